This design comes from an exercise in tuning for a short achievable clock period, few clock cycles per item and low power on the open sky130 flow, not from production work.
Function was checked by simulation only, so behaviour that the tests miss may differ from the original.
The runs stand in the order in which they began. Some may have run side by side, so a run need not build on the results above it, and the first need not be the original design.
Some runs may be left out. An edit can pass the tests and still lose a function that they never use.
Power is estimated from default activity; no workload was simulated.

$ cat design/flow/run.sh
#!/bin/bash
# synth_recipe.tcl (not shown) runs the flow's synth.tcl, then flattens the netlist and writes it again
# the make line also repeats each setting of config.mk as NAME=value (left out here)
make -C /OpenROAD-flow-scripts/flow DESIGN_CONFIG=/design/flow/config.mk WORK_HOME=/design/flow/orfs CLKGATE_MAP_FILE= SYNTH_SCRIPT=/design/flow/synth_recipe.tcl finish
$ cat design/flow/config.mk
export PLATFORM = sky130hd
export DESIGN_NAME = pck_arith
export DESIGN_NICKNAME = pck_arith
export VERILOG_FILES = /design/flow/design.v
export SDC_FILE = /design/flow/constraint.sdc
export NUM_CORES = 4
export LEC_CHECK = 0
export CAP_MARGIN = 20
export CORE_MARGIN = 2
export CORE_UTILIZATION = 30
export SLEW_MARGIN = 20
$ cat design/flow/constraint.sdc
create_clock -name core_clock -period 20.0 [get_ports {clk}]
set_input_delay 4.0000 -clock core_clock [delete_from_list [all_inputs] [get_ports {clk}]]
set_output_delay 4.0000 -clock core_clock [all_outputs]
set_load 0.01 [all_outputs]
$ cat design/flow/design.v
module pck_arith (
    input  wire        clk,
    input  wire        rst,
    input  wire        cmd_valid_i,
    output wire        cmd_ready_o,
    input  wire [31:0] cmd_i,
    input  wire [31:0] arg0_i,
    input  wire [31:0] arg1_i,
    input  wire [31:0] arg2_i,
    output wire        done_o,
    output wire [31:0] result_o,
    output wire [31:0] result_hi_o,
    output wire [2:0]  flags_o,      
    output wire [3:0]  err_o         
);
    localparam [7:0] OP_NOP   = 8'h00;
    localparam [7:0] OP_MUL   = 8'h34;
    localparam [7:0] OP_MULSC = 8'h35;
    localparam [7:0] OP_SAT   = 8'h36;
    localparam [7:0] OP_CLAMP = 8'h37;
    localparam [7:0] OP_DIVT  = 8'h38;
    localparam [1:0] K_OTHER = 2'd0;
    localparam [1:0] K_MUL   = 2'd1;
    localparam [1:0] K_MULSC = 2'd2;
    localparam [1:0] K_DIV   = 2'd3;
    reg         ready_q;
    reg         vA;
    reg  [7:0]  opA;
    reg  [5:0]  immA;
    reg  [31:0] a0A, a1A, a2A;
    reg  [5:0]  dv_cnt;      
    reg  [31:0] dv_rem;
    reg  [31:0] dv_d;
    reg  [31:0] dv_q;
    reg         dv_sq, dv_sr;
    wire dv_busy  = (dv_cnt != 6'd0);
    wire dv_last  = dv_busy & (dv_cnt[5:2] == 4'd0) & (dv_cnt[1:0] != 2'd0) & ~(dv_cnt[1] & dv_cnt[0]);
    wire can_fire = ~dv_busy | dv_last;
    wire fire     = vA & can_fire;
    wire accept   = cmd_valid_i & ready_q;
    assign cmd_ready_o = ready_q;
    wire is_addsub = (opA[7:2] == 6'b001100);
    wire is_mul    = (opA == OP_MUL);
    wire is_mulsc  = (opA == OP_MULSC);
    wire is_sat    = (opA == OP_SAT);
    wire is_clamp  = (opA == OP_CLAMP);
    wire is_div    = (opA == OP_DIVT);
    wire is_nop    = (opA == OP_NOP);
    wire a1_zero   = (a1A == 32'd0);
    wire a0_zero   = (a0A == 32'd0);
    wire div0      = is_div & a1_zero;
    wire legal     = is_addsub | is_mul | is_mulsc | is_sat | is_clamp | is_div | is_nop;
    wire start_div = fire & is_div & ~a1_zero;
    wire        sub = opA[0];            
    wire [33:0] t_full = {a0A[31], a0A, 1'b1} + ({a1A[31], a1A, sub} ^ {{33{sub}}, 1'b0});
    wire [32:0] t   = t_full[33:1];
    wire        t_ov = t[32] ^ t[31];
    wire [31:0] t_sat = t_ov ? (t[32] ? 32'h8000_0000 : 32'h7FFF_FFFF) : t[31:0];
    wire [31:0] r_as  = opA[1] ? t_sat : t[31:0];
    wire [31:0] hm    = 32'hFFFF_FFFF << immA[4:0];
    wire        fits  = (((a0A ^ {32{a0A[31]}}) & hm) == 32'd0);
    wire [31:0] r_sat = fits ? a0A : (a0A[31] ? hm : ~hm);
    wire        lt01  = t[32];           
    wire        c02   = ($signed(a0A) > $signed(a2A));
    wire        c12   = ($signed(a1A) > $signed(a2A));
    wire        eq20  = (a2A == a0A);
    wire [31:0] r_cl  = lt01 ? (c12 ? a2A : a1A) : (c02 ? a2A : a0A);
    wire        v_cl  = lt01 ? ~(c12 & eq20) : c02;
    wire [31:0] r_o = is_addsub ? r_as : (is_sat ? r_sat : r_cl);
    wire        v_o = is_addsub ? t_ov : (is_sat ? ~fits : v_cl);
    wire [2:0]  f_o = {v_o, r_o[31], r_o == 32'd0};
    wire        p_neg = (a0A[31] ^ a1A[31]) & ~a0_zero & ~a1_zero;
    wire [63:0] bias  = (is_mulsc & p_neg) ? ~(64'hFFFF_FFFF_FFFF_FFFF << immA) : 64'd0;
    wire [63:0] m_s, m_c;
    pck_mul_cs u_mul (.a(a0A), .b(a1A), .x(bias), .s(m_s), .c(m_c));
    function [5:0] clz32(input [31:0] x);
        reg [15:0] y16; reg [7:0] y8; reg [3:0] y4; reg [1:0] y2;
        reg z16, z8, z4, z2, z1;
        begin
            z16 = (x[31:16] == 16'd0); y16 = z16 ? x[15:0] : x[31:16];
            z8  = (y16[15:8] == 8'd0); y8  = z8 ? y16[7:0] : y16[15:8];
            z4  = (y8[7:4] == 4'd0);   y4  = z4 ? y8[3:0] : y8[7:4];
            z2  = (y4[3:2] == 2'd0);   y2  = z2 ? y4[1:0] : y4[3:2];
            z1  = ~y2[1];
            clz32 = (x == 32'd0) ? 6'd32 : {1'b0, z16, z8, z4, z2, z1};
        end
    endfunction
    wire [31:0] m0 = a0A[31] ? (~a0A + 32'd1) : a0A;
    wire [31:0] m1 = a1A[31] ? (~a1A + 32'd1) : a1A;
    wire [5:0]  lz0 = clz32(m0);
    wire [5:0]  lz1 = clz32(m1);
    wire [6:0]  dsh = {1'b0, lz1} - {1'b0, lz0};           
    wire        dsh_neg = dsh[6];
    wire [4:0]  dsh_amt = dsh_neg ? 5'd0 : dsh[4:0];
    wire [5:0]  dv_bits = dsh_neg ? 6'd1 : ({1'b0, dsh[4:0]} + 6'd1);
    wire [31:0] dv_d0   = m1 << dsh_amt;
    wire [32:0] dt1 = {1'b0, dv_rem} - {1'b0, dv_d};
    wire        db1 = ~dt1[32];
    wire [31:0] dr1 = db1 ? dt1[31:0] : dv_rem;
    wire [32:0] dt2 = {1'b0, dr1} - {2'b0, dv_d[31:1]};
    wire        db2 = ~dt2[32];
    wire [31:0] dr2 = db2 ? dt2[31:0] : dr1;
    wire        dv_one = (dv_cnt == 6'd1);
    wire [31:0] dq_nx  = dv_one ? {dv_q[30:0], db1} : {dv_q[29:0], db1, db2};
    wire [31:0] dr_nx  = dv_one ? dr1 : dr2;
    reg         vS;
    reg  [1:0]  kindS;
    reg  [5:0]  kS;
    reg         wrS, whS;
    reg  [1:0]  errS;
    reg  [2:0]  fS;
    reg  [63:0] sS, cS;
    reg         vP;
    reg  [1:0]  kindP;
    reg  [5:0]  kP;
    reg         wrP, whP;
    reg  [1:0]  errP;
    reg  [2:0]  fP;
    reg  [63:0] pP;
    wire [63:0] sum = sS + cS;
    wire        p63 = pP[63];
    wire [63:0] sh5 = kP[5] ? {{32{p63}}, pP[63:32]} : pP;
    wire [63:0] sh4 = kP[4] ? {{16{p63}}, sh5[63:16]} : sh5;
    wire [63:0] sh3 = kP[3] ? {{8{p63}},  sh4[63:8]}  : sh4;
    wire [63:0] sh2 = kP[2] ? {{4{p63}},  sh3[63:4]}  : sh3;
    wire [63:0] sh1 = kP[1] ? {{2{p63}},  sh2[63:2]}  : sh2;
    wire [63:0] sh0 = kP[0] ? {p63,       sh1[63:1]}  : sh1;
    wire [31:0] sc_e    = pP[62:31] ^ {32{p63}};
    wire [31:0] sc_mask = kP[5] ? 32'd0 : (32'hFFFF_FFFF << kP[4:0]);
    wire        sc_ov   = |(sc_e & sc_mask);
    wire [31:0] r_sc    = sc_ov ? {p63, {31{~p63}}} : sh0[31:0];
    wire        sq = fP[0], sr = fP[1];
    wire [31:0] q_mag = pP[31:0];
    wire [31:0] q_s   = sq ? (~q_mag + 32'd1) : q_mag;
    wire        v_dv  = ~sq & q_mag[31];
    wire [31:0] r_dv  = v_dv ? 32'h7FFF_FFFF : q_s;
    wire [31:0] h_dv  = sr ? (~pP[63:32] + 32'd1) : pP[63:32];
    reg  [31:0] res_f, hi_f;
    reg  [2:0]  flg_f;
    always @(*) begin
        hi_f = pP[63:32];
        case (kindP)
            K_MUL: begin
                res_f = pP[31:0];
                flg_f = {1'b0, p63, pP == 64'd0};
            end
            K_MULSC: begin
                res_f = r_sc;
                flg_f = {sc_ov, r_sc[31], r_sc == 32'd0};
            end
            K_DIV: begin
                res_f = r_dv;
                hi_f  = h_dv;
                flg_f = {v_dv, r_dv[31], q_mag == 32'd0};
            end
            default: begin
                res_f = pP[31:0];
                flg_f = fP;
            end
        endcase
    end
    reg  [31:0] result_q, result_hi_q;
    reg  [2:0]  flags_q;
    reg  [1:0]  err_q;
    reg         done_q;
    assign done_o      = done_q;
    assign result_o    = result_q;
    assign result_hi_o = result_hi_q;
    assign flags_o     = flags_q;
    assign err_o       = {2'b00, err_q};
    wire       vA_nx     = accept | (vA & ~fire);
    wire [5:0] dv_cnt_nx = start_div ? dv_bits :
                           (dv_busy ? (dv_one ? 6'd0 : dv_cnt - 6'd2) : 6'd0);
    wire       cf_nx     = (dv_cnt_nx == 6'd0) | (dv_cnt_nx == 6'd1) | (dv_cnt_nx == 6'd2);
    always @(posedge clk) begin
        if (rst) begin
            ready_q <= 1'b1;
            vA      <= 1'b0;
            vS      <= 1'b0;
            vP      <= 1'b0;
            dv_cnt  <= 6'd0;
            done_q  <= 1'b0;
            result_q    <= 32'd0;
            result_hi_q <= 32'd0;
            flags_q     <= 3'd0;
        end else begin
            ready_q <= ~vA_nx | cf_nx;
            vA      <= vA_nx;
            dv_cnt  <= dv_cnt_nx;
            vS      <= fire & ~start_div;
            vP      <= vS | dv_last;
            done_q  <= vP;
            if (vP) begin
                if (wrP) begin
                    result_q <= res_f;
                    flags_q  <= flg_f;
                end
                if (whP)
                    result_hi_q <= hi_f;
            end
        end
    end
    always @(posedge clk) begin
        if (accept) begin
            opA  <= cmd_i[31:24];
            immA <= cmd_i[5:0];
            a0A  <= arg0_i;
            a1A  <= arg1_i;
            a2A  <= arg2_i;
        end
        if (start_div) begin
            dv_rem <= m0;
            dv_d   <= dv_d0;
            dv_q   <= 32'd0;
            dv_sq  <= a0A[31] ^ a1A[31];
            dv_sr  <= a0A[31];
        end else if (dv_busy) begin
            dv_rem <= dr_nx;
            dv_q   <= dq_nx;
            dv_d   <= {2'b00, dv_d[31:2]};
        end
        kindS <= is_mul ? K_MUL : (is_mulsc ? K_MULSC : K_OTHER);
        kS    <= immA;
        wrS   <= ~is_nop & legal & ~div0;
        whS   <= is_mul;
        errS  <= ~legal ? 2'd1 : (div0 ? 2'd3 : 2'd0);
        fS    <= f_o;
        sS    <= {m_s[63:32], (is_mul | is_mulsc) ? m_s[31:0] : r_o};
        cS    <= {m_c[63:32], (is_mul | is_mulsc) ? m_c[31:0] : 32'd0};
        if (dv_last) begin
            kindP <= K_DIV;
            wrP   <= 1'b1;
            whP   <= 1'b1;
            errP  <= 2'd0;
            fP    <= {1'b0, dv_sr, dv_sq};
            pP    <= {dr_nx, dq_nx};
        end else begin
            kindP <= kindS;
            kP    <= kS;
            wrP   <= wrS;
            whP   <= whS;
            errP  <= errS;
            fP    <= fS;
            pP    <= sum;
        end
        err_q <= errP;
    end
endmodule
module pck_mul_cs (
    input  wire [31:0] a,
    input  wire [31:0] b,
    input  wire [63:0] x,
    output wire [63:0] s,
    output wire [63:0] c
);
    wire [32:0] ax = {a[31], a};
    wire [32:0] bx = {b, 1'b0};   
    wire neg0 = bx[2];
    wire one0 = bx[1] ^ bx[0];
    wire two0 = (bx[2] & ~bx[1] & ~bx[0]) | (~bx[2] & bx[1] & bx[0]);
    wire [32:0] pp0;
    assign pp0[0] = ((one0 & ax[0]) | (two0 & 1'b0)) ^ neg0;
    assign pp0[1] = ((one0 & ax[1]) | (two0 & ax[0])) ^ neg0;
    assign pp0[2] = ((one0 & ax[2]) | (two0 & ax[1])) ^ neg0;
    assign pp0[3] = ((one0 & ax[3]) | (two0 & ax[2])) ^ neg0;
    assign pp0[4] = ((one0 & ax[4]) | (two0 & ax[3])) ^ neg0;
    assign pp0[5] = ((one0 & ax[5]) | (two0 & ax[4])) ^ neg0;
    assign pp0[6] = ((one0 & ax[6]) | (two0 & ax[5])) ^ neg0;
    assign pp0[7] = ((one0 & ax[7]) | (two0 & ax[6])) ^ neg0;
    assign pp0[8] = ((one0 & ax[8]) | (two0 & ax[7])) ^ neg0;
    assign pp0[9] = ((one0 & ax[9]) | (two0 & ax[8])) ^ neg0;
    assign pp0[10] = ((one0 & ax[10]) | (two0 & ax[9])) ^ neg0;
    assign pp0[11] = ((one0 & ax[11]) | (two0 & ax[10])) ^ neg0;
    assign pp0[12] = ((one0 & ax[12]) | (two0 & ax[11])) ^ neg0;
    assign pp0[13] = ((one0 & ax[13]) | (two0 & ax[12])) ^ neg0;
    assign pp0[14] = ((one0 & ax[14]) | (two0 & ax[13])) ^ neg0;
    assign pp0[15] = ((one0 & ax[15]) | (two0 & ax[14])) ^ neg0;
    assign pp0[16] = ((one0 & ax[16]) | (two0 & ax[15])) ^ neg0;
    assign pp0[17] = ((one0 & ax[17]) | (two0 & ax[16])) ^ neg0;
    assign pp0[18] = ((one0 & ax[18]) | (two0 & ax[17])) ^ neg0;
    assign pp0[19] = ((one0 & ax[19]) | (two0 & ax[18])) ^ neg0;
    assign pp0[20] = ((one0 & ax[20]) | (two0 & ax[19])) ^ neg0;
    assign pp0[21] = ((one0 & ax[21]) | (two0 & ax[20])) ^ neg0;
    assign pp0[22] = ((one0 & ax[22]) | (two0 & ax[21])) ^ neg0;
    assign pp0[23] = ((one0 & ax[23]) | (two0 & ax[22])) ^ neg0;
    assign pp0[24] = ((one0 & ax[24]) | (two0 & ax[23])) ^ neg0;
    assign pp0[25] = ((one0 & ax[25]) | (two0 & ax[24])) ^ neg0;
    assign pp0[26] = ((one0 & ax[26]) | (two0 & ax[25])) ^ neg0;
    assign pp0[27] = ((one0 & ax[27]) | (two0 & ax[26])) ^ neg0;
    assign pp0[28] = ((one0 & ax[28]) | (two0 & ax[27])) ^ neg0;
    assign pp0[29] = ((one0 & ax[29]) | (two0 & ax[28])) ^ neg0;
    assign pp0[30] = ((one0 & ax[30]) | (two0 & ax[29])) ^ neg0;
    assign pp0[31] = ((one0 & ax[31]) | (two0 & ax[30])) ^ neg0;
    assign pp0[32] = ((one0 & ax[32]) | (two0 & ax[31])) ^ neg0;
    wire ns0 = ~pp0[32];
    wire neg1 = bx[4];
    wire one1 = bx[3] ^ bx[2];
    wire two1 = (bx[4] & ~bx[3] & ~bx[2]) | (~bx[4] & bx[3] & bx[2]);
    wire [32:0] pp1;
    assign pp1[0] = ((one1 & ax[0]) | (two1 & 1'b0)) ^ neg1;
    assign pp1[1] = ((one1 & ax[1]) | (two1 & ax[0])) ^ neg1;
    assign pp1[2] = ((one1 & ax[2]) | (two1 & ax[1])) ^ neg1;
    assign pp1[3] = ((one1 & ax[3]) | (two1 & ax[2])) ^ neg1;
    assign pp1[4] = ((one1 & ax[4]) | (two1 & ax[3])) ^ neg1;
    assign pp1[5] = ((one1 & ax[5]) | (two1 & ax[4])) ^ neg1;
    assign pp1[6] = ((one1 & ax[6]) | (two1 & ax[5])) ^ neg1;
    assign pp1[7] = ((one1 & ax[7]) | (two1 & ax[6])) ^ neg1;
    assign pp1[8] = ((one1 & ax[8]) | (two1 & ax[7])) ^ neg1;
    assign pp1[9] = ((one1 & ax[9]) | (two1 & ax[8])) ^ neg1;
    assign pp1[10] = ((one1 & ax[10]) | (two1 & ax[9])) ^ neg1;
    assign pp1[11] = ((one1 & ax[11]) | (two1 & ax[10])) ^ neg1;
    assign pp1[12] = ((one1 & ax[12]) | (two1 & ax[11])) ^ neg1;
    assign pp1[13] = ((one1 & ax[13]) | (two1 & ax[12])) ^ neg1;
    assign pp1[14] = ((one1 & ax[14]) | (two1 & ax[13])) ^ neg1;
    assign pp1[15] = ((one1 & ax[15]) | (two1 & ax[14])) ^ neg1;
    assign pp1[16] = ((one1 & ax[16]) | (two1 & ax[15])) ^ neg1;
    assign pp1[17] = ((one1 & ax[17]) | (two1 & ax[16])) ^ neg1;
    assign pp1[18] = ((one1 & ax[18]) | (two1 & ax[17])) ^ neg1;
    assign pp1[19] = ((one1 & ax[19]) | (two1 & ax[18])) ^ neg1;
    assign pp1[20] = ((one1 & ax[20]) | (two1 & ax[19])) ^ neg1;
    assign pp1[21] = ((one1 & ax[21]) | (two1 & ax[20])) ^ neg1;
    assign pp1[22] = ((one1 & ax[22]) | (two1 & ax[21])) ^ neg1;
    assign pp1[23] = ((one1 & ax[23]) | (two1 & ax[22])) ^ neg1;
    assign pp1[24] = ((one1 & ax[24]) | (two1 & ax[23])) ^ neg1;
    assign pp1[25] = ((one1 & ax[25]) | (two1 & ax[24])) ^ neg1;
    assign pp1[26] = ((one1 & ax[26]) | (two1 & ax[25])) ^ neg1;
    assign pp1[27] = ((one1 & ax[27]) | (two1 & ax[26])) ^ neg1;
    assign pp1[28] = ((one1 & ax[28]) | (two1 & ax[27])) ^ neg1;
    assign pp1[29] = ((one1 & ax[29]) | (two1 & ax[28])) ^ neg1;
    assign pp1[30] = ((one1 & ax[30]) | (two1 & ax[29])) ^ neg1;
    assign pp1[31] = ((one1 & ax[31]) | (two1 & ax[30])) ^ neg1;
    assign pp1[32] = ((one1 & ax[32]) | (two1 & ax[31])) ^ neg1;
    wire ns1 = ~pp1[32];
    wire neg2 = bx[6];
    wire one2 = bx[5] ^ bx[4];
    wire two2 = (bx[6] & ~bx[5] & ~bx[4]) | (~bx[6] & bx[5] & bx[4]);
    wire [32:0] pp2;
    assign pp2[0] = ((one2 & ax[0]) | (two2 & 1'b0)) ^ neg2;
    assign pp2[1] = ((one2 & ax[1]) | (two2 & ax[0])) ^ neg2;
    assign pp2[2] = ((one2 & ax[2]) | (two2 & ax[1])) ^ neg2;
    assign pp2[3] = ((one2 & ax[3]) | (two2 & ax[2])) ^ neg2;
    assign pp2[4] = ((one2 & ax[4]) | (two2 & ax[3])) ^ neg2;
    assign pp2[5] = ((one2 & ax[5]) | (two2 & ax[4])) ^ neg2;
    assign pp2[6] = ((one2 & ax[6]) | (two2 & ax[5])) ^ neg2;
    assign pp2[7] = ((one2 & ax[7]) | (two2 & ax[6])) ^ neg2;
    assign pp2[8] = ((one2 & ax[8]) | (two2 & ax[7])) ^ neg2;
    assign pp2[9] = ((one2 & ax[9]) | (two2 & ax[8])) ^ neg2;
    assign pp2[10] = ((one2 & ax[10]) | (two2 & ax[9])) ^ neg2;
    assign pp2[11] = ((one2 & ax[11]) | (two2 & ax[10])) ^ neg2;
    assign pp2[12] = ((one2 & ax[12]) | (two2 & ax[11])) ^ neg2;
    assign pp2[13] = ((one2 & ax[13]) | (two2 & ax[12])) ^ neg2;
    assign pp2[14] = ((one2 & ax[14]) | (two2 & ax[13])) ^ neg2;
    assign pp2[15] = ((one2 & ax[15]) | (two2 & ax[14])) ^ neg2;
    assign pp2[16] = ((one2 & ax[16]) | (two2 & ax[15])) ^ neg2;
    assign pp2[17] = ((one2 & ax[17]) | (two2 & ax[16])) ^ neg2;
    assign pp2[18] = ((one2 & ax[18]) | (two2 & ax[17])) ^ neg2;
    assign pp2[19] = ((one2 & ax[19]) | (two2 & ax[18])) ^ neg2;
    assign pp2[20] = ((one2 & ax[20]) | (two2 & ax[19])) ^ neg2;
    assign pp2[21] = ((one2 & ax[21]) | (two2 & ax[20])) ^ neg2;
    assign pp2[22] = ((one2 & ax[22]) | (two2 & ax[21])) ^ neg2;
    assign pp2[23] = ((one2 & ax[23]) | (two2 & ax[22])) ^ neg2;
    assign pp2[24] = ((one2 & ax[24]) | (two2 & ax[23])) ^ neg2;
    assign pp2[25] = ((one2 & ax[25]) | (two2 & ax[24])) ^ neg2;
    assign pp2[26] = ((one2 & ax[26]) | (two2 & ax[25])) ^ neg2;
    assign pp2[27] = ((one2 & ax[27]) | (two2 & ax[26])) ^ neg2;
    assign pp2[28] = ((one2 & ax[28]) | (two2 & ax[27])) ^ neg2;
    assign pp2[29] = ((one2 & ax[29]) | (two2 & ax[28])) ^ neg2;
    assign pp2[30] = ((one2 & ax[30]) | (two2 & ax[29])) ^ neg2;
    assign pp2[31] = ((one2 & ax[31]) | (two2 & ax[30])) ^ neg2;
    assign pp2[32] = ((one2 & ax[32]) | (two2 & ax[31])) ^ neg2;
    wire ns2 = ~pp2[32];
    wire neg3 = bx[8];
    wire one3 = bx[7] ^ bx[6];
    wire two3 = (bx[8] & ~bx[7] & ~bx[6]) | (~bx[8] & bx[7] & bx[6]);
    wire [32:0] pp3;
    assign pp3[0] = ((one3 & ax[0]) | (two3 & 1'b0)) ^ neg3;
    assign pp3[1] = ((one3 & ax[1]) | (two3 & ax[0])) ^ neg3;
    assign pp3[2] = ((one3 & ax[2]) | (two3 & ax[1])) ^ neg3;
    assign pp3[3] = ((one3 & ax[3]) | (two3 & ax[2])) ^ neg3;
    assign pp3[4] = ((one3 & ax[4]) | (two3 & ax[3])) ^ neg3;
    assign pp3[5] = ((one3 & ax[5]) | (two3 & ax[4])) ^ neg3;
    assign pp3[6] = ((one3 & ax[6]) | (two3 & ax[5])) ^ neg3;
    assign pp3[7] = ((one3 & ax[7]) | (two3 & ax[6])) ^ neg3;
    assign pp3[8] = ((one3 & ax[8]) | (two3 & ax[7])) ^ neg3;
    assign pp3[9] = ((one3 & ax[9]) | (two3 & ax[8])) ^ neg3;
    assign pp3[10] = ((one3 & ax[10]) | (two3 & ax[9])) ^ neg3;
    assign pp3[11] = ((one3 & ax[11]) | (two3 & ax[10])) ^ neg3;
    assign pp3[12] = ((one3 & ax[12]) | (two3 & ax[11])) ^ neg3;
    assign pp3[13] = ((one3 & ax[13]) | (two3 & ax[12])) ^ neg3;
    assign pp3[14] = ((one3 & ax[14]) | (two3 & ax[13])) ^ neg3;
    assign pp3[15] = ((one3 & ax[15]) | (two3 & ax[14])) ^ neg3;
    assign pp3[16] = ((one3 & ax[16]) | (two3 & ax[15])) ^ neg3;
    assign pp3[17] = ((one3 & ax[17]) | (two3 & ax[16])) ^ neg3;
    assign pp3[18] = ((one3 & ax[18]) | (two3 & ax[17])) ^ neg3;
    assign pp3[19] = ((one3 & ax[19]) | (two3 & ax[18])) ^ neg3;
    assign pp3[20] = ((one3 & ax[20]) | (two3 & ax[19])) ^ neg3;
    assign pp3[21] = ((one3 & ax[21]) | (two3 & ax[20])) ^ neg3;
    assign pp3[22] = ((one3 & ax[22]) | (two3 & ax[21])) ^ neg3;
    assign pp3[23] = ((one3 & ax[23]) | (two3 & ax[22])) ^ neg3;
    assign pp3[24] = ((one3 & ax[24]) | (two3 & ax[23])) ^ neg3;
    assign pp3[25] = ((one3 & ax[25]) | (two3 & ax[24])) ^ neg3;
    assign pp3[26] = ((one3 & ax[26]) | (two3 & ax[25])) ^ neg3;
    assign pp3[27] = ((one3 & ax[27]) | (two3 & ax[26])) ^ neg3;
    assign pp3[28] = ((one3 & ax[28]) | (two3 & ax[27])) ^ neg3;
    assign pp3[29] = ((one3 & ax[29]) | (two3 & ax[28])) ^ neg3;
    assign pp3[30] = ((one3 & ax[30]) | (two3 & ax[29])) ^ neg3;
    assign pp3[31] = ((one3 & ax[31]) | (two3 & ax[30])) ^ neg3;
    assign pp3[32] = ((one3 & ax[32]) | (two3 & ax[31])) ^ neg3;
    wire ns3 = ~pp3[32];
    wire neg4 = bx[10];
    wire one4 = bx[9] ^ bx[8];
    wire two4 = (bx[10] & ~bx[9] & ~bx[8]) | (~bx[10] & bx[9] & bx[8]);
    wire [32:0] pp4;
    assign pp4[0] = ((one4 & ax[0]) | (two4 & 1'b0)) ^ neg4;
    assign pp4[1] = ((one4 & ax[1]) | (two4 & ax[0])) ^ neg4;
    assign pp4[2] = ((one4 & ax[2]) | (two4 & ax[1])) ^ neg4;
    assign pp4[3] = ((one4 & ax[3]) | (two4 & ax[2])) ^ neg4;
    assign pp4[4] = ((one4 & ax[4]) | (two4 & ax[3])) ^ neg4;
    assign pp4[5] = ((one4 & ax[5]) | (two4 & ax[4])) ^ neg4;
    assign pp4[6] = ((one4 & ax[6]) | (two4 & ax[5])) ^ neg4;
    assign pp4[7] = ((one4 & ax[7]) | (two4 & ax[6])) ^ neg4;
    assign pp4[8] = ((one4 & ax[8]) | (two4 & ax[7])) ^ neg4;
    assign pp4[9] = ((one4 & ax[9]) | (two4 & ax[8])) ^ neg4;
    assign pp4[10] = ((one4 & ax[10]) | (two4 & ax[9])) ^ neg4;
    assign pp4[11] = ((one4 & ax[11]) | (two4 & ax[10])) ^ neg4;
    assign pp4[12] = ((one4 & ax[12]) | (two4 & ax[11])) ^ neg4;
    assign pp4[13] = ((one4 & ax[13]) | (two4 & ax[12])) ^ neg4;
    assign pp4[14] = ((one4 & ax[14]) | (two4 & ax[13])) ^ neg4;
    assign pp4[15] = ((one4 & ax[15]) | (two4 & ax[14])) ^ neg4;
    assign pp4[16] = ((one4 & ax[16]) | (two4 & ax[15])) ^ neg4;
    assign pp4[17] = ((one4 & ax[17]) | (two4 & ax[16])) ^ neg4;
    assign pp4[18] = ((one4 & ax[18]) | (two4 & ax[17])) ^ neg4;
    assign pp4[19] = ((one4 & ax[19]) | (two4 & ax[18])) ^ neg4;
    assign pp4[20] = ((one4 & ax[20]) | (two4 & ax[19])) ^ neg4;
    assign pp4[21] = ((one4 & ax[21]) | (two4 & ax[20])) ^ neg4;
    assign pp4[22] = ((one4 & ax[22]) | (two4 & ax[21])) ^ neg4;
    assign pp4[23] = ((one4 & ax[23]) | (two4 & ax[22])) ^ neg4;
    assign pp4[24] = ((one4 & ax[24]) | (two4 & ax[23])) ^ neg4;
    assign pp4[25] = ((one4 & ax[25]) | (two4 & ax[24])) ^ neg4;
    assign pp4[26] = ((one4 & ax[26]) | (two4 & ax[25])) ^ neg4;
    assign pp4[27] = ((one4 & ax[27]) | (two4 & ax[26])) ^ neg4;
    assign pp4[28] = ((one4 & ax[28]) | (two4 & ax[27])) ^ neg4;
    assign pp4[29] = ((one4 & ax[29]) | (two4 & ax[28])) ^ neg4;
    assign pp4[30] = ((one4 & ax[30]) | (two4 & ax[29])) ^ neg4;
    assign pp4[31] = ((one4 & ax[31]) | (two4 & ax[30])) ^ neg4;
    assign pp4[32] = ((one4 & ax[32]) | (two4 & ax[31])) ^ neg4;
    wire ns4 = ~pp4[32];
    wire neg5 = bx[12];
    wire one5 = bx[11] ^ bx[10];
    wire two5 = (bx[12] & ~bx[11] & ~bx[10]) | (~bx[12] & bx[11] & bx[10]);
    wire [32:0] pp5;
    assign pp5[0] = ((one5 & ax[0]) | (two5 & 1'b0)) ^ neg5;
    assign pp5[1] = ((one5 & ax[1]) | (two5 & ax[0])) ^ neg5;
    assign pp5[2] = ((one5 & ax[2]) | (two5 & ax[1])) ^ neg5;
    assign pp5[3] = ((one5 & ax[3]) | (two5 & ax[2])) ^ neg5;
    assign pp5[4] = ((one5 & ax[4]) | (two5 & ax[3])) ^ neg5;
    assign pp5[5] = ((one5 & ax[5]) | (two5 & ax[4])) ^ neg5;
    assign pp5[6] = ((one5 & ax[6]) | (two5 & ax[5])) ^ neg5;
    assign pp5[7] = ((one5 & ax[7]) | (two5 & ax[6])) ^ neg5;
    assign pp5[8] = ((one5 & ax[8]) | (two5 & ax[7])) ^ neg5;
    assign pp5[9] = ((one5 & ax[9]) | (two5 & ax[8])) ^ neg5;
    assign pp5[10] = ((one5 & ax[10]) | (two5 & ax[9])) ^ neg5;
    assign pp5[11] = ((one5 & ax[11]) | (two5 & ax[10])) ^ neg5;
    assign pp5[12] = ((one5 & ax[12]) | (two5 & ax[11])) ^ neg5;
    assign pp5[13] = ((one5 & ax[13]) | (two5 & ax[12])) ^ neg5;
    assign pp5[14] = ((one5 & ax[14]) | (two5 & ax[13])) ^ neg5;
    assign pp5[15] = ((one5 & ax[15]) | (two5 & ax[14])) ^ neg5;
    assign pp5[16] = ((one5 & ax[16]) | (two5 & ax[15])) ^ neg5;
    assign pp5[17] = ((one5 & ax[17]) | (two5 & ax[16])) ^ neg5;
    assign pp5[18] = ((one5 & ax[18]) | (two5 & ax[17])) ^ neg5;
    assign pp5[19] = ((one5 & ax[19]) | (two5 & ax[18])) ^ neg5;
    assign pp5[20] = ((one5 & ax[20]) | (two5 & ax[19])) ^ neg5;
    assign pp5[21] = ((one5 & ax[21]) | (two5 & ax[20])) ^ neg5;
    assign pp5[22] = ((one5 & ax[22]) | (two5 & ax[21])) ^ neg5;
    assign pp5[23] = ((one5 & ax[23]) | (two5 & ax[22])) ^ neg5;
    assign pp5[24] = ((one5 & ax[24]) | (two5 & ax[23])) ^ neg5;
    assign pp5[25] = ((one5 & ax[25]) | (two5 & ax[24])) ^ neg5;
    assign pp5[26] = ((one5 & ax[26]) | (two5 & ax[25])) ^ neg5;
    assign pp5[27] = ((one5 & ax[27]) | (two5 & ax[26])) ^ neg5;
    assign pp5[28] = ((one5 & ax[28]) | (two5 & ax[27])) ^ neg5;
    assign pp5[29] = ((one5 & ax[29]) | (two5 & ax[28])) ^ neg5;
    assign pp5[30] = ((one5 & ax[30]) | (two5 & ax[29])) ^ neg5;
    assign pp5[31] = ((one5 & ax[31]) | (two5 & ax[30])) ^ neg5;
    assign pp5[32] = ((one5 & ax[32]) | (two5 & ax[31])) ^ neg5;
    wire ns5 = ~pp5[32];
    wire neg6 = bx[14];
    wire one6 = bx[13] ^ bx[12];
    wire two6 = (bx[14] & ~bx[13] & ~bx[12]) | (~bx[14] & bx[13] & bx[12]);
    wire [32:0] pp6;
    assign pp6[0] = ((one6 & ax[0]) | (two6 & 1'b0)) ^ neg6;
    assign pp6[1] = ((one6 & ax[1]) | (two6 & ax[0])) ^ neg6;
    assign pp6[2] = ((one6 & ax[2]) | (two6 & ax[1])) ^ neg6;
    assign pp6[3] = ((one6 & ax[3]) | (two6 & ax[2])) ^ neg6;
    assign pp6[4] = ((one6 & ax[4]) | (two6 & ax[3])) ^ neg6;
    assign pp6[5] = ((one6 & ax[5]) | (two6 & ax[4])) ^ neg6;
    assign pp6[6] = ((one6 & ax[6]) | (two6 & ax[5])) ^ neg6;
    assign pp6[7] = ((one6 & ax[7]) | (two6 & ax[6])) ^ neg6;
    assign pp6[8] = ((one6 & ax[8]) | (two6 & ax[7])) ^ neg6;
    assign pp6[9] = ((one6 & ax[9]) | (two6 & ax[8])) ^ neg6;
    assign pp6[10] = ((one6 & ax[10]) | (two6 & ax[9])) ^ neg6;
    assign pp6[11] = ((one6 & ax[11]) | (two6 & ax[10])) ^ neg6;
    assign pp6[12] = ((one6 & ax[12]) | (two6 & ax[11])) ^ neg6;
    assign pp6[13] = ((one6 & ax[13]) | (two6 & ax[12])) ^ neg6;
    assign pp6[14] = ((one6 & ax[14]) | (two6 & ax[13])) ^ neg6;
    assign pp6[15] = ((one6 & ax[15]) | (two6 & ax[14])) ^ neg6;
    assign pp6[16] = ((one6 & ax[16]) | (two6 & ax[15])) ^ neg6;
    assign pp6[17] = ((one6 & ax[17]) | (two6 & ax[16])) ^ neg6;
    assign pp6[18] = ((one6 & ax[18]) | (two6 & ax[17])) ^ neg6;
    assign pp6[19] = ((one6 & ax[19]) | (two6 & ax[18])) ^ neg6;
    assign pp6[20] = ((one6 & ax[20]) | (two6 & ax[19])) ^ neg6;
    assign pp6[21] = ((one6 & ax[21]) | (two6 & ax[20])) ^ neg6;
    assign pp6[22] = ((one6 & ax[22]) | (two6 & ax[21])) ^ neg6;
    assign pp6[23] = ((one6 & ax[23]) | (two6 & ax[22])) ^ neg6;
    assign pp6[24] = ((one6 & ax[24]) | (two6 & ax[23])) ^ neg6;
    assign pp6[25] = ((one6 & ax[25]) | (two6 & ax[24])) ^ neg6;
    assign pp6[26] = ((one6 & ax[26]) | (two6 & ax[25])) ^ neg6;
    assign pp6[27] = ((one6 & ax[27]) | (two6 & ax[26])) ^ neg6;
    assign pp6[28] = ((one6 & ax[28]) | (two6 & ax[27])) ^ neg6;
    assign pp6[29] = ((one6 & ax[29]) | (two6 & ax[28])) ^ neg6;
    assign pp6[30] = ((one6 & ax[30]) | (two6 & ax[29])) ^ neg6;
    assign pp6[31] = ((one6 & ax[31]) | (two6 & ax[30])) ^ neg6;
    assign pp6[32] = ((one6 & ax[32]) | (two6 & ax[31])) ^ neg6;
    wire ns6 = ~pp6[32];
    wire neg7 = bx[16];
    wire one7 = bx[15] ^ bx[14];
    wire two7 = (bx[16] & ~bx[15] & ~bx[14]) | (~bx[16] & bx[15] & bx[14]);
    wire [32:0] pp7;
    assign pp7[0] = ((one7 & ax[0]) | (two7 & 1'b0)) ^ neg7;
    assign pp7[1] = ((one7 & ax[1]) | (two7 & ax[0])) ^ neg7;
    assign pp7[2] = ((one7 & ax[2]) | (two7 & ax[1])) ^ neg7;
    assign pp7[3] = ((one7 & ax[3]) | (two7 & ax[2])) ^ neg7;
    assign pp7[4] = ((one7 & ax[4]) | (two7 & ax[3])) ^ neg7;
    assign pp7[5] = ((one7 & ax[5]) | (two7 & ax[4])) ^ neg7;
    assign pp7[6] = ((one7 & ax[6]) | (two7 & ax[5])) ^ neg7;
    assign pp7[7] = ((one7 & ax[7]) | (two7 & ax[6])) ^ neg7;
    assign pp7[8] = ((one7 & ax[8]) | (two7 & ax[7])) ^ neg7;
    assign pp7[9] = ((one7 & ax[9]) | (two7 & ax[8])) ^ neg7;
    assign pp7[10] = ((one7 & ax[10]) | (two7 & ax[9])) ^ neg7;
    assign pp7[11] = ((one7 & ax[11]) | (two7 & ax[10])) ^ neg7;
    assign pp7[12] = ((one7 & ax[12]) | (two7 & ax[11])) ^ neg7;
    assign pp7[13] = ((one7 & ax[13]) | (two7 & ax[12])) ^ neg7;
    assign pp7[14] = ((one7 & ax[14]) | (two7 & ax[13])) ^ neg7;
    assign pp7[15] = ((one7 & ax[15]) | (two7 & ax[14])) ^ neg7;
    assign pp7[16] = ((one7 & ax[16]) | (two7 & ax[15])) ^ neg7;
    assign pp7[17] = ((one7 & ax[17]) | (two7 & ax[16])) ^ neg7;
    assign pp7[18] = ((one7 & ax[18]) | (two7 & ax[17])) ^ neg7;
    assign pp7[19] = ((one7 & ax[19]) | (two7 & ax[18])) ^ neg7;
    assign pp7[20] = ((one7 & ax[20]) | (two7 & ax[19])) ^ neg7;
    assign pp7[21] = ((one7 & ax[21]) | (two7 & ax[20])) ^ neg7;
    assign pp7[22] = ((one7 & ax[22]) | (two7 & ax[21])) ^ neg7;
    assign pp7[23] = ((one7 & ax[23]) | (two7 & ax[22])) ^ neg7;
    assign pp7[24] = ((one7 & ax[24]) | (two7 & ax[23])) ^ neg7;
    assign pp7[25] = ((one7 & ax[25]) | (two7 & ax[24])) ^ neg7;
    assign pp7[26] = ((one7 & ax[26]) | (two7 & ax[25])) ^ neg7;
    assign pp7[27] = ((one7 & ax[27]) | (two7 & ax[26])) ^ neg7;
    assign pp7[28] = ((one7 & ax[28]) | (two7 & ax[27])) ^ neg7;
    assign pp7[29] = ((one7 & ax[29]) | (two7 & ax[28])) ^ neg7;
    assign pp7[30] = ((one7 & ax[30]) | (two7 & ax[29])) ^ neg7;
    assign pp7[31] = ((one7 & ax[31]) | (two7 & ax[30])) ^ neg7;
    assign pp7[32] = ((one7 & ax[32]) | (two7 & ax[31])) ^ neg7;
    wire ns7 = ~pp7[32];
    wire neg8 = bx[18];
    wire one8 = bx[17] ^ bx[16];
    wire two8 = (bx[18] & ~bx[17] & ~bx[16]) | (~bx[18] & bx[17] & bx[16]);
    wire [32:0] pp8;
    assign pp8[0] = ((one8 & ax[0]) | (two8 & 1'b0)) ^ neg8;
    assign pp8[1] = ((one8 & ax[1]) | (two8 & ax[0])) ^ neg8;
    assign pp8[2] = ((one8 & ax[2]) | (two8 & ax[1])) ^ neg8;
    assign pp8[3] = ((one8 & ax[3]) | (two8 & ax[2])) ^ neg8;
    assign pp8[4] = ((one8 & ax[4]) | (two8 & ax[3])) ^ neg8;
    assign pp8[5] = ((one8 & ax[5]) | (two8 & ax[4])) ^ neg8;
    assign pp8[6] = ((one8 & ax[6]) | (two8 & ax[5])) ^ neg8;
    assign pp8[7] = ((one8 & ax[7]) | (two8 & ax[6])) ^ neg8;
    assign pp8[8] = ((one8 & ax[8]) | (two8 & ax[7])) ^ neg8;
    assign pp8[9] = ((one8 & ax[9]) | (two8 & ax[8])) ^ neg8;
    assign pp8[10] = ((one8 & ax[10]) | (two8 & ax[9])) ^ neg8;
    assign pp8[11] = ((one8 & ax[11]) | (two8 & ax[10])) ^ neg8;
    assign pp8[12] = ((one8 & ax[12]) | (two8 & ax[11])) ^ neg8;
    assign pp8[13] = ((one8 & ax[13]) | (two8 & ax[12])) ^ neg8;
    assign pp8[14] = ((one8 & ax[14]) | (two8 & ax[13])) ^ neg8;
    assign pp8[15] = ((one8 & ax[15]) | (two8 & ax[14])) ^ neg8;
    assign pp8[16] = ((one8 & ax[16]) | (two8 & ax[15])) ^ neg8;
    assign pp8[17] = ((one8 & ax[17]) | (two8 & ax[16])) ^ neg8;
    assign pp8[18] = ((one8 & ax[18]) | (two8 & ax[17])) ^ neg8;
    assign pp8[19] = ((one8 & ax[19]) | (two8 & ax[18])) ^ neg8;
    assign pp8[20] = ((one8 & ax[20]) | (two8 & ax[19])) ^ neg8;
    assign pp8[21] = ((one8 & ax[21]) | (two8 & ax[20])) ^ neg8;
    assign pp8[22] = ((one8 & ax[22]) | (two8 & ax[21])) ^ neg8;
    assign pp8[23] = ((one8 & ax[23]) | (two8 & ax[22])) ^ neg8;
    assign pp8[24] = ((one8 & ax[24]) | (two8 & ax[23])) ^ neg8;
    assign pp8[25] = ((one8 & ax[25]) | (two8 & ax[24])) ^ neg8;
    assign pp8[26] = ((one8 & ax[26]) | (two8 & ax[25])) ^ neg8;
    assign pp8[27] = ((one8 & ax[27]) | (two8 & ax[26])) ^ neg8;
    assign pp8[28] = ((one8 & ax[28]) | (two8 & ax[27])) ^ neg8;
    assign pp8[29] = ((one8 & ax[29]) | (two8 & ax[28])) ^ neg8;
    assign pp8[30] = ((one8 & ax[30]) | (two8 & ax[29])) ^ neg8;
    assign pp8[31] = ((one8 & ax[31]) | (two8 & ax[30])) ^ neg8;
    assign pp8[32] = ((one8 & ax[32]) | (two8 & ax[31])) ^ neg8;
    wire ns8 = ~pp8[32];
    wire neg9 = bx[20];
    wire one9 = bx[19] ^ bx[18];
    wire two9 = (bx[20] & ~bx[19] & ~bx[18]) | (~bx[20] & bx[19] & bx[18]);
    wire [32:0] pp9;
    assign pp9[0] = ((one9 & ax[0]) | (two9 & 1'b0)) ^ neg9;
    assign pp9[1] = ((one9 & ax[1]) | (two9 & ax[0])) ^ neg9;
    assign pp9[2] = ((one9 & ax[2]) | (two9 & ax[1])) ^ neg9;
    assign pp9[3] = ((one9 & ax[3]) | (two9 & ax[2])) ^ neg9;
    assign pp9[4] = ((one9 & ax[4]) | (two9 & ax[3])) ^ neg9;
    assign pp9[5] = ((one9 & ax[5]) | (two9 & ax[4])) ^ neg9;
    assign pp9[6] = ((one9 & ax[6]) | (two9 & ax[5])) ^ neg9;
    assign pp9[7] = ((one9 & ax[7]) | (two9 & ax[6])) ^ neg9;
    assign pp9[8] = ((one9 & ax[8]) | (two9 & ax[7])) ^ neg9;
    assign pp9[9] = ((one9 & ax[9]) | (two9 & ax[8])) ^ neg9;
    assign pp9[10] = ((one9 & ax[10]) | (two9 & ax[9])) ^ neg9;
    assign pp9[11] = ((one9 & ax[11]) | (two9 & ax[10])) ^ neg9;
    assign pp9[12] = ((one9 & ax[12]) | (two9 & ax[11])) ^ neg9;
    assign pp9[13] = ((one9 & ax[13]) | (two9 & ax[12])) ^ neg9;
    assign pp9[14] = ((one9 & ax[14]) | (two9 & ax[13])) ^ neg9;
    assign pp9[15] = ((one9 & ax[15]) | (two9 & ax[14])) ^ neg9;
    assign pp9[16] = ((one9 & ax[16]) | (two9 & ax[15])) ^ neg9;
    assign pp9[17] = ((one9 & ax[17]) | (two9 & ax[16])) ^ neg9;
    assign pp9[18] = ((one9 & ax[18]) | (two9 & ax[17])) ^ neg9;
    assign pp9[19] = ((one9 & ax[19]) | (two9 & ax[18])) ^ neg9;
    assign pp9[20] = ((one9 & ax[20]) | (two9 & ax[19])) ^ neg9;
    assign pp9[21] = ((one9 & ax[21]) | (two9 & ax[20])) ^ neg9;
    assign pp9[22] = ((one9 & ax[22]) | (two9 & ax[21])) ^ neg9;
    assign pp9[23] = ((one9 & ax[23]) | (two9 & ax[22])) ^ neg9;
    assign pp9[24] = ((one9 & ax[24]) | (two9 & ax[23])) ^ neg9;
    assign pp9[25] = ((one9 & ax[25]) | (two9 & ax[24])) ^ neg9;
    assign pp9[26] = ((one9 & ax[26]) | (two9 & ax[25])) ^ neg9;
    assign pp9[27] = ((one9 & ax[27]) | (two9 & ax[26])) ^ neg9;
    assign pp9[28] = ((one9 & ax[28]) | (two9 & ax[27])) ^ neg9;
    assign pp9[29] = ((one9 & ax[29]) | (two9 & ax[28])) ^ neg9;
    assign pp9[30] = ((one9 & ax[30]) | (two9 & ax[29])) ^ neg9;
    assign pp9[31] = ((one9 & ax[31]) | (two9 & ax[30])) ^ neg9;
    assign pp9[32] = ((one9 & ax[32]) | (two9 & ax[31])) ^ neg9;
    wire ns9 = ~pp9[32];
    wire neg10 = bx[22];
    wire one10 = bx[21] ^ bx[20];
    wire two10 = (bx[22] & ~bx[21] & ~bx[20]) | (~bx[22] & bx[21] & bx[20]);
    wire [32:0] pp10;
    assign pp10[0] = ((one10 & ax[0]) | (two10 & 1'b0)) ^ neg10;
    assign pp10[1] = ((one10 & ax[1]) | (two10 & ax[0])) ^ neg10;
    assign pp10[2] = ((one10 & ax[2]) | (two10 & ax[1])) ^ neg10;
    assign pp10[3] = ((one10 & ax[3]) | (two10 & ax[2])) ^ neg10;
    assign pp10[4] = ((one10 & ax[4]) | (two10 & ax[3])) ^ neg10;
    assign pp10[5] = ((one10 & ax[5]) | (two10 & ax[4])) ^ neg10;
    assign pp10[6] = ((one10 & ax[6]) | (two10 & ax[5])) ^ neg10;
    assign pp10[7] = ((one10 & ax[7]) | (two10 & ax[6])) ^ neg10;
    assign pp10[8] = ((one10 & ax[8]) | (two10 & ax[7])) ^ neg10;
    assign pp10[9] = ((one10 & ax[9]) | (two10 & ax[8])) ^ neg10;
    assign pp10[10] = ((one10 & ax[10]) | (two10 & ax[9])) ^ neg10;
    assign pp10[11] = ((one10 & ax[11]) | (two10 & ax[10])) ^ neg10;
    assign pp10[12] = ((one10 & ax[12]) | (two10 & ax[11])) ^ neg10;
    assign pp10[13] = ((one10 & ax[13]) | (two10 & ax[12])) ^ neg10;
    assign pp10[14] = ((one10 & ax[14]) | (two10 & ax[13])) ^ neg10;
    assign pp10[15] = ((one10 & ax[15]) | (two10 & ax[14])) ^ neg10;
    assign pp10[16] = ((one10 & ax[16]) | (two10 & ax[15])) ^ neg10;
    assign pp10[17] = ((one10 & ax[17]) | (two10 & ax[16])) ^ neg10;
    assign pp10[18] = ((one10 & ax[18]) | (two10 & ax[17])) ^ neg10;
    assign pp10[19] = ((one10 & ax[19]) | (two10 & ax[18])) ^ neg10;
    assign pp10[20] = ((one10 & ax[20]) | (two10 & ax[19])) ^ neg10;
    assign pp10[21] = ((one10 & ax[21]) | (two10 & ax[20])) ^ neg10;
    assign pp10[22] = ((one10 & ax[22]) | (two10 & ax[21])) ^ neg10;
    assign pp10[23] = ((one10 & ax[23]) | (two10 & ax[22])) ^ neg10;
    assign pp10[24] = ((one10 & ax[24]) | (two10 & ax[23])) ^ neg10;
    assign pp10[25] = ((one10 & ax[25]) | (two10 & ax[24])) ^ neg10;
    assign pp10[26] = ((one10 & ax[26]) | (two10 & ax[25])) ^ neg10;
    assign pp10[27] = ((one10 & ax[27]) | (two10 & ax[26])) ^ neg10;
    assign pp10[28] = ((one10 & ax[28]) | (two10 & ax[27])) ^ neg10;
    assign pp10[29] = ((one10 & ax[29]) | (two10 & ax[28])) ^ neg10;
    assign pp10[30] = ((one10 & ax[30]) | (two10 & ax[29])) ^ neg10;
    assign pp10[31] = ((one10 & ax[31]) | (two10 & ax[30])) ^ neg10;
    assign pp10[32] = ((one10 & ax[32]) | (two10 & ax[31])) ^ neg10;
    wire ns10 = ~pp10[32];
    wire neg11 = bx[24];
    wire one11 = bx[23] ^ bx[22];
    wire two11 = (bx[24] & ~bx[23] & ~bx[22]) | (~bx[24] & bx[23] & bx[22]);
    wire [32:0] pp11;
    assign pp11[0] = ((one11 & ax[0]) | (two11 & 1'b0)) ^ neg11;
    assign pp11[1] = ((one11 & ax[1]) | (two11 & ax[0])) ^ neg11;
    assign pp11[2] = ((one11 & ax[2]) | (two11 & ax[1])) ^ neg11;
    assign pp11[3] = ((one11 & ax[3]) | (two11 & ax[2])) ^ neg11;
    assign pp11[4] = ((one11 & ax[4]) | (two11 & ax[3])) ^ neg11;
    assign pp11[5] = ((one11 & ax[5]) | (two11 & ax[4])) ^ neg11;
    assign pp11[6] = ((one11 & ax[6]) | (two11 & ax[5])) ^ neg11;
    assign pp11[7] = ((one11 & ax[7]) | (two11 & ax[6])) ^ neg11;
    assign pp11[8] = ((one11 & ax[8]) | (two11 & ax[7])) ^ neg11;
    assign pp11[9] = ((one11 & ax[9]) | (two11 & ax[8])) ^ neg11;
    assign pp11[10] = ((one11 & ax[10]) | (two11 & ax[9])) ^ neg11;
    assign pp11[11] = ((one11 & ax[11]) | (two11 & ax[10])) ^ neg11;
    assign pp11[12] = ((one11 & ax[12]) | (two11 & ax[11])) ^ neg11;
    assign pp11[13] = ((one11 & ax[13]) | (two11 & ax[12])) ^ neg11;
    assign pp11[14] = ((one11 & ax[14]) | (two11 & ax[13])) ^ neg11;
    assign pp11[15] = ((one11 & ax[15]) | (two11 & ax[14])) ^ neg11;
    assign pp11[16] = ((one11 & ax[16]) | (two11 & ax[15])) ^ neg11;
    assign pp11[17] = ((one11 & ax[17]) | (two11 & ax[16])) ^ neg11;
    assign pp11[18] = ((one11 & ax[18]) | (two11 & ax[17])) ^ neg11;
    assign pp11[19] = ((one11 & ax[19]) | (two11 & ax[18])) ^ neg11;
    assign pp11[20] = ((one11 & ax[20]) | (two11 & ax[19])) ^ neg11;
    assign pp11[21] = ((one11 & ax[21]) | (two11 & ax[20])) ^ neg11;
    assign pp11[22] = ((one11 & ax[22]) | (two11 & ax[21])) ^ neg11;
    assign pp11[23] = ((one11 & ax[23]) | (two11 & ax[22])) ^ neg11;
    assign pp11[24] = ((one11 & ax[24]) | (two11 & ax[23])) ^ neg11;
    assign pp11[25] = ((one11 & ax[25]) | (two11 & ax[24])) ^ neg11;
    assign pp11[26] = ((one11 & ax[26]) | (two11 & ax[25])) ^ neg11;
    assign pp11[27] = ((one11 & ax[27]) | (two11 & ax[26])) ^ neg11;
    assign pp11[28] = ((one11 & ax[28]) | (two11 & ax[27])) ^ neg11;
    assign pp11[29] = ((one11 & ax[29]) | (two11 & ax[28])) ^ neg11;
    assign pp11[30] = ((one11 & ax[30]) | (two11 & ax[29])) ^ neg11;
    assign pp11[31] = ((one11 & ax[31]) | (two11 & ax[30])) ^ neg11;
    assign pp11[32] = ((one11 & ax[32]) | (two11 & ax[31])) ^ neg11;
    wire ns11 = ~pp11[32];
    wire neg12 = bx[26];
    wire one12 = bx[25] ^ bx[24];
    wire two12 = (bx[26] & ~bx[25] & ~bx[24]) | (~bx[26] & bx[25] & bx[24]);
    wire [32:0] pp12;
    assign pp12[0] = ((one12 & ax[0]) | (two12 & 1'b0)) ^ neg12;
    assign pp12[1] = ((one12 & ax[1]) | (two12 & ax[0])) ^ neg12;
    assign pp12[2] = ((one12 & ax[2]) | (two12 & ax[1])) ^ neg12;
    assign pp12[3] = ((one12 & ax[3]) | (two12 & ax[2])) ^ neg12;
    assign pp12[4] = ((one12 & ax[4]) | (two12 & ax[3])) ^ neg12;
    assign pp12[5] = ((one12 & ax[5]) | (two12 & ax[4])) ^ neg12;
    assign pp12[6] = ((one12 & ax[6]) | (two12 & ax[5])) ^ neg12;
    assign pp12[7] = ((one12 & ax[7]) | (two12 & ax[6])) ^ neg12;
    assign pp12[8] = ((one12 & ax[8]) | (two12 & ax[7])) ^ neg12;
    assign pp12[9] = ((one12 & ax[9]) | (two12 & ax[8])) ^ neg12;
    assign pp12[10] = ((one12 & ax[10]) | (two12 & ax[9])) ^ neg12;
    assign pp12[11] = ((one12 & ax[11]) | (two12 & ax[10])) ^ neg12;
    assign pp12[12] = ((one12 & ax[12]) | (two12 & ax[11])) ^ neg12;
    assign pp12[13] = ((one12 & ax[13]) | (two12 & ax[12])) ^ neg12;
    assign pp12[14] = ((one12 & ax[14]) | (two12 & ax[13])) ^ neg12;
    assign pp12[15] = ((one12 & ax[15]) | (two12 & ax[14])) ^ neg12;
    assign pp12[16] = ((one12 & ax[16]) | (two12 & ax[15])) ^ neg12;
    assign pp12[17] = ((one12 & ax[17]) | (two12 & ax[16])) ^ neg12;
    assign pp12[18] = ((one12 & ax[18]) | (two12 & ax[17])) ^ neg12;
    assign pp12[19] = ((one12 & ax[19]) | (two12 & ax[18])) ^ neg12;
    assign pp12[20] = ((one12 & ax[20]) | (two12 & ax[19])) ^ neg12;
    assign pp12[21] = ((one12 & ax[21]) | (two12 & ax[20])) ^ neg12;
    assign pp12[22] = ((one12 & ax[22]) | (two12 & ax[21])) ^ neg12;
    assign pp12[23] = ((one12 & ax[23]) | (two12 & ax[22])) ^ neg12;
    assign pp12[24] = ((one12 & ax[24]) | (two12 & ax[23])) ^ neg12;
    assign pp12[25] = ((one12 & ax[25]) | (two12 & ax[24])) ^ neg12;
    assign pp12[26] = ((one12 & ax[26]) | (two12 & ax[25])) ^ neg12;
    assign pp12[27] = ((one12 & ax[27]) | (two12 & ax[26])) ^ neg12;
    assign pp12[28] = ((one12 & ax[28]) | (two12 & ax[27])) ^ neg12;
    assign pp12[29] = ((one12 & ax[29]) | (two12 & ax[28])) ^ neg12;
    assign pp12[30] = ((one12 & ax[30]) | (two12 & ax[29])) ^ neg12;
    assign pp12[31] = ((one12 & ax[31]) | (two12 & ax[30])) ^ neg12;
    assign pp12[32] = ((one12 & ax[32]) | (two12 & ax[31])) ^ neg12;
    wire ns12 = ~pp12[32];
    wire neg13 = bx[28];
    wire one13 = bx[27] ^ bx[26];
    wire two13 = (bx[28] & ~bx[27] & ~bx[26]) | (~bx[28] & bx[27] & bx[26]);
    wire [32:0] pp13;
    assign pp13[0] = ((one13 & ax[0]) | (two13 & 1'b0)) ^ neg13;
    assign pp13[1] = ((one13 & ax[1]) | (two13 & ax[0])) ^ neg13;
    assign pp13[2] = ((one13 & ax[2]) | (two13 & ax[1])) ^ neg13;
    assign pp13[3] = ((one13 & ax[3]) | (two13 & ax[2])) ^ neg13;
    assign pp13[4] = ((one13 & ax[4]) | (two13 & ax[3])) ^ neg13;
    assign pp13[5] = ((one13 & ax[5]) | (two13 & ax[4])) ^ neg13;
    assign pp13[6] = ((one13 & ax[6]) | (two13 & ax[5])) ^ neg13;
    assign pp13[7] = ((one13 & ax[7]) | (two13 & ax[6])) ^ neg13;
    assign pp13[8] = ((one13 & ax[8]) | (two13 & ax[7])) ^ neg13;
    assign pp13[9] = ((one13 & ax[9]) | (two13 & ax[8])) ^ neg13;
    assign pp13[10] = ((one13 & ax[10]) | (two13 & ax[9])) ^ neg13;
    assign pp13[11] = ((one13 & ax[11]) | (two13 & ax[10])) ^ neg13;
    assign pp13[12] = ((one13 & ax[12]) | (two13 & ax[11])) ^ neg13;
    assign pp13[13] = ((one13 & ax[13]) | (two13 & ax[12])) ^ neg13;
    assign pp13[14] = ((one13 & ax[14]) | (two13 & ax[13])) ^ neg13;
    assign pp13[15] = ((one13 & ax[15]) | (two13 & ax[14])) ^ neg13;
    assign pp13[16] = ((one13 & ax[16]) | (two13 & ax[15])) ^ neg13;
    assign pp13[17] = ((one13 & ax[17]) | (two13 & ax[16])) ^ neg13;
    assign pp13[18] = ((one13 & ax[18]) | (two13 & ax[17])) ^ neg13;
    assign pp13[19] = ((one13 & ax[19]) | (two13 & ax[18])) ^ neg13;
    assign pp13[20] = ((one13 & ax[20]) | (two13 & ax[19])) ^ neg13;
    assign pp13[21] = ((one13 & ax[21]) | (two13 & ax[20])) ^ neg13;
    assign pp13[22] = ((one13 & ax[22]) | (two13 & ax[21])) ^ neg13;
    assign pp13[23] = ((one13 & ax[23]) | (two13 & ax[22])) ^ neg13;
    assign pp13[24] = ((one13 & ax[24]) | (two13 & ax[23])) ^ neg13;
    assign pp13[25] = ((one13 & ax[25]) | (two13 & ax[24])) ^ neg13;
    assign pp13[26] = ((one13 & ax[26]) | (two13 & ax[25])) ^ neg13;
    assign pp13[27] = ((one13 & ax[27]) | (two13 & ax[26])) ^ neg13;
    assign pp13[28] = ((one13 & ax[28]) | (two13 & ax[27])) ^ neg13;
    assign pp13[29] = ((one13 & ax[29]) | (two13 & ax[28])) ^ neg13;
    assign pp13[30] = ((one13 & ax[30]) | (two13 & ax[29])) ^ neg13;
    assign pp13[31] = ((one13 & ax[31]) | (two13 & ax[30])) ^ neg13;
    assign pp13[32] = ((one13 & ax[32]) | (two13 & ax[31])) ^ neg13;
    wire ns13 = ~pp13[32];
    wire neg14 = bx[30];
    wire one14 = bx[29] ^ bx[28];
    wire two14 = (bx[30] & ~bx[29] & ~bx[28]) | (~bx[30] & bx[29] & bx[28]);
    wire [32:0] pp14;
    assign pp14[0] = ((one14 & ax[0]) | (two14 & 1'b0)) ^ neg14;
    assign pp14[1] = ((one14 & ax[1]) | (two14 & ax[0])) ^ neg14;
    assign pp14[2] = ((one14 & ax[2]) | (two14 & ax[1])) ^ neg14;
    assign pp14[3] = ((one14 & ax[3]) | (two14 & ax[2])) ^ neg14;
    assign pp14[4] = ((one14 & ax[4]) | (two14 & ax[3])) ^ neg14;
    assign pp14[5] = ((one14 & ax[5]) | (two14 & ax[4])) ^ neg14;
    assign pp14[6] = ((one14 & ax[6]) | (two14 & ax[5])) ^ neg14;
    assign pp14[7] = ((one14 & ax[7]) | (two14 & ax[6])) ^ neg14;
    assign pp14[8] = ((one14 & ax[8]) | (two14 & ax[7])) ^ neg14;
    assign pp14[9] = ((one14 & ax[9]) | (two14 & ax[8])) ^ neg14;
    assign pp14[10] = ((one14 & ax[10]) | (two14 & ax[9])) ^ neg14;
    assign pp14[11] = ((one14 & ax[11]) | (two14 & ax[10])) ^ neg14;
    assign pp14[12] = ((one14 & ax[12]) | (two14 & ax[11])) ^ neg14;
    assign pp14[13] = ((one14 & ax[13]) | (two14 & ax[12])) ^ neg14;
    assign pp14[14] = ((one14 & ax[14]) | (two14 & ax[13])) ^ neg14;
    assign pp14[15] = ((one14 & ax[15]) | (two14 & ax[14])) ^ neg14;
    assign pp14[16] = ((one14 & ax[16]) | (two14 & ax[15])) ^ neg14;
    assign pp14[17] = ((one14 & ax[17]) | (two14 & ax[16])) ^ neg14;
    assign pp14[18] = ((one14 & ax[18]) | (two14 & ax[17])) ^ neg14;
    assign pp14[19] = ((one14 & ax[19]) | (two14 & ax[18])) ^ neg14;
    assign pp14[20] = ((one14 & ax[20]) | (two14 & ax[19])) ^ neg14;
    assign pp14[21] = ((one14 & ax[21]) | (two14 & ax[20])) ^ neg14;
    assign pp14[22] = ((one14 & ax[22]) | (two14 & ax[21])) ^ neg14;
    assign pp14[23] = ((one14 & ax[23]) | (two14 & ax[22])) ^ neg14;
    assign pp14[24] = ((one14 & ax[24]) | (two14 & ax[23])) ^ neg14;
    assign pp14[25] = ((one14 & ax[25]) | (two14 & ax[24])) ^ neg14;
    assign pp14[26] = ((one14 & ax[26]) | (two14 & ax[25])) ^ neg14;
    assign pp14[27] = ((one14 & ax[27]) | (two14 & ax[26])) ^ neg14;
    assign pp14[28] = ((one14 & ax[28]) | (two14 & ax[27])) ^ neg14;
    assign pp14[29] = ((one14 & ax[29]) | (two14 & ax[28])) ^ neg14;
    assign pp14[30] = ((one14 & ax[30]) | (two14 & ax[29])) ^ neg14;
    assign pp14[31] = ((one14 & ax[31]) | (two14 & ax[30])) ^ neg14;
    assign pp14[32] = ((one14 & ax[32]) | (two14 & ax[31])) ^ neg14;
    wire ns14 = ~pp14[32];
    wire neg15 = bx[32];
    wire one15 = bx[31] ^ bx[30];
    wire two15 = (bx[32] & ~bx[31] & ~bx[30]) | (~bx[32] & bx[31] & bx[30]);
    wire [32:0] pp15;
    assign pp15[0] = ((one15 & ax[0]) | (two15 & 1'b0)) ^ neg15;
    assign pp15[1] = ((one15 & ax[1]) | (two15 & ax[0])) ^ neg15;
    assign pp15[2] = ((one15 & ax[2]) | (two15 & ax[1])) ^ neg15;
    assign pp15[3] = ((one15 & ax[3]) | (two15 & ax[2])) ^ neg15;
    assign pp15[4] = ((one15 & ax[4]) | (two15 & ax[3])) ^ neg15;
    assign pp15[5] = ((one15 & ax[5]) | (two15 & ax[4])) ^ neg15;
    assign pp15[6] = ((one15 & ax[6]) | (two15 & ax[5])) ^ neg15;
    assign pp15[7] = ((one15 & ax[7]) | (two15 & ax[6])) ^ neg15;
    assign pp15[8] = ((one15 & ax[8]) | (two15 & ax[7])) ^ neg15;
    assign pp15[9] = ((one15 & ax[9]) | (two15 & ax[8])) ^ neg15;
    assign pp15[10] = ((one15 & ax[10]) | (two15 & ax[9])) ^ neg15;
    assign pp15[11] = ((one15 & ax[11]) | (two15 & ax[10])) ^ neg15;
    assign pp15[12] = ((one15 & ax[12]) | (two15 & ax[11])) ^ neg15;
    assign pp15[13] = ((one15 & ax[13]) | (two15 & ax[12])) ^ neg15;
    assign pp15[14] = ((one15 & ax[14]) | (two15 & ax[13])) ^ neg15;
    assign pp15[15] = ((one15 & ax[15]) | (two15 & ax[14])) ^ neg15;
    assign pp15[16] = ((one15 & ax[16]) | (two15 & ax[15])) ^ neg15;
    assign pp15[17] = ((one15 & ax[17]) | (two15 & ax[16])) ^ neg15;
    assign pp15[18] = ((one15 & ax[18]) | (two15 & ax[17])) ^ neg15;
    assign pp15[19] = ((one15 & ax[19]) | (two15 & ax[18])) ^ neg15;
    assign pp15[20] = ((one15 & ax[20]) | (two15 & ax[19])) ^ neg15;
    assign pp15[21] = ((one15 & ax[21]) | (two15 & ax[20])) ^ neg15;
    assign pp15[22] = ((one15 & ax[22]) | (two15 & ax[21])) ^ neg15;
    assign pp15[23] = ((one15 & ax[23]) | (two15 & ax[22])) ^ neg15;
    assign pp15[24] = ((one15 & ax[24]) | (two15 & ax[23])) ^ neg15;
    assign pp15[25] = ((one15 & ax[25]) | (two15 & ax[24])) ^ neg15;
    assign pp15[26] = ((one15 & ax[26]) | (two15 & ax[25])) ^ neg15;
    assign pp15[27] = ((one15 & ax[27]) | (two15 & ax[26])) ^ neg15;
    assign pp15[28] = ((one15 & ax[28]) | (two15 & ax[27])) ^ neg15;
    assign pp15[29] = ((one15 & ax[29]) | (two15 & ax[28])) ^ neg15;
    assign pp15[30] = ((one15 & ax[30]) | (two15 & ax[29])) ^ neg15;
    assign pp15[31] = ((one15 & ax[31]) | (two15 & ax[30])) ^ neg15;
    assign pp15[32] = ((one15 & ax[32]) | (two15 & ax[31])) ^ neg15;
    wire ns15 = ~pp15[32];
    wire s1 = pp0[22] ^ pp1[20];
    wire c2 = pp0[22] & pp1[20];
    wire s3 = pp0[23] ^ pp1[21];
    wire c4 = pp0[23] & pp1[21];
    wire s5 = pp0[24] ^ pp1[22] ^ pp2[20];
    wire c6 = (pp0[24] & pp1[22]) | (pp0[24] & pp2[20]) | (pp1[22] & pp2[20]);
    wire s7 = pp3[18] ^ pp4[16];
    wire c8 = pp3[18] & pp4[16];
    wire s9 = pp0[25] ^ pp1[23] ^ pp2[21];
    wire c10 = (pp0[25] & pp1[23]) | (pp0[25] & pp2[21]) | (pp1[23] & pp2[21]);
    wire s11 = pp3[19] ^ pp4[17];
    wire c12 = pp3[19] & pp4[17];
    wire s13 = pp0[26] ^ pp1[24] ^ pp2[22];
    wire c14 = (pp0[26] & pp1[24]) | (pp0[26] & pp2[22]) | (pp1[24] & pp2[22]);
    wire s15 = pp3[20] ^ pp4[18] ^ pp5[16];
    wire c16 = (pp3[20] & pp4[18]) | (pp3[20] & pp5[16]) | (pp4[18] & pp5[16]);
    wire s17 = pp6[14] ^ pp7[12];
    wire c18 = pp6[14] & pp7[12];
    wire s19 = pp0[27] ^ pp1[25] ^ pp2[23];
    wire c20 = (pp0[27] & pp1[25]) | (pp0[27] & pp2[23]) | (pp1[25] & pp2[23]);
    wire s21 = pp3[21] ^ pp4[19] ^ pp5[17];
    wire c22 = (pp3[21] & pp4[19]) | (pp3[21] & pp5[17]) | (pp4[19] & pp5[17]);
    wire s23 = pp6[15] ^ pp7[13];
    wire c24 = pp6[15] & pp7[13];
    wire s25 = pp0[28] ^ pp1[26] ^ pp2[24];
    wire c26 = (pp0[28] & pp1[26]) | (pp0[28] & pp2[24]) | (pp1[26] & pp2[24]);
    wire s27 = pp3[22] ^ pp4[20] ^ pp5[18];
    wire c28 = (pp3[22] & pp4[20]) | (pp3[22] & pp5[18]) | (pp4[20] & pp5[18]);
    wire s29 = pp6[16] ^ pp7[14] ^ pp8[12];
    wire c30 = (pp6[16] & pp7[14]) | (pp6[16] & pp8[12]) | (pp7[14] & pp8[12]);
    wire s31 = pp9[10] ^ pp10[8];
    wire c32 = pp9[10] & pp10[8];
    wire s33 = pp0[29] ^ pp1[27] ^ pp2[25];
    wire c34 = (pp0[29] & pp1[27]) | (pp0[29] & pp2[25]) | (pp1[27] & pp2[25]);
    wire s35 = pp3[23] ^ pp4[21] ^ pp5[19];
    wire c36 = (pp3[23] & pp4[21]) | (pp3[23] & pp5[19]) | (pp4[21] & pp5[19]);
    wire s37 = pp6[17] ^ pp7[15] ^ pp8[13];
    wire c38 = (pp6[17] & pp7[15]) | (pp6[17] & pp8[13]) | (pp7[15] & pp8[13]);
    wire s39 = pp9[11] ^ pp10[9];
    wire c40 = pp9[11] & pp10[9];
    wire s41 = pp0[30] ^ pp1[28] ^ pp2[26];
    wire c42 = (pp0[30] & pp1[28]) | (pp0[30] & pp2[26]) | (pp1[28] & pp2[26]);
    wire s43 = pp3[24] ^ pp4[22] ^ pp5[20];
    wire c44 = (pp3[24] & pp4[22]) | (pp3[24] & pp5[20]) | (pp4[22] & pp5[20]);
    wire s45 = pp6[18] ^ pp7[16] ^ pp8[14];
    wire c46 = (pp6[18] & pp7[16]) | (pp6[18] & pp8[14]) | (pp7[16] & pp8[14]);
    wire s47 = pp9[12] ^ pp10[10] ^ pp11[8];
    wire c48 = (pp9[12] & pp10[10]) | (pp9[12] & pp11[8]) | (pp10[10] & pp11[8]);
    wire s49 = pp12[6] ^ pp13[4];
    wire c50 = pp12[6] & pp13[4];
    wire s51 = pp0[31] ^ pp1[29] ^ pp2[27];
    wire c52 = (pp0[31] & pp1[29]) | (pp0[31] & pp2[27]) | (pp1[29] & pp2[27]);
    wire s53 = pp3[25] ^ pp4[23] ^ pp5[21];
    wire c54 = (pp3[25] & pp4[23]) | (pp3[25] & pp5[21]) | (pp4[23] & pp5[21]);
    wire s55 = pp6[19] ^ pp7[17] ^ pp8[15];
    wire c56 = (pp6[19] & pp7[17]) | (pp6[19] & pp8[15]) | (pp7[17] & pp8[15]);
    wire s57 = pp9[13] ^ pp10[11] ^ pp11[9];
    wire c58 = (pp9[13] & pp10[11]) | (pp9[13] & pp11[9]) | (pp10[11] & pp11[9]);
    wire s59 = pp12[7] ^ pp13[5];
    wire c60 = pp12[7] & pp13[5];
    wire s61 = pp0[32] ^ pp1[30] ^ pp2[28];
    wire c62 = (pp0[32] & pp1[30]) | (pp0[32] & pp2[28]) | (pp1[30] & pp2[28]);
    wire s63 = pp3[26] ^ pp4[24] ^ pp5[22];
    wire c64 = (pp3[26] & pp4[24]) | (pp3[26] & pp5[22]) | (pp4[24] & pp5[22]);
    wire s65 = pp6[20] ^ pp7[18] ^ pp8[16];
    wire c66 = (pp6[20] & pp7[18]) | (pp6[20] & pp8[16]) | (pp7[18] & pp8[16]);
    wire s67 = pp9[14] ^ pp10[12] ^ pp11[10];
    wire c68 = (pp9[14] & pp10[12]) | (pp9[14] & pp11[10]) | (pp10[12] & pp11[10]);
    wire s69 = pp12[8] ^ pp13[6];
    wire c70 = pp12[8] & pp13[6];
    wire s71 = ns0 ^ pp1[31] ^ pp2[29];
    wire c72 = (ns0 & pp1[31]) | (ns0 & pp2[29]) | (pp1[31] & pp2[29]);
    wire s73 = pp3[27] ^ pp4[25] ^ pp5[23];
    wire c74 = (pp3[27] & pp4[25]) | (pp3[27] & pp5[23]) | (pp4[25] & pp5[23]);
    wire s75 = pp6[21] ^ pp7[19] ^ pp8[17];
    wire c76 = (pp6[21] & pp7[19]) | (pp6[21] & pp8[17]) | (pp7[19] & pp8[17]);
    wire s77 = pp9[15] ^ pp10[13] ^ pp11[11];
    wire c78 = (pp9[15] & pp10[13]) | (pp9[15] & pp11[11]) | (pp10[13] & pp11[11]);
    wire s79 = pp12[9] ^ pp13[7] ^ pp14[5];
    wire c80 = (pp12[9] & pp13[7]) | (pp12[9] & pp14[5]) | (pp13[7] & pp14[5]);
    wire s81 = pp1[32] ^ pp2[30] ^ pp3[28];
    wire c82 = (pp1[32] & pp2[30]) | (pp1[32] & pp3[28]) | (pp2[30] & pp3[28]);
    wire s83 = pp4[26] ^ pp5[24] ^ pp6[22];
    wire c84 = (pp4[26] & pp5[24]) | (pp4[26] & pp6[22]) | (pp5[24] & pp6[22]);
    wire s85 = pp7[20] ^ pp8[18] ^ pp9[16];
    wire c86 = (pp7[20] & pp8[18]) | (pp7[20] & pp9[16]) | (pp8[18] & pp9[16]);
    wire s87 = pp10[14] ^ pp11[12] ^ pp12[10];
    wire c88 = (pp10[14] & pp11[12]) | (pp10[14] & pp12[10]) | (pp11[12] & pp12[10]);
    wire s89 = pp13[8] ^ pp14[6];
    wire c90 = pp13[8] & pp14[6];
    wire s91 = ns1 ^ pp2[31] ^ pp3[29];
    wire c92 = (ns1 & pp2[31]) | (ns1 & pp3[29]) | (pp2[31] & pp3[29]);
    wire s93 = pp4[27] ^ pp5[25] ^ pp6[23];
    wire c94 = (pp4[27] & pp5[25]) | (pp4[27] & pp6[23]) | (pp5[25] & pp6[23]);
    wire s95 = pp7[21] ^ pp8[19] ^ pp9[17];
    wire c96 = (pp7[21] & pp8[19]) | (pp7[21] & pp9[17]) | (pp8[19] & pp9[17]);
    wire s97 = pp10[15] ^ pp11[13] ^ pp12[11];
    wire c98 = (pp10[15] & pp11[13]) | (pp10[15] & pp12[11]) | (pp11[13] & pp12[11]);
    wire s99 = pp2[32] ^ pp3[30] ^ pp4[28];
    wire c100 = (pp2[32] & pp3[30]) | (pp2[32] & pp4[28]) | (pp3[30] & pp4[28]);
    wire s101 = pp5[26] ^ pp6[24] ^ pp7[22];
    wire c102 = (pp5[26] & pp6[24]) | (pp5[26] & pp7[22]) | (pp6[24] & pp7[22]);
    wire s103 = pp8[20] ^ pp9[18] ^ pp10[16];
    wire c104 = (pp8[20] & pp9[18]) | (pp8[20] & pp10[16]) | (pp9[18] & pp10[16]);
    wire s105 = pp11[14] ^ pp12[12];
    wire c106 = pp11[14] & pp12[12];
    wire s107 = ns2 ^ pp3[31] ^ pp4[29];
    wire c108 = (ns2 & pp3[31]) | (ns2 & pp4[29]) | (pp3[31] & pp4[29]);
    wire s109 = pp5[27] ^ pp6[25] ^ pp7[23];
    wire c110 = (pp5[27] & pp6[25]) | (pp5[27] & pp7[23]) | (pp6[25] & pp7[23]);
    wire s111 = pp8[21] ^ pp9[19] ^ pp10[17];
    wire c112 = (pp8[21] & pp9[19]) | (pp8[21] & pp10[17]) | (pp9[19] & pp10[17]);
    wire s113 = pp3[32] ^ pp4[30] ^ pp5[28];
    wire c114 = (pp3[32] & pp4[30]) | (pp3[32] & pp5[28]) | (pp4[30] & pp5[28]);
    wire s115 = pp6[26] ^ pp7[24] ^ pp8[22];
    wire c116 = (pp6[26] & pp7[24]) | (pp6[26] & pp8[22]) | (pp7[24] & pp8[22]);
    wire s117 = pp9[20] ^ pp10[18];
    wire c118 = pp9[20] & pp10[18];
    wire s119 = ns3 ^ pp4[31] ^ pp5[29];
    wire c120 = (ns3 & pp4[31]) | (ns3 & pp5[29]) | (pp4[31] & pp5[29]);
    wire s121 = pp6[27] ^ pp7[25] ^ pp8[23];
    wire c122 = (pp6[27] & pp7[25]) | (pp6[27] & pp8[23]) | (pp7[25] & pp8[23]);
    wire s123 = pp4[32] ^ pp5[30] ^ pp6[28];
    wire c124 = (pp4[32] & pp5[30]) | (pp4[32] & pp6[28]) | (pp5[30] & pp6[28]);
    wire s125 = pp7[26] ^ pp8[24];
    wire c126 = pp7[26] & pp8[24];
    wire s127 = ns4 ^ pp5[31] ^ pp6[29];
    wire c128 = (ns4 & pp5[31]) | (ns4 & pp6[29]) | (pp5[31] & pp6[29]);
    wire s129 = pp5[32] ^ pp6[30];
    wire c130 = pp5[32] & pp6[30];
    wire s131 = pp0[14] ^ pp1[12];
    wire c132 = pp0[14] & pp1[12];
    wire s133 = pp0[15] ^ pp1[13];
    wire c134 = pp0[15] & pp1[13];
    wire s135 = pp0[16] ^ pp1[14] ^ pp2[12];
    wire c136 = (pp0[16] & pp1[14]) | (pp0[16] & pp2[12]) | (pp1[14] & pp2[12]);
    wire s137 = pp3[10] ^ pp4[8];
    wire c138 = pp3[10] & pp4[8];
    wire s139 = pp0[17] ^ pp1[15] ^ pp2[13];
    wire c140 = (pp0[17] & pp1[15]) | (pp0[17] & pp2[13]) | (pp1[15] & pp2[13]);
    wire s141 = pp3[11] ^ pp4[9];
    wire c142 = pp3[11] & pp4[9];
    wire s143 = pp0[18] ^ pp1[16] ^ pp2[14];
    wire c144 = (pp0[18] & pp1[16]) | (pp0[18] & pp2[14]) | (pp1[16] & pp2[14]);
    wire s145 = pp3[12] ^ pp4[10] ^ pp5[8];
    wire c146 = (pp3[12] & pp4[10]) | (pp3[12] & pp5[8]) | (pp4[10] & pp5[8]);
    wire s147 = pp6[6] ^ pp7[4];
    wire c148 = pp6[6] & pp7[4];
    wire s149 = pp0[19] ^ pp1[17] ^ pp2[15];
    wire c150 = (pp0[19] & pp1[17]) | (pp0[19] & pp2[15]) | (pp1[17] & pp2[15]);
    wire s151 = pp3[13] ^ pp4[11] ^ pp5[9];
    wire c152 = (pp3[13] & pp4[11]) | (pp3[13] & pp5[9]) | (pp4[11] & pp5[9]);
    wire s153 = pp6[7] ^ pp7[5];
    wire c154 = pp6[7] & pp7[5];
    wire s155 = pp0[20] ^ pp1[18] ^ pp2[16];
    wire c156 = (pp0[20] & pp1[18]) | (pp0[20] & pp2[16]) | (pp1[18] & pp2[16]);
    wire s157 = pp3[14] ^ pp4[12] ^ pp5[10];
    wire c158 = (pp3[14] & pp4[12]) | (pp3[14] & pp5[10]) | (pp4[12] & pp5[10]);
    wire s159 = pp6[8] ^ pp7[6] ^ pp8[4];
    wire c160 = (pp6[8] & pp7[6]) | (pp6[8] & pp8[4]) | (pp7[6] & pp8[4]);
    wire s161 = pp9[2] ^ pp10[0];
    wire c162 = pp9[2] & pp10[0];
    wire s163 = pp0[21] ^ pp1[19] ^ pp2[17];
    wire c164 = (pp0[21] & pp1[19]) | (pp0[21] & pp2[17]) | (pp1[19] & pp2[17]);
    wire s165 = pp3[15] ^ pp4[13] ^ pp5[11];
    wire c166 = (pp3[15] & pp4[13]) | (pp3[15] & pp5[11]) | (pp4[13] & pp5[11]);
    wire s167 = pp6[9] ^ pp7[7] ^ pp8[5];
    wire c168 = (pp6[9] & pp7[7]) | (pp6[9] & pp8[5]) | (pp7[7] & pp8[5]);
    wire s169 = pp9[3] ^ pp10[1];
    wire c170 = pp9[3] & pp10[1];
    wire s171 = s1 ^ pp2[18] ^ pp3[16];
    wire c172 = (s1 & pp2[18]) | (s1 & pp3[16]) | (pp2[18] & pp3[16]);
    wire s173 = pp4[14] ^ pp5[12] ^ pp6[10];
    wire c174 = (pp4[14] & pp5[12]) | (pp4[14] & pp6[10]) | (pp5[12] & pp6[10]);
    wire s175 = pp7[8] ^ pp8[6] ^ pp9[4];
    wire c176 = (pp7[8] & pp8[6]) | (pp7[8] & pp9[4]) | (pp8[6] & pp9[4]);
    wire s177 = pp10[2] ^ pp11[0] ^ neg11;
    wire c178 = (pp10[2] & pp11[0]) | (pp10[2] & neg11) | (pp11[0] & neg11);
    wire s179 = s3 ^ pp2[19] ^ pp3[17];
    wire c180 = (s3 & pp2[19]) | (s3 & pp3[17]) | (pp2[19] & pp3[17]);
    wire s181 = pp4[15] ^ pp5[13] ^ pp6[11];
    wire c182 = (pp4[15] & pp5[13]) | (pp4[15] & pp6[11]) | (pp5[13] & pp6[11]);
    wire s183 = pp7[9] ^ pp8[7] ^ pp9[5];
    wire c184 = (pp7[9] & pp8[7]) | (pp7[9] & pp9[5]) | (pp8[7] & pp9[5]);
    wire s185 = pp10[3] ^ pp11[1] ^ x[23];
    wire c186 = (pp10[3] & pp11[1]) | (pp10[3] & x[23]) | (pp11[1] & x[23]);
    wire s187 = s5 ^ s7 ^ pp5[14];
    wire c188 = (s5 & s7) | (s5 & pp5[14]) | (s7 & pp5[14]);
    wire s189 = pp6[12] ^ pp7[10] ^ pp8[8];
    wire c190 = (pp6[12] & pp7[10]) | (pp6[12] & pp8[8]) | (pp7[10] & pp8[8]);
    wire s191 = pp9[6] ^ pp10[4] ^ pp11[2];
    wire c192 = (pp9[6] & pp10[4]) | (pp9[6] & pp11[2]) | (pp10[4] & pp11[2]);
    wire s193 = pp12[0] ^ neg12 ^ x[24];
    wire c194 = (pp12[0] & neg12) | (pp12[0] & x[24]) | (neg12 & x[24]);
    wire s195 = s9 ^ s11 ^ pp5[15];
    wire c196 = (s9 & s11) | (s9 & pp5[15]) | (s11 & pp5[15]);
    wire s197 = pp6[13] ^ pp7[11] ^ pp8[9];
    wire c198 = (pp6[13] & pp7[11]) | (pp6[13] & pp8[9]) | (pp7[11] & pp8[9]);
    wire s199 = pp9[7] ^ pp10[5] ^ pp11[3];
    wire c200 = (pp9[7] & pp10[5]) | (pp9[7] & pp11[3]) | (pp10[5] & pp11[3]);
    wire s201 = pp12[1] ^ x[25] ^ c6;
    wire c202 = (pp12[1] & x[25]) | (pp12[1] & c6) | (x[25] & c6);
    wire s203 = s13 ^ s15 ^ s17;
    wire c204 = (s13 & s15) | (s13 & s17) | (s15 & s17);
    wire s205 = pp8[10] ^ pp9[8] ^ pp10[6];
    wire c206 = (pp8[10] & pp9[8]) | (pp8[10] & pp10[6]) | (pp9[8] & pp10[6]);
    wire s207 = pp11[4] ^ pp12[2] ^ pp13[0];
    wire c208 = (pp11[4] & pp12[2]) | (pp11[4] & pp13[0]) | (pp12[2] & pp13[0]);
    wire s209 = neg13 ^ x[26] ^ c10;
    wire c210 = (neg13 & x[26]) | (neg13 & c10) | (x[26] & c10);
    wire s211 = s19 ^ s21 ^ s23;
    wire c212 = (s19 & s21) | (s19 & s23) | (s21 & s23);
    wire s213 = pp8[11] ^ pp9[9] ^ pp10[7];
    wire c214 = (pp8[11] & pp9[9]) | (pp8[11] & pp10[7]) | (pp9[9] & pp10[7]);
    wire s215 = pp11[5] ^ pp12[3] ^ pp13[1];
    wire c216 = (pp11[5] & pp12[3]) | (pp11[5] & pp13[1]) | (pp12[3] & pp13[1]);
    wire s217 = x[27] ^ c14 ^ c16;
    wire c218 = (x[27] & c14) | (x[27] & c16) | (c14 & c16);
    wire s219 = s25 ^ s27 ^ s29;
    wire c220 = (s25 & s27) | (s25 & s29) | (s27 & s29);
    wire s221 = s31 ^ pp11[6] ^ pp12[4];
    wire c222 = (s31 & pp11[6]) | (s31 & pp12[4]) | (pp11[6] & pp12[4]);
    wire s223 = pp13[2] ^ pp14[0] ^ neg14;
    wire c224 = (pp13[2] & pp14[0]) | (pp13[2] & neg14) | (pp14[0] & neg14);
    wire s225 = x[28] ^ c20 ^ c22;
    wire c226 = (x[28] & c20) | (x[28] & c22) | (c20 & c22);
    wire s227 = s33 ^ s35 ^ s37;
    wire c228 = (s33 & s35) | (s33 & s37) | (s35 & s37);
    wire s229 = s39 ^ pp11[7] ^ pp12[5];
    wire c230 = (s39 & pp11[7]) | (s39 & pp12[5]) | (pp11[7] & pp12[5]);
    wire s231 = pp13[3] ^ pp14[1] ^ x[29];
    wire c232 = (pp13[3] & pp14[1]) | (pp13[3] & x[29]) | (pp14[1] & x[29]);
    wire s233 = c26 ^ c28 ^ c30;
    wire c234 = (c26 & c28) | (c26 & c30) | (c28 & c30);
    wire s235 = s41 ^ s43 ^ s45;
    wire c236 = (s41 & s43) | (s41 & s45) | (s43 & s45);
    wire s237 = s47 ^ s49 ^ pp14[2];
    wire c238 = (s47 & s49) | (s47 & pp14[2]) | (s49 & pp14[2]);
    wire s239 = pp15[0] ^ neg15 ^ x[30];
    wire c240 = (pp15[0] & neg15) | (pp15[0] & x[30]) | (neg15 & x[30]);
    wire s241 = c34 ^ c36 ^ c38;
    wire c242 = (c34 & c36) | (c34 & c38) | (c36 & c38);
    wire s243 = s51 ^ s53 ^ s55;
    wire c244 = (s51 & s53) | (s51 & s55) | (s53 & s55);
    wire s245 = s57 ^ s59 ^ pp14[3];
    wire c246 = (s57 & s59) | (s57 & pp14[3]) | (s59 & pp14[3]);
    wire s247 = pp15[1] ^ x[31] ^ c42;
    wire c248 = (pp15[1] & x[31]) | (pp15[1] & c42) | (x[31] & c42);
    wire s249 = c44 ^ c46 ^ c48;
    wire c250 = (c44 & c46) | (c44 & c48) | (c46 & c48);
    wire s251 = s61 ^ s63 ^ s65;
    wire c252 = (s61 & s63) | (s61 & s65) | (s63 & s65);
    wire s253 = s67 ^ s69 ^ pp14[4];
    wire c254 = (s67 & s69) | (s67 & pp14[4]) | (s69 & pp14[4]);
    wire s255 = pp15[2] ^ x[32] ^ c52;
    wire c256 = (pp15[2] & x[32]) | (pp15[2] & c52) | (x[32] & c52);
    wire s257 = c54 ^ c56 ^ c58;
    wire c258 = (c54 & c56) | (c54 & c58) | (c56 & c58);
    wire s259 = s71 ^ s73 ^ s75;
    wire c260 = (s71 & s73) | (s71 & s75) | (s73 & s75);
    wire s261 = s77 ^ s79 ^ pp15[3];
    wire c262 = (s77 & s79) | (s77 & pp15[3]) | (s79 & pp15[3]);
    wire s263 = 1'b1 ^ x[33] ^ c62;
    wire c264 = (1'b1 & x[33]) | (1'b1 & c62) | (x[33] & c62);
    wire s265 = c64 ^ c66 ^ c68;
    wire c266 = (c64 & c66) | (c64 & c68) | (c66 & c68);
    wire s267 = s81 ^ s83 ^ s85;
    wire c268 = (s81 & s83) | (s81 & s85) | (s83 & s85);
    wire s269 = s87 ^ s89 ^ pp15[4];
    wire c270 = (s87 & s89) | (s87 & pp15[4]) | (s89 & pp15[4]);
    wire s271 = 1'b1 ^ x[34] ^ c72;
    wire c272 = (1'b1 & x[34]) | (1'b1 & c72) | (x[34] & c72);
    wire s273 = c74 ^ c76 ^ c78;
    wire c274 = (c74 & c76) | (c74 & c78) | (c76 & c78);
    wire s275 = s91 ^ s93 ^ s95;
    wire c276 = (s91 & s93) | (s91 & s95) | (s93 & s95);
    wire s277 = s97 ^ pp13[9] ^ pp14[7];
    wire c278 = (s97 & pp13[9]) | (s97 & pp14[7]) | (pp13[9] & pp14[7]);
    wire s279 = pp15[5] ^ x[35] ^ c82;
    wire c280 = (pp15[5] & x[35]) | (pp15[5] & c82) | (x[35] & c82);
    wire s281 = c84 ^ c86 ^ c88;
    wire c282 = (c84 & c86) | (c84 & c88) | (c86 & c88);
    wire s283 = s99 ^ s101 ^ s103;
    wire c284 = (s99 & s101) | (s99 & s103) | (s101 & s103);
    wire s285 = s105 ^ pp13[10] ^ pp14[8];
    wire c286 = (s105 & pp13[10]) | (s105 & pp14[8]) | (pp13[10] & pp14[8]);
    wire s287 = pp15[6] ^ 1'b1 ^ x[36];
    wire c288 = (pp15[6] & 1'b1) | (pp15[6] & x[36]) | (1'b1 & x[36]);
    wire s289 = c92 ^ c94 ^ c96;
    wire c290 = (c92 & c94) | (c92 & c96) | (c94 & c96);
    wire s291 = s107 ^ s109 ^ s111;
    wire c292 = (s107 & s109) | (s107 & s111) | (s109 & s111);
    wire s293 = pp11[15] ^ pp12[13] ^ pp13[11];
    wire c294 = (pp11[15] & pp12[13]) | (pp11[15] & pp13[11]) | (pp12[13] & pp13[11]);
    wire s295 = pp14[9] ^ pp15[7] ^ x[37];
    wire c296 = (pp14[9] & pp15[7]) | (pp14[9] & x[37]) | (pp15[7] & x[37]);
    wire s297 = c100 ^ c102 ^ c104;
    wire c298 = (c100 & c102) | (c100 & c104) | (c102 & c104);
    wire s299 = s113 ^ s115 ^ s117;
    wire c300 = (s113 & s115) | (s113 & s117) | (s115 & s117);
    wire s301 = pp11[16] ^ pp12[14] ^ pp13[12];
    wire c302 = (pp11[16] & pp12[14]) | (pp11[16] & pp13[12]) | (pp12[14] & pp13[12]);
    wire s303 = pp14[10] ^ pp15[8] ^ 1'b1;
    wire c304 = (pp14[10] & pp15[8]) | (pp14[10] & 1'b1) | (pp15[8] & 1'b1);
    wire s305 = x[38] ^ c108 ^ c110;
    wire c306 = (x[38] & c108) | (x[38] & c110) | (c108 & c110);
    wire s307 = s119 ^ s121 ^ pp9[21];
    wire c308 = (s119 & s121) | (s119 & pp9[21]) | (s121 & pp9[21]);
    wire s309 = pp10[19] ^ pp11[17] ^ pp12[15];
    wire c310 = (pp10[19] & pp11[17]) | (pp10[19] & pp12[15]) | (pp11[17] & pp12[15]);
    wire s311 = pp13[13] ^ pp14[11] ^ pp15[9];
    wire c312 = (pp13[13] & pp14[11]) | (pp13[13] & pp15[9]) | (pp14[11] & pp15[9]);
    wire s313 = x[39] ^ c114 ^ c116;
    wire c314 = (x[39] & c114) | (x[39] & c116) | (c114 & c116);
    wire s315 = s123 ^ s125 ^ pp9[22];
    wire c316 = (s123 & s125) | (s123 & pp9[22]) | (s125 & pp9[22]);
    wire s317 = pp10[20] ^ pp11[18] ^ pp12[16];
    wire c318 = (pp10[20] & pp11[18]) | (pp10[20] & pp12[16]) | (pp11[18] & pp12[16]);
    wire s319 = pp13[14] ^ pp14[12] ^ pp15[10];
    wire c320 = (pp13[14] & pp14[12]) | (pp13[14] & pp15[10]) | (pp14[12] & pp15[10]);
    wire s321 = 1'b1 ^ x[40] ^ c120;
    wire c322 = (1'b1 & x[40]) | (1'b1 & c120) | (x[40] & c120);
    wire s323 = s127 ^ pp7[27] ^ pp8[25];
    wire c324 = (s127 & pp7[27]) | (s127 & pp8[25]) | (pp7[27] & pp8[25]);
    wire s325 = pp9[23] ^ pp10[21] ^ pp11[19];
    wire c326 = (pp9[23] & pp10[21]) | (pp9[23] & pp11[19]) | (pp10[21] & pp11[19]);
    wire s327 = pp12[17] ^ pp13[15] ^ pp14[13];
    wire c328 = (pp12[17] & pp13[15]) | (pp12[17] & pp14[13]) | (pp13[15] & pp14[13]);
    wire s329 = pp15[11] ^ x[41] ^ c124;
    wire c330 = (pp15[11] & x[41]) | (pp15[11] & c124) | (x[41] & c124);
    wire s331 = s129 ^ pp7[28] ^ pp8[26];
    wire c332 = (s129 & pp7[28]) | (s129 & pp8[26]) | (pp7[28] & pp8[26]);
    wire s333 = pp9[24] ^ pp10[22] ^ pp11[20];
    wire c334 = (pp9[24] & pp10[22]) | (pp9[24] & pp11[20]) | (pp10[22] & pp11[20]);
    wire s335 = pp12[18] ^ pp13[16] ^ pp14[14];
    wire c336 = (pp12[18] & pp13[16]) | (pp12[18] & pp14[14]) | (pp13[16] & pp14[14]);
    wire s337 = pp15[12] ^ 1'b1 ^ x[42];
    wire c338 = (pp15[12] & 1'b1) | (pp15[12] & x[42]) | (1'b1 & x[42]);
    wire s339 = ns5 ^ pp6[31] ^ pp7[29];
    wire c340 = (ns5 & pp6[31]) | (ns5 & pp7[29]) | (pp6[31] & pp7[29]);
    wire s341 = pp8[27] ^ pp9[25] ^ pp10[23];
    wire c342 = (pp8[27] & pp9[25]) | (pp8[27] & pp10[23]) | (pp9[25] & pp10[23]);
    wire s343 = pp11[21] ^ pp12[19] ^ pp13[17];
    wire c344 = (pp11[21] & pp12[19]) | (pp11[21] & pp13[17]) | (pp12[19] & pp13[17]);
    wire s345 = pp14[15] ^ pp15[13] ^ x[43];
    wire c346 = (pp14[15] & pp15[13]) | (pp14[15] & x[43]) | (pp15[13] & x[43]);
    wire s347 = pp6[32] ^ pp7[30] ^ pp8[28];
    wire c348 = (pp6[32] & pp7[30]) | (pp6[32] & pp8[28]) | (pp7[30] & pp8[28]);
    wire s349 = pp9[26] ^ pp10[24] ^ pp11[22];
    wire c350 = (pp9[26] & pp10[24]) | (pp9[26] & pp11[22]) | (pp10[24] & pp11[22]);
    wire s351 = pp12[20] ^ pp13[18] ^ pp14[16];
    wire c352 = (pp12[20] & pp13[18]) | (pp12[20] & pp14[16]) | (pp13[18] & pp14[16]);
    wire s353 = pp15[14] ^ 1'b1;
    wire c354 = pp15[14] & 1'b1;
    wire s355 = ns6 ^ pp7[31] ^ pp8[29];
    wire c356 = (ns6 & pp7[31]) | (ns6 & pp8[29]) | (pp7[31] & pp8[29]);
    wire s357 = pp9[27] ^ pp10[25] ^ pp11[23];
    wire c358 = (pp9[27] & pp10[25]) | (pp9[27] & pp11[23]) | (pp10[25] & pp11[23]);
    wire s359 = pp12[21] ^ pp13[19] ^ pp14[17];
    wire c360 = (pp12[21] & pp13[19]) | (pp12[21] & pp14[17]) | (pp13[19] & pp14[17]);
    wire s361 = pp7[32] ^ pp8[30] ^ pp9[28];
    wire c362 = (pp7[32] & pp8[30]) | (pp7[32] & pp9[28]) | (pp8[30] & pp9[28]);
    wire s363 = pp10[26] ^ pp11[24] ^ pp12[22];
    wire c364 = (pp10[26] & pp11[24]) | (pp10[26] & pp12[22]) | (pp11[24] & pp12[22]);
    wire s365 = pp13[20] ^ pp14[18];
    wire c366 = pp13[20] & pp14[18];
    wire s367 = ns7 ^ pp8[31] ^ pp9[29];
    wire c368 = (ns7 & pp8[31]) | (ns7 & pp9[29]) | (pp8[31] & pp9[29]);
    wire s369 = pp10[27] ^ pp11[25] ^ pp12[23];
    wire c370 = (pp10[27] & pp11[25]) | (pp10[27] & pp12[23]) | (pp11[25] & pp12[23]);
    wire s371 = pp8[32] ^ pp9[30] ^ pp10[28];
    wire c372 = (pp8[32] & pp9[30]) | (pp8[32] & pp10[28]) | (pp9[30] & pp10[28]);
    wire s373 = pp11[26] ^ pp12[24];
    wire c374 = pp11[26] & pp12[24];
    wire s375 = ns8 ^ pp9[31] ^ pp10[29];
    wire c376 = (ns8 & pp9[31]) | (ns8 & pp10[29]) | (pp9[31] & pp10[29]);
    wire s377 = pp9[32] ^ pp10[30];
    wire c378 = pp9[32] & pp10[30];
    wire s379 = pp0[8] ^ pp1[6];
    wire c380 = pp0[8] & pp1[6];
    wire s381 = pp0[9] ^ pp1[7];
    wire c382 = pp0[9] & pp1[7];
    wire s383 = pp0[10] ^ pp1[8] ^ pp2[6];
    wire c384 = (pp0[10] & pp1[8]) | (pp0[10] & pp2[6]) | (pp1[8] & pp2[6]);
    wire s385 = pp3[4] ^ pp4[2];
    wire c386 = pp3[4] & pp4[2];
    wire s387 = pp0[11] ^ pp1[9] ^ pp2[7];
    wire c388 = (pp0[11] & pp1[9]) | (pp0[11] & pp2[7]) | (pp1[9] & pp2[7]);
    wire s389 = pp3[5] ^ pp4[3];
    wire c390 = pp3[5] & pp4[3];
    wire s391 = pp0[12] ^ pp1[10] ^ pp2[8];
    wire c392 = (pp0[12] & pp1[10]) | (pp0[12] & pp2[8]) | (pp1[10] & pp2[8]);
    wire s393 = pp3[6] ^ pp4[4] ^ pp5[2];
    wire c394 = (pp3[6] & pp4[4]) | (pp3[6] & pp5[2]) | (pp4[4] & pp5[2]);
    wire s395 = pp6[0] ^ neg6;
    wire c396 = pp6[0] & neg6;
    wire s397 = pp0[13] ^ pp1[11] ^ pp2[9];
    wire c398 = (pp0[13] & pp1[11]) | (pp0[13] & pp2[9]) | (pp1[11] & pp2[9]);
    wire s399 = pp3[7] ^ pp4[5] ^ pp5[3];
    wire c400 = (pp3[7] & pp4[5]) | (pp3[7] & pp5[3]) | (pp4[5] & pp5[3]);
    wire s401 = pp6[1] ^ x[13];
    wire c402 = pp6[1] & x[13];
    wire s403 = s131 ^ pp2[10] ^ pp3[8];
    wire c404 = (s131 & pp2[10]) | (s131 & pp3[8]) | (pp2[10] & pp3[8]);
    wire s405 = pp4[6] ^ pp5[4] ^ pp6[2];
    wire c406 = (pp4[6] & pp5[4]) | (pp4[6] & pp6[2]) | (pp5[4] & pp6[2]);
    wire s407 = pp7[0] ^ neg7 ^ x[14];
    wire c408 = (pp7[0] & neg7) | (pp7[0] & x[14]) | (neg7 & x[14]);
    wire s409 = s133 ^ pp2[11] ^ pp3[9];
    wire c410 = (s133 & pp2[11]) | (s133 & pp3[9]) | (pp2[11] & pp3[9]);
    wire s411 = pp4[7] ^ pp5[5] ^ pp6[3];
    wire c412 = (pp4[7] & pp5[5]) | (pp4[7] & pp6[3]) | (pp5[5] & pp6[3]);
    wire s413 = pp7[1] ^ x[15] ^ c132;
    wire c414 = (pp7[1] & x[15]) | (pp7[1] & c132) | (x[15] & c132);
    wire s415 = s135 ^ s137 ^ pp5[6];
    wire c416 = (s135 & s137) | (s135 & pp5[6]) | (s137 & pp5[6]);
    wire s417 = pp6[4] ^ pp7[2] ^ pp8[0];
    wire c418 = (pp6[4] & pp7[2]) | (pp6[4] & pp8[0]) | (pp7[2] & pp8[0]);
    wire s419 = neg8 ^ x[16] ^ c134;
    wire c420 = (neg8 & x[16]) | (neg8 & c134) | (x[16] & c134);
    wire s421 = s139 ^ s141 ^ pp5[7];
    wire c422 = (s139 & s141) | (s139 & pp5[7]) | (s141 & pp5[7]);
    wire s423 = pp6[5] ^ pp7[3] ^ pp8[1];
    wire c424 = (pp6[5] & pp7[3]) | (pp6[5] & pp8[1]) | (pp7[3] & pp8[1]);
    wire s425 = x[17] ^ c136 ^ c138;
    wire c426 = (x[17] & c136) | (x[17] & c138) | (c136 & c138);
    wire s427 = s143 ^ s145 ^ s147;
    wire c428 = (s143 & s145) | (s143 & s147) | (s145 & s147);
    wire s429 = pp8[2] ^ pp9[0] ^ neg9;
    wire c430 = (pp8[2] & pp9[0]) | (pp8[2] & neg9) | (pp9[0] & neg9);
    wire s431 = x[18] ^ c140 ^ c142;
    wire c432 = (x[18] & c140) | (x[18] & c142) | (c140 & c142);
    wire s433 = s149 ^ s151 ^ s153;
    wire c434 = (s149 & s151) | (s149 & s153) | (s151 & s153);
    wire s435 = pp8[3] ^ pp9[1] ^ x[19];
    wire c436 = (pp8[3] & pp9[1]) | (pp8[3] & x[19]) | (pp9[1] & x[19]);
    wire s437 = c144 ^ c146 ^ c148;
    wire c438 = (c144 & c146) | (c144 & c148) | (c146 & c148);
    wire s439 = s155 ^ s157 ^ s159;
    wire c440 = (s155 & s157) | (s155 & s159) | (s157 & s159);
    wire s441 = s161 ^ neg10 ^ x[20];
    wire c442 = (s161 & neg10) | (s161 & x[20]) | (neg10 & x[20]);
    wire s443 = c150 ^ c152 ^ c154;
    wire c444 = (c150 & c152) | (c150 & c154) | (c152 & c154);
    wire s445 = s163 ^ s165 ^ s167;
    wire c446 = (s163 & s165) | (s163 & s167) | (s165 & s167);
    wire s447 = s169 ^ x[21] ^ c156;
    wire c448 = (s169 & x[21]) | (s169 & c156) | (x[21] & c156);
    wire s449 = c158 ^ c160 ^ c162;
    wire c450 = (c158 & c160) | (c158 & c162) | (c160 & c162);
    wire s451 = s171 ^ s173 ^ s175;
    wire c452 = (s171 & s173) | (s171 & s175) | (s173 & s175);
    wire s453 = s177 ^ x[22] ^ c164;
    wire c454 = (s177 & x[22]) | (s177 & c164) | (x[22] & c164);
    wire s455 = c166 ^ c168 ^ c170;
    wire c456 = (c166 & c168) | (c166 & c170) | (c168 & c170);
    wire s457 = s179 ^ s181 ^ s183;
    wire c458 = (s179 & s181) | (s179 & s183) | (s181 & s183);
    wire s459 = s185 ^ c2 ^ c172;
    wire c460 = (s185 & c2) | (s185 & c172) | (c2 & c172);
    wire s461 = c174 ^ c176 ^ c178;
    wire c462 = (c174 & c176) | (c174 & c178) | (c176 & c178);
    wire s463 = s187 ^ s189 ^ s191;
    wire c464 = (s187 & s189) | (s187 & s191) | (s189 & s191);
    wire s465 = s193 ^ c4 ^ c180;
    wire c466 = (s193 & c4) | (s193 & c180) | (c4 & c180);
    wire s467 = c182 ^ c184 ^ c186;
    wire c468 = (c182 & c184) | (c182 & c186) | (c184 & c186);
    wire s469 = s195 ^ s197 ^ s199;
    wire c470 = (s195 & s197) | (s195 & s199) | (s197 & s199);
    wire s471 = s201 ^ c8 ^ c188;
    wire c472 = (s201 & c8) | (s201 & c188) | (c8 & c188);
    wire s473 = c190 ^ c192 ^ c194;
    wire c474 = (c190 & c192) | (c190 & c194) | (c192 & c194);
    wire s475 = s203 ^ s205 ^ s207;
    wire c476 = (s203 & s205) | (s203 & s207) | (s205 & s207);
    wire s477 = s209 ^ c12 ^ c196;
    wire c478 = (s209 & c12) | (s209 & c196) | (c12 & c196);
    wire s479 = c198 ^ c200 ^ c202;
    wire c480 = (c198 & c200) | (c198 & c202) | (c200 & c202);
    wire s481 = s211 ^ s213 ^ s215;
    wire c482 = (s211 & s213) | (s211 & s215) | (s213 & s215);
    wire s483 = s217 ^ c18 ^ c204;
    wire c484 = (s217 & c18) | (s217 & c204) | (c18 & c204);
    wire s485 = c206 ^ c208 ^ c210;
    wire c486 = (c206 & c208) | (c206 & c210) | (c208 & c210);
    wire s487 = s219 ^ s221 ^ s223;
    wire c488 = (s219 & s221) | (s219 & s223) | (s221 & s223);
    wire s489 = s225 ^ c24 ^ c212;
    wire c490 = (s225 & c24) | (s225 & c212) | (c24 & c212);
    wire s491 = c214 ^ c216 ^ c218;
    wire c492 = (c214 & c216) | (c214 & c218) | (c216 & c218);
    wire s493 = s227 ^ s229 ^ s231;
    wire c494 = (s227 & s229) | (s227 & s231) | (s229 & s231);
    wire s495 = s233 ^ c32 ^ c220;
    wire c496 = (s233 & c32) | (s233 & c220) | (c32 & c220);
    wire s497 = c222 ^ c224 ^ c226;
    wire c498 = (c222 & c224) | (c222 & c226) | (c224 & c226);
    wire s499 = s235 ^ s237 ^ s239;
    wire c500 = (s235 & s237) | (s235 & s239) | (s237 & s239);
    wire s501 = s241 ^ c40 ^ c228;
    wire c502 = (s241 & c40) | (s241 & c228) | (c40 & c228);
    wire s503 = c230 ^ c232 ^ c234;
    wire c504 = (c230 & c232) | (c230 & c234) | (c232 & c234);
    wire s505 = s243 ^ s245 ^ s247;
    wire c506 = (s243 & s245) | (s243 & s247) | (s245 & s247);
    wire s507 = s249 ^ c50 ^ c236;
    wire c508 = (s249 & c50) | (s249 & c236) | (c50 & c236);
    wire s509 = c238 ^ c240 ^ c242;
    wire c510 = (c238 & c240) | (c238 & c242) | (c240 & c242);
    wire s511 = s251 ^ s253 ^ s255;
    wire c512 = (s251 & s253) | (s251 & s255) | (s253 & s255);
    wire s513 = s257 ^ c60 ^ c244;
    wire c514 = (s257 & c60) | (s257 & c244) | (c60 & c244);
    wire s515 = c246 ^ c248 ^ c250;
    wire c516 = (c246 & c248) | (c246 & c250) | (c248 & c250);
    wire s517 = s259 ^ s261 ^ s263;
    wire c518 = (s259 & s261) | (s259 & s263) | (s261 & s263);
    wire s519 = s265 ^ c70 ^ c252;
    wire c520 = (s265 & c70) | (s265 & c252) | (c70 & c252);
    wire s521 = c254 ^ c256 ^ c258;
    wire c522 = (c254 & c256) | (c254 & c258) | (c256 & c258);
    wire s523 = s267 ^ s269 ^ s271;
    wire c524 = (s267 & s269) | (s267 & s271) | (s269 & s271);
    wire s525 = s273 ^ c80 ^ c260;
    wire c526 = (s273 & c80) | (s273 & c260) | (c80 & c260);
    wire s527 = c262 ^ c264 ^ c266;
    wire c528 = (c262 & c264) | (c262 & c266) | (c264 & c266);
    wire s529 = s275 ^ s277 ^ s279;
    wire c530 = (s275 & s277) | (s275 & s279) | (s277 & s279);
    wire s531 = s281 ^ c90 ^ c268;
    wire c532 = (s281 & c90) | (s281 & c268) | (c90 & c268);
    wire s533 = c270 ^ c272 ^ c274;
    wire c534 = (c270 & c272) | (c270 & c274) | (c272 & c274);
    wire s535 = s283 ^ s285 ^ s287;
    wire c536 = (s283 & s285) | (s283 & s287) | (s285 & s287);
    wire s537 = s289 ^ c98 ^ c276;
    wire c538 = (s289 & c98) | (s289 & c276) | (c98 & c276);
    wire s539 = c278 ^ c280 ^ c282;
    wire c540 = (c278 & c280) | (c278 & c282) | (c280 & c282);
    wire s541 = s291 ^ s293 ^ s295;
    wire c542 = (s291 & s293) | (s291 & s295) | (s293 & s295);
    wire s543 = s297 ^ c106 ^ c284;
    wire c544 = (s297 & c106) | (s297 & c284) | (c106 & c284);
    wire s545 = c286 ^ c288 ^ c290;
    wire c546 = (c286 & c288) | (c286 & c290) | (c288 & c290);
    wire s547 = s299 ^ s301 ^ s303;
    wire c548 = (s299 & s301) | (s299 & s303) | (s301 & s303);
    wire s549 = s305 ^ c112 ^ c292;
    wire c550 = (s305 & c112) | (s305 & c292) | (c112 & c292);
    wire s551 = c294 ^ c296 ^ c298;
    wire c552 = (c294 & c296) | (c294 & c298) | (c296 & c298);
    wire s553 = s307 ^ s309 ^ s311;
    wire c554 = (s307 & s309) | (s307 & s311) | (s309 & s311);
    wire s555 = s313 ^ c118 ^ c300;
    wire c556 = (s313 & c118) | (s313 & c300) | (c118 & c300);
    wire s557 = c302 ^ c304 ^ c306;
    wire c558 = (c302 & c304) | (c302 & c306) | (c304 & c306);
    wire s559 = s315 ^ s317 ^ s319;
    wire c560 = (s315 & s317) | (s315 & s319) | (s317 & s319);
    wire s561 = s321 ^ c122 ^ c308;
    wire c562 = (s321 & c122) | (s321 & c308) | (c122 & c308);
    wire s563 = c310 ^ c312 ^ c314;
    wire c564 = (c310 & c312) | (c310 & c314) | (c312 & c314);
    wire s565 = s323 ^ s325 ^ s327;
    wire c566 = (s323 & s325) | (s323 & s327) | (s325 & s327);
    wire s567 = s329 ^ c126 ^ c316;
    wire c568 = (s329 & c126) | (s329 & c316) | (c126 & c316);
    wire s569 = c318 ^ c320 ^ c322;
    wire c570 = (c318 & c320) | (c318 & c322) | (c320 & c322);
    wire s571 = s331 ^ s333 ^ s335;
    wire c572 = (s331 & s333) | (s331 & s335) | (s333 & s335);
    wire s573 = s337 ^ c128 ^ c324;
    wire c574 = (s337 & c128) | (s337 & c324) | (c128 & c324);
    wire s575 = c326 ^ c328 ^ c330;
    wire c576 = (c326 & c328) | (c326 & c330) | (c328 & c330);
    wire s577 = s339 ^ s341 ^ s343;
    wire c578 = (s339 & s341) | (s339 & s343) | (s341 & s343);
    wire s579 = s345 ^ c130 ^ c332;
    wire c580 = (s345 & c130) | (s345 & c332) | (c130 & c332);
    wire s581 = c334 ^ c336 ^ c338;
    wire c582 = (c334 & c336) | (c334 & c338) | (c336 & c338);
    wire s583 = s347 ^ s349 ^ s351;
    wire c584 = (s347 & s349) | (s347 & s351) | (s349 & s351);
    wire s585 = s353 ^ x[44] ^ c340;
    wire c586 = (s353 & x[44]) | (s353 & c340) | (x[44] & c340);
    wire s587 = c342 ^ c344 ^ c346;
    wire c588 = (c342 & c344) | (c342 & c346) | (c344 & c346);
    wire s589 = s355 ^ s357 ^ s359;
    wire c590 = (s355 & s357) | (s355 & s359) | (s357 & s359);
    wire s591 = pp15[15] ^ x[45] ^ c348;
    wire c592 = (pp15[15] & x[45]) | (pp15[15] & c348) | (x[45] & c348);
    wire s593 = c350 ^ c352 ^ c354;
    wire c594 = (c350 & c352) | (c350 & c354) | (c352 & c354);
    wire s595 = s361 ^ s363 ^ s365;
    wire c596 = (s361 & s363) | (s361 & s365) | (s363 & s365);
    wire s597 = pp15[16] ^ 1'b1 ^ x[46];
    wire c598 = (pp15[16] & 1'b1) | (pp15[16] & x[46]) | (1'b1 & x[46]);
    wire s599 = c356 ^ c358 ^ c360;
    wire c600 = (c356 & c358) | (c356 & c360) | (c358 & c360);
    wire s601 = s367 ^ s369 ^ pp13[21];
    wire c602 = (s367 & s369) | (s367 & pp13[21]) | (s369 & pp13[21]);
    wire s603 = pp14[19] ^ pp15[17] ^ x[47];
    wire c604 = (pp14[19] & pp15[17]) | (pp14[19] & x[47]) | (pp15[17] & x[47]);
    wire s605 = c362 ^ c364 ^ c366;
    wire c606 = (c362 & c364) | (c362 & c366) | (c364 & c366);
    wire s607 = s371 ^ s373 ^ pp13[22];
    wire c608 = (s371 & s373) | (s371 & pp13[22]) | (s373 & pp13[22]);
    wire s609 = pp14[20] ^ pp15[18] ^ 1'b1;
    wire c610 = (pp14[20] & pp15[18]) | (pp14[20] & 1'b1) | (pp15[18] & 1'b1);
    wire s611 = x[48] ^ c368 ^ c370;
    wire c612 = (x[48] & c368) | (x[48] & c370) | (c368 & c370);
    wire s613 = s375 ^ pp11[27] ^ pp12[25];
    wire c614 = (s375 & pp11[27]) | (s375 & pp12[25]) | (pp11[27] & pp12[25]);
    wire s615 = pp13[23] ^ pp14[21] ^ pp15[19];
    wire c616 = (pp13[23] & pp14[21]) | (pp13[23] & pp15[19]) | (pp14[21] & pp15[19]);
    wire s617 = x[49] ^ c372 ^ c374;
    wire c618 = (x[49] & c372) | (x[49] & c374) | (c372 & c374);
    wire s619 = s377 ^ pp11[28] ^ pp12[26];
    wire c620 = (s377 & pp11[28]) | (s377 & pp12[26]) | (pp11[28] & pp12[26]);
    wire s621 = pp13[24] ^ pp14[22] ^ pp15[20];
    wire c622 = (pp13[24] & pp14[22]) | (pp13[24] & pp15[20]) | (pp14[22] & pp15[20]);
    wire s623 = 1'b1 ^ x[50] ^ c376;
    wire c624 = (1'b1 & x[50]) | (1'b1 & c376) | (x[50] & c376);
    wire s625 = ns9 ^ pp10[31] ^ pp11[29];
    wire c626 = (ns9 & pp10[31]) | (ns9 & pp11[29]) | (pp10[31] & pp11[29]);
    wire s627 = pp12[27] ^ pp13[25] ^ pp14[23];
    wire c628 = (pp12[27] & pp13[25]) | (pp12[27] & pp14[23]) | (pp13[25] & pp14[23]);
    wire s629 = pp15[21] ^ x[51] ^ c378;
    wire c630 = (pp15[21] & x[51]) | (pp15[21] & c378) | (x[51] & c378);
    wire s631 = pp10[32] ^ pp11[30] ^ pp12[28];
    wire c632 = (pp10[32] & pp11[30]) | (pp10[32] & pp12[28]) | (pp11[30] & pp12[28]);
    wire s633 = pp13[26] ^ pp14[24] ^ pp15[22];
    wire c634 = (pp13[26] & pp14[24]) | (pp13[26] & pp15[22]) | (pp14[24] & pp15[22]);
    wire s635 = 1'b1 ^ x[52];
    wire c636 = 1'b1 & x[52];
    wire s637 = ns10 ^ pp11[31] ^ pp12[29];
    wire c638 = (ns10 & pp11[31]) | (ns10 & pp12[29]) | (pp11[31] & pp12[29]);
    wire s639 = pp13[27] ^ pp14[25] ^ pp15[23];
    wire c640 = (pp13[27] & pp14[25]) | (pp13[27] & pp15[23]) | (pp14[25] & pp15[23]);
    wire s641 = pp11[32] ^ pp12[30] ^ pp13[28];
    wire c642 = (pp11[32] & pp12[30]) | (pp11[32] & pp13[28]) | (pp12[30] & pp13[28]);
    wire s643 = pp14[26] ^ pp15[24];
    wire c644 = pp14[26] & pp15[24];
    wire s645 = ns11 ^ pp12[31] ^ pp13[29];
    wire c646 = (ns11 & pp12[31]) | (ns11 & pp13[29]) | (pp12[31] & pp13[29]);
    wire s647 = pp12[32] ^ pp13[30];
    wire c648 = pp12[32] & pp13[30];
    wire s649 = pp0[4] ^ pp1[2];
    wire c650 = pp0[4] & pp1[2];
    wire s651 = pp0[5] ^ pp1[3];
    wire c652 = pp0[5] & pp1[3];
    wire s653 = pp0[6] ^ pp1[4] ^ pp2[2];
    wire c654 = (pp0[6] & pp1[4]) | (pp0[6] & pp2[2]) | (pp1[4] & pp2[2]);
    wire s655 = pp3[0] ^ neg3;
    wire c656 = pp3[0] & neg3;
    wire s657 = pp0[7] ^ pp1[5] ^ pp2[3];
    wire c658 = (pp0[7] & pp1[5]) | (pp0[7] & pp2[3]) | (pp1[5] & pp2[3]);
    wire s659 = pp3[1] ^ x[7];
    wire c660 = pp3[1] & x[7];
    wire s661 = s379 ^ pp2[4] ^ pp3[2];
    wire c662 = (s379 & pp2[4]) | (s379 & pp3[2]) | (pp2[4] & pp3[2]);
    wire s663 = pp4[0] ^ neg4 ^ x[8];
    wire c664 = (pp4[0] & neg4) | (pp4[0] & x[8]) | (neg4 & x[8]);
    wire s665 = s381 ^ pp2[5] ^ pp3[3];
    wire c666 = (s381 & pp2[5]) | (s381 & pp3[3]) | (pp2[5] & pp3[3]);
    wire s667 = pp4[1] ^ x[9] ^ c380;
    wire c668 = (pp4[1] & x[9]) | (pp4[1] & c380) | (x[9] & c380);
    wire s669 = s383 ^ s385 ^ pp5[0];
    wire c670 = (s383 & s385) | (s383 & pp5[0]) | (s385 & pp5[0]);
    wire s671 = neg5 ^ x[10] ^ c382;
    wire c672 = (neg5 & x[10]) | (neg5 & c382) | (x[10] & c382);
    wire s673 = s387 ^ s389 ^ pp5[1];
    wire c674 = (s387 & s389) | (s387 & pp5[1]) | (s389 & pp5[1]);
    wire s675 = x[11] ^ c384 ^ c386;
    wire c676 = (x[11] & c384) | (x[11] & c386) | (c384 & c386);
    wire s677 = s391 ^ s393 ^ s395;
    wire c678 = (s391 & s393) | (s391 & s395) | (s393 & s395);
    wire s679 = x[12] ^ c388 ^ c390;
    wire c680 = (x[12] & c388) | (x[12] & c390) | (c388 & c390);
    wire s681 = s397 ^ s399 ^ s401;
    wire c682 = (s397 & s399) | (s397 & s401) | (s399 & s401);
    wire s683 = c392 ^ c394 ^ c396;
    wire c684 = (c392 & c394) | (c392 & c396) | (c394 & c396);
    wire s685 = s403 ^ s405 ^ s407;
    wire c686 = (s403 & s405) | (s403 & s407) | (s405 & s407);
    wire s687 = c398 ^ c400 ^ c402;
    wire c688 = (c398 & c400) | (c398 & c402) | (c400 & c402);
    wire s689 = s409 ^ s411 ^ s413;
    wire c690 = (s409 & s411) | (s409 & s413) | (s411 & s413);
    wire s691 = c404 ^ c406 ^ c408;
    wire c692 = (c404 & c406) | (c404 & c408) | (c406 & c408);
    wire s693 = s415 ^ s417 ^ s419;
    wire c694 = (s415 & s417) | (s415 & s419) | (s417 & s419);
    wire s695 = c410 ^ c412 ^ c414;
    wire c696 = (c410 & c412) | (c410 & c414) | (c412 & c414);
    wire s697 = s421 ^ s423 ^ s425;
    wire c698 = (s421 & s423) | (s421 & s425) | (s423 & s425);
    wire s699 = c416 ^ c418 ^ c420;
    wire c700 = (c416 & c418) | (c416 & c420) | (c418 & c420);
    wire s701 = s427 ^ s429 ^ s431;
    wire c702 = (s427 & s429) | (s427 & s431) | (s429 & s431);
    wire s703 = c422 ^ c424 ^ c426;
    wire c704 = (c422 & c424) | (c422 & c426) | (c424 & c426);
    wire s705 = s433 ^ s435 ^ s437;
    wire c706 = (s433 & s435) | (s433 & s437) | (s435 & s437);
    wire s707 = c428 ^ c430 ^ c432;
    wire c708 = (c428 & c430) | (c428 & c432) | (c430 & c432);
    wire s709 = s439 ^ s441 ^ s443;
    wire c710 = (s439 & s441) | (s439 & s443) | (s441 & s443);
    wire s711 = c434 ^ c436 ^ c438;
    wire c712 = (c434 & c436) | (c434 & c438) | (c436 & c438);
    wire s713 = s445 ^ s447 ^ s449;
    wire c714 = (s445 & s447) | (s445 & s449) | (s447 & s449);
    wire s715 = c440 ^ c442 ^ c444;
    wire c716 = (c440 & c442) | (c440 & c444) | (c442 & c444);
    wire s717 = s451 ^ s453 ^ s455;
    wire c718 = (s451 & s453) | (s451 & s455) | (s453 & s455);
    wire s719 = c446 ^ c448 ^ c450;
    wire c720 = (c446 & c448) | (c446 & c450) | (c448 & c450);
    wire s721 = s457 ^ s459 ^ s461;
    wire c722 = (s457 & s459) | (s457 & s461) | (s459 & s461);
    wire s723 = c452 ^ c454 ^ c456;
    wire c724 = (c452 & c454) | (c452 & c456) | (c454 & c456);
    wire s725 = s463 ^ s465 ^ s467;
    wire c726 = (s463 & s465) | (s463 & s467) | (s465 & s467);
    wire s727 = c458 ^ c460 ^ c462;
    wire c728 = (c458 & c460) | (c458 & c462) | (c460 & c462);
    wire s729 = s469 ^ s471 ^ s473;
    wire c730 = (s469 & s471) | (s469 & s473) | (s471 & s473);
    wire s731 = c464 ^ c466 ^ c468;
    wire c732 = (c464 & c466) | (c464 & c468) | (c466 & c468);
    wire s733 = s475 ^ s477 ^ s479;
    wire c734 = (s475 & s477) | (s475 & s479) | (s477 & s479);
    wire s735 = c470 ^ c472 ^ c474;
    wire c736 = (c470 & c472) | (c470 & c474) | (c472 & c474);
    wire s737 = s481 ^ s483 ^ s485;
    wire c738 = (s481 & s483) | (s481 & s485) | (s483 & s485);
    wire s739 = c476 ^ c478 ^ c480;
    wire c740 = (c476 & c478) | (c476 & c480) | (c478 & c480);
    wire s741 = s487 ^ s489 ^ s491;
    wire c742 = (s487 & s489) | (s487 & s491) | (s489 & s491);
    wire s743 = c482 ^ c484 ^ c486;
    wire c744 = (c482 & c484) | (c482 & c486) | (c484 & c486);
    wire s745 = s493 ^ s495 ^ s497;
    wire c746 = (s493 & s495) | (s493 & s497) | (s495 & s497);
    wire s747 = c488 ^ c490 ^ c492;
    wire c748 = (c488 & c490) | (c488 & c492) | (c490 & c492);
    wire s749 = s499 ^ s501 ^ s503;
    wire c750 = (s499 & s501) | (s499 & s503) | (s501 & s503);
    wire s751 = c494 ^ c496 ^ c498;
    wire c752 = (c494 & c496) | (c494 & c498) | (c496 & c498);
    wire s753 = s505 ^ s507 ^ s509;
    wire c754 = (s505 & s507) | (s505 & s509) | (s507 & s509);
    wire s755 = c500 ^ c502 ^ c504;
    wire c756 = (c500 & c502) | (c500 & c504) | (c502 & c504);
    wire s757 = s511 ^ s513 ^ s515;
    wire c758 = (s511 & s513) | (s511 & s515) | (s513 & s515);
    wire s759 = c506 ^ c508 ^ c510;
    wire c760 = (c506 & c508) | (c506 & c510) | (c508 & c510);
    wire s761 = s517 ^ s519 ^ s521;
    wire c762 = (s517 & s519) | (s517 & s521) | (s519 & s521);
    wire s763 = c512 ^ c514 ^ c516;
    wire c764 = (c512 & c514) | (c512 & c516) | (c514 & c516);
    wire s765 = s523 ^ s525 ^ s527;
    wire c766 = (s523 & s525) | (s523 & s527) | (s525 & s527);
    wire s767 = c518 ^ c520 ^ c522;
    wire c768 = (c518 & c520) | (c518 & c522) | (c520 & c522);
    wire s769 = s529 ^ s531 ^ s533;
    wire c770 = (s529 & s531) | (s529 & s533) | (s531 & s533);
    wire s771 = c524 ^ c526 ^ c528;
    wire c772 = (c524 & c526) | (c524 & c528) | (c526 & c528);
    wire s773 = s535 ^ s537 ^ s539;
    wire c774 = (s535 & s537) | (s535 & s539) | (s537 & s539);
    wire s775 = c530 ^ c532 ^ c534;
    wire c776 = (c530 & c532) | (c530 & c534) | (c532 & c534);
    wire s777 = s541 ^ s543 ^ s545;
    wire c778 = (s541 & s543) | (s541 & s545) | (s543 & s545);
    wire s779 = c536 ^ c538 ^ c540;
    wire c780 = (c536 & c538) | (c536 & c540) | (c538 & c540);
    wire s781 = s547 ^ s549 ^ s551;
    wire c782 = (s547 & s549) | (s547 & s551) | (s549 & s551);
    wire s783 = c542 ^ c544 ^ c546;
    wire c784 = (c542 & c544) | (c542 & c546) | (c544 & c546);
    wire s785 = s553 ^ s555 ^ s557;
    wire c786 = (s553 & s555) | (s553 & s557) | (s555 & s557);
    wire s787 = c548 ^ c550 ^ c552;
    wire c788 = (c548 & c550) | (c548 & c552) | (c550 & c552);
    wire s789 = s559 ^ s561 ^ s563;
    wire c790 = (s559 & s561) | (s559 & s563) | (s561 & s563);
    wire s791 = c554 ^ c556 ^ c558;
    wire c792 = (c554 & c556) | (c554 & c558) | (c556 & c558);
    wire s793 = s565 ^ s567 ^ s569;
    wire c794 = (s565 & s567) | (s565 & s569) | (s567 & s569);
    wire s795 = c560 ^ c562 ^ c564;
    wire c796 = (c560 & c562) | (c560 & c564) | (c562 & c564);
    wire s797 = s571 ^ s573 ^ s575;
    wire c798 = (s571 & s573) | (s571 & s575) | (s573 & s575);
    wire s799 = c566 ^ c568 ^ c570;
    wire c800 = (c566 & c568) | (c566 & c570) | (c568 & c570);
    wire s801 = s577 ^ s579 ^ s581;
    wire c802 = (s577 & s579) | (s577 & s581) | (s579 & s581);
    wire s803 = c572 ^ c574 ^ c576;
    wire c804 = (c572 & c574) | (c572 & c576) | (c574 & c576);
    wire s805 = s583 ^ s585 ^ s587;
    wire c806 = (s583 & s585) | (s583 & s587) | (s585 & s587);
    wire s807 = c578 ^ c580 ^ c582;
    wire c808 = (c578 & c580) | (c578 & c582) | (c580 & c582);
    wire s809 = s589 ^ s591 ^ s593;
    wire c810 = (s589 & s591) | (s589 & s593) | (s591 & s593);
    wire s811 = c584 ^ c586 ^ c588;
    wire c812 = (c584 & c586) | (c584 & c588) | (c586 & c588);
    wire s813 = s595 ^ s597 ^ s599;
    wire c814 = (s595 & s597) | (s595 & s599) | (s597 & s599);
    wire s815 = c590 ^ c592 ^ c594;
    wire c816 = (c590 & c592) | (c590 & c594) | (c592 & c594);
    wire s817 = s601 ^ s603 ^ s605;
    wire c818 = (s601 & s603) | (s601 & s605) | (s603 & s605);
    wire s819 = c596 ^ c598 ^ c600;
    wire c820 = (c596 & c598) | (c596 & c600) | (c598 & c600);
    wire s821 = s607 ^ s609 ^ s611;
    wire c822 = (s607 & s609) | (s607 & s611) | (s609 & s611);
    wire s823 = c602 ^ c604 ^ c606;
    wire c824 = (c602 & c604) | (c602 & c606) | (c604 & c606);
    wire s825 = s613 ^ s615 ^ s617;
    wire c826 = (s613 & s615) | (s613 & s617) | (s615 & s617);
    wire s827 = c608 ^ c610 ^ c612;
    wire c828 = (c608 & c610) | (c608 & c612) | (c610 & c612);
    wire s829 = s619 ^ s621 ^ s623;
    wire c830 = (s619 & s621) | (s619 & s623) | (s621 & s623);
    wire s831 = c614 ^ c616 ^ c618;
    wire c832 = (c614 & c616) | (c614 & c618) | (c616 & c618);
    wire s833 = s625 ^ s627 ^ s629;
    wire c834 = (s625 & s627) | (s625 & s629) | (s627 & s629);
    wire s835 = c620 ^ c622 ^ c624;
    wire c836 = (c620 & c622) | (c620 & c624) | (c622 & c624);
    wire s837 = s631 ^ s633 ^ s635;
    wire c838 = (s631 & s633) | (s631 & s635) | (s633 & s635);
    wire s839 = c626 ^ c628 ^ c630;
    wire c840 = (c626 & c628) | (c626 & c630) | (c628 & c630);
    wire s841 = s637 ^ s639 ^ x[53];
    wire c842 = (s637 & s639) | (s637 & x[53]) | (s639 & x[53]);
    wire s843 = c632 ^ c634 ^ c636;
    wire c844 = (c632 & c634) | (c632 & c636) | (c634 & c636);
    wire s845 = s641 ^ s643 ^ 1'b1;
    wire c846 = (s641 & s643) | (s641 & 1'b1) | (s643 & 1'b1);
    wire s847 = x[54] ^ c638 ^ c640;
    wire c848 = (x[54] & c638) | (x[54] & c640) | (c638 & c640);
    wire s849 = s645 ^ pp14[27] ^ pp15[25];
    wire c850 = (s645 & pp14[27]) | (s645 & pp15[25]) | (pp14[27] & pp15[25]);
    wire s851 = x[55] ^ c642 ^ c644;
    wire c852 = (x[55] & c642) | (x[55] & c644) | (c642 & c644);
    wire s853 = s647 ^ pp14[28] ^ pp15[26];
    wire c854 = (s647 & pp14[28]) | (s647 & pp15[26]) | (pp14[28] & pp15[26]);
    wire s855 = 1'b1 ^ x[56] ^ c646;
    wire c856 = (1'b1 & x[56]) | (1'b1 & c646) | (x[56] & c646);
    wire s857 = ns12 ^ pp13[31] ^ pp14[29];
    wire c858 = (ns12 & pp13[31]) | (ns12 & pp14[29]) | (pp13[31] & pp14[29]);
    wire s859 = pp15[27] ^ x[57] ^ c648;
    wire c860 = (pp15[27] & x[57]) | (pp15[27] & c648) | (x[57] & c648);
    wire s861 = pp13[32] ^ pp14[30] ^ pp15[28];
    wire c862 = (pp13[32] & pp14[30]) | (pp13[32] & pp15[28]) | (pp14[30] & pp15[28]);
    wire s863 = 1'b1 ^ x[58];
    wire c864 = 1'b1 & x[58];
    wire s865 = ns13 ^ pp14[31] ^ pp15[29];
    wire c866 = (ns13 & pp14[31]) | (ns13 & pp15[29]) | (pp14[31] & pp15[29]);
    wire s867 = pp14[32] ^ pp15[30];
    wire c868 = pp14[32] & pp15[30];
    wire s869 = pp0[2] ^ pp1[0];
    wire c870 = pp0[2] & pp1[0];
    wire s871 = pp0[3] ^ pp1[1];
    wire c872 = pp0[3] & pp1[1];
    wire s873 = s649 ^ pp2[0] ^ neg2;
    wire c874 = (s649 & pp2[0]) | (s649 & neg2) | (pp2[0] & neg2);
    wire s875 = s651 ^ pp2[1] ^ x[5];
    wire c876 = (s651 & pp2[1]) | (s651 & x[5]) | (pp2[1] & x[5]);
    wire s877 = s653 ^ s655 ^ x[6];
    wire c878 = (s653 & s655) | (s653 & x[6]) | (s655 & x[6]);
    wire s879 = s657 ^ s659 ^ c654;
    wire c880 = (s657 & s659) | (s657 & c654) | (s659 & c654);
    wire s881 = s661 ^ s663 ^ c658;
    wire c882 = (s661 & s663) | (s661 & c658) | (s663 & c658);
    wire s883 = s665 ^ s667 ^ c662;
    wire c884 = (s665 & s667) | (s665 & c662) | (s667 & c662);
    wire s885 = s669 ^ s671 ^ c666;
    wire c886 = (s669 & s671) | (s669 & c666) | (s671 & c666);
    wire s887 = s673 ^ s675 ^ c670;
    wire c888 = (s673 & s675) | (s673 & c670) | (s675 & c670);
    wire s889 = s677 ^ s679 ^ c674;
    wire c890 = (s677 & s679) | (s677 & c674) | (s679 & c674);
    wire s891 = s681 ^ s683 ^ c678;
    wire c892 = (s681 & s683) | (s681 & c678) | (s683 & c678);
    wire s893 = s685 ^ s687 ^ c682;
    wire c894 = (s685 & s687) | (s685 & c682) | (s687 & c682);
    wire s895 = s689 ^ s691 ^ c686;
    wire c896 = (s689 & s691) | (s689 & c686) | (s691 & c686);
    wire s897 = s693 ^ s695 ^ c690;
    wire c898 = (s693 & s695) | (s693 & c690) | (s695 & c690);
    wire s899 = s697 ^ s699 ^ c694;
    wire c900 = (s697 & s699) | (s697 & c694) | (s699 & c694);
    wire s901 = s701 ^ s703 ^ c698;
    wire c902 = (s701 & s703) | (s701 & c698) | (s703 & c698);
    wire s903 = s705 ^ s707 ^ c702;
    wire c904 = (s705 & s707) | (s705 & c702) | (s707 & c702);
    wire s905 = s709 ^ s711 ^ c706;
    wire c906 = (s709 & s711) | (s709 & c706) | (s711 & c706);
    wire s907 = s713 ^ s715 ^ c710;
    wire c908 = (s713 & s715) | (s713 & c710) | (s715 & c710);
    wire s909 = s717 ^ s719 ^ c714;
    wire c910 = (s717 & s719) | (s717 & c714) | (s719 & c714);
    wire s911 = s721 ^ s723 ^ c718;
    wire c912 = (s721 & s723) | (s721 & c718) | (s723 & c718);
    wire s913 = s725 ^ s727 ^ c722;
    wire c914 = (s725 & s727) | (s725 & c722) | (s727 & c722);
    wire s915 = s729 ^ s731 ^ c726;
    wire c916 = (s729 & s731) | (s729 & c726) | (s731 & c726);
    wire s917 = s733 ^ s735 ^ c730;
    wire c918 = (s733 & s735) | (s733 & c730) | (s735 & c730);
    wire s919 = s737 ^ s739 ^ c734;
    wire c920 = (s737 & s739) | (s737 & c734) | (s739 & c734);
    wire s921 = s741 ^ s743 ^ c738;
    wire c922 = (s741 & s743) | (s741 & c738) | (s743 & c738);
    wire s923 = s745 ^ s747 ^ c742;
    wire c924 = (s745 & s747) | (s745 & c742) | (s747 & c742);
    wire s925 = s749 ^ s751 ^ c746;
    wire c926 = (s749 & s751) | (s749 & c746) | (s751 & c746);
    wire s927 = s753 ^ s755 ^ c750;
    wire c928 = (s753 & s755) | (s753 & c750) | (s755 & c750);
    wire s929 = s757 ^ s759 ^ c754;
    wire c930 = (s757 & s759) | (s757 & c754) | (s759 & c754);
    wire s931 = s761 ^ s763 ^ c758;
    wire c932 = (s761 & s763) | (s761 & c758) | (s763 & c758);
    wire s933 = s765 ^ s767 ^ c762;
    wire c934 = (s765 & s767) | (s765 & c762) | (s767 & c762);
    wire s935 = s769 ^ s771 ^ c766;
    wire c936 = (s769 & s771) | (s769 & c766) | (s771 & c766);
    wire s937 = s773 ^ s775 ^ c770;
    wire c938 = (s773 & s775) | (s773 & c770) | (s775 & c770);
    wire s939 = s777 ^ s779 ^ c774;
    wire c940 = (s777 & s779) | (s777 & c774) | (s779 & c774);
    wire s941 = s781 ^ s783 ^ c778;
    wire c942 = (s781 & s783) | (s781 & c778) | (s783 & c778);
    wire s943 = s785 ^ s787 ^ c782;
    wire c944 = (s785 & s787) | (s785 & c782) | (s787 & c782);
    wire s945 = s789 ^ s791 ^ c786;
    wire c946 = (s789 & s791) | (s789 & c786) | (s791 & c786);
    wire s947 = s793 ^ s795 ^ c790;
    wire c948 = (s793 & s795) | (s793 & c790) | (s795 & c790);
    wire s949 = s797 ^ s799 ^ c794;
    wire c950 = (s797 & s799) | (s797 & c794) | (s799 & c794);
    wire s951 = s801 ^ s803 ^ c798;
    wire c952 = (s801 & s803) | (s801 & c798) | (s803 & c798);
    wire s953 = s805 ^ s807 ^ c802;
    wire c954 = (s805 & s807) | (s805 & c802) | (s807 & c802);
    wire s955 = s809 ^ s811 ^ c806;
    wire c956 = (s809 & s811) | (s809 & c806) | (s811 & c806);
    wire s957 = s813 ^ s815 ^ c810;
    wire c958 = (s813 & s815) | (s813 & c810) | (s815 & c810);
    wire s959 = s817 ^ s819 ^ c814;
    wire c960 = (s817 & s819) | (s817 & c814) | (s819 & c814);
    wire s961 = s821 ^ s823 ^ c818;
    wire c962 = (s821 & s823) | (s821 & c818) | (s823 & c818);
    wire s963 = s825 ^ s827 ^ c822;
    wire c964 = (s825 & s827) | (s825 & c822) | (s827 & c822);
    wire s965 = s829 ^ s831 ^ c826;
    wire c966 = (s829 & s831) | (s829 & c826) | (s831 & c826);
    wire s967 = s833 ^ s835 ^ c830;
    wire c968 = (s833 & s835) | (s833 & c830) | (s835 & c830);
    wire s969 = s837 ^ s839 ^ c834;
    wire c970 = (s837 & s839) | (s837 & c834) | (s839 & c834);
    wire s971 = s841 ^ s843 ^ c838;
    wire c972 = (s841 & s843) | (s841 & c838) | (s843 & c838);
    wire s973 = s845 ^ s847 ^ c842;
    wire c974 = (s845 & s847) | (s845 & c842) | (s847 & c842);
    wire s975 = s849 ^ s851 ^ c846;
    wire c976 = (s849 & s851) | (s849 & c846) | (s851 & c846);
    wire s977 = s853 ^ s855 ^ c850;
    wire c978 = (s853 & s855) | (s853 & c850) | (s855 & c850);
    wire s979 = s857 ^ s859 ^ c854;
    wire c980 = (s857 & s859) | (s857 & c854) | (s859 & c854);
    wire s981 = s861 ^ s863 ^ c858;
    wire c982 = (s861 & s863) | (s861 & c858) | (s863 & c858);
    wire s983 = s865 ^ x[59] ^ c862;
    wire c984 = (s865 & x[59]) | (s865 & c862) | (x[59] & c862);
    wire s985 = s867 ^ 1'b1 ^ x[60];
    wire c986 = (s867 & 1'b1) | (s867 & x[60]) | (1'b1 & x[60]);
    wire s987 = ns14 ^ pp15[31] ^ x[61];
    wire c988 = (ns14 & pp15[31]) | (ns14 & x[61]) | (pp15[31] & x[61]);
    wire s989 = pp15[32] ^ 1'b1;
    wire c990 = pp15[32] & 1'b1;
    wire s991 = pp0[0] ^ neg0;
    wire c992 = pp0[0] & neg0;
    wire s993 = pp0[1] ^ x[1];
    wire c994 = pp0[1] & x[1];
    wire s995 = s869 ^ neg1 ^ x[2];
    wire c996 = (s869 & neg1) | (s869 & x[2]) | (neg1 & x[2]);
    wire s997 = s871 ^ x[3] ^ c870;
    wire c998 = (s871 & x[3]) | (s871 & c870) | (x[3] & c870);
    wire s999 = s873 ^ x[4] ^ c872;
    wire c1000 = (s873 & x[4]) | (s873 & c872) | (x[4] & c872);
    wire s1001 = s875 ^ c650 ^ c874;
    wire c1002 = (s875 & c650) | (s875 & c874) | (c650 & c874);
    wire s1003 = s877 ^ c652 ^ c876;
    wire c1004 = (s877 & c652) | (s877 & c876) | (c652 & c876);
    wire s1005 = s879 ^ c656 ^ c878;
    wire c1006 = (s879 & c656) | (s879 & c878) | (c656 & c878);
    wire s1007 = s881 ^ c660 ^ c880;
    wire c1008 = (s881 & c660) | (s881 & c880) | (c660 & c880);
    wire s1009 = s883 ^ c664 ^ c882;
    wire c1010 = (s883 & c664) | (s883 & c882) | (c664 & c882);
    wire s1011 = s885 ^ c668 ^ c884;
    wire c1012 = (s885 & c668) | (s885 & c884) | (c668 & c884);
    wire s1013 = s887 ^ c672 ^ c886;
    wire c1014 = (s887 & c672) | (s887 & c886) | (c672 & c886);
    wire s1015 = s889 ^ c676 ^ c888;
    wire c1016 = (s889 & c676) | (s889 & c888) | (c676 & c888);
    wire s1017 = s891 ^ c680 ^ c890;
    wire c1018 = (s891 & c680) | (s891 & c890) | (c680 & c890);
    wire s1019 = s893 ^ c684 ^ c892;
    wire c1020 = (s893 & c684) | (s893 & c892) | (c684 & c892);
    wire s1021 = s895 ^ c688 ^ c894;
    wire c1022 = (s895 & c688) | (s895 & c894) | (c688 & c894);
    wire s1023 = s897 ^ c692 ^ c896;
    wire c1024 = (s897 & c692) | (s897 & c896) | (c692 & c896);
    wire s1025 = s899 ^ c696 ^ c898;
    wire c1026 = (s899 & c696) | (s899 & c898) | (c696 & c898);
    wire s1027 = s901 ^ c700 ^ c900;
    wire c1028 = (s901 & c700) | (s901 & c900) | (c700 & c900);
    wire s1029 = s903 ^ c704 ^ c902;
    wire c1030 = (s903 & c704) | (s903 & c902) | (c704 & c902);
    wire s1031 = s905 ^ c708 ^ c904;
    wire c1032 = (s905 & c708) | (s905 & c904) | (c708 & c904);
    wire s1033 = s907 ^ c712 ^ c906;
    wire c1034 = (s907 & c712) | (s907 & c906) | (c712 & c906);
    wire s1035 = s909 ^ c716 ^ c908;
    wire c1036 = (s909 & c716) | (s909 & c908) | (c716 & c908);
    wire s1037 = s911 ^ c720 ^ c910;
    wire c1038 = (s911 & c720) | (s911 & c910) | (c720 & c910);
    wire s1039 = s913 ^ c724 ^ c912;
    wire c1040 = (s913 & c724) | (s913 & c912) | (c724 & c912);
    wire s1041 = s915 ^ c728 ^ c914;
    wire c1042 = (s915 & c728) | (s915 & c914) | (c728 & c914);
    wire s1043 = s917 ^ c732 ^ c916;
    wire c1044 = (s917 & c732) | (s917 & c916) | (c732 & c916);
    wire s1045 = s919 ^ c736 ^ c918;
    wire c1046 = (s919 & c736) | (s919 & c918) | (c736 & c918);
    wire s1047 = s921 ^ c740 ^ c920;
    wire c1048 = (s921 & c740) | (s921 & c920) | (c740 & c920);
    wire s1049 = s923 ^ c744 ^ c922;
    wire c1050 = (s923 & c744) | (s923 & c922) | (c744 & c922);
    wire s1051 = s925 ^ c748 ^ c924;
    wire c1052 = (s925 & c748) | (s925 & c924) | (c748 & c924);
    wire s1053 = s927 ^ c752 ^ c926;
    wire c1054 = (s927 & c752) | (s927 & c926) | (c752 & c926);
    wire s1055 = s929 ^ c756 ^ c928;
    wire c1056 = (s929 & c756) | (s929 & c928) | (c756 & c928);
    wire s1057 = s931 ^ c760 ^ c930;
    wire c1058 = (s931 & c760) | (s931 & c930) | (c760 & c930);
    wire s1059 = s933 ^ c764 ^ c932;
    wire c1060 = (s933 & c764) | (s933 & c932) | (c764 & c932);
    wire s1061 = s935 ^ c768 ^ c934;
    wire c1062 = (s935 & c768) | (s935 & c934) | (c768 & c934);
    wire s1063 = s937 ^ c772 ^ c936;
    wire c1064 = (s937 & c772) | (s937 & c936) | (c772 & c936);
    wire s1065 = s939 ^ c776 ^ c938;
    wire c1066 = (s939 & c776) | (s939 & c938) | (c776 & c938);
    wire s1067 = s941 ^ c780 ^ c940;
    wire c1068 = (s941 & c780) | (s941 & c940) | (c780 & c940);
    wire s1069 = s943 ^ c784 ^ c942;
    wire c1070 = (s943 & c784) | (s943 & c942) | (c784 & c942);
    wire s1071 = s945 ^ c788 ^ c944;
    wire c1072 = (s945 & c788) | (s945 & c944) | (c788 & c944);
    wire s1073 = s947 ^ c792 ^ c946;
    wire c1074 = (s947 & c792) | (s947 & c946) | (c792 & c946);
    wire s1075 = s949 ^ c796 ^ c948;
    wire c1076 = (s949 & c796) | (s949 & c948) | (c796 & c948);
    wire s1077 = s951 ^ c800 ^ c950;
    wire c1078 = (s951 & c800) | (s951 & c950) | (c800 & c950);
    wire s1079 = s953 ^ c804 ^ c952;
    wire c1080 = (s953 & c804) | (s953 & c952) | (c804 & c952);
    wire s1081 = s955 ^ c808 ^ c954;
    wire c1082 = (s955 & c808) | (s955 & c954) | (c808 & c954);
    wire s1083 = s957 ^ c812 ^ c956;
    wire c1084 = (s957 & c812) | (s957 & c956) | (c812 & c956);
    wire s1085 = s959 ^ c816 ^ c958;
    wire c1086 = (s959 & c816) | (s959 & c958) | (c816 & c958);
    wire s1087 = s961 ^ c820 ^ c960;
    wire c1088 = (s961 & c820) | (s961 & c960) | (c820 & c960);
    wire s1089 = s963 ^ c824 ^ c962;
    wire c1090 = (s963 & c824) | (s963 & c962) | (c824 & c962);
    wire s1091 = s965 ^ c828 ^ c964;
    wire c1092 = (s965 & c828) | (s965 & c964) | (c828 & c964);
    wire s1093 = s967 ^ c832 ^ c966;
    wire c1094 = (s967 & c832) | (s967 & c966) | (c832 & c966);
    wire s1095 = s969 ^ c836 ^ c968;
    wire c1096 = (s969 & c836) | (s969 & c968) | (c836 & c968);
    wire s1097 = s971 ^ c840 ^ c970;
    wire c1098 = (s971 & c840) | (s971 & c970) | (c840 & c970);
    wire s1099 = s973 ^ c844 ^ c972;
    wire c1100 = (s973 & c844) | (s973 & c972) | (c844 & c972);
    wire s1101 = s975 ^ c848 ^ c974;
    wire c1102 = (s975 & c848) | (s975 & c974) | (c848 & c974);
    wire s1103 = s977 ^ c852 ^ c976;
    wire c1104 = (s977 & c852) | (s977 & c976) | (c852 & c976);
    wire s1105 = s979 ^ c856 ^ c978;
    wire c1106 = (s979 & c856) | (s979 & c978) | (c856 & c978);
    wire s1107 = s981 ^ c860 ^ c980;
    wire c1108 = (s981 & c860) | (s981 & c980) | (c860 & c980);
    wire s1109 = s983 ^ c864 ^ c982;
    wire c1110 = (s983 & c864) | (s983 & c982) | (c864 & c982);
    wire s1111 = s985 ^ c866 ^ c984;
    wire c1112 = (s985 & c866) | (s985 & c984) | (c866 & c984);
    wire s1113 = s987 ^ c868 ^ c986;
    wire c1114 = (s987 & c868) | (s987 & c986) | (c868 & c986);
    wire s1115 = s989 ^ x[62] ^ c988;
    wire c1116 = (s989 & x[62]) | (s989 & c988) | (x[62] & c988);
    wire s1117 = ns15 ^ x[63] ^ c990;
    wire c1118 = (ns15 & x[63]) | (ns15 & c990) | (x[63] & c990);
    assign s[0] = s991;
    assign c[0] = x[0];
    assign s[1] = s993;
    assign c[1] = c992;
    assign s[2] = s995;
    assign c[2] = c994;
    assign s[3] = s997;
    assign c[3] = c996;
    assign s[4] = s999;
    assign c[4] = c998;
    assign s[5] = s1001;
    assign c[5] = c1000;
    assign s[6] = s1003;
    assign c[6] = c1002;
    assign s[7] = s1005;
    assign c[7] = c1004;
    assign s[8] = s1007;
    assign c[8] = c1006;
    assign s[9] = s1009;
    assign c[9] = c1008;
    assign s[10] = s1011;
    assign c[10] = c1010;
    assign s[11] = s1013;
    assign c[11] = c1012;
    assign s[12] = s1015;
    assign c[12] = c1014;
    assign s[13] = s1017;
    assign c[13] = c1016;
    assign s[14] = s1019;
    assign c[14] = c1018;
    assign s[15] = s1021;
    assign c[15] = c1020;
    assign s[16] = s1023;
    assign c[16] = c1022;
    assign s[17] = s1025;
    assign c[17] = c1024;
    assign s[18] = s1027;
    assign c[18] = c1026;
    assign s[19] = s1029;
    assign c[19] = c1028;
    assign s[20] = s1031;
    assign c[20] = c1030;
    assign s[21] = s1033;
    assign c[21] = c1032;
    assign s[22] = s1035;
    assign c[22] = c1034;
    assign s[23] = s1037;
    assign c[23] = c1036;
    assign s[24] = s1039;
    assign c[24] = c1038;
    assign s[25] = s1041;
    assign c[25] = c1040;
    assign s[26] = s1043;
    assign c[26] = c1042;
    assign s[27] = s1045;
    assign c[27] = c1044;
    assign s[28] = s1047;
    assign c[28] = c1046;
    assign s[29] = s1049;
    assign c[29] = c1048;
    assign s[30] = s1051;
    assign c[30] = c1050;
    assign s[31] = s1053;
    assign c[31] = c1052;
    assign s[32] = s1055;
    assign c[32] = c1054;
    assign s[33] = s1057;
    assign c[33] = c1056;
    assign s[34] = s1059;
    assign c[34] = c1058;
    assign s[35] = s1061;
    assign c[35] = c1060;
    assign s[36] = s1063;
    assign c[36] = c1062;
    assign s[37] = s1065;
    assign c[37] = c1064;
    assign s[38] = s1067;
    assign c[38] = c1066;
    assign s[39] = s1069;
    assign c[39] = c1068;
    assign s[40] = s1071;
    assign c[40] = c1070;
    assign s[41] = s1073;
    assign c[41] = c1072;
    assign s[42] = s1075;
    assign c[42] = c1074;
    assign s[43] = s1077;
    assign c[43] = c1076;
    assign s[44] = s1079;
    assign c[44] = c1078;
    assign s[45] = s1081;
    assign c[45] = c1080;
    assign s[46] = s1083;
    assign c[46] = c1082;
    assign s[47] = s1085;
    assign c[47] = c1084;
    assign s[48] = s1087;
    assign c[48] = c1086;
    assign s[49] = s1089;
    assign c[49] = c1088;
    assign s[50] = s1091;
    assign c[50] = c1090;
    assign s[51] = s1093;
    assign c[51] = c1092;
    assign s[52] = s1095;
    assign c[52] = c1094;
    assign s[53] = s1097;
    assign c[53] = c1096;
    assign s[54] = s1099;
    assign c[54] = c1098;
    assign s[55] = s1101;
    assign c[55] = c1100;
    assign s[56] = s1103;
    assign c[56] = c1102;
    assign s[57] = s1105;
    assign c[57] = c1104;
    assign s[58] = s1107;
    assign c[58] = c1106;
    assign s[59] = s1109;
    assign c[59] = c1108;
    assign s[60] = s1111;
    assign c[60] = c1110;
    assign s[61] = s1113;
    assign c[61] = c1112;
    assign s[62] = s1115;
    assign c[62] = c1114;
    assign s[63] = s1117;
    assign c[63] = c1116;
endmodule
==> results of run 1 <==
-- through the flow --
stage          area, um2  hold WS, ns  setup slack [ns]  util, %  instances
2_1_floorplan      62110       0.3096             12.03        -       7398
3_3_place_gp       66590       0.3169             10.61    32.26       9857
3_5_place_dp       66600       0.3157             10.53    32.26       9857
4_1_cts            68670       0.3304             10.48    33.27       9970
5_1_grt            68680       0.3448             9.849    33.27       9971
6_report           68710       0.3270             10.32    33.28       9980
-- cell families after synthesis --
| family | Yosys count |
|---|---|
| AO/OA/AOI/OAI | 2098 |
| XOR/XNOR | 829 |
| adder cells (fa/ha/maj) | 802 |
| buffers and inverters | 1264 |
| flip-flops | 508 |
| multiplexers | 277 |
| other | 1 |
| AND/OR/NAND/NOR | 1618 |
-- layout by cell type (no fill, tap or decap), drive strengths merged, types with 105 or more instances in the layout --
| cell type | Yosys | layout |
|---|---|---|
| xnor2 | 698 | 698 |
| inv | 635 | 642 |
| nor2 | 556 | 556 |
| nand2 | 524 | 524 |
| a22oi | 508 | 508 |
| fa | 494 | 494 |
| o21ai | 452 | 452 |
| a21oi | 421 | 421 |
| dfxtp | 326 | 326 |
| ha | 308 | 308 |
| mux2i | 198 | 198 |
| buf | 158 | 196 |
| edfxtp | 182 | 182 |
| clkdlybuf4s50 | 0 | 182 |
| xor2 | 131 | 131 |
| a211oi | 105 | 105 |
-- cells in the mapped netlist (15+ instances only) --
cell	n	area [um2]
xnor2_1	698	6113
inv_1	624	2342
nor2_1	555	2083
nand2_1	521	1956
a22oi_1	508	3814
fa_1	494	9889
clkbuf_1	463	1738
o21ai_0	427	2137
a21oi_1	418	2092
dfxtp_1	326	6526
ha_1	308	3854
mux2i_1	198	1982
edfxtp_1	182	5465
xor2_1	131	1147
buf_1	130	488.0
a211oi_1	105	788.3
nand3_1	98	490.5
a21o_1	87	653.1
nor3_1	84	420.4
a31oi_1	79	494.2
o22ai_1	70	437.9
o21a_1	58	435.4
o211ai_1	54	405.4
and2_1	51	319.1
mux2_2	50	563.0
nand4_1	44	275.3
nor4_1	40	250.2
o31ai_1	39	292.8
or3_1	38	237.7
nor2b_1	37	231.5
and3_1	36	225.2
nand2b_1	34	212.7
mux4_2	29	653.1
a311oi_1	24	210.2
o21ai_1	24	120.1
o21bai_1	24	180.2
buf_2	17	85.08
o41ai_1	17	148.9
or4_1	15	112.6
-- metal layers --
metal	vias to the layer above	track usage [%]
met5	-	0
met2	3988	37.39
met4	8	14.63
met3	971	8.280
met1	28720	33.80
li1	25470	-
-- final cells by class --
cell class	count	area share (%)
tap	2704	4.924
antenna	10	0.03642
inverter	641	3.502
clock buffer	79	2.438
clock inverter	34	0.5827
sequential	508	17.46
multi-input combinational	5626	66.27
timing repair buffer	378	4.789
-- worst max-delay path by stage --
stage	endpoint	depth (start not counted)	startpoint
after detailed placement	pP[61]$_DFF_P_	28	dv_rem[0]$_DFFE_PP_
after CTS	pP[61]$_DFF_P_	28	dv_rem[0]$_DFFE_PP_
after global routing	dv_d[16]$_DFFE_PP_	31	a1A[1]$_DFFE_PP_
after global placement	dv_d[29]$_DFFE_PP_	30	a1A[1]$_DFFE_PP_
after floorplan	dv_d[29]$_DFFE_PP_	34	a1A[3]$_DFFE_PP_
final	dv_d[25]$_DFFE_PP_	31	a1A[1]$_DFFE_PP_
-- critical path, delay by kind of cell, from the launching register on --
| family | cells | cell delay [ns] |
|---|---|---|
| AO/OA/AOI/OAI | 15 | 3.76 |
| buffers and inverters | 2 | 1.06 |
| AND/OR/NAND/NOR | 7 | 1.83 |
| adder cells (fa/ha/maj) | 3 | 1.07 |
| multiplexers | 2 | 0.49 |
| XOR/XNOR | 2 | 0.66 |
| flip-flops | 1 | 0.58 |
==> impl_metrics.json, run 1 <==
{
  "status": "no timing/DRC/antenna violations",
  "postCtsSetupRepairBufs": 0,
  "dr.pass1.iters": 6,
  "row_count": 167,
  "worstSetupStartpointType": "flip-flop",
  "dr_total_vias": 59150,
  "area_growth_pct": 10.63,
  "min_path_type": "flip-flop to flip-flop",
  "whs_path_depth": 0,
  "max_slew_margin_pct": 20.77,
  "hpwl_um": 204000,
  "synth_adder_area_share_pct": 22.13,
  "io-pin-count": 204,
  "yosysWarnings": 1,
  "root_buffer": "clkbuf_16",
  "drtIter0Drc": 7312,
  "grt_setup_unrepaired": "false",
  "synth_seq_cells": 508,
  "gp_congestion": 1.009,
  "dr.max_layer_used": "met5",
  "routedWlPerCell_um": 28.40,
  "worst-setup-path-type": "flip-flop to flip-flop",
  "post-route-min-period_ns": 9.681,
  "drive_gt1_share_pct": 6.826,
  "dr_wl_met2_um": 115600,
  "drv_cap": 0,
  "dr_wl_met3_um": 35220,
  "register_area_mm2": 0.01199,
  "antenna_found_initial": 10,
  "synth_compound_area_share_pct": 22.08,
  "synth_cell_type_count": 105,
  "grt_pass1_wl_um": 403200,
  "wirelength_um": 283400,
  "grt_max_degree": 78,
  "cts_buffers": 60,
  "via_per_inst": 5.927,
  "crit_fanout": 31,
  "nNetsFinal": 8148,
  "yosysSeqAreaShare_pct": 19.31,
  "synthXorXnorAreaFrac_pct": 11.69,
  "cp_common_cell": "o21ai_0",
  "die_width_um": 459.0,
  "setup_violations": 0,
  "crit_required_ns": 20.55,
  "ctsLongestPathBuffers": 3,
  "critPathMaxStageDelay_ns": 0.70,
  "synthFlopType": "dfxtp_1",
  "reg2reg_to": "dv_d[25]$_DFFE_PP_",
  "dieArea_mm2": 0.2107,
  "timing.fmax_mhz": 103.3,
  "tightest_slew_ns": 1.183,
  "syn_area_per_cell_um2": 8.396,
  "clk_pin_slew_ns": 0.06,
  "crit_arrival_ns": 10.23,
  "holdCritStartpoint": "errP[1]$_SDFF_PP0_",
  "ctsResizeCount": 0,
  "initial_core_util_pct": 30.08,
  "core_mm2": 0.2064,
  "ant_nets": 0,
  "cts.sinks": 508,
  "grt_pass1_vias": 56990,
  "clock_latency_ns": 0.73,
  "fin_skew_ns": 0.02436,
  "synth_area_mm2": 0.06210,
  "synthSimpleGateAreaFrac_pct": 11.87,
  "slew_viol_final": 0,
  "setup_tns_ns": 0,
  "synthMuxAreaShare_pct": 5.149,
  "fp.dieH_um": 459.0,
  "reg2reg_depth": 31,
  "cts_hold_buf": 0,
  "cts_tree": "done",
  "portBuffers": 183,
  "finalHoldViolations": 0,
  "largest_registers": "cS: 64 flops, pP: 64 flops, sS: 63 flops",
  "drc": 0,
  "async_reset_ff_share_pct": 0,
  "ff2ff_setup_slack_ns": 10.32,
  "crit_slowest_cell": "inv_2",
  "postSynthCellCount": 7397,
  "grtUsageTotal_pct": 25.87,
  "synth-edff-count": 182,
  "fillCellCount": 21560,
  "h-tree-depth": 2,
  "wl_met1_um": 113100,
  "finalCritPeriodShare_pct": 48.40,
  "synth_comb_area_leader": "adder cells",
  "regToRegStartpoint": "a1A[1]$_DFFE_PP_",
  "critPathCaptureType": "flip-flop",
  "whs_endpoint": "err_q[1]$_DFF_P_",
  "grt_overflow_total": 0,
  "multi_input_area_mm2": 0.04553
}
Testbench counts, summed over its fixed seeds: cycles 29,777, ops 24,000.
Power of run 1 is left out: the tool's default activity adds up to more than one toggle a clock period on the data nets, which glitch-free logic cannot reach.
==> inputs of run 2 (changes only) <==
--- a/design/flow/design.v
+++ b/design/flow/design.v
@@ -16,2 +16,6 @@
     localparam [7:0] OP_NOP   = 8'h00;
+    localparam [7:0] OP_ADD   = 8'h30;
+    localparam [7:0] OP_SUB   = 8'h31;
+    localparam [7:0] OP_ADDS  = 8'h32;
+    localparam [7:0] OP_SUBS  = 8'h33;
     localparam [7:0] OP_MUL   = 8'h34;
@@ -30,14 +34,9 @@
     reg  [31:0] a0A, a1A, a2A;
-    reg  [5:0]  dv_cnt;      
-    reg  [31:0] dv_rem;
-    reg  [31:0] dv_d;
-    reg  [31:0] dv_q;
-    reg         dv_sq, dv_sr;
-    wire dv_busy  = (dv_cnt != 6'd0);
-    wire dv_last  = dv_busy & (dv_cnt[5:2] == 4'd0) & (dv_cnt[1:0] != 2'd0) & ~(dv_cnt[1] & dv_cnt[0]);
-    wire can_fire = ~dv_busy | dv_last;
-    wire fire     = vA & can_fire;
     wire accept   = cmd_valid_i & ready_q;
+    wire cmd_args = (cmd_i[31:28] == 4'h3) & (~cmd_i[27] | (cmd_i[26:24] == 3'd0));   
     assign cmd_ready_o = ready_q;
-    wire is_addsub = (opA[7:2] == 6'b001100);
+    wire is_add    = (opA == OP_ADD);
+    wire is_sub    = (opA == OP_SUB);
+    wire is_adds   = (opA == OP_ADDS);
+    wire is_subs   = (opA == OP_SUBS);
     wire is_mul    = (opA == OP_MUL);
@@ -48,8 +47,9 @@
     wire is_nop    = (opA == OP_NOP);
+    wire is_addsub = is_add | is_sub | is_adds | is_subs;
+    wire is_mulx   = is_mul | is_mulsc;
+    wire legal     = is_addsub | is_mulx | is_sat | is_clamp | is_div | is_nop;
     wire a1_zero   = (a1A == 32'd0);
-    wire a0_zero   = (a0A == 32'd0);
     wire div0      = is_div & a1_zero;
-    wire legal     = is_addsub | is_mul | is_mulsc | is_sat | is_clamp | is_div | is_nop;
-    wire start_div = fire & is_div & ~a1_zero;
-    wire        sub = opA[0];            
+    wire divA      = is_div & ~a1_zero;
+    wire        sub = is_sub | is_subs | is_clamp;
     wire [33:0] t_full = {a0A[31], a0A, 1'b1} + ({a1A[31], a1A, sub} ^ {{33{sub}}, 1'b0});
@@ -58,3 +58,3 @@
     wire [31:0] t_sat = t_ov ? (t[32] ? 32'h8000_0000 : 32'h7FFF_FFFF) : t[31:0];
-    wire [31:0] r_as  = opA[1] ? t_sat : t[31:0];
+    wire [31:0] r_as  = (is_adds | is_subs) ? t_sat : t[31:0];
     wire [31:0] hm    = 32'hFFFF_FFFF << immA[4:0];
@@ -71,3 +71,3 @@
     wire [2:0]  f_o = {v_o, r_o[31], r_o == 32'd0};
-    wire        p_neg = (a0A[31] ^ a1A[31]) & ~a0_zero & ~a1_zero;
+    wire        p_neg = a0A[31] ^ a1A[31];
     wire [63:0] bias  = (is_mulsc & p_neg) ? ~(64'hFFFF_FFFF_FFFF_FFFF << immA) : 64'd0;
@@ -76,11 +76,21 @@
     function [5:0] clz32(input [31:0] x);
-        reg [15:0] y16; reg [7:0] y8; reg [3:0] y4; reg [1:0] y2;
-        reg z16, z8, z4, z2, z1;
+        reg [7:0] nz;
+        reg [1:0] c [0:7];
+        integer i;
         begin
-            z16 = (x[31:16] == 16'd0); y16 = z16 ? x[15:0] : x[31:16];
-            z8  = (y16[15:8] == 8'd0); y8  = z8 ? y16[7:0] : y16[15:8];
-            z4  = (y8[7:4] == 4'd0);   y4  = z4 ? y8[3:0] : y8[7:4];
-            z2  = (y4[3:2] == 2'd0);   y2  = z2 ? y4[1:0] : y4[3:2];
-            z1  = ~y2[1];
-            clz32 = (x == 32'd0) ? 6'd32 : {1'b0, z16, z8, z4, z2, z1};
+            for (i = 0; i < 8; i = i + 1) begin
+                nz[i] = |x[4*i +: 4];
+                c[i]  = x[4*i+3] ? 2'd0 : (x[4*i+2] ? 2'd1 : (x[4*i+1] ? 2'd2 : 2'd3));
+            end
+            casez (nz)
+                8'b1???????: clz32 = {3'd0, 1'b0, c[7]};
+                8'b01??????: clz32 = {3'd0, 1'b1, c[6]};
+                8'b001?????: clz32 = {3'd1, 1'b0, c[5]};
+                8'b0001????: clz32 = {3'd1, 1'b1, c[4]};
+                8'b00001???: clz32 = {3'd2, 1'b0, c[3]};
+                8'b000001??: clz32 = {3'd2, 1'b1, c[2]};
+                8'b0000001?: clz32 = {3'd3, 1'b0, c[1]};
+                8'b00000001: clz32 = {3'd3, 1'b1, c[0]};
+                default:     clz32 = 6'd32;
+            endcase
         end
@@ -89,25 +99,34 @@
     wire [31:0] m1 = a1A[31] ? (~a1A + 32'd1) : a1A;
-    wire [5:0]  lz0 = clz32(m0);
-    wire [5:0]  lz1 = clz32(m1);
-    wire [6:0]  dsh = {1'b0, lz1} - {1'b0, lz0};           
-    wire        dsh_neg = dsh[6];
-    wire [4:0]  dsh_amt = dsh_neg ? 5'd0 : dsh[4:0];
-    wire [5:0]  dv_bits = dsh_neg ? 6'd1 : ({1'b0, dsh[4:0]} + 6'd1);
-    wire [31:0] dv_d0   = m1 << dsh_amt;
-    wire [32:0] dt1 = {1'b0, dv_rem} - {1'b0, dv_d};
-    wire        db1 = ~dt1[32];
-    wire [31:0] dr1 = db1 ? dt1[31:0] : dv_rem;
-    wire [32:0] dt2 = {1'b0, dr1} - {2'b0, dv_d[31:1]};
-    wire        db2 = ~dt2[32];
-    wire [31:0] dr2 = db2 ? dt2[31:0] : dr1;
-    wire        dv_one = (dv_cnt == 6'd1);
-    wire [31:0] dq_nx  = dv_one ? {dv_q[30:0], db1} : {dv_q[29:0], db1, db2};
-    wire [31:0] dr_nx  = dv_one ? dr1 : dr2;
+    wire        pow0 = a0A[31] & ~|(~a0A[31:1] & a0A[30:0]);
+    wire [5:0]  lz0  = clz32(a0A ^ {32{a0A[31]}});
+    wire [5:0]  lz1  = clz32(a1A ^ {32{a1A[31]}});
+    wire [6:0]  dv_u   = 7'd31 - {1'b0, lz1} + {1'b0, lz0} - {6'd0, pow0};
+    wire [4:0]  dv_sh  = dv_u[6] ? 5'd0 :
+                         ((dv_u[5] || dv_u[4:0] == 5'd31) ? 5'd30 : {dv_u[4:1], 1'b0});
+    wire [4:0]  dv_it0 = 5'd16 - {1'b0, dv_sh[4:1]};
+    wire [63:0] dv_x1 = dv_sh[1] ? {30'd0, m0, 2'd0}  : {32'd0, m0};
+    wire [63:0] dv_x2 = dv_sh[2] ? {dv_x1[59:0], 4'd0}  : dv_x1;
+    wire [63:0] dv_x3 = dv_sh[3] ? {dv_x2[55:0], 8'd0}  : dv_x2;
+    wire [63:0] dv_x0 = dv_sh[4] ? {dv_x3[47:0], 16'd0} : dv_x3;
     reg         vS;
     reg  [1:0]  kindS;
-    reg  [5:0]  kS;
+    reg  [5:0]  kS;          
     reg         wrS, whS;
     reg  [1:0]  errS;
-    reg  [2:0]  fS;
-    reg  [63:0] sS, cS;
+    reg  [2:0]  fS;          
+    reg  [63:0] sS, cS;      
+    wire [30:0] dR  = sS[62:32];
+    wire [31:0] dQ  = sS[31:0];
+    wire [31:0] dD  = cS[31:0];
+    wire [32:0] dR4 = {dR, dQ[31:30]};
+    wire [34:0] dt1 = {2'b0, dR4} - {3'b0, dD};
+    wire [34:0] dt2 = {2'b0, dR4} - {2'b0, dD, 1'b0};
+    wire [34:0] dt3 = {2'b0, dR4} - {2'b0, dD, 1'b0} - {3'b0, dD};
+    wire [1:0]  dk  = ~dt3[34] ? 2'd3 : (~dt2[34] ? 2'd2 : (~dt1[34] ? 2'd1 : 2'd0));
+    wire [30:0] dRn = ~dt3[34] ? dt3[30:0] : (~dt2[34] ? dt2[30:0] : (~dt1[34] ? dt1[30:0] : dR4[30:0]));
+    wire [31:0] dQn = {dQ[29:0], dk};
+    wire s_div   = vS & (kindS == K_DIV);
+    wire s_iter  = s_div & (kS[5:1] != 5'd0);        
+    wire s_last  = s_div & ~s_iter;
+    wire fire    = vA & ~s_iter;
     reg         vP;
@@ -170,6 +189,6 @@
     assign err_o       = {2'b00, err_q};
-    wire       vA_nx     = accept | (vA & ~fire);
-    wire [5:0] dv_cnt_nx = start_div ? dv_bits :
-                           (dv_busy ? (dv_one ? 6'd0 : dv_cnt - 6'd2) : 6'd0);
-    wire       cf_nx     = (dv_cnt_nx == 6'd0) | (dv_cnt_nx == 6'd1) | (dv_cnt_nx == 6'd2);
+    wire       vA_nx    = accept | (vA & ~fire);
+    wire       s_div_nx = fire ? divA : s_div;
+    wire [4:0] s_it_nx  = fire ? dv_it0 : kS[4:0] - 5'd1;
+    wire       s_iter_nx = s_div_nx & ~(s_it_nx[4:1] == 4'd0) & ~(~fire & s_last);
     always @(posedge clk) begin
@@ -180,3 +199,2 @@
             vP      <= 1'b0;
-            dv_cnt  <= 6'd0;
             done_q  <= 1'b0;
@@ -186,7 +204,6 @@
         end else begin
-            ready_q <= ~vA_nx | cf_nx;
+            ready_q <= ~vA_nx | ~s_iter_nx;
             vA      <= vA_nx;
-            dv_cnt  <= dv_cnt_nx;
-            vS      <= fire & ~start_div;
-            vP      <= vS | dv_last;
+            vS      <= fire | s_iter;
+            vP      <= (vS & ~s_iter);
             done_q  <= vP;
@@ -203,4 +220,5 @@
     always @(posedge clk) begin
-        if (accept) begin
-            opA  <= cmd_i[31:24];
+        if (accept)
+            opA <= cmd_i[31:24];
+        if (accept & cmd_args) begin
             immA <= cmd_i[5:0];
@@ -210,29 +228,24 @@
         end
-        if (start_div) begin
-            dv_rem <= m0;
-            dv_d   <= dv_d0;
-            dv_q   <= 32'd0;
-            dv_sq  <= a0A[31] ^ a1A[31];
-            dv_sr  <= a0A[31];
-        end else if (dv_busy) begin
-            dv_rem <= dr_nx;
-            dv_q   <= dq_nx;
-            dv_d   <= {2'b00, dv_d[31:2]};
-        end
-        kindS <= is_mul ? K_MUL : (is_mulsc ? K_MULSC : K_OTHER);
-        kS    <= immA;
-        wrS   <= ~is_nop & legal & ~div0;
-        whS   <= is_mul;
-        errS  <= ~legal ? 2'd1 : (div0 ? 2'd3 : 2'd0);
-        fS    <= f_o;
-        sS    <= {m_s[63:32], (is_mul | is_mulsc) ? m_s[31:0] : r_o};
-        cS    <= {m_c[63:32], (is_mul | is_mulsc) ? m_c[31:0] : 32'd0};
-        if (dv_last) begin
-            kindP <= K_DIV;
-            wrP   <= 1'b1;
-            whP   <= 1'b1;
-            errP  <= 2'd0;
-            fP    <= {1'b0, dv_sr, dv_sq};
-            pP    <= {dr_nx, dq_nx};
-        end else begin
+        if (fire) begin
+            kindS <= is_mulx ? (is_mul ? K_MUL : K_MULSC) : (divA ? K_DIV : K_OTHER);
+            kS    <= divA ? {1'b0, dv_it0} : immA;
+            wrS   <= ~is_nop & legal & ~div0;
+            whS   <= is_mul | divA;
+            errS  <= ~legal ? 2'd1 : (div0 ? 2'd3 : 2'd0);
+            fS    <= divA ? {1'b0, a0A[31], a0A[31] ^ a1A[31]} : f_o;
+        end else if (s_iter) begin
+            kS    <= kS - 6'd1;
+        end
+        if ((fire & (is_mulx | divA | is_addsub | is_sat | is_clamp)) | s_iter) begin
+            if (s_iter) begin
+                sS <= {1'b0, dRn, dQn};
+            end else if (divA) begin
+                sS <= {dv_x0[63], dv_x0[62:0]};
+                cS <= {32'd0, m1};
+            end else begin
+                sS <= {m_s[63:32], is_mulx ? m_s[31:0] : r_o};
+                cS <= {m_c[63:32], is_mulx ? m_c[31:0] : 32'd0};
+            end
+        end
+        if (vS & ~s_iter) begin
             kindP <= kindS;
@@ -243,5 +256,6 @@
             fP    <= fS;
-            pP    <= sum;
+            pP    <= s_div ? {1'b0, dRn, dQn} : sum;
         end
-        err_q <= errP;
+        if (vP)
+            err_q <= errP;
     end
==> impl_metrics.json, run 2 <==
{
  "p_int_w": 0.001944,
  "crit_required_ns": 20.40,
  "synth-edff-count": 334,
  "ant_nets": 0,
  "grtUsageMet3_pct": 8.012,
  "crit_fanout": 72,
  "status": "no timing/DRC/antenna violations",
  "dr_total_vias": 61020,
  "crit_slowest_cell": "buf_4",
  "ctsResizeCount": 0,
  "io-pin-count": 204,
  "synthFlopType": "edfxtp_1",
  "layout.cells.non_filler": 10210,
  "crit_arrival_ns": 9.38,
  "clock_latency_ns": 0.68,
  "wirelength_um": 286700,
  "cp_common_cell": "buf_4",
  "combPwrFrac_pct": 40.0,
  "h-tree-depth": 2,
  "grt_pass1_vias": 58970,
  "timing.fmax_mhz": 111.3,
  "worst-setup-path-type": "flip-flop to flip-flop",
  "synth_top_area_share_pct": 15.82,
  "path_buf_inv": 9,
  "async_reset_ff_share_pct": 0,
  "p_sw_share_pct": 38.34,
  "final_common_cell": "xnor2_1",
  "grt_max_degree": 77,
  "power_frac_clock_pct": 28.5,
  "slew_viol_final": 0,
  "dieArea_mm2": 0.2150,
  "via_per_inst": 5.977,
  "grtUsageTotal_pct": 25.65,
  "largest_registers": "cS: 64 flops, pP: 64 flops, sS: 64 flops",
  "gp_congestion": 1.037,
  "drc": 0,
  "row_count": 168,
  "yosysWarnings": 3,
  "dr.pass1.iters": 10,
  "ir_worst_vdd_mv": 0.06464,
  "setup_tns_ns": 0,
  "die_width_um": 463.6,
  "drtIter0Drc": 8523,
  "fillCellCount": 22000,
  "min_path_type": "flip-flop to flip-flop",
  "synth_top_area_cell": "edfxtp_1",
  "post-route-min-period_ns": 8.981,
  "syn_area_per_cell_um2": 8.365,
  "p_seq_share_pct": 31.6,
  "use_met1_pct": 33.59,
  "antenna_found_initial": 17,
  "dp_cells": 10110,
  "cts_buffers": 47,
  "ctsLongestPathBuffers": 3,
  "yosysSeqAreaShare_pct": 18.10,
  "finalCritPeriodShare_pct": 44.91,
  "layout_common_cells": "xnor2_1, inv_1, nand2_1",
  "postCtsSetupRepairBufs": 0,
  "gr-usage-met2_pct": 37.71,
  "routedWlPerCell_um": 28.09,
  "p_per_area_mw_per_mm2": 45.34,
  "postSynthCellCount": 7577,
  "portBuffers": 183,
  "nNetsFinal": 8339,
  "synth_seq_cells": 406,
  "grt_pass1_wl_um": 412000,
  "cts_hold_buf": 0,
  "cts_tree": "done",
  "synth_cell_type_count": 99,
  "busiest_layer": "met2",
  "tightest_slew_ns": 1.371,
  "ff2ff_setup_slack_ns": 11.02,
  "synthTopCellsByCount": "xnor2_1, inv_1, nand2_1",
  "cts.sinks": 406,
  "max_slew_margin_pct": 7.762,
  "critPathMaxStageDelay_ns": 0.77,
  "cp_top_family": "buffers and inverters",
  "grt_overflow_total": 0,
  "synth_most_common_cell": "xnor2_1",
  "synth_area_mm2": 0.06338,
  "worstSetupStartpointType": "flip-flop",
  "power.switching_w": 0.001209,
  "setup_violations": 0,
  "critPathCaptureType": "flip-flop",
  "core_mm2": 0.2098,
  "leakagePower_nw": 27.45,
  "root_buffer": "clkbuf_16",
  "drive_gt1_share_pct": 5.975,
  "grt_setup_unrepaired": "false",
  "finalHoldViolations": 0,
  "area_growth_pct": 9.695,
  "synthTopCellsByArea": "edfxtp_1, fa_1, xnor2_1",
  "initial_core_util_pct": 30.21,
  "hpwl_um": 213100,
  "clk_pin_slew_ns": 0.06,
  "fp.dieH_um": 463.6,
  "fin_skew_ns": 0.05127,
  "drv_cap": 0
}
## run 2: changes by cell type after synthesis, sizes merged, moves of 49 or more
cell	change
clkbuf	+49
dfxtp	-254
edfxtp	+152
inv	+64
mux2i	-76
nor3	+58
o21ai	-71
xnor2	+50
## run 2: layout make-up
class | instances | area (um2) | area share (%)
Clock buffer | 58 | 1250 | 1.798
Inverter | 707 | 2654 | 3.817
Antenna cell | 7 | 17.52 | 0.02519
Clock inverter | 30 | 319.1 | 0.4589
Sequential cell | 406 | 11470 | 16.50
Tap cell | 2805 | 3510 | 5.048
Timing Repair Buffer | 386 | 3351 | 4.819
Multi-Input combinational cell | 5810 | 46950 | 67.53
## run 2: worst reg2reg max path, delay by kind of cell (launching register included)
family | cells | cell delay, ns
buffers and inverters | 9 | 3.10
AOI/OAI and AO/OA | 10 | 2.64
adders and majority gates | 4 | 1.17
and+or+nand+nor | 6 | 1.10
DFF | 1 | 0.33
muxes | 1 | 0.26
xor gates and xnor gates | 1 | 0.15
## run 2: through the flow
| stage | power [W] | cell area [um2] | hold slack, ns | utilization, % | setup WS, ns |
|---|---|---|---|---|---|
| detailed placement | 0.002211 | 67930 | 0.4179 | 32.38 | 11.31 |
| CTS | 0.003111 | 69500 | 0.4325 | 33.13 | 11.29 |
| global placement | 0.002197 | 67920 | 0.4098 | 32.38 | 11.29 |
| global route | 0.003293 | 69510 | 0.4487 | 33.13 | 10.36 |
| finish | 0.003152 | 69530 | 0.4294 | 33.14 | 11.02 |
| floorplan | 0.001666 | 63380 | 0.4003 | - | 10.08 |
## run 2: kinds of logic (layout without fill, tap and decap cells)
group,count (synthesis),count (layout),share of synthesized area [%]
AOI/OAI and AO/OA,2158,2158,22.82
buffers and inverters,1362,1181,8.121
DFF,406,406,18.10
adders and majority gates,850,850,22.64
other,1,9,0.005917
xor gates and xnor gates,855,855,11.81
and+or+nand+nor,1747,1747,12.67
muxes,198,198,3.828
## run 2: per-layer routing
| layer | part of all wire [%] | routed length [um] | vias up |
|---|---|---|---|
| met3 | 12 | 35480 | 832 |
| met4 | 6.2 | 17830 | 12 |
| li1 | - | - | 26320 |
| met1 | 40 | 114600 | 29870 |
| met2 | 41 | 118800 | 3982 |
| met5 | 0.027 | 76 | - |
## run 2: worst paths after layout
path | startpoint | end | depth (start not counted)
worst max register to register | a0A[31]$_DFFE_PP_ | sS[50]$_DFFE_PP_ | 31
worst max-delay path | a0A[31]$_DFFE_PP_ | sS[50]$_DFFE_PP_ | 31
worst min-delay path | errS[1]$_SDFFCE_PN0P_ | errP[1]$_DFFE_PP_ | 0
worst min register to register | errS[1]$_SDFFCE_PN0P_ | errP[1]$_DFFE_PP_ | 0
## run 2: power by group through the flow
stage	clock network, W	logic [W]	registers [W]
final	0.000898	0.00126	0.000995
after global routing	0.000948	0.00135	0.000995
after CTS	0.000914	0.00120	0.000994
after detailed placement	0	0.00120	0.00101
after global placement	0	0.00119	0.00101
after floorplan	0	0.000673	0.000994
Testbench counts for the RTL of run 2, summed over its fixed seeds: cycles 29,797, ops 24,000.
==> inputs of run 3 (changes only) <==
--- a/design/flow/design.v
+++ b/design/flow/design.v
@@ -25,13 +25,13 @@
     localparam [7:0] OP_DIVT  = 8'h38;
-    localparam [1:0] K_OTHER = 2'd0;
-    localparam [1:0] K_MUL   = 2'd1;
-    localparam [1:0] K_MULSC = 2'd2;
-    localparam [1:0] K_DIV   = 2'd3;
     reg         ready_q;
     reg         vA;
-    reg  [7:0]  opA;
+    reg         xnopA, xillA;    
+    reg  [7:0]  opA;             
     reg  [5:0]  immA;
     reg  [31:0] a0A, a1A, a2A;
+    reg         mA, dA, lA;      
     wire accept   = cmd_valid_i & ready_q;
     wire cmd_args = (cmd_i[31:28] == 4'h3) & (~cmd_i[27] | (cmd_i[26:24] == 3'd0));   
+    wire cmd_mul  = (cmd_i[31:25] == 7'b0011_010);                                     
+    wire cmd_div  = (cmd_i[31:24] == OP_DIVT);
     assign cmd_ready_o = ready_q;
@@ -46,11 +46,17 @@
     wire is_div    = (opA == OP_DIVT);
-    wire is_nop    = (opA == OP_NOP);
     wire is_addsub = is_add | is_sub | is_adds | is_subs;
     wire is_mulx   = is_mul | is_mulsc;
-    wire legal     = is_addsub | is_mulx | is_sat | is_clamp | is_div | is_nop;
+    wire is_alu    = is_addsub | is_sat | is_clamp;
+    wire argsA     = ~xnopA & ~xillA;
     wire a1_zero   = (a1A == 32'd0);
     wire div0      = is_div & a1_zero;
-    wire divA      = is_div & ~a1_zero;
+    wire divA      = argsA & is_div & ~a1_zero;
+    wire [31:0] la0 = a0A & {32{lA}};
+    wire [31:0] la1 = a1A & {32{lA}};
+    wire [31:0] la2 = a2A & {32{lA}};
+    wire [31:0] mb  = a1A & {32{mA}};           
+    wire [31:0] da0 = a0A & {32{dA}};
+    wire [31:0] da1 = a1A & {32{dA}};
     wire        sub = is_sub | is_subs | is_clamp;
-    wire [33:0] t_full = {a0A[31], a0A, 1'b1} + ({a1A[31], a1A, sub} ^ {{33{sub}}, 1'b0});
+    wire [33:0] t_full = {la0[31], la0, 1'b1} + ({la1[31], la1, sub} ^ {{33{sub}}, 1'b0});
     wire [32:0] t   = t_full[33:1];
@@ -60,9 +66,9 @@
     wire [31:0] hm    = 32'hFFFF_FFFF << immA[4:0];
-    wire        fits  = (((a0A ^ {32{a0A[31]}}) & hm) == 32'd0);
-    wire [31:0] r_sat = fits ? a0A : (a0A[31] ? hm : ~hm);
+    wire        fits  = (((la0 ^ {32{la0[31]}}) & hm) == 32'd0);
+    wire [31:0] r_sat = fits ? la0 : (la0[31] ? hm : ~hm);
     wire        lt01  = t[32];           
-    wire        c02   = ($signed(a0A) > $signed(a2A));
-    wire        c12   = ($signed(a1A) > $signed(a2A));
-    wire        eq20  = (a2A == a0A);
-    wire [31:0] r_cl  = lt01 ? (c12 ? a2A : a1A) : (c02 ? a2A : a0A);
+    wire        c02   = ($signed(la0) > $signed(la2));
+    wire        c12   = ($signed(la1) > $signed(la2));
+    wire        eq20  = (la2 == la0);
+    wire [31:0] r_cl  = lt01 ? (c12 ? la2 : la1) : (c02 ? la2 : la0);
     wire        v_cl  = lt01 ? ~(c12 & eq20) : c02;
@@ -74,3 +80,3 @@
     wire [63:0] m_s, m_c;
-    pck_mul_cs u_mul (.a(a0A), .b(a1A), .x(bias), .s(m_s), .c(m_c));
+    pck_mul_cs u_mul (.a(a0A), .b(mb), .x(bias), .s(m_s), .c(m_c));
     function [5:0] clz32(input [31:0] x);
@@ -97,17 +103,40 @@
     endfunction
-    wire [31:0] m0 = a0A[31] ? (~a0A + 32'd1) : a0A;
-    wire [31:0] m1 = a1A[31] ? (~a1A + 32'd1) : a1A;
-    wire        pow0 = a0A[31] & ~|(~a0A[31:1] & a0A[30:0]);
-    wire [5:0]  lz0  = clz32(a0A ^ {32{a0A[31]}});
-    wire [5:0]  lz1  = clz32(a1A ^ {32{a1A[31]}});
-    wire [6:0]  dv_u   = 7'd31 - {1'b0, lz1} + {1'b0, lz0} - {6'd0, pow0};
-    wire [4:0]  dv_sh  = dv_u[6] ? 5'd0 :
-                         ((dv_u[5] || dv_u[4:0] == 5'd31) ? 5'd30 : {dv_u[4:1], 1'b0});
-    wire [4:0]  dv_it0 = 5'd16 - {1'b0, dv_sh[4:1]};
-    wire [63:0] dv_x1 = dv_sh[1] ? {30'd0, m0, 2'd0}  : {32'd0, m0};
-    wire [63:0] dv_x2 = dv_sh[2] ? {dv_x1[59:0], 4'd0}  : dv_x1;
-    wire [63:0] dv_x3 = dv_sh[3] ? {dv_x2[55:0], 8'd0}  : dv_x2;
-    wire [63:0] dv_x0 = dv_sh[4] ? {dv_x3[47:0], 16'd0} : dv_x3;
+    wire [31:0] m0 = da0[31] ? (~da0 + 32'd1) : da0;
+    wire [31:0] m1 = da1[31] ? (~da1 + 32'd1) : da1;
+    wire        pow0 = da0[31] & ~|(~da0[31:1] & da0[30:0]);
+    wire [5:0]  lz0  = clz32(da0 ^ {32{da0[31]}});
+    wire [5:0]  lz1  = clz32(da1 ^ {32{da1[31]}});
+    wire [6:0]  dv_n   = {1'b0, lz1} - {1'b0, lz0} + {6'd0, pow0} + 7'd1;
+    reg  [3:0]  dv_it0;
+    always @(*) begin
+        if (dv_n[6] || dv_n[5:0] <= 6'd3) dv_it0 = 4'd1;
+        else if (dv_n[5:0] <= 6'd6)       dv_it0 = 4'd2;
+        else if (dv_n[5:0] <= 6'd9)       dv_it0 = 4'd3;
+        else if (dv_n[5:0] <= 6'd12)      dv_it0 = 4'd4;
+        else if (dv_n[5:0] <= 6'd15)      dv_it0 = 4'd5;
+        else if (dv_n[5:0] <= 6'd18)      dv_it0 = 4'd6;
+        else if (dv_n[5:0] <= 6'd21)      dv_it0 = 4'd7;
+        else if (dv_n[5:0] <= 6'd24)      dv_it0 = 4'd8;
+        else if (dv_n[5:0] <= 6'd27)      dv_it0 = 4'd9;
+        else if (dv_n[5:0] <= 6'd30)      dv_it0 = 4'd10;
+        else                              dv_it0 = 4'd11;
+    end
+    reg  [63:0] dv_x0;
+    always @(*) begin
+        case (dv_it0)
+            4'd1:    dv_x0 = {32'd0, m0} << 30;
+            4'd2:    dv_x0 = {32'd0, m0} << 27;
+            4'd3:    dv_x0 = {32'd0, m0} << 24;
+            4'd4:    dv_x0 = {32'd0, m0} << 21;
+            4'd5:    dv_x0 = {32'd0, m0} << 18;
+            4'd6:    dv_x0 = {32'd0, m0} << 15;
+            4'd7:    dv_x0 = {32'd0, m0} << 12;
+            4'd8:    dv_x0 = {32'd0, m0} << 9;
+            4'd9:    dv_x0 = {32'd0, m0} << 6;
+            4'd10:   dv_x0 = {32'd0, m0} << 3;
+            default: dv_x0 = {32'd0, m0};
+        endcase
+    end
     reg         vS;
-    reg  [1:0]  kindS;
+    reg         mulS, mulscS, divS;    
     reg  [5:0]  kS;          
@@ -117,14 +146,66 @@
     reg  [63:0] sS, cS;      
-    wire [30:0] dR  = sS[62:32];
-    wire [31:0] dQ  = sS[31:0];
-    wire [31:0] dD  = cS[31:0];
-    wire [32:0] dR4 = {dR, dQ[31:30]};
-    wire [34:0] dt1 = {2'b0, dR4} - {3'b0, dD};
-    wire [34:0] dt2 = {2'b0, dR4} - {2'b0, dD, 1'b0};
-    wire [34:0] dt3 = {2'b0, dR4} - {2'b0, dD, 1'b0} - {3'b0, dD};
-    wire [1:0]  dk  = ~dt3[34] ? 2'd3 : (~dt2[34] ? 2'd2 : (~dt1[34] ? 2'd1 : 2'd0));
-    wire [30:0] dRn = ~dt3[34] ? dt3[30:0] : (~dt2[34] ? dt2[30:0] : (~dt1[34] ? dt1[30:0] : dR4[30:0]));
-    wire [31:0] dQn = {dQ[29:0], dk};
-    wire s_div   = vS & (kindS == K_DIV);
-    wire s_iter  = s_div & (kS[5:1] != 5'd0);        
+    wire [30:0] dR  = sS[63:33] & {31{divS}};
+    wire [32:0] dQ  = sS[32:0]  & {33{divS}};
+    wire [31:0] dD  = cS[31:0]  & {32{divS}};
+    wire [34:0] r8  = {1'b0, dR, dQ[32:30]};
+    wire [34:0] d1  = {3'd0, dD};
+    wire [34:0] d2  = {2'd0, dD, 1'b0};
+    wire [34:0] d4  = {1'd0, dD, 2'd0};
+    wire [34:0] d8  = {dD, 3'd0};
+    function [34:0] sub2(input [34:0] r, input [34:0] x, input [34:0] y);
+        reg [34:0] nx, ny, cs_s, cs_c;
+        reg [35:0] t;
+        begin
+            nx   = ~x;
+            ny   = ~y;
+            cs_s = r ^ nx ^ ny;
+            cs_c = (r & nx) | (r & ny) | (nx & ny);
+            t    = {cs_s, 1'b1} + {cs_c[33:0], 1'b1, 1'b1};
+            sub2 = t[35:1];
+        end
+    endfunction
+    function [34:0] subadd(input [34:0] r, input [34:0] x, input [34:0] y);
+        reg [34:0] nx, cs_s, cs_c;
+        reg [35:0] t;
+        begin
+            nx     = ~x;
+            cs_s   = r ^ nx ^ y;
+            cs_c   = (r & nx) | (r & y) | (nx & y);
+            t      = {cs_s, 1'b1} + {cs_c[33:0], 1'b0, 1'b1};
+            subadd = t[35:1];
+        end
+    endfunction
+    function [34:0] sub1(input [34:0] r, input [34:0] x);
+        sub1 = r - x;
+    endfunction
+    wire [35*8-1:0] dt;
+    assign dt[34:0]    = r8;
+    assign dt[69:35]   = sub1(r8, d1);
+    assign dt[104:70]  = sub1(r8, d2);
+    assign dt[139:105] = sub2(r8, d2, d1);
+    assign dt[174:140] = sub1(r8, d4);
+    assign dt[209:175] = sub2(r8, d4, d1);
+    assign dt[244:210] = sub2(r8, d4, d2);
+    assign dt[279:245] = subadd(r8, d8, d1);
+    wire [8:0]  dge;
+    assign dge[0] = 1'b1;
+    assign dge[8] = 1'b0;
+    genvar gk;
+    generate
+        for (gk = 1; gk < 8; gk = gk + 1) begin : g_ge
+            assign dge[gk] = ~dt[35*gk+34];
+        end
+    endgenerate
+    wire [7:0]  dsel = dge[7:0] & ~dge[8:1];
+    wire [2:0]  dk   = {|dsel[7:4], |{dsel[7:6], dsel[3:2]}, |{dsel[7], dsel[5], dsel[3], dsel[1]}};
+    reg  [30:0] dRn;
+    integer ik;
+    always @(*) begin
+        dRn = 31'd0;
+        for (ik = 0; ik < 8; ik = ik + 1)
+            dRn = dRn | (dt[35*ik +: 31] & {31{dsel[ik]}});
+    end
+    wire [32:0] dQn = {dQ[29:0], dk};
+    wire s_div   = vS & divS;
+    wire s_iter  = s_div & (kS[3:1] != 3'd0);        
     wire s_last  = s_div & ~s_iter;
@@ -132,3 +213,3 @@
     reg         vP;
-    reg  [1:0]  kindP;
+    reg         mulP, mulscP, divP;
     reg  [5:0]  kP;
@@ -138,5 +219,7 @@
     reg  [63:0] pP;
-    wire [63:0] sum = sS + cS;
-    wire        p63 = pP[63];
-    wire [63:0] sh5 = kP[5] ? {{32{p63}}, pP[63:32]} : pP;
+    wire        mulxS = mulS | mulscS;
+    wire [63:0] sum = (sS & {64{mulxS}}) + (cS & {64{mulxS}});
+    wire [63:0] pm  = pP & {64{mulscP}};
+    wire        p63 = pm[63];
+    wire [63:0] sh5 = kP[5] ? {{32{p63}}, pm[63:32]} : pm;
     wire [63:0] sh4 = kP[4] ? {{16{p63}}, sh5[63:16]} : sh5;
@@ -146,3 +229,3 @@
     wire [63:0] sh0 = kP[0] ? {p63,       sh1[63:1]}  : sh1;
-    wire [31:0] sc_e    = pP[62:31] ^ {32{p63}};
+    wire [31:0] sc_e    = pm[62:31] ^ {32{p63}};
     wire [31:0] sc_mask = kP[5] ? 32'd0 : (32'hFFFF_FFFF << kP[4:0]);
@@ -150,4 +233,5 @@
     wire [31:0] r_sc    = sc_ov ? {p63, {31{~p63}}} : sh0[31:0];
+    wire [63:0] pd    = pP & {64{divP}};
     wire        sq = fP[0], sr = fP[1];
-    wire [31:0] q_mag = pP[31:0];
+    wire [31:0] q_mag = pd[31:0];
     wire [31:0] q_s   = sq ? (~q_mag + 32'd1) : q_mag;
@@ -155,3 +239,3 @@
     wire [31:0] r_dv  = v_dv ? 32'h7FFF_FFFF : q_s;
-    wire [31:0] h_dv  = sr ? (~pP[63:32] + 32'd1) : pP[63:32];
+    wire [31:0] h_dv  = sr ? (~pd[63:32] + 32'd1) : pd[63:32];
     reg  [31:0] res_f, hi_f;
@@ -159,22 +243,19 @@
     always @(*) begin
-        hi_f = pP[63:32];
-        case (kindP)
-            K_MUL: begin
-                res_f = pP[31:0];
-                flg_f = {1'b0, p63, pP == 64'd0};
-            end
-            K_MULSC: begin
-                res_f = r_sc;
-                flg_f = {sc_ov, r_sc[31], r_sc == 32'd0};
-            end
-            K_DIV: begin
-                res_f = r_dv;
-                hi_f  = h_dv;
-                flg_f = {v_dv, r_dv[31], q_mag == 32'd0};
-            end
-            default: begin
-                res_f = pP[31:0];
-                flg_f = fP;
-            end
-        endcase
+        if (mulscP) begin
+            res_f = r_sc;
+            hi_f  = pP[63:32];
+            flg_f = {sc_ov, r_sc[31], r_sc == 32'd0};
+        end else if (divP) begin
+            res_f = r_dv;
+            hi_f  = h_dv;
+            flg_f = {v_dv, r_dv[31], q_mag == 32'd0};
+        end else if (mulP) begin
+            res_f = pP[31:0];
+            hi_f  = pP[63:32];
+            flg_f = {1'b0, pP[63], pP == 64'd0};
+        end else begin
+            res_f = pP[31:0];
+            hi_f  = pP[63:32];
+            flg_f = fP;
+        end
     end
@@ -189,6 +270,6 @@
     assign err_o       = {2'b00, err_q};
-    wire       vA_nx    = accept | (vA & ~fire);
-    wire       s_div_nx = fire ? divA : s_div;
-    wire [4:0] s_it_nx  = fire ? dv_it0 : kS[4:0] - 5'd1;
-    wire       s_iter_nx = s_div_nx & ~(s_it_nx[4:1] == 4'd0) & ~(~fire & s_last);
+    wire       vA_nx     = accept | (vA & ~fire);
+    wire       s_div_nx  = fire ? divA : s_iter;
+    wire [3:0] s_it_nx   = fire ? dv_it0 : kS[3:0] - 4'd1;
+    wire       s_iter_nx = s_div_nx & (s_it_nx[3:1] != 3'd0);
     always @(posedge clk) begin
@@ -207,3 +288,3 @@
             vS      <= fire | s_iter;
-            vP      <= (vS & ~s_iter);
+            vP      <= vS & ~s_iter;
             done_q  <= vP;
@@ -220,5 +301,11 @@
     always @(posedge clk) begin
-        if (accept)
-            opA <= cmd_i[31:24];
+        if (accept) begin
+            xnopA <= (cmd_i[31:24] == OP_NOP);
+            xillA <= ~cmd_args & (cmd_i[31:24] != OP_NOP);
+        end
+        mA <= (accept & cmd_mul) | (mA & vA & ~fire);
+        dA <= (accept & cmd_div) | (dA & vA & ~fire);
+        lA <= (accept & cmd_args & ~cmd_mul & ~cmd_div) | (lA & vA & ~fire);
         if (accept & cmd_args) begin
+            opA  <= cmd_i[31:24];
             immA <= cmd_i[5:0];
@@ -228,32 +315,30 @@
         end
+        mulS   <= fire & argsA & is_mul;
+        mulscS <= fire & argsA & is_mulsc;
+        divS   <= fire ? divA : s_iter;
+        kS     <= fire ? (divA ? {2'b0, dv_it0} : immA) : ((kS - 6'd1) & {6{s_iter}});
         if (fire) begin
-            kindS <= is_mulx ? (is_mul ? K_MUL : K_MULSC) : (divA ? K_DIV : K_OTHER);
-            kS    <= divA ? {1'b0, dv_it0} : immA;
-            wrS   <= ~is_nop & legal & ~div0;
-            whS   <= is_mul | divA;
-            errS  <= ~legal ? 2'd1 : (div0 ? 2'd3 : 2'd0);
+            wrS   <= argsA & ~div0;
+            whS   <= argsA & (is_mul | divA);
+            errS  <= xillA ? 2'd1 : ((argsA & div0) ? 2'd3 : 2'd0);
             fS    <= divA ? {1'b0, a0A[31], a0A[31] ^ a1A[31]} : f_o;
-        end else if (s_iter) begin
-            kS    <= kS - 6'd1;
         end
-        if ((fire & (is_mulx | divA | is_addsub | is_sat | is_clamp)) | s_iter) begin
-            if (s_iter) begin
-                sS <= {1'b0, dRn, dQn};
-            end else if (divA) begin
-                sS <= {dv_x0[63], dv_x0[62:0]};
-                cS <= {32'd0, m1};
-            end else begin
-                sS <= {m_s[63:32], is_mulx ? m_s[31:0] : r_o};
-                cS <= {m_c[63:32], is_mulx ? m_c[31:0] : 32'd0};
-            end
-        end
-        if (vS & ~s_iter) begin
-            kindP <= kindS;
-            kP    <= kS;
-            wrP   <= wrS;
-            whP   <= whS;
-            errP  <= errS;
-            fP    <= fS;
-            pP    <= s_div ? {1'b0, dRn, dQn} : sum;
+        if (s_iter) begin
+            sS <= {dRn, dQn};
+        end else if (divA) begin
+            sS <= dv_x0;
+            cS <= {32'd0, m1};
+        end else begin
+            sS <= {m_s[63:32], is_mulx ? m_s[31:0] : r_o};
+            cS <= {m_c[63:32], is_mulx ? m_c[31:0] : 32'd0};
         end
+        mulP   <= mulS;
+        mulscP <= mulscS;
+        divP   <= s_last;
+        kP     <= kS;
+        wrP    <= wrS;
+        whP    <= whS;
+        errP   <= errS;
+        fP     <= fS;
+        pP     <= s_div ? {1'b0, dRn, dQn[31:0]} : (mulxS ? sum : sS);
         if (vP)
==> design/flow/flow/run.sh (new file) <==
#!/bin/bash
# The standard layout, with the timing repair steps aiming at a 6 ns period
# (a larger setup margin) instead of only the 20 ns clock. The clock, the
# constraints and every other step are the standard flow's.
set -euo pipefail
bash standard.sh SETUP_SLACK_MARGIN=14 finish > standard_flow.log 2>&1
==> design/flow/standard.sh (new file) <==
#!/bin/bash
# synth_recipe.tcl (not shown) runs the flow's synth.tcl, then flattens the netlist and writes it again
# the make line also repeats each setting of config.mk as NAME=value (left out here)
make -C /OpenROAD-flow-scripts/flow DESIGN_CONFIG=/design/flow/config.mk WORK_HOME=/design/flow/orfs CLKGATE_MAP_FILE= SYNTH_SCRIPT=/design/flow/synth_recipe.tcl "${@:-finish}"
removed: design/flow/run.sh
==> impl_metrics.json, run 3 <==
{
  "ctsLongestPathBuffers": 3,
  "synthTopCellsByCount": "inv_1, nand2_1, clkbuf_1",
  "grt_max_degree": 87,
  "worstSetupStartpointType": "flip-flop",
  "drv_cap": 0,
  "synth-edff-count": 185,
  "clk_pin_slew_ns": 0.06,
  "cts_tree": "done",
  "reg2reg_depth": 27,
  "fin_skew_ns": 0.08478,
  "combPwrFrac_pct": 19.2,
  "crit_arrival_ns": 7.07,
  "holdCritStartpoint": "errS[0]$_SDFFCE_PP1P_",
  "max_slew_margin_pct": 11.42,
  "yosysWarnings": 3,
  "drive_gt1_share_pct": 12.14,
  "die_width_um": 504.2,
  "yosysSeqAreaShare_pct": 13.48,
  "cts_buffers": 56,
  "crit_fanout": 5,
  "dr.pass1.iters": 10,
  "grt_overflow_total": 0,
  "gp_congestion": 1.018,
  "synth_most_common_cell": "inv_1",
  "ir_worst_vdd_mv": 0.07503,
  "tightest_slew_ns": 1.315,
  "drtIter0Drc": 10410,
  "finalHoldViolations": 0,
  "largest_registers": "cS: 64 flops, pP: 64 flops, sS: 64 flops",
  "min_path_type": "flip-flop to flip-flop",
  "syn_area_per_cell_um2": 7.955,
  "async_reset_ff_share_pct": 0,
  "setup.worst_path.end": "sS[35]$_DFF_P_",
  "portBuffers": 183,
  "cts_hold_buf": 0,
  "finalCritPeriodShare_pct": 32.06,
  "timing.fmax_mhz": 156.0,
  "dr_total_vias": 77880,
  "synthFlopType": "dfxtp_1",
  "fp.dieH_um": 504.2,
  "area_growth_pct": 17.30,
  "synth_top_area_cell": "fa_1",
  "worst-setup-path-type": "flip-flop to flip-flop",
  "postSynthCellCount": 9435,
  "core_mm2": 0.2487,
  "leakagePower_nw": 35.46,
  "nNetsFinal": 10640,
  "fillCellCount": 25720,
  "dieArea_mm2": 0.2542,
  "synth_top_area_share_pct": 16.56,
  "root_buffer": "clkbuf_16",
  "p_sw_share_pct": 32.89,
  "p_per_area_mw_per_mm2": 29.50,
  "synth_cell_type_count": 101,
  "regToRegStartpoint": "a1A[19]$_DFFE_PP_",
  "clock_latency_ns": 0.78,
  "final_common_cell": "inv_1",
  "critPathCaptureType": "flip-flop",
  "dp_cells": 12380,
  "ant_nets": 0,
  "drc": 0,
  "status": "no timing/DRC/antenna violations",
  "setup_tns_ns": 0,
  "antenna_found_initial": 35,
  "io-pin-count": 204,
  "crit_required_ns": 20.66,
  "grt_setup_unrepaired": "true",
  "reg2reg_to": "sS[35]$_DFF_P_",
  "ff2ff_setup_slack_ns": 13.59,
  "power_frac_clock_pct": 42.5,
  "grt_pass1_wl_um": 532600,
  "synth_area_mm2": 0.07506,
  "grtUsageTotal_pct": 28.14,
  "routedWlPerCell_um": 29.50,
  "hpwl_um": 268100,
  "layout_common_cells": "inv_1, nand2_1, xnor2_1",
  "synth_seq_cells": 413,
  "post-route-min-period_ns": 6.412,
  "h-tree-depth": 2,
  "layout.cells.non_filler": 12800,
  "cts.sinks": 413,
  "grt_pass1_vias": 74570,
  "synthTopCellsByArea": "fa_1, ha_1, xnor2_1",
  "via_per_inst": 6.082,
  "power.switching_w": 0.0008542,
  "wirelength_um": 377700,
  "setup_violations": 0,
  "p_seq_share_pct": 38.3,
  "initial_core_util_pct": 30.18,
  "p_int_w": 0.001743,
  "row_count": 183,
  "crit_path_start": "a1A[19]$_DFFE_PP_",
  "slew_viol_final": 0
}
==> run 3: cell types whose count changed after synthesis, moves of 95 or more <==
| cell | before | now |
|---|---|---|
| clkbuf_1 | 513 | 652 |
| edfxtp_1 | 334 | 185 |
| inv_1 | 685 | 785 |
| nand2_1 | 550 | 753 |
| o21ai_0 | 350 | 473 |
| nor2_1 | 511 | 606 |
| xnor2_1 | 748 | 637 |
| and2_1 | 19 | 240 |
| a21oi_1 | 430 | 619 |
| dfxtp_1 | 72 | 228 |
| fa_1 | 495 | 621 |
| xor2_1 | 107 | 326 |
| ha_1 | 355 | 469 |
==> run 3: cells by family after synthesis <==
family | after synthesis | share of synthesized area (%)
AOI/OAI and AO/OA | 2784 | 24.86
muxes | 124 | 2.209
DFF | 413 | 13.48
xor gates and xnor gates | 963 | 11.24
adders and majority gates | 1091 | 24.39
and+or+nand+nor | 2484 | 15.89
buffers and inverters | 1575 | 7.925
other | 1 | 0.004996
==> run 3: critical path: stages (launching register included) <==
cell and delay [ns]:
edfxtp_1 0.54, or3_4 0.45, o311a_4 0.40, inv_4 0.07
nor2_4 0.04, a221oi_2 0.25, o21ai_2 0.11, a2111oi_4 0.65
ha_2 0.44, inv_2 0.07, ha_4 0.13, inv_2 0.04
fa_2 0.38, xor2_4 0.19, buf_12 0.15, a21oi_4 0.13
nor2_2 0.07, o311ai_4 0.42, buf_4 0.21, nor3_4 0.05
buf_6 0.15, buf_8 0.13, nand3_4 0.10, o22ai_2 0.07
a221o_1 0.32, a2111oi_4 0.24, o21ai_2 0.17, mux2_4 0.30
==> run 3: what timing repair did <==
item / 4_1_cts / 5_1_grt
pin swaps: 56 / 116
cloned: 20 / 12
endpoints found under the setup margin: 212 / 110
setup buffers: 177 / 100
gates resized for setup: 301 / 314
==> run 3: final cells by class <==
type,count,area (um2),area share (%)
multi-input cells,7461,61730,70.11
flip-flops and latches,413,10140,11.52
repair buffers,691,6999,7.950
well taps,3330,4167,4.733
inverters,793,3014,3.424
clock buffers,66,1469,1.668
clock inverters,38,491.7,0.5585
diodes,12,30.03,0.03411
==> run 3: through the flow <==
step,utilization [%],total power (W),area [um2],setup WS [ns],hold WS (ns)
floorplan,-,0.001193,75640,13.29,0.3233
CTS,34.40,0.002548,85540,13.86,0.3487
global route,35.39,0.002663,88010,13.58,0.3641
detailed placement,32.28,0.001406,80270,12.03,0.3336
finish,35.40,0.002597,88040,13.59,0.3475
global placement,32.28,0.001405,80260,12.00,0.3291
==> run 3: worst min-delay path by stage <==
stage                      end  slack, ns  depth (start not counted)
3_3_place_gp   errP[1]$_DFF_P_       0.33                          0
6_report       errP[0]$_DFF_P_       0.35                          0
3_5_place_dp   errP[1]$_DFF_P_       0.33                          0
5_1_grt        errP[0]$_DFF_P_       0.36                          0
2_1_floorplan  errP[0]$_DFF_P_       0.32                          0
4_1_cts        errP[0]$_DFF_P_       0.35                          0
==> run 3: per-layer routing <==
| layer | vias to the layer above | global-route usage (%) | wire, um |
|---|---|---|---|
| li1 | 33260 | - | - |
| met1 | 37980 | 35.31 | 145300 |
| met2 | 5227 | 41.72 | 157200 |
| met3 | 1384 | 10.28 | 49210 |
| met4 | 30 | 15.13 | 25460 |
| met5 | - | 0.3566 | 464 |
==> run 3: power by group through the flow <==
stage / logic [W] / clock network (W) / registers (W)
final: 0.000498 / 0.00110 / 0.000995
after global routing: 0.000513 / 0.00115 / 0.000996
after CTS: 0.000431 / 0.00113 / 0.000991
after detailed placement: 0.000395 / 0 / 0.00101
after global placement: 0.000393 / 0 / 0.00101
after floorplan: 0.000236 / 0 / 0.000957
Testbench counts for the RTL of run 3, summed over its fixed seeds: cycles 27,701, ops 24,000.
==> inputs of run 4 (changes only) <==
--- a/design/flow/design.v
+++ b/design/flow/design.v
@@ -28,7 +28,8 @@
     reg         xnopA, xillA;    
-    reg  [7:0]  opA;             
-    reg  [5:0]  immA;
-    reg  [31:0] a0A, a1A, a2A;
+    reg  [3:0]  opA;             
+    reg  [31:0] a0A, a1A, a2A;   
     reg         mA, dA, lA;      
     wire accept   = cmd_valid_i & ready_q;
+    wire acc_args;
+    wire holdA;
     wire cmd_args = (cmd_i[31:28] == 4'h3) & (~cmd_i[27] | (cmd_i[26:24] == 3'd0));   
@@ -36,12 +37,14 @@
     wire cmd_div  = (cmd_i[31:24] == OP_DIVT);
+    wire cmd_clamp = (cmd_i[31:24] == OP_CLAMP);
+    wire [5:0] immA = a2A[5:0];
     assign cmd_ready_o = ready_q;
-    wire is_add    = (opA == OP_ADD);
-    wire is_sub    = (opA == OP_SUB);
-    wire is_adds   = (opA == OP_ADDS);
-    wire is_subs   = (opA == OP_SUBS);
-    wire is_mul    = (opA == OP_MUL);
-    wire is_mulsc  = (opA == OP_MULSC);
-    wire is_sat    = (opA == OP_SAT);
-    wire is_clamp  = (opA == OP_CLAMP);
-    wire is_div    = (opA == OP_DIVT);
+    wire is_add    = (opA == OP_ADD[3:0]);
+    wire is_sub    = (opA == OP_SUB[3:0]);
+    wire is_adds   = (opA == OP_ADDS[3:0]);
+    wire is_subs   = (opA == OP_SUBS[3:0]);
+    wire is_mul    = (opA == OP_MUL[3:0]);
+    wire is_mulsc  = (opA == OP_MULSC[3:0]);
+    wire is_sat    = (opA == OP_SAT[3:0]);
+    wire is_clamp  = (opA == OP_CLAMP[3:0]);
+    wire is_div    = (opA == OP_DIVT[3:0]);
     wire is_addsub = is_add | is_sub | is_adds | is_subs;
@@ -81,2 +84,10 @@
     pck_mul_cs u_mul (.a(a0A), .b(mb), .x(bias), .s(m_s), .c(m_c));
+    wire [63:0] m_s2;
+    wire [31:0] m_cb;
+    genvar gb;
+    generate
+        for (gb = 0; gb < 32; gb = gb + 1) begin : g_blk
+            assign {m_cb[gb], m_s2[2*gb+1:2*gb]} = {1'b0, m_s[2*gb+1:2*gb]} + {1'b0, m_c[2*gb+1:2*gb]};
+        end
+    endgenerate
     function [5:0] clz32(input [31:0] x);
@@ -108,33 +119,8 @@
     wire [5:0]  lz1  = clz32(da1 ^ {32{da1[31]}});
-    wire [6:0]  dv_n   = {1'b0, lz1} - {1'b0, lz0} + {6'd0, pow0} + 7'd1;
-    reg  [3:0]  dv_it0;
-    always @(*) begin
-        if (dv_n[6] || dv_n[5:0] <= 6'd3) dv_it0 = 4'd1;
-        else if (dv_n[5:0] <= 6'd6)       dv_it0 = 4'd2;
-        else if (dv_n[5:0] <= 6'd9)       dv_it0 = 4'd3;
-        else if (dv_n[5:0] <= 6'd12)      dv_it0 = 4'd4;
-        else if (dv_n[5:0] <= 6'd15)      dv_it0 = 4'd5;
-        else if (dv_n[5:0] <= 6'd18)      dv_it0 = 4'd6;
-        else if (dv_n[5:0] <= 6'd21)      dv_it0 = 4'd7;
-        else if (dv_n[5:0] <= 6'd24)      dv_it0 = 4'd8;
-        else if (dv_n[5:0] <= 6'd27)      dv_it0 = 4'd9;
-        else if (dv_n[5:0] <= 6'd30)      dv_it0 = 4'd10;
-        else                              dv_it0 = 4'd11;
-    end
-    reg  [63:0] dv_x0;
-    always @(*) begin
-        case (dv_it0)
-            4'd1:    dv_x0 = {32'd0, m0} << 30;
-            4'd2:    dv_x0 = {32'd0, m0} << 27;
-            4'd3:    dv_x0 = {32'd0, m0} << 24;
-            4'd4:    dv_x0 = {32'd0, m0} << 21;
-            4'd5:    dv_x0 = {32'd0, m0} << 18;
-            4'd6:    dv_x0 = {32'd0, m0} << 15;
-            4'd7:    dv_x0 = {32'd0, m0} << 12;
-            4'd8:    dv_x0 = {32'd0, m0} << 9;
-            4'd9:    dv_x0 = {32'd0, m0} << 6;
-            4'd10:   dv_x0 = {32'd0, m0} << 3;
-            default: dv_x0 = {32'd0, m0};
-        endcase
-    end
+    wire [6:0]  dv_u   = 7'd31 - {1'b0, lz1} + {1'b0, lz0} - {6'd0, pow0};
+    wire [2:0]  dv_sh  = dv_u[6] ? 3'd0 : (dv_u[5] ? 3'd7 : dv_u[4:2]);    
+    wire [3:0]  dv_it0 = 4'd8 - {1'b0, dv_sh};
+    wire [63:0] dv_x1 = dv_sh[0] ? {28'd0, m0, 4'd0}    : {32'd0, m0};
+    wire [63:0] dv_x2 = dv_sh[1] ? {dv_x1[55:0], 8'd0}  : dv_x1;
+    wire [63:0] dv_x0 = dv_sh[2] ? {dv_x2[47:0], 16'd0} : dv_x2;
     reg         vS;
@@ -145,57 +131,64 @@
     reg  [2:0]  fS;          
-    reg  [63:0] sS, cS;      
-    wire [30:0] dR  = sS[63:33] & {31{divS}};
-    wire [32:0] dQ  = sS[32:0]  & {33{divS}};
-    wire [31:0] dD  = cS[31:0]  & {32{divS}};
-    wire [34:0] r8  = {1'b0, dR, dQ[32:30]};
-    wire [34:0] d1  = {3'd0, dD};
-    wire [34:0] d2  = {2'd0, dD, 1'b0};
-    wire [34:0] d4  = {1'd0, dD, 2'd0};
-    wire [34:0] d8  = {dD, 3'd0};
-    function [34:0] sub2(input [34:0] r, input [34:0] x, input [34:0] y);
-        reg [34:0] nx, ny, cs_s, cs_c;
-        reg [35:0] t;
+    reg  [63:0] sS;          
+    reg  [31:0] cS;          
+    wire [30:0] dR  = sS[62:32] & {31{divS}};
+    wire [31:0] dQ  = sS[31:0]  & {32{divS}};
+    wire [31:0] dD  = cS & {32{divS}};
+    wire [35:0] r16 = {1'b0, dR, dQ[31:28]};
+    wire [35:0] d1  = {4'd0, dD};
+    wire [35:0] d2  = {3'd0, dD, 1'b0};
+    wire [35:0] d4  = {2'd0, dD, 2'd0};
+    wire [35:0] d8  = {1'd0, dD, 3'd0};
+    wire [35:0] d16 = {dD, 4'd0};
+    function [35:0] add3(input [35:0] r, input [35:0] x, input [35:0] y, input [1:0] c);
+        reg [35:0] cs_s, cs_c;
+        reg [36:0] t;
         begin
-            nx   = ~x;
-            ny   = ~y;
-            cs_s = r ^ nx ^ ny;
-            cs_c = (r & nx) | (r & ny) | (nx & ny);
-            t    = {cs_s, 1'b1} + {cs_c[33:0], 1'b1, 1'b1};
-            sub2 = t[35:1];
+            cs_s = r ^ x ^ y;
+            cs_c = (r & x) | (r & y) | (x & y);
+            t    = {cs_s, c[1]} + {cs_c[34:0], c[1] | c[0], c[1]};
+            add3 = t[36:1];
         end
     endfunction
-    function [34:0] subadd(input [34:0] r, input [34:0] x, input [34:0] y);
-        reg [34:0] nx, cs_s, cs_c;
-        reg [35:0] t;
+    function [35:0] add4(input [35:0] r, input [35:0] x, input [35:0] y, input [35:0] z, input [1:0] c);
+        reg [35:0] s1, c1, c1s, s2, c2;
+        reg [36:0] t;
         begin
-            nx     = ~x;
-            cs_s   = r ^ nx ^ y;
-            cs_c   = (r & nx) | (r & y) | (nx & y);
-            t      = {cs_s, 1'b1} + {cs_c[33:0], 1'b0, 1'b1};
-            subadd = t[35:1];
+            s1   = r ^ x ^ y;
+            c1   = (r & x) | (r & y) | (x & y);
+            c1s  = {c1[34:0], c[0]};                
+            s2   = s1 ^ c1s ^ z;
+            c2   = (s1 & c1s) | (s1 & z) | (c1s & z);
+            t    = {s2, c[1]} + {c2[34:0], c[1], c[1]};
+            add4 = t[36:1];
         end
     endfunction
-    function [34:0] sub1(input [34:0] r, input [34:0] x);
-        sub1 = r - x;
-    endfunction
-    wire [35*8-1:0] dt;
-    assign dt[34:0]    = r8;
-    assign dt[69:35]   = sub1(r8, d1);
-    assign dt[104:70]  = sub1(r8, d2);
-    assign dt[139:105] = sub2(r8, d2, d1);
-    assign dt[174:140] = sub1(r8, d4);
-    assign dt[209:175] = sub2(r8, d4, d1);
-    assign dt[244:210] = sub2(r8, d4, d2);
-    assign dt[279:245] = subadd(r8, d8, d1);
-    wire [8:0]  dge;
-    assign dge[0] = 1'b1;
-    assign dge[8] = 1'b0;
+    wire [36*16-1:0] dt;
+    assign dt[35:0]    = r16;
+    assign dt[71:36]   = r16 - d1;
+    assign dt[107:72]  = r16 - d2;
+    assign dt[143:108] = add3(r16, ~d2,  ~d1, 2'd2);
+    assign dt[179:144] = r16 - d4;
+    assign dt[215:180] = add3(r16, ~d4,  ~d1, 2'd2);
+    assign dt[251:216] = add3(r16, ~d4,  ~d2, 2'd2);
+    assign dt[287:252] = add3(r16, ~d8,   d1, 2'd1);
+    assign dt[323:288] = r16 - d8;
+    assign dt[359:324] = add3(r16, ~d8,  ~d1, 2'd2);
+    assign dt[395:360] = add3(r16, ~d8,  ~d2, 2'd2);
+    assign dt[431:396] = add4(r16, ~d8,  ~d2, ~d1, 2'd3);
+    assign dt[467:432] = add3(r16, ~d8,  ~d4, 2'd2);
+    assign dt[503:468] = add4(r16, ~d16,  d2,  d1, 2'd1);
+    assign dt[539:504] = add3(r16, ~d16,  d2, 2'd1);
+    assign dt[575:540] = add3(r16, ~d16,  d1, 2'd1);
+    wire [16:0] dge;
+    assign dge[0]  = 1'b1;
+    assign dge[16] = 1'b0;
     genvar gk;
     generate
-        for (gk = 1; gk < 8; gk = gk + 1) begin : g_ge
-            assign dge[gk] = ~dt[35*gk+34];
+        for (gk = 1; gk < 16; gk = gk + 1) begin : g_ge
+            assign dge[gk] = ~dt[36*gk+35];
         end
     endgenerate
-    wire [7:0]  dsel = dge[7:0] & ~dge[8:1];
-    wire [2:0]  dk   = {|dsel[7:4], |{dsel[7:6], dsel[3:2]}, |{dsel[7], dsel[5], dsel[3], dsel[1]}};
+    wire [15:0] dsel = dge[15:0] & ~dge[16:1];
+    reg  [3:0]  dk;
     reg  [30:0] dRn;
@@ -203,7 +196,10 @@
     always @(*) begin
+        dk  = 4'd0;
         dRn = 31'd0;
-        for (ik = 0; ik < 8; ik = ik + 1)
-            dRn = dRn | (dt[35*ik +: 31] & {31{dsel[ik]}});
+        for (ik = 0; ik < 16; ik = ik + 1) begin
+            dk  = dk  | (ik[3:0] & {4{dsel[ik]}});
+            dRn = dRn | (dt[36*ik +: 31] & {31{dsel[ik]}});
+        end
     end
-    wire [32:0] dQn = {dQ[29:0], dk};
+    wire [31:0] dQn = {dQ[27:0], dk};
     wire s_div   = vS & divS;
@@ -212,2 +208,4 @@
     wire fire    = vA & ~s_iter;
+    assign acc_args = accept & cmd_args;
+    assign holdA    = vA & ~fire;
     reg         vP;
@@ -220,3 +218,9 @@
     wire        mulxS = mulS | mulscS;
-    wire [63:0] sum = (sS & {64{mulxS}}) + (cS & {64{mulxS}});
+    wire [63:0] cS_w;        
+    generate
+        for (gb = 0; gb < 32; gb = gb + 1) begin : g_cw
+            assign cS_w[2*gb+1:2*gb] = (gb == 0) ? 2'b00 : {1'b0, cS[gb-1]};
+        end
+    endgenerate
+    wire [63:0] sum = (sS & {64{mulxS}}) + (cS_w & {64{mulxS}});
     wire [63:0] pm  = pP & {64{mulscP}};
@@ -301,16 +305,11 @@
     always @(posedge clk) begin
-        if (accept) begin
-            xnopA <= (cmd_i[31:24] == OP_NOP);
-            xillA <= ~cmd_args & (cmd_i[31:24] != OP_NOP);
-        end
-        mA <= (accept & cmd_mul) | (mA & vA & ~fire);
-        dA <= (accept & cmd_div) | (dA & vA & ~fire);
-        lA <= (accept & cmd_args & ~cmd_mul & ~cmd_div) | (lA & vA & ~fire);
-        if (accept & cmd_args) begin
-            opA  <= cmd_i[31:24];
-            immA <= cmd_i[5:0];
-            a0A  <= arg0_i;
-            a1A  <= arg1_i;
-            a2A  <= arg2_i;
-        end
+        xnopA <= (accept & (cmd_i[31:24] == OP_NOP)) | (xnopA & holdA);
+        xillA <= (accept & ~cmd_args & (cmd_i[31:24] != OP_NOP)) | (xillA & holdA);
+        mA <= (accept & cmd_mul) | (mA & holdA);
+        dA <= (accept & cmd_div) | (dA & holdA);
+        lA <= (acc_args & ~cmd_mul & ~cmd_div) | (lA & holdA);
+        opA <= ({4{acc_args}} & cmd_i[27:24])   | ({4{holdA}} & opA);
+        a0A <= ({32{acc_args}} & arg0_i)        | ({32{holdA}} & a0A);
+        a1A <= ({32{acc_args}} & arg1_i)        | ({32{holdA}} & a1A);
+        a2A <= ({32{acc_args}} & (cmd_clamp ? arg2_i : {26'd0, cmd_i[5:0]})) | ({32{holdA}} & a2A);
         mulS   <= fire & argsA & is_mul;
@@ -319,16 +318,15 @@
         kS     <= fire ? (divA ? {2'b0, dv_it0} : immA) : ((kS - 6'd1) & {6{s_iter}});
-        if (fire) begin
-            wrS   <= argsA & ~div0;
-            whS   <= argsA & (is_mul | divA);
-            errS  <= xillA ? 2'd1 : ((argsA & div0) ? 2'd3 : 2'd0);
-            fS    <= divA ? {1'b0, a0A[31], a0A[31] ^ a1A[31]} : f_o;
-        end
+        wrS   <= fire ? (argsA & ~div0) : (wrS & s_iter);
+        whS   <= fire ? (argsA & (is_mul | divA)) : (whS & s_iter);
+        errS  <= fire ? (xillA ? 2'd1 : ((argsA & div0) ? 2'd3 : 2'd0)) : (errS & {2{s_iter}});
+        fS    <= fire ? (divA ? {1'b0, a0A[31], a0A[31] ^ a1A[31]} : f_o) : (fS & {3{s_iter}});
         if (s_iter) begin
-            sS <= {dRn, dQn};
+            sS <= {1'b0, dRn, dQn};
+            cS <= dD;                    
         end else if (divA) begin
             sS <= dv_x0;
-            cS <= {32'd0, m1};
+            cS <= m1;
         end else begin
-            sS <= {m_s[63:32], is_mulx ? m_s[31:0] : r_o};
-            cS <= {m_c[63:32], is_mulx ? m_c[31:0] : 32'd0};
+            sS <= {m_s2[63:32], is_mulx ? m_s2[31:0] : r_o};
+            cS <= m_cb;
         end
@@ -342,5 +340,4 @@
         fP     <= fS;
-        pP     <= s_div ? {1'b0, dRn, dQn[31:0]} : (mulxS ? sum : sS);
-        if (vP)
-            err_q <= errP;
+        pP     <= s_div ? {1'b0, dRn, dQn} : (mulxS ? sum : sS);
+        err_q <= errP;       
     end
--- a/design/flow/config.mk
+++ b/design/flow/config.mk
@@ -7,5 +7,7 @@
 export LEC_CHECK = 0
-export CAP_MARGIN = 20
+export CAP_MARGIN = 40
 export CORE_MARGIN = 2
 export CORE_UTILIZATION = 30
-export SLEW_MARGIN = 20
+export CTS_CLUSTER_DIAMETER = 150
+export CTS_CLUSTER_SIZE = 20
+export SLEW_MARGIN = 30
==> impl_metrics.json, run 4 <==
{
  "synth-edff-count": 0,
  "busiest_layer": "met2",
  "crit_path_start": "a2A[4]$_DFF_P_",
  "crit_required_ns": 20.54,
  "die_width_um": 557.4,
  "synth_top_area_cell": "fa_1",
  "nNetsFinal": 13920,
  "min_path_type": "flip-flop to flip-flop",
  "grt_setup_unrepaired": "true",
  "cts.sinks": 371,
  "cp_common_cell": "fa_1",
  "antenna_found_initial": 11,
  "via_per_inst": 5.998,
  "cp.depth": 16,
  "io-pin-count": 204,
  "critPathMaxStageDelay_ns": 0.71,
  "max_slew_margin_pct": 26.47,
  "dr.pass1.iters": 10,
  "yosysSeqAreaShare_pct": 8.083,
  "root_buffer": "clkbuf_16",
  "path_buf_inv": 4,
  "ant_nets": 0,
  "grtUsageTotal_pct": 27.71,
  "finalCritPeriodShare_pct": 31.13,
  "reg2reg_to": "sS[39]$_DFF_P_",
  "synth_most_common_cell": "inv_1",
  "cp_top_family": "adder cells",
  "cts_buffers": 25,
  "grt_max_degree": 96,
  "ctsLongestPathBuffers": 3,
  "critPathCaptureType": "flip-flop",
  "ff2ff_setup_slack_ns": 13.77,
  "grtUsageMet3_pct": 8.112,
  "drv_cap": 0,
  "setup_tns_ns": 0,
  "dr_total_vias": 97900,
  "grt_pass1_vias": 93180,
  "portBuffers": 183,
  "fin_ws_ns": 13.77,
  "crit_arrival_ns": 6.77,
  "drtIter0Drc": 13440,
  "wirelength_um": 453300,
  "routedWlPerCell_um": 27.77,
  "crit_fanout": 33,
  "initial_core_util_pct": 30.10,
  "grt_overflow_total": 0,
  "path_cells": "buf_6 -> a311o_1 -> nand2_1 -> fa_1 -> inv_1 -> fa_1 -> inv_1 -> fa_1 -> inv_1 -> fa_1 -> fa_1 -> ha_4 -> fa_2 -> or3_4 -> o21ai_2 -> a21oi_1",
  "worst-setup-path-type": "flip-flop to flip-flop",
  "h-tree-depth": 1,
  "area_growth_pct": 20.38,
  "gr-usage-met2_pct": 41.28,
  "timing.fmax_mhz": 160.6,
  "tightest_slew_ns": 1.103,
  "largest_registers": "pP: 64 flops, sS: 64 flops",
  "clk_pin_slew_ns": 0.10,
  "place_ws_ns": 11.19,
  "drc": 0,
  "cts_tree": "done",
  "use_met1_pct": 36.01,
  "core_mm2": 0.3053,
  "gp_congestion": 1.018,
  "clock_latency_ns": 0.66,
  "setup.worst_path.end": "sS[39]$_DFF_P_",
  "synthFlopType": "dfxtp_1",
  "fin_skew_ns": 0.03310,
  "regToRegStartpoint": "a2A[4]$_DFF_P_",
  "crit_slowest_cell": "a311o_1",
  "finalHoldViolations": 0,
  "row_count": 203,
  "register_area_mm2": 0.007579,
  "reg2reg_depth": 16,
  "synth_area_mm2": 0.09189,
  "synth_cell_type_count": 98,
  "postSynthCellCount": 11970,
  "grt_pass1_wl_um": 642000,
  "synthTopCellsByArea": "fa_1, ha_1, dfxtp_1",
  "synth_top_area_share_pct": 17.89,
  "setup_violations": 0,
  "hpwl_um": 325900,
  "multi_input_area_mm2": 0.08119,
  "fp.dieH_um": 557.4,
  "layout_common_cells": "inv_1, nand2_1, xnor2_1",
  "synth_seq_cells": 371,
  "status": "no timing/DRC/antenna violations",
  "post-route-min-period_ns": 6.225,
  "final_common_cell": "inv_1",
  "async_reset_ff_share_pct": 0,
  "worstSetupStartpointType": "flip-flop",
  "drive_gt1_share_pct": 14.63,
  "fillCellCount": 32090,
  "slew_viol_final": 0,
  "dieArea_mm2": 0.3107,
  "synthTopCellsByCount": "inv_1, nand2_1, xnor2_1",
  "syn_area_per_cell_um2": 7.679,
  "yosysWarnings": 3
}
==> run 4: logic make-up after synthesis <==
group	count (synthesis)	synth area share (%)
fa+ha+maj	1585	28.29
simple gates	3037	15.51
xor+xnor	1207	11.50
flops	371	8.083
mux	161	1.878
other cells	1	0.004081
buf+inv	1994	8.297
compound gates	3610	26.44
==> run 4: worst min-delay path by stage <==
stage	from	end	slack [ns]	depth (start not counted)
5_1_grt	errP[1]$_DFF_P_	err_q[1]$_DFF_P_	0.34	0
4_1_cts	errP[1]$_DFF_P_	err_q[1]$_DFF_P_	0.34	0
3_5_place_dp	errP[1]$_DFF_P_	err_q[1]$_DFF_P_	0.32	0
2_1_floorplan	errP[0]$_DFF_P_	err_q[0]$_DFF_P_	0.31	0
6_report	errP[1]$_DFF_P_	err_q[1]$_DFF_P_	0.34	0
3_3_place_gp	errP[1]$_DFF_P_	err_q[1]$_DFF_P_	0.32	0
==> run 4: metal layers <==
metal	wire length (um)	vias to the layer above
li1	-	42460
met1	173500	47400
met2	187800	6572
met3	61020	1459
met4	30800	12
met5	205	-
==> run 4: through the flow <==
| step | cells | util, % | instance area, um2 | hold WS (ns) |
|---|---|---|---|---|
| final | 16320 | 36.23 | 110600 | 0.3387 |
| after CTS | 16100 | 34.92 | 106600 | 0.3391 |
| after global placement | 15690 | 32.17 | 98220 | 0.3200 |
| after global routing | 16320 | 36.23 | 110600 | 0.3371 |
| after detailed placement | 15710 | 32.27 | 98530 | 0.3211 |
| after floorplan | 11970 | - | 92550 | 0.3096 |
==> run 4: worst register-to-register path, delay by kind of cell, from the launching register on <==
family	cells	cell delay, ns
adder cells (fa/ha/maj)	7	3.30
buffers and inverters	4	0.60
AND/OR/NAND/NOR	2	0.76
AO/OA/AOI/OAI	3	0.85
flip-flops	1	0.62
==> run 4: repair_timing <==
action	4_1_cts	5_1_grt
setup buffers	309	193
pin swaps	161	237
hold buffers	0	0
gates cloned	43	16
setup endpoints to repair	124	113
gates resized for setup	841	443
==> run 4: cell type report <==
cell class | count | share of cell area (%)
antenna | 9 | 0.02036
clock buffer | 28 | 0.5757
clock inverter | 7 | 0.09162
inverter | 1173 | 4.211
multi-input combinational | 9604 | 73.40
sequential | 371 | 6.851
tap | 4100 | 4.638
timing repair buffer | 1031 | 10.21
Testbench counts for the RTL of run 4, summed over its fixed seeds: cycles 26,701, ops 24,000.
Power of run 4 is not shown: the default activity estimate is doubtful for this run.
==> inputs of run 5 (changes only) <==
--- a/design/flow/config.mk
+++ b/design/flow/config.mk
@@ -8,2 +8,4 @@
 export CAP_MARGIN = 40
+export CELL_PAD_IN_SITES_DETAIL_PLACEMENT = 1
+export CELL_PAD_IN_SITES_GLOBAL_PLACEMENT = 2
 export CORE_MARGIN = 2
==> impl_metrics.json, run 5 <==
{
  "path_cells": "buf_8 -> buf_16 -> and2_4 -> buf_12 -> buf_6 -> a22oi_1 -> xnor2_1 -> fa_1 -> inv_1 -> fa_1 -> inv_2 -> fa_1 -> fa_1 -> inv_1 -> fa_1 -> fa_2 -> ha_4 -> fa_2 -> nand2_2 -> o21ai_4 -> o22ai_2 -> a21oi_2",
  "tightest_slew_ns": 0.9128,
  "grtUsageMet3_pct": 3.759,
  "cts_buffers": 26,
  "dieArea_mm2": 0.3107,
  "finish.utilization_pct": 36.92,
  "finalCritPeriodShare_pct": 31.73,
  "worst-setup-path-type": "flip-flop to flip-flop",
  "synth-edff-count": 0,
  "synth_top_area_share_pct": 17.89,
  "gp_congestion": 0.9676,
  "postSynthCellCount": 11970,
  "final_common_cell": "inv_1",
  "portBuffers": 183,
  "grt_max_degree": 79,
  "synthFlopType": "dfxtp_1",
  "setup_violations": 0,
  "drc": 0,
  "timing.fmax_mhz": 157.6,
  "yosysSeqAreaShare_pct": 8.083,
  "crit_path_start": "mA$_DFF_P_",
  "synth_most_common_cell": "inv_1",
  "cp_top_family": "adder cells",
  "fin_skew_ns": 0.06970,
  "grt_pass1_wl_um": 762100,
  "synthTopCellsByCount": "inv_1, nand2_1, xnor2_1",
  "routedWlPerCell_um": 33.55,
  "crit_required_ns": 20.60,
  "gr-usage-met2_pct": 55.79,
  "area_growth_pct": 22.66,
  "row_count": 203,
  "dr_total_vias": 97950,
  "setup_tns_ns": 0,
  "h-tree-depth": 1,
  "grt_setup_unrepaired": "true",
  "max_slew_margin_pct": 38.92,
  "synth_area_mm2": 0.09189,
  "critPathMaxStageDelay_ns": 0.75,
  "cts.sinks": 371,
  "drive_gt1_share_pct": 16.34,
  "initial_core_util_pct": 30.10,
  "crit_arrival_ns": 6.95,
  "wirelength_um": 551200,
  "synth_cell_type_count": 98,
  "grtUsageTotal_pct": 33.94,
  "status": "no timing/DRC/antenna violations",
  "worstSetupStartpointType": "flip-flop",
  "grt_pass1_vias": 101400,
  "crit_slowest_cell": "fa_2",
  "synth_top_area_cell": "fa_1",
  "async_reset_ff_share_pct": 0,
  "synthTopCellsByArea": "fa_1, ha_1, dfxtp_1",
  "root_buffer": "clkbuf_16",
  "critPathCaptureType": "flip-flop",
  "slew_viol_final": 0,
  "regToRegStartpoint": "mA$_DFF_P_",
  "ant_nets": 0,
  "hpwl_um": 406200,
  "holdCritStartpoint": "errP[0]$_DFF_P_",
  "layout_common_cells": "inv_1, nand2_1, xnor2_1",
  "post-route-min-period_ns": 6.347,
  "fp.dieH_um": 557.4,
  "antenna_found_initial": 16,
  "syn_area_per_cell_um2": 7.679,
  "via_per_inst": 5.962,
  "clock_latency_ns": 0.72,
  "nNetsFinal": 14020,
  "path_buf_inv": 7,
  "dr.pass1.iters": 7,
  "busiest_layer": "met2",
  "drv_cap": 0,
  "placed_area_mm2": 0.09894,
  "cts_tree": "done",
  "crit_fanout": 8,
  "die_width_um": 557.4,
  "core_mm2": 0.3053,
  "use_met1_pct": 43.40,
  "finalHoldViolations": 0,
  "cp_common_cell": "fa_1",
  "largest_registers": "pP: 64 flops, sS: 64 flops",
  "finalInstanceArea_mm2": 0.1127,
  "synth_seq_cells": 371,
  "drtIter0Drc": 8515,
  "yosysWarnings": 3,
  "min_path_type": "flip-flop to flip-flop",
  "ctsLongestPathBuffers": 3,
  "clk_pin_slew_ns": 0.09,
  "cts_hold_buf": 0,
  "grt_overflow_total": 0,
  "io-pin-count": 204
}
[run 5: cell count changes in the layout (fill, tap and decap cells not counted), sizes merged, moves of 2 or more]
cell	change
buf	+95
bufbuf	+3
clkbuf	+6
inv	+2
diode	+2
[run 5: per-stage QoR]
stage | hold WS (ns) | setup slack [ns] | cells
global route | 0.3416 | 13.53 | 16420
finish | 0.3357 | 13.65 | 16430
detailed placement | 0.3164 | 11.07 | 15750
floorplan | 0.3096 | 14.00 | 11970
CTS | 0.3366 | 13.68 | 16220
global placement | 0.3186 | 10.96 | 15720
[run 5: area by class of cell]
type                            count  area [um2]
Tap cell                         4100        5130
Clock buffer                       29       681.9
Timing Repair Buffer             1132       12660
Antenna cell                       11       27.53
Clock inverter                      9       131.4
Multi-Input combinational cell   9604       81800
Sequential cell                   371        7631
Fill cell                       36050      192600
Inverter                         1173        4652
[run 5: worst paths after layout]
path / cells past startpoint / endpoint / slack (ns)
max: 22 / sS[31]$_DFF_P_ / 13.65
min reg2reg: 0 / err_q[0]$_DFF_P_ / 0.34
max reg2reg: 22 / sS[31]$_DFF_P_ / 13.65
min: 0 / err_q[0]$_DFF_P_ / 0.34
[run 5: cell families (layout without fill, tap and decap cells)]
| group | count (synthesis) | in the layout | share of synthesized area (%) |
|---|---|---|---|
| flops | 371 | 371 | 8.083 |
| xor+xnor | 1207 | 1207 | 11.50 |
| other cells | 1 | 13 | 0.004081 |
| simple gates | 3037 | 3038 | 15.51 |
| buf+inv | 1994 | 2343 | 8.297 |
| mux | 161 | 161 | 1.878 |
| fa+ha+maj | 1585 | 1585 | 28.29 |
| compound gates | 3610 | 3611 | 26.44 |
[run 5: worst reg2reg max path: stages (launching register included)]
cell and delay, ns:
dfxtp_4 0.45, buf_8 0.18, buf_16 0.16, and2_4 0.18
buf_12 0.15, buf_6 0.19, a22oi_1 0.13, xnor2_1 0.18
fa_1 0.55, inv_1 0.09, fa_1 0.52, inv_2 0.05
fa_1 0.47, fa_1 0.49, inv_1 0.06, fa_1 0.52
fa_2 0.48, ha_4 0.18, fa_2 0.75, nand2_2 0.12
o21ai_4 0.12, o22ai_2 0.11, a21oi_2 0.13
[run 5: metal layers]
layer / up-vias / wire [um]
met5: - / 66
met4: 10 / 36630
met3: 1042 / 33480
met2: 3756 / 253900
met1: 50480 / 227200
li1: 42660 / -
[run 5: what timing repair did]
item                                    in CTS  in global routing
cloned                                      44                 19
endpoints found under the setup margin     127                110
pin swaps                                  142                252
gates resized for setup                   1043                474
setup buffers                              385                179
Power of run 5 is not shown: the default activity estimate is doubtful for this run.
==> inputs of run 6 (changes only) <==
--- a/design/flow/design.v
+++ b/design/flow/design.v
@@ -130,3 +130,3 @@
     reg  [1:0]  errS;
-    reg  [2:0]  fS;          
+    reg  [1:0]  fS;          
     reg  [63:0] sS;          
@@ -212,6 +212,6 @@
     reg         mulP, mulscP, divP;
-    reg  [5:0]  kP;
+    reg  [2:0]  kP;          
     reg         wrP, whP;
     reg  [1:0]  errP;
-    reg  [2:0]  fP;
+    reg  [1:0]  fP;
     reg  [63:0] pP;
@@ -225,8 +225,9 @@
     wire [63:0] sum = (sS & {64{mulxS}}) + (cS_w & {64{mulxS}});
+    wire        s63 = sum[63];
+    wire [63:0] cs5 = kS[5] ? {{32{s63}}, sum[63:32]}  : sum;
+    wire [63:0] cs4 = kS[4] ? {{16{s63}}, cs5[63:16]} : cs5;
+    wire [63:0] cs3 = kS[3] ? {{8{s63}},  cs4[63:8]}  : cs4;
     wire [63:0] pm  = pP & {64{mulscP}};
     wire        p63 = pm[63];
-    wire [63:0] sh5 = kP[5] ? {{32{p63}}, pm[63:32]} : pm;
-    wire [63:0] sh4 = kP[4] ? {{16{p63}}, sh5[63:16]} : sh5;
-    wire [63:0] sh3 = kP[3] ? {{8{p63}},  sh4[63:8]}  : sh4;
-    wire [63:0] sh2 = kP[2] ? {{4{p63}},  sh3[63:4]}  : sh3;
+    wire [63:0] sh2 = kP[2] ? {{4{p63}},  pm[63:4]}   : pm;
     wire [63:0] sh1 = kP[1] ? {{2{p63}},  sh2[63:2]}  : sh2;
@@ -234,3 +235,3 @@
     wire [31:0] sc_e    = pm[62:31] ^ {32{p63}};
-    wire [31:0] sc_mask = kP[5] ? 32'd0 : (32'hFFFF_FFFF << kP[4:0]);
+    wire [31:0] sc_mask = 32'hFFFF_FFFF << kP;
     wire        sc_ov   = |(sc_e & sc_mask);
@@ -262,3 +263,3 @@
             hi_f  = pP[63:32];
-            flg_f = fP;
+            flg_f = {fP[0], pP[31], pP[31:0] == 32'd0};
         end
@@ -305,4 +306,2 @@
     always @(posedge clk) begin
-        xnopA <= (accept & (cmd_i[31:24] == OP_NOP)) | (xnopA & holdA);
-        xillA <= (accept & ~cmd_args & (cmd_i[31:24] != OP_NOP)) | (xillA & holdA);
         mA <= (accept & cmd_mul) | (mA & holdA);
@@ -310,2 +309,4 @@
         lA <= (acc_args & ~cmd_mul & ~cmd_div) | (lA & holdA);
+        xnopA <= (accept & (cmd_i[31:24] == OP_NOP)) | (xnopA & holdA);
+        xillA <= (accept & ~cmd_args & (cmd_i[31:24] != OP_NOP)) | (xillA & holdA);
         opA <= ({4{acc_args}} & cmd_i[27:24])   | ({4{holdA}} & opA);
@@ -321,3 +322,3 @@
         errS  <= fire ? (xillA ? 2'd1 : ((argsA & div0) ? 2'd3 : 2'd0)) : (errS & {2{s_iter}});
-        fS    <= fire ? (divA ? {1'b0, a0A[31], a0A[31] ^ a1A[31]} : f_o) : (fS & {3{s_iter}});
+        fS    <= fire ? (divA ? {a0A[31], a0A[31] ^ a1A[31]} : {1'b0, v_o}) : (fS & {2{s_iter}});
         if (s_iter) begin
@@ -335,3 +336,3 @@
         divP   <= s_last;
-        kP     <= kS;
+        kP     <= kS[2:0];
         wrP    <= wrS;
@@ -340,3 +341,3 @@
         fP     <= fS;
-        pP     <= s_div ? {1'b0, dRn, dQn} : (mulxS ? sum : sS);
+        pP     <= s_div ? {1'b0, dRn, dQn} : (mulscS ? cs3 : (mulS ? sum : sS));
         err_q <= errP;       
--- a/design/flow/config.mk
+++ b/design/flow/config.mk
@@ -8,4 +8,2 @@
 export CAP_MARGIN = 40
-export CELL_PAD_IN_SITES_DETAIL_PLACEMENT = 1
-export CELL_PAD_IN_SITES_GLOBAL_PLACEMENT = 2
 export CORE_MARGIN = 2
==> impl_metrics.json, run 6 <==
{
  "via_per_inst": 6.144,
  "grt_pass1_wl_um": 674600,
  "worstSetupStartpointType": "flip-flop",
  "synthTopCellsByCount": "inv_1, nand2_1, fa_1",
  "postSynthCellCount": 12170,
  "grt_setup_unrepaired": "true",
  "post-route-min-period_ns": 6.251,
  "crit_slowest_cell": "fa_2",
  "critPathMaxStageDelay_ns": 0.69,
  "gp_congestion": 1.037,
  "synth_most_common_cell": "inv_1",
  "finalCritPeriodShare_pct": 31.25,
  "drive_gt1_share_pct": 16.60,
  "die_width_um": 562.5,
  "antenna_found_initial": 36,
  "async_reset_ff_share_pct": 0,
  "grt_max_degree": 72,
  "largest_registers": "pP: 64 flops, sS: 64 flops",
  "clock_latency_ns": 0.71,
  "grt_overflow_total": 0,
  "cts_tree": "done",
  "synthFlopType": "dfxtp_1",
  "synth_cell_type_count": 100,
  "cts_hold_buf": 0,
  "synth-edff-count": 0,
  "finalInstanceArea_mm2": 0.1145,
  "dr.pass1.iters": 9,
  "dr_total_vias": 102800,
  "min_path_type": "flip-flop to flip-flop",
  "synth_area_mm2": 0.09357,
  "synthTopCellsByArea": "fa_1, ha_1, dfxtp_1",
  "fp.dieH_um": 562.5,
  "dieArea_mm2": 0.3164,
  "fillCellCount": 32180,
  "critPathCaptureType": "flip-flop",
  "core_mm2": 0.3111,
  "area_growth_pct": 22.39,
  "crit_required_ns": 20.61,
  "setup_violations": 0,
  "crit_arrival_ns": 6.86,
  "layout_common_cells": "inv_1, nand2_1, xnor2_1",
  "worst-setup-path-type": "flip-flop to flip-flop",
  "ctsLongestPathBuffers": 3,
  "timing.fmax_mhz": 160.0,
  "root_buffer": "clkbuf_16",
  "clk_pin_slew_ns": 0.11,
  "yosysWarnings": 3,
  "synth_seq_cells": 366,
  "setup_tns_ns": 0,
  "place_ws_ns": 11.55,
  "final_common_cell": "inv_1",
  "drtIter0Drc": 14470,
  "multi_input_area_mm2": 0.08378,
  "slew_viol_final": 0,
  "row_count": 205,
  "finalHoldViolations": 0,
  "syn_area_per_cell_um2": 7.690,
  "placed_area_mm2": 0.1005,
  "grtUsageTotal_pct": 28.73,
  "drc": 0,
  "nNetsFinal": 14290,
  "path_buf_inv": 6,
  "hpwl_um": 352000,
  "synth_top_area_share_pct": 17.56,
  "portBuffers": 183,
  "ant_nets": 0,
  "cts.sinks": 366,
  "cp_common_cell": "fa_1",
  "yosysSeqAreaShare_pct": 7.830,
  "io-pin-count": 204,
  "drv_cap": 0,
  "h-tree-depth": 1,
  "routedWlPerCell_um": 29.10,
  "status": "no timing/DRC/antenna violations",
  "cts_buffers": 23,
  "path_cells": "buf_12 -> buf_12 -> nand2_4 -> buf_6 -> xnor2_1 -> fa_1 -> inv_1 -> fa_2 -> inv_2 -> fa_1 -> inv_2 -> fa_1 -> fa_1 -> fa_1 -> ha_4 -> fa_2 -> o221ai_4 -> a21oi_4 -> a41oi_2 -> a31oi_1",
  "synth_top_area_cell": "fa_1",
  "register_area_mm2": 0.007505,
  "cp_top_family": "adder cells",
  "max_slew_margin_pct": 27.58,
  "grt_pass1_vias": 95060,
  "tightest_slew_ns": 1.083,
  "fin_skew_ns": 0.05948,
  "wirelength_um": 486900,
  "initial_core_util_pct": 30.08,
  "fin_ws_ns": 13.75,
  "crit_fanout": 15
}
[run 6: cell types whose count changed after synthesis, moves of 22 or more]
cell      previous run  this run
a211oi_1           111       147
a21o_1             304       241
a221oi_1            95       117
and2_1             164       203
inv_1             1159      1119
nand2_1           1013      1064
o211ai_1           103       128
o22ai_1             61       105
xor2_1             381       404
[run 6: kinds of logic after synthesis]
family | count (synthesis) | share of synthesized area, %
AO/OA/AOI/OAI | 3728 | 26.93
XOR/XNOR | 1219 | 11.42
adder cells (fa/ha/maj) | 1586 | 27.79
buffers and inverters | 1950 | 7.882
flip-flops | 366 | 7.830
multiplexers | 177 | 2.281
other | 1 | 0.004008
AND/OR/NAND/NOR | 3141 | 15.85
[run 6: timing repair]
action                                  CTS  global route
cloned                                   39            22
pin swaps                               150           268
gates resized for setup                 818           617
endpoints found under the setup margin  131           134
setup buffers                           324           314
[run 6: path summary, 6_finish.rpt]
kind | startpoint | to | slack [ns] | cells after the start
setup / recovery | mA$_DFF_P_ | sS[31]$_DFF_P_ | 13.75 | 20
hold / removal | errP[1]$_DFF_P_ | err_q[1]$_DFF_P_ | 0.33 | 0
setup reg to reg | mA$_DFF_P_ | sS[31]$_DFF_P_ | 13.75 | 20
hold reg to reg | errP[1]$_DFF_P_ | err_q[1]$_DFF_P_ | 0.33 | 0
[run 6: layout make-up]
cell class / instances / share of cell area [%]
multi-input cells: 9860 / 73.16
repair buffers: 1187 / 11.24
flip-flops and latches: 366 / 6.553
well taps: 4140 / 4.523
inverters: 1131 / 3.928
clock buffers: 27 / 0.5157
clock inverters: 5 / 0.04589
diodes: 17 / 0.03715
[run 6: metal layers]
metal	GRT usage [%]	part of all wire [%]	wire length [um]
met1	37.20	38	184400
met2	41.81	40	197000
met3	9.848	14	70250
met4	15.11	7.2	34900
met5	0	0.069	335
[run 6: per-stage QoR]
step | instances | utilization, % | hold slack [ns]
2_1_floorplan | 12170 | - | 0.3096
3_3_place_gp | 15950 | 32.18 | 0.3159
3_5_place_dp | 15980 | 32.29 | 0.3146
4_1_cts | 16370 | 34.88 | 0.3354
5_1_grt | 16720 | 36.80 | 0.3440
6_report | 16730 | 36.81 | 0.3349
Testbench counts for the RTL of run 6, summed over its fixed seeds: cycles 26,701, ops 24,000.
Power of run 6 is not shown: the default activity estimate is doubtful for this run.
==> inputs of run 7 (changes only) <==
--- a/design/flow/design.v
+++ b/design/flow/design.v
@@ -31,2 +31,3 @@
     reg         mA, dA, lA;      
+    reg         mA2, dA2;        
     wire accept   = cmd_valid_i & ready_q;
@@ -59,5 +60,5 @@
     wire [31:0] la2 = a2A & {32{lA}};
-    wire [31:0] mb  = a1A & {32{mA}};           
+    wire [31:0] mb  = a1A & {{16{mA2}}, {16{mA}}};    
     wire [31:0] da0 = a0A & {32{dA}};
-    wire [31:0] da1 = a1A & {32{dA}};
+    wire [31:0] da1 = a1A & {32{dA2}};
     wire        sub = is_sub | is_subs | is_clamp;
@@ -84,10 +85,13 @@
     pck_mul_cs u_mul (.a(a0A), .b(mb), .x(bias), .s(m_s), .c(m_c));
-    wire [63:0] m_s2;
-    wire [31:0] m_cb;
+    wire [14:0] m_lo = {1'b0, m_s[13:0]} + {1'b0, m_c[13:0]};
+    wire [7:0]  m_hi;
+    wire [3:0]  m_hc;
     genvar gb;
     generate
-        for (gb = 0; gb < 32; gb = gb + 1) begin : g_blk
-            assign {m_cb[gb], m_s2[2*gb+1:2*gb]} = {1'b0, m_s[2*gb+1:2*gb]} + {1'b0, m_c[2*gb+1:2*gb]};
+        for (gb = 0; gb < 4; gb = gb + 1) begin : g_blk
+            assign {m_hc[gb], m_hi[2*gb+1:2*gb]} = {1'b0, m_s[57+2*gb:56+2*gb]} + {1'b0, m_c[57+2*gb:56+2*gb]};
         end
     endgenerate
+    wire [63:0] m_s2 = {m_hi, m_s[55:14], m_lo[13:0]};
+    wire [45:0] m_cb = {m_hc[2:0], m_c[55:14], m_lo[14]};
     function [5:0] clz32(input [31:0] x);
@@ -127,2 +131,3 @@
     reg         mulS, mulscS, divS;    
+    reg         divSr, divSq, divSd;   
     reg  [5:0]  kS;          
@@ -132,6 +137,6 @@
     reg  [63:0] sS;          
-    reg  [31:0] cS;          
-    wire [30:0] dR  = sS[62:32] & {31{divS}};
-    wire [31:0] dQ  = sS[31:0]  & {32{divS}};
-    wire [31:0] dD  = cS & {32{divS}};
+    reg  [45:0] cS;          
+    wire [30:0] dR  = sS[62:32] & {31{divSr}};
+    wire [31:0] dQ  = sS[31:0]  & {32{divSq}};
+    wire [31:0] dD  = cS[31:0] & {32{divSd}};
     wire [35:0] r16 = {1'b0, dR, dQ[31:28]};
@@ -218,9 +223,6 @@
     wire        mulxS = mulS | mulscS;
-    wire [63:0] cS_w;        
-    generate
-        for (gb = 0; gb < 32; gb = gb + 1) begin : g_cw
-            assign cS_w[2*gb+1:2*gb] = (gb == 0) ? 2'b00 : {1'b0, cS[gb-1]};
-        end
-    endgenerate
-    wire [63:0] sum = (sS & {64{mulxS}}) + (cS_w & {64{mulxS}});
+    wire [63:14] cS_w = {1'b0, cS[45], 1'b0, cS[44], 1'b0, cS[43], 2'b00, cS[42:1]};
+    wire         c14  = cS[0] & mulxS;
+    wire [50:0]  sum_hi = {sS[63:14] & {50{mulxS}}, 1'b1} + {cS_w & {50{mulxS}}, c14};
+    wire [63:0]  sum = {sum_hi[50:1], sS[13:0] & {14{mulxS}}};
     wire        s63 = sum[63];
@@ -308,2 +310,4 @@
         dA <= (accept & cmd_div) | (dA & holdA);
+        mA2 <= (accept & cmd_mul) | (mA2 & holdA);
+        dA2 <= (accept & cmd_div) | (dA2 & holdA);
         lA <= (acc_args & ~cmd_mul & ~cmd_div) | (lA & holdA);
@@ -318,2 +322,5 @@
         divS   <= fire ? divA : s_iter;
+        divSr  <= (fire & divA) | (~fire & vS & divSr & (kS[3:1] != 3'd0));
+        divSq  <= (fire & divA) | (~fire & vS & divSq & (kS[3:1] != 3'd0));
+        divSd  <= (fire & divA) | (~fire & vS & divSd & (kS[3:1] != 3'd0));
         kS     <= fire ? (divA ? {2'b0, dv_it0} : immA) : ((kS - 6'd1) & {6{s_iter}});
@@ -325,6 +332,6 @@
             sS <= {1'b0, dRn, dQn};
-            cS <= dD;                    
+            cS <= {14'd0, dD};           
         end else if (divA) begin
             sS <= dv_x0;
-            cS <= m1;
+            cS <= {14'd0, m1};
         end else begin
==> impl_metrics.json, run 7 <==
{
  "synthTopCellsByArea": "fa_1, ha_1, dfxtp_1",
  "crit_slowest_cell": "a222oi_1",
  "grt_overflow_total": 0,
  "setup_tns_ns": 0,
  "yosysWarnings": 3,
  "drc": 0,
  "crit_path_start": "divSd$_DFF_P_",
  "nNetsFinal": 13800,
  "drv_cap": 0,
  "final_common_cell": "inv_1",
  "cts.sinks": 385,
  "fin_skew_ns": 0.08503,
  "row_count": 203,
  "grtUsageTotal_pct": 28.31,
  "ff2ff_setup_slack_ns": 13.80,
  "h-tree-depth": 1,
  "initial_core_util_pct": 30.14,
  "dr.pass1.iters": 8,
  "dr_total_vias": 97840,
  "cts_tree": "done",
  "synth-edff-count": 0,
  "async_reset_ff_share_pct": 0,
  "cp.depth": 25,
  "reg2reg_depth": 25,
  "grt_pass1_wl_um": 650300,
  "finalHoldViolations": 0,
  "synthTopCellsByCount": "inv_1, nand2_1, xnor2_1",
  "layout_common_cells": "inv_1, nand2_1, xnor2_1",
  "finalCritPeriodShare_pct": 31.02,
  "crit_arrival_ns": 6.77,
  "synth_top_area_share_pct": 17.28,
  "area_growth_pct": 18.68,
  "largest_registers": "pP: 64 flops, sS: 64 flops, cS: 46 flops",
  "postSynthCellCount": 11860,
  "via_per_inst": 6.023,
  "synth_most_common_cell": "inv_1",
  "fillCellCount": 32040,
  "drtIter0Drc": 13200,
  "cp_common_cell": "buf_12",
  "portBuffers": 183,
  "dieArea_mm2": 0.3115,
  "yosysSeqAreaShare_pct": 8.368,
  "regToRegStartpoint": "divSd$_DFF_P_",
  "synth_seq_cells": 385,
  "drive_gt1_share_pct": 14.06,
  "tightest_slew_ns": 0.9739,
  "holdCritStartpoint": "errP[0]$_DFF_P_",
  "slew_viol_final": 0,
  "reg2reg_to": "pP[52]$_DFF_P_",
  "core_mm2": 0.3056,
  "critPathCaptureType": "flip-flop",
  "synthFlopType": "dfxtp_1",
  "grt_pass1_vias": 91300,
  "root_buffer": "clkbuf_16",
  "min_path_type": "flip-flop to flip-flop",
  "ant_nets": 0,
  "setup_violations": 0,
  "cts_buffers": 25,
  "hpwl_um": 345600,
  "max_slew_margin_pct": 35.07,
  "synth_area_mm2": 0.09211,
  "io-pin-count": 204,
  "routedWlPerCell_um": 28.48,
  "setup.worst_path.end": "pP[52]$_DFF_P_",
  "synth_top_area_cell": "fa_1",
  "cp_top_family": "compound AO/OA/AOI/OAI gates",
  "critPathMaxStageDelay_ns": 0.58,
  "timing.fmax_mhz": 161.2,
  "clock_latency_ns": 0.76,
  "die_width_um": 558.1,
  "crit_fanout": 24,
  "worst-setup-path-type": "flip-flop to flip-flop",
  "post-route-min-period_ns": 6.205,
  "crit_required_ns": 20.56,
  "grt_setup_unrepaired": "true",
  "status": "no timing/DRC/antenna violations",
  "synth_cell_type_count": 116,
  "clk_pin_slew_ns": 0.11,
  "ctsLongestPathBuffers": 3,
  "wirelength_um": 462600,
  "fp.dieH_um": 558.1,
  "syn_area_per_cell_um2": 7.770,
  "path_buf_inv": 7,
  "antenna_found_initial": 43,
  "grt_max_degree": 102,
  "worstSetupStartpointType": "flip-flop",
  "gp_congestion": 1.041
}
==> run 7: cell types whose count changed after synthesis, moves of 42 or more <==
cell | previous run | this run
nor2_1 | 762 | 642
o21ai_0 | 713 | 661
xor2_1 | 404 | 342
nand3_1 | 244 | 202
o22ai_1 | 105 | 53
a21o_1 | 241 | 353
a21oi_1 | 719 | 805
xnor2_1 | 814 | 866
nand2_1 | 1064 | 944
==> run 7: how the worst min path moves through the flow <==
stage	end	cells past startpoint
final	err_q[0]$_DFF_P_	0
after global routing	err_q[1]$_DFF_P_	0
after CTS	err_q[0]$_DFF_P_	0
after detailed placement	err_q[0]$_DFF_P_	0
after global placement	err_q[0]$_DFF_P_	0
after floorplan	err_q[0]$_DFF_P_	0
==> run 7: worst register-to-register path: stages, from the launching register on <==
cell and delay (ns):
dfxtp_4 0.40, buf_12 0.14, buf_4 0.13, buf_12 0.12
nand2_1 0.08, buf_8 0.21, fa_1 0.50, ha_1 0.32
xnor2_1 0.14, ha_1 0.35, a21o_1 0.21, a21o_1 0.22
a21oi_4 0.19, o21ai_4 0.09, a31oi_4 0.27, buf_4 0.18
o21ai_4 0.10, o211a_4 0.30, o21a_4 0.25, buf_12 0.19
a222oi_1 0.60, o21ai_1 0.24, a2111oi_2 0.28, o221a_2 0.27
buf_12 0.15, o21ai_0 0.10
==> run 7: per-layer routing <==
layer | track usage, % | share of wire (%) | wire, um
met5 | 0 | 0.063 | 293
met2 | 40.67 | 40 | 186400
met4 | 15.61 | 6.9 | 32100
met1 | 37.62 | 39 | 182400
met3 | 8.381 | 13 | 61370
==> run 7: layout make-up <==
type	count	area, um2	area share (%)
diodes	24	60.06	0.05494
clock buffers	28	636.9	0.5826
multi-input cells	9541	80770	73.89
well taps	4100	5130	4.693
repair buffers	1005	10140	9.279
clock inverters	6	87.58	0.08012
inverters	1157	4607	4.214
flip-flops and latches	385	7879	7.207
==> run 7: logic make-up (layout without fill, tap and decap cells) <==
group | after synthesis | in the layout | share of synthesized area [%]
compound gates | 3778 | 3778 | 27.71
xor+xnor | 1208 | 1208 | 11.49
fa+ha+maj | 1558 | 1558 | 27.64
buf+inv | 1932 | 2196 | 7.952
flops | 385 | 385 | 8.368
mux | 156 | 157 | 2.038
other cells | 1 | 26 | 0.004071
simple gates | 2837 | 2838 | 14.80
==> run 7: through the flow <==
step | std cells | hold slack (ns) | setup slack, ns | cell area [um2] | utilization, %
finish | 16250 | 0.3321 | 13.80 | 109300 | 35.78
global route | 16220 | 0.3501 | 13.79 | 109300 | 35.76
CTS | 15900 | 0.3368 | 13.77 | 104200 | 34.09
detailed placement | 15650 | 0.3160 | 11.89 | 98810 | 32.34
global placement | 15620 | 0.3118 | 11.91 | 98450 | 32.22
floorplan | 11860 | 0.3096 | 14.00 | 92290 | -
==> run 7: timing repair <==
action	in CTS	in global routing
setup buffers	198	300
gates resized for setup	582	483
setup endpoints to repair	160	138
pin swaps	66	113
hold buffers	0	0
gates cloned	17	12
Testbench counts for the RTL of run 7, summed over its fixed seeds: cycles 26,701, ops 24,000.
Power of run 7 is not shown: the default activity estimate is doubtful for this run.
==> inputs of run 8 (changes only) <==
==> design/flow/design.v: back to that of run 6 <==
--- a/design/flow/config.mk
+++ b/design/flow/config.mk
@@ -9,3 +9,3 @@
 export CORE_MARGIN = 2
-export CORE_UTILIZATION = 30
+export CORE_UTILIZATION = 50
 export CTS_CLUSTER_DIAMETER = 150
==> impl_metrics.json, run 8 <==
{
  "crit_required_ns": 20.57,
  "slew_viol_final": 0,
  "io-pin-count": 204,
  "cp_top_family": "adder cells",
  "largest_registers": "pP: 64 flops, sS: 64 flops",
  "crit_slowest_cell": "fa_2",
  "wirelength_um": 507400,
  "final_common_cell": "inv_1",
  "synth_cell_type_count": 100,
  "cp_common_cell": "fa_1",
  "setup_violations": 0,
  "synth_top_area_share_pct": 17.56,
  "worst-setup-path-type": "flip-flop to flip-flop",
  "row_count": 158,
  "dieArea_mm2": 0.1906,
  "synthSimpleGateAreaFrac_pct": 15.85,
  "finish.utilization_pct": 60.61,
  "fp.dieH_um": 436.6,
  "layout_common_cells": "inv_1, nand2_1, xnor2_1",
  "clk_pin_slew_ns": 0.12,
  "max_slew_margin_pct": 24.02,
  "synthTopCellsByArea": "fa_1, ha_1, dfxtp_1",
  "area_growth_pct": 20.23,
  "fillCellCount": 16610,
  "path_buf_inv": 6,
  "h-tree-depth": 1,
  "antenna_found_initial": 37,
  "drive_gt1_share_pct": 16.22,
  "portBuffers": 183,
  "drc": 0,
  "synth_comb_area_leader": "adder cells",
  "routedWlPerCell_um": 33.64,
  "postSynthCellCount": 12170,
  "finalHoldViolations": 0,
  "status": "no timing/DRC/antenna violations",
  "grt_overflow_total": 0,
  "crit_fanout": 27,
  "worstSetupStartpointType": "flip-flop",
  "dr.pass1.iters": 10,
  "critPathCaptureType": "flip-flop",
  "critPathMaxStageDelay_ns": 0.91,
  "whs_ns": 0.3332,
  "synth_seq_cells": 366,
  "ant_nets": 0,
  "cts_tree": "done",
  "drv_cap": 0,
  "synthTopCellsByCount": "inv_1, nand2_1, fa_1",
  "post-route-min-period_ns": 6.710,
  "async_reset_ff_share_pct": 0,
  "grt_pass1_vias": 98220,
  "synth_most_common_cell": "inv_1",
  "grt_max_degree": 85,
  "finalCritPeriodShare_pct": 33.55,
  "grt_setup_unrepaired": "true",
  "clock_latency_ns": 0.68,
  "min_path_type": "flip-flop to flip-flop",
  "yosysWarnings": 3,
  "path_cells": "buf_12 -> buf_16 -> nand2_2 -> buf_6 -> xnor2_1 -> fa_1 -> inv_1 -> fa_1 -> inv_2 -> fa_1 -> fa_1 -> inv_1 -> fa_1 -> fa_1 -> ha_2 -> fa_2 -> o221ai_2 -> a21oi_2 -> a41oi_2 -> a31oi_1",
  "nNetsFinal": 14290,
  "hpwl_um": 360600,
  "crit_arrival_ns": 7.28,
  "die_width_um": 436.6,
  "grtUsageTotal_pct": 50.59,
  "timing.fmax_mhz": 149.0,
  "synth_area_mm2": 0.09357,
  "dr_total_vias": 105600,
  "initial_core_util_pct": 50.41,
  "drtIter0Drc": 15220,
  "syn_area_per_cell_um2": 7.690,
  "synth_compound_area_share_pct": 26.93,
  "gp_congestion": 1.068,
  "grt_pass1_wl_um": 709000,
  "core_mm2": 0.1856,
  "synthXorXnorAreaFrac_pct": 11.42,
  "synthFlopType": "dfxtp_1",
  "setup_tns_ns": 0,
  "synth_top_area_cell": "fa_1",
  "fin_skew_ns": 0.07745,
  "synthMuxAreaShare_pct": 2.281,
  "ctsLongestPathBuffers": 3,
  "yosysSeqAreaShare_pct": 7.830,
  "tightest_slew_ns": 1.132,
  "synth_adder_area_share_pct": 27.79,
  "root_buffer": "clkbuf_16",
  "via_per_inst": 7.003,
  "synth-edff-count": 0,
  "cts_buffers": 23,
  "cts.sinks": 366
}
## run 8: metrics by stage
| stage | setup WS [ns] | std cells | area (um2) |
|---|---|---|---|
| after floorplan | 13.94 | 12170 | 94100 |
| after global placement | 10.91 | 14290 | 98080 |
| after detailed placement | 11.83 | 14330 | 98460 |
| after CTS | 13.73 | 14740 | 107200 |
| after global routing | 13.39 | 15060 | 112400 |
| final | 13.29 | 15080 | 112500 |
## run 8: worst paths after layout
kind / to / slack (ns) / start / cells past startpoint
min: err_q[0]$_DFF_P_ / 0.33 / errP[0]$_DFF_P_ / 0
min reg2reg: err_q[0]$_DFF_P_ / 0.33 / errP[0]$_DFF_P_ / 0
max reg2reg: sS[31]$_DFF_P_ / 13.29 / mA$_DFF_P_ / 20
max: sS[31]$_DFF_P_ / 13.29 / mA$_DFF_P_ / 20
## run 8: cell families after synthesis
kind of cell	count (synthesis)
adder cells (fa/ha/maj)	1586
multiplexers	177
buffers and inverters	1950
AND/OR/NAND/NOR	3141
AO/OA/AOI/OAI	3728
flip-flops	366
XOR/XNOR	1219
other	1
## run 8: timing repair
action                                 4_1_cts  5_1_grt
setup buffers                              343      288
hold buffers                                 0        0
gates cloned                                45       10
endpoints found under the hold margin        0        0
pin swaps                                  183      271
gates resized for setup                    900      545
setup endpoints to repair                  159      133
## run 8: final cells by class
class | count | area [um2] | share of cell area [%]
diodes | 27 | 67.56 | 0.06005
clock inverters | 4 | 50.05 | 0.04449
clock buffers | 26 | 586.8 | 0.5216
well taps | 2480 | 3103 | 2.758
repair buffers | 1190 | 12860 | 11.43
inverters | 1131 | 4457 | 3.961
multi-input cells | 9858 | 83890 | 74.56
flip-flops and latches | 366 | 7492 | 6.659
## run 8: per-layer routing
metal / vias up / GRT usage (%) / wire [um]
li1: 43920 / - / -
met1: 50520 / 60.10 / 177000
met2: 8438 / 72.21 / 203300
met3: 2695 / 17.22 / 67660
met4: 40 / 44.65 / 58820
met5: - / 0.8569 / 518
Testbench counts for the RTL of run 8, summed over its fixed seeds: cycles 26,701, ops 24,000.
Power of run 8 is not shown: the default activity estimate is doubtful for this run.

[port drivers added, routing unchanged]
The flow's constraints put no driver on any port. The routed layouts listed below were extracted and timed again, unchanged, in two steps.
Step 1 assumes that a clkbuf_16 drives the clock port and a buf_2 every other input.
Step 2 times the ports against the registers' clock, not the clock port: input delays grow and output delays shrink by t, the midpoint of the rising clock arrivals with the driver on.
a / b / c = ideal / step 1 / step 2; a / b = the first two.
run	t, ns	setup WS [ns]	slew at the worst register clock pin (ns)
run 1	0.800	10.319 / 10.319 / 10.319	0.07 / 0.07
run 2	0.739	11.019 / 11.019 / 11.019	0.07 / 0.07
run 3	0.826	13.588 / 13.588 / 13.410	0.07 / 0.07
run 4	0.704	13.775 / 13.775 / 13.699	0.11 / 0.11
run 5	0.770	13.653 / 13.653 / 13.605	0.11 / 0.11
run 6	0.742	13.749 / 13.749 / 13.511	0.12 / 0.12
run 7	0.811	13.795 / 13.795 / 13.485	0.12 / 0.12
run 8	0.722	13.290 / 13.290 / 13.290	0.12 / 0.12
After both steps setup and hold are still met in every run listed. For run 7, which loses most, drivers alone change the setup slack by 0.000 ns; drivers and shift together by -0.310 ns.
